From an optimization exercise on the open Yosys and OpenROAD flow, aimed at small area; shortcuts taken in it are not production practice.
The RTL was checked by simulation tests, not by an equivalence proof against the original design.
Order is by start time. A run may have started before the one above it ended, and the first run may already hold edits.
Not every run is shown, and edits may drop behaviour that the tests do not exercise.

==> flow/config.mk <==
export PLATFORM = sky130hd
export DESIGN_NAME = vsc
export DESIGN_NICKNAME = vsc
export VERILOG_FILES = /design/flow/design.v
export SDC_FILE = /design/flow/constraint.sdc
export NUM_CORES = 4
export LEC_CHECK = 0
export CAP_MARGIN = 20
export CORE_MARGIN = 2
export CORE_UTILIZATION = 40
export SLEW_MARGIN = 20
==> flow/constraint.sdc <==
create_clock -name core_clock -period 25.0 [get_ports {clk}]
set_input_delay 5.0000 -clock core_clock [delete_from_list [all_inputs] [get_ports {clk}]]
set_output_delay 5.0000 -clock core_clock [all_outputs]
set_load 0.01 [all_outputs]
==> flow/design.v <==
module vsc_cct_unit (
    input  wire        clk,
    input  wire        rst,
    input  wire        start,      
    input  wire [17:0] p,          
    input  wire [16:0] q,          
    output reg         done,       
    output reg  [31:0] result
);
    localparam [31:0] K_EXP  = 32'h4fb645a2;   
    localparam [31:0] C_LOG  = 32'h0c101bba;   
    localparam [2:0] S_IDLE = 3'd0, S_LOGQ = 3'd1, S_LOGP = 3'd2, S_MULK = 3'd3,
                     S_EXP  = 3'd4, S_OUT  = 3'd5;
    reg  [2:0]  state;
    reg  [4:0]  cnt;
    reg  [17:0] p_r;
    reg  [31:0] z;         
    reg  [23:0] bits;      
    reg  [28:0] log_q;     
    reg  [28:0] log_p;     
    reg  [31:0] y;         
    reg  [4:0]  y_int;
    reg  [23:0] y_frac;
    reg  [31:0] mul_a, mul_b;
    wire [63:0] mul_p = mul_a * mul_b;
    function [31:0] exp_const;
        input [4:0] i;
        case (i)
            5'd1:  exp_const = 32'hb504f334;
            5'd2:  exp_const = 32'h9837f052;
            5'd3:  exp_const = 32'h8b95c1e4;
            5'd4:  exp_const = 32'h85aac368;
            5'd5:  exp_const = 32'h82cd8699;
            5'd6:  exp_const = 32'h8164d1f4;
            5'd7:  exp_const = 32'h80b1ed50;
            5'd8:  exp_const = 32'h8058d7d3;
            5'd9:  exp_const = 32'h802c6437;
            5'd10: exp_const = 32'h8016302f;
            5'd11: exp_const = 32'h800b179d;
            5'd12: exp_const = 32'h80058baf;
            5'd13: exp_const = 32'h8002c5d0;
            5'd14: exp_const = 32'h800162e6;
            5'd15: exp_const = 32'h8000b173;
            5'd16: exp_const = 32'h800058b9;
            5'd17: exp_const = 32'h80002c5d;
            5'd18: exp_const = 32'h8000162e;
            5'd19: exp_const = 32'h80000b17;
            5'd20: exp_const = 32'h8000058c;
            5'd21: exp_const = 32'h800002c6;
            5'd22: exp_const = 32'h80000163;
            5'd23: exp_const = 32'h800000b1;
            5'd24: exp_const = 32'h80000059;
            default: exp_const = 32'h80000000;
        endcase
    endfunction
    function [4:0] msb18;
        input [17:0] v;
        integer k;
        begin
            msb18 = 5'd0;
            for (k = 0; k < 18; k = k + 1)
                if (v[k]) msb18 = k[4:0];
        end
    endfunction
    function [31:0] norm18;
        input [17:0] v;
        input [4:0]  e;
        begin
            norm18 = {v, 14'b0} << (5'd17 - e);
        end
    endfunction
    wire [17:0] q18 = {1'b0, q};
    wire [4:0]  e_q = msb18(q18);
    wire [4:0]  e_p = msb18(p_r);
    wire signed [29:0] l_diff = $signed({1'b0, log_q}) - $signed({1'b0, log_p});
    wire        l_neg = l_diff[29];
    wire [29:0] l_abs = l_neg ? (~l_diff + 30'd1) : l_diff;
    wire [31:0] ky    = mul_p[61:30];                   
    wire signed [32:0] y_full = l_neg ? ($signed({1'b0, C_LOG}) - $signed({1'b0, ky}))
                                      : ($signed({1'b0, C_LOG}) + $signed({1'b0, ky}));
    wire [62:0] shifted = {31'b0, z} << y_int;
    always @(*) begin
        mul_a = z;
        mul_b = z;
        if (state == S_MULK) begin
            mul_a = {2'b0, l_abs};
            mul_b = K_EXP;
        end else if (state == S_EXP) begin
            mul_a = z;
            mul_b = y_frac[23] ? exp_const(cnt) : 32'h80000000;
        end
    end
    always @(posedge clk) begin
        done <= 1'b0;
        if (rst) begin
            state  <= S_IDLE;
            result <= 32'd0;
        end else begin
            case (state)
                S_IDLE: if (start) begin
                    p_r   <= p;
                    log_q <= {e_q, 24'b0};
                    z     <= norm18(q18, e_q);
                    bits  <= 24'd0;
                    cnt   <= 5'd0;
                    state <= S_LOGQ;
                end
                S_LOGQ, S_LOGP: begin
                    if (mul_p[63]) begin
                        z    <= mul_p[63:32];
                        bits <= {bits[22:0], 1'b1};
                    end else begin
                        z    <= mul_p[62:31];
                        bits <= {bits[22:0], 1'b0};
                    end
                    cnt <= cnt + 5'd1;
                    if (cnt == 5'd23) begin
                        cnt <= 5'd0;
                        if (state == S_LOGQ) begin
                            log_q[23:0] <= {bits[22:0], mul_p[63]};
                            log_p <= {e_p, 24'b0};
                            z     <= norm18(p_r, e_p);
                            bits  <= 24'd0;
                            state <= S_LOGP;
                        end else begin
                            log_p[23:0] <= {bits[22:0], mul_p[63]};
                            state <= S_MULK;
                        end
                    end
                end
                S_MULK: begin
                    y     <= y_full[31:0];
                    if (y_full[32]) begin
                        result <= 32'd0;                       
                        done   <= 1'b1;
                        state  <= S_IDLE;
                    end else if (y_full[31:29] != 3'd0) begin
                        result <= 32'hffffffff;                
                        done   <= 1'b1;
                        state  <= S_IDLE;
                    end else begin
                        y_int  <= y_full[28:24];
                        y_frac <= y_full[23:0];
                        z      <= 32'h80000000;
                        cnt    <= 5'd1;
                        state  <= S_EXP;
                    end
                end
                S_EXP: begin
                    z      <= mul_p[62:31];
                    y_frac <= {y_frac[22:0], 1'b0};
                    cnt    <= cnt + 5'd1;
                    if (cnt == 5'd24) state <= S_OUT;
                end
                S_OUT: begin
                    result <= shifted[62:31];
                    done   <= 1'b1;
                    state  <= S_IDLE;
                end
                default: state <= S_IDLE;
            endcase
        end
    end
endmodule
module vsc (
    input  wire        clk,
    input  wire        rst,             
    input  wire        host_wr,
    input  wire [3:0]  host_addr,       
    input  wire [31:0] host_wdata,
    output reg  [31:0] host_rdata,
    output wire        busy,
    output reg         bus_req,
    output reg  [2:0]  bus_op,          
    output wire [6:0]  bus_addr,
    output reg         bus_dir,         
    output reg  [7:0]  bus_wdata,
    output reg         bus_nack,        
    input  wire        bus_rsp_valid,
    input  wire        bus_rsp_fail,    
    input  wire [7:0]  bus_rsp_data     
);
    localparam [6:0] DEV_ADDR = 7'h10;
    localparam [3:0] OP_CHKP = 4'h1, OP_SETCFG = 4'h2, OP_RDCH = 4'h3,
                     OP_CCT  = 4'h4, OP_LUX    = 4'h5, OP_TRIG = 4'h6;
    localparam [3:0] C_OK = 4'd0, C_BUS_ERROR = 4'd1, C_DIV_FAULT = 4'd2,
                     C_UNMAPPED_GAIN = 4'd3, C_CCT_DOMAIN = 4'd4, C_ILLEGAL = 4'd5;
    localparam [2:0] B_START = 3'd1, B_RESTART = 3'd2, B_WRITE = 3'd3,
                     B_READ  = 3'd4, B_STOP    = 3'd5;
    localparam [2:0] S_IDLE = 3'd0, S_RUN = 3'd1, S_ABORT = 3'd2, S_FIN = 3'd3,
                     S_CCT  = 3'd4;
    reg        st_busy, st_done, st_ovr;
    reg [3:0]  st_code;
    reg [31:0] result;
    reg [7:0]  cfg_cache;
    reg [2:0]  state;
    reg [3:0]  op;
    reg [7:0]  arg;
    reg [7:0]  v;
    reg        illegal;
    reg [2:0]  sub;           
    reg [1:0]  grp;           
    reg [7:0]  b0, b1;
    reg [15:0] tmp_r, tmp_g, tmp_b;
    assign busy     = st_busy;
    assign bus_addr = DEV_ADDR;
    wire cmd_wr = host_wr && (host_addr[3:2] == 2'd0);
    wire accept = cmd_wr && !st_busy;
    always @(*) begin
        case (host_addr[3:2])
            2'd0: host_rdata = 32'd0;
            2'd1: host_rdata = {24'd0, st_code, 1'b0, st_ovr, st_done, st_busy};
            2'd2: host_rdata = result;
            default: host_rdata = {24'd0, cfg_cache};
        endcase
    end
    wire [3:0] w_op  = host_wdata[3:0];
    wire [7:0] w_arg = host_wdata[15:8];
    reg        w_illegal;
    always @(*) begin
        w_illegal = 1'b0;
        if (host_wdata[31:16] != 16'd0 || host_wdata[7:4] != 4'd0)
            w_illegal = 1'b1;
        else if (w_op == 4'd0 || w_op > 4'd6)
            w_illegal = 1'b1;
        else if ((w_op == OP_CHKP || w_op == OP_CCT || w_op == OP_LUX || w_op == OP_TRIG) && w_arg != 8'd0)
            w_illegal = 1'b1;
        else if (w_op == OP_RDCH && (w_arg < 8'h08 || w_arg > 8'h0b))
            w_illegal = 1'b1;
    end
    reg [2:0] step_kind;
    reg [7:0] step_byte;
    reg       step_last;
    always @(*) begin
        step_kind = B_STOP;
        step_byte = 8'd0;
        step_last = 1'b0;
        case (op)
            OP_CHKP: begin
                step_kind = (sub == 3'd0) ? B_START : B_STOP;
                step_last = (sub == 3'd1);
            end
            OP_SETCFG, OP_TRIG: begin
                case (sub)
                    3'd0: step_kind = B_START;
                    3'd1: begin step_kind = B_WRITE; step_byte = 8'h00; end
                    3'd2: begin step_kind = B_WRITE; step_byte = v;     end
                    default: begin step_kind = B_STOP; step_last = 1'b1; end
                endcase
            end
            default: begin  
                case (sub)
                    3'd0: step_kind = B_START;
                    3'd1: begin
                        step_kind = B_WRITE;
                        if (op == OP_RDCH)     step_byte = arg;
                        else if (op == OP_LUX) step_byte = 8'h09;
                        else                   step_byte = {6'b000010, grp};
                    end
                    3'd2: step_kind = B_RESTART;
                    3'd3: step_kind = B_READ;
                    3'd4: step_kind = B_READ;
                    default: begin
                        step_kind = B_STOP;
                        step_last = (op != OP_CCT) || (grp == 2'd2);
                    end
                endcase
            end
        endcase
    end
    always @(*) begin
        bus_req   = 1'b0;
        bus_op    = 3'd0;
        bus_dir   = 1'b0;
        bus_wdata = 8'd0;
        bus_nack  = 1'b0;
        if (state == S_RUN) begin
            bus_req   = 1'b1;
            bus_op    = step_kind;
            bus_dir   = (step_kind == B_RESTART);
            bus_wdata = step_byte;
            bus_nack  = (step_kind == B_READ) && (sub == 3'd4);
        end else if (state == S_ABORT) begin
            bus_req   = 1'b1;
            bus_op    = B_STOP;
        end
    end
    wire [15:0] count = {b1, b0};
    wire [2:0]  it_k     = cfg_cache[6:4];
    wire [15:0] gain_q   = 16'd50336 >> it_k;
    wire [31:0] lux_prod = tmp_g * gain_q;
    wire signed [18:0] cct_p = $signed({2'b0, tmp_r, 1'b0}) - $signed({2'b0, tmp_b, 1'b0})
                             + $signed({3'b0, tmp_g});
    wire [16:0] cct_q = {tmp_g, 1'b0};
    reg         cct_start;
    wire        cct_done;
    wire [31:0] cct_result;
    vsc_cct_unit u_cct (
        .clk    (clk),
        .rst    (rst),
        .start  (cct_start),
        .p      (cct_p[17:0]),
        .q      (cct_q),
        .done   (cct_done),
        .result (cct_result)
    );
    task finish;
        input [3:0]  code;
        input [31:0] res;
        begin
            st_code <= code;
            result  <= res;
            st_busy <= 1'b0;
            st_done <= 1'b1;
            state   <= S_IDLE;
        end
    endtask
    always @(posedge clk) begin
        cct_start <= 1'b0;
        if (rst) begin
            state     <= S_IDLE;
            st_busy   <= 1'b0;
            st_done   <= 1'b0;
            st_ovr    <= 1'b0;
            st_code   <= C_OK;
            result    <= 32'd0;
            cfg_cache <= 8'h00;
        end else begin
            if (cmd_wr && st_busy)
                st_ovr <= 1'b1;
            case (state)
                S_IDLE: if (accept) begin
                    op      <= w_op;
                    arg     <= w_arg;
                    illegal <= w_illegal;
                    v       <= (w_op == OP_TRIG) ? (cfg_cache | 8'h04) : w_arg;
                    sub     <= 3'd0;
                    grp     <= 2'd0;
                    st_busy <= 1'b1;
                    st_done <= 1'b0;
                    st_ovr  <= 1'b0;
                    state   <= w_illegal ? S_FIN : S_RUN;
                end
                S_RUN: if (bus_rsp_valid) begin
                    if (bus_rsp_fail && (step_kind == B_START || step_kind == B_WRITE ||
                                         step_kind == B_RESTART)) begin
                        state <= S_ABORT;
                    end else begin
                        if (step_kind == B_READ) begin
                            if (sub == 3'd3) b0 <= bus_rsp_data;
                            else             b1 <= bus_rsp_data;
                        end
                        if (step_kind == B_STOP) begin
                            if (op == OP_LUX) tmp_g <= count;
                            if (op == OP_CCT) begin
                                case (grp)
                                    2'd0:    tmp_r <= count;
                                    2'd1:    tmp_g <= count;
                                    default: tmp_b <= count;
                                endcase
                            end
                        end
                        if (step_last) begin
                            state <= S_FIN;
                        end else if (step_kind == B_STOP) begin
                            sub <= 3'd0;
                            grp <= grp + 2'd1;
                        end else begin
                            sub <= sub + 3'd1;
                        end
                    end
                end
                S_ABORT: if (bus_rsp_valid) begin
                    finish(C_BUS_ERROR, 32'd0);
                end
                S_FIN: begin
                    if (illegal) begin
                        finish(C_ILLEGAL, 32'd0);
                    end else begin
                        case (op)
                            OP_SETCFG, OP_TRIG: begin
                                cfg_cache <= v;
                                finish(C_OK, 32'd0);
                            end
                            OP_RDCH: finish(C_OK, {16'd0, count});
                            OP_LUX: begin
                                if (it_k > 3'd5) finish(C_UNMAPPED_GAIN, 32'hffffffff);
                                else             finish(C_OK, lux_prod);
                            end
                            OP_CCT: begin
                                if (tmp_g == 16'd0)      finish(C_DIV_FAULT, 32'd0);
                                else if (cct_p <= 0)     finish(C_CCT_DOMAIN, 32'd0);
                                else begin
                                    cct_start <= 1'b1;
                                    state     <= S_CCT;
                                end
                            end
                            default: finish(C_OK, 32'd0);    
                        endcase
                    end
                end
                S_CCT: if (cct_done) begin
                    finish(C_OK, cct_result);
                end
                default: state <= S_IDLE;
            endcase
        end
    end
endmodule
==> flow/run.sh <==
#!/bin/bash
# synth_recipe.tcl (not shown) runs the flow's synth.tcl, then flattens the netlist and writes it again
# the make line also repeats each setting of config.mk as NAME=value (left out here)
make -C /OpenROAD-flow-scripts/flow DESIGN_CONFIG=/design/flow/config.mk WORK_HOME=/design/flow/orfs CLKGATE_MAP_FILE= SYNTH_SCRIPT=/design/flow/synth_recipe.tcl finish
==> impl_metrics.env, run 1 <==
export IMPL_endpoint_kind="register"
export IMPL_clock_path_buffers=3
export IMPL_synth_commonest_cells="inv_1 (1,288), fa_1 (1,092), nand2_1 (992)"
export IMPL_synth_largest_area_cell="fa_1"
export IMPL_synth_compound_area_share_pct=11.5
export IMPL_rsz0062_at_grt="false"
export IMPL_cp_common_cell="fa_1"
export IMPL_slowest_delay_ns=0.99
export IMPL_use_met1_pct=35.7
export IMPL_route_final_wire_length_um=221000
export IMPL_synthesis_instances=7607
export IMPL_fillers=16264
export IMPL_drive_gt1_share_pct=5.38
export IMPL_stdcell_count=9703
export IMPL_synth_cell_area_um2=65900
export IMPL_grt_start_max_net_pins=76
export IMPL_synth_top_flop_cell="edfxtp_1"
export IMPL_critPathTopFamily="compound AO/OA/AOI/OAI gates"
export IMPL_worstSkewPairLatency_ns=0.59
export IMPL_grt_use_total_pct=26.5
export IMPL_worst_pin_slew_ns=1.25
export IMPL_drc_errors=0
export IMPL_start_util_pct=40.4
export IMPL_synth_xor_area_share_pct=1.93
export IMPL_clk_pin_slew_worst_paths_ns=0.06
export IMPL_final_cell_area_um2=70800
export IMPL_numClockSinks=371
export IMPL_ys_types=98
export IMPL_slew_viol_final=0
export IMPL_synth_comb_area_leader="adder cells"
export IMPL_cp_slowest_cell="o21ai_1"
export IMPL_setup_viol=0
export IMPL_drv_cap=0
export IMPL_cts_root_buf="clkbuf_16"
export IMPL_row_count=148
export IMPL_port_buffers=93
export IMPL_cp_arrival_ns=19.09
export IMPL_holdWs_ns=0.470
export IMPL_vias=54217
export IMPL_overflow=0
export IMPL_grt_pass1_wl_um=340000
export IMPL_place_area_um2=69400
export IMPL_ys_seq_area_share_pct=15.1
export IMPL_hold_viol_final=0
export IMPL_synth_warnings=2
export IMPL_cp_num_buf_inv=5
export IMPL_drt_wirelength_per_cell_um=22.8
export IMPL_drt_initial_drc_count=4827
export IMPL_outcome="finished clean"
export IMPL_slew_headroom_pct=16.6
export IMPL_cts_hold_buffers_added=0
export IMPL_fin_crit_ns=18.67
export IMPL_viasPerCell=5.59
export IMPL_cts_setup_buffers=0
export IMPL_async_flop_share_pct=0
export IMPL_first_global_vias=55668
export IMPL_top_usage_layer="met2"
export IMPL_antenna_found_initial=4
export IMPL_htreeDepth=2
export IMPL_coreArea_um2=163000
export IMPL_cts_tree="built"
export IMPL_rrSetupSlack_ns=6.33
export IMPL_max_freq_mhz=53.6
export IMPL_yosys_area_share_simple_pct=16.6
export IMPL_required_ns=25.42
export IMPL_cts_buffers=44
export IMPL_timing_hold_worst_class="register to register"
export IMPL_cp_start_kind="register"
export IMPL_dp_cells=9617
export IMPL_die_y_um=410
export IMPL_die_area_um2=168000
export IMPL_hpwl_um=176000
export IMPL_synth_fa_ha_area_share_pct=41.8
export IMPL_muxShareOfSynthArea_pct=3.11
export IMPL_synth_top_area_share_pct=33.2
export IMPL_synth_area_per_cell_um2=8.66
export IMPL_cts_resized=0
export IMPL_critPathMaxFanout=41
export IMPL_worstSetupPathType="register to register"
export IMPL_ys_ff_latch=371
export IMPL_num_io_pins=103
export IMPL_synth_edf_count=255
export IMPL_use_met2_pct=42.6
export IMPL_final_antenna_net_count=0
export IMPL_skew_ns=0.0216
export IMPL_firstDrtPassIters=7
export IMPL_grtUsageMet3_pct=4.33
export IMPL_fp_dieW_um=410
export IMPL_yosysMostFrequentCell="inv_1"
export IMPL_nNetsFinal=9082
export IMPL_routabilityCongestion=0.988
export IMPL_syn_to_final_growth_pct=7.41
export IMPL_setup_tns_ns=0
export IMPL_synth_area_top_cells="fa_1 (33%), edfxtp_1 (12%), ha_1 (8.6%)"
export IMPL_fin_crit_sh_pct=74.7
[final cells by class]
class | count | area (µm²) | share of cell area, %
inverters | 1294 | 4860 | 6.86
well taps | 2175 | 2720 | 3.84
clock inverters | 26 | 234 | 0.331
diodes | 6 | 15.0 | 0.0212
clock buffers | 54 | 1160 | 1.64
flip-flops and latches | 371 | 9980 | 14.1
repair buffers | 251 | 2110 | 2.99
multi-input cells | 5526 | 49700 | 70.2
[path summary, 6_finish.rpt]
| path | cells past startpoint | end | from |
|---|---|---|---|
| max | 54 | register | u_cct.log_p[0]$_SDFFCE_PP0P_ |
| min reg2reg | 2 | register | register |
| min | 2 | register | register |
| max reg2reg | 54 | register | u_cct.log_p[0]$_SDFFCE_PP0P_ |
[sequential cells by signal, summed over array words and instances (netlist names), 18 cells and up, named ones only]
name and count:
u_cct.log_q 29, result 32, u_cct.bits 23, u_cct.y_frac 24
u_cct.z 32, u_cct.p_r 18, u_cct.log_p 29, u_cct.result 32
[worst reg2reg max path, delay by kind of cell (launching register included)]
| kind | cells | cell delay, ns |
|---|---|---|
| flip-flops | 1 | 0.37 |
| AO/OA/AOI/OAI | 22 | 7.16 |
| XOR/XNOR | 1 | 0.36 |
| adder cells (fa/ha/maj) | 12 | 5.48 |
| AND/OR/NAND/NOR | 14 | 3.89 |
| buffers and inverters | 5 | 1.25 |
[cell usage in the layout, fill, tap and decap left out, drive strengths merged, types with 92 or more instances in the layout]
master            n
buf             159
and2            177
clkdlybuf4s50    92
nor2            806
mux2i           103
edfxtp          255
xnor2            93
nand2           992
fa             1092
o21ai           213
inv            1297
ha              453
a21oi           357
nor3            114
dfxtp           116
[through the flow]
stage / setup slack, ns / utilization, %
3_5_place_dp: 6.52 / 42.5
6_report: 6.33 / 43.4
4_1_cts: 6.44 / 43.4
5_1_grt: 5.37 / 43.4
3_3_place_gp: 6.68 / 42.5
2_1_floorplan: 9.45 / -
[layer usage]
metal / vias to the layer above / wire [µm]
met2: 2016 / 102000
met5: - / 0
met1: 27702 / 92700
met4: 0 / 9850
met3: 329 / 16700
li1: 24170 / -
[logic make-up after synthesis]
family / after synthesis
AO/OA/AOI/OAI: 1173
buffers and inverters: 1715
XOR/XNOR: 145
flip-flops: 371
multiplexers: 173
adder cells (fa/ha/maj): 1545
other: 2
AND/OR/NAND/NOR: 2483
Power of run 1 is not shown: the default activity estimate is doubtful for this run.
==> inputs of run 2 (changes only) <==
==> flow/design.v (replaced) <==
module vsc_cct_unit (
    input  wire [4:0] k,
    input  wire [4:0] ph,
    input  wire [2:0] g,
    output wire       ck,
    output wire       kin,
    output wire       ab,
    output wire       lb
);
    reg [31:0] w;
    always @(*) begin
        case (k)
            5'd1: w = 32'h12b8034;
            5'd2: w = 32'h0a4d3c2;
            5'd3: w = 32'h0570069;
            5'd4: w = 32'h02cc7ee;
            5'd5: w = 32'h016bad3;
            5'd6: w = 32'h00b73cb;
            5'd7: w = 32'h005bf94;
            5'd8: w = 32'h002e139;
            5'd9: w = 32'h00170f8;
            5'd10: w = 32'h000b893;
            5'd11: w = 32'h0005c4f;
            5'd12: w = 32'h0002e29;
            5'd13: w = 32'h0001715;
            5'd14: w = 32'h0000b8b;
            5'd15: w = 32'h00005c5;
            5'd16: w = 32'h00002e3;
            5'd17: w = 32'h0000171;
            5'd18: w = 32'h00000b9;
            5'd19: w = 32'h000005c;
            5'd20: w = 32'h000002e;
            5'd21: w = 32'h0000017;
            5'd22: w = 32'h000000c;
            5'd23: w = 32'h0000006;
            5'd24: w = 32'h0000003;
            default: w = 32'h0;
        endcase
    end
    assign ck  = w[ph];
    wire [31:0] kc = 32'h155ed338;
    assign kin = kc[ph];
    wire [31:0] ac = 32'h4fb645a2;
    assign ab  = ac[k];
    wire [15:0] lc = 16'd1573 << (3'd5 - g);
    assign lb  = lc[k[3:0]];
endmodule
module vsc (
    input  wire        clk,
    input  wire        rst,             
    input  wire        host_wr,
    input  wire [3:0]  host_addr,       
    input  wire [31:0] host_wdata,
    output reg  [31:0] host_rdata,
    output wire        busy,
    output wire        bus_req,
    output reg  [2:0]  bus_op,          
    output wire [6:0]  bus_addr,
    output wire        bus_dir,         
    output wire [7:0]  bus_wdata,
    output wire        bus_nack,        
    input  wire        bus_rsp_valid,
    input  wire        bus_rsp_fail,    
    input  wire [7:0]  bus_rsp_data     
);
    localparam [2:0] B_START = 3'd1, B_RESTART = 3'd2, B_WRITE = 3'd3,
                     B_READ  = 3'd4, B_STOP    = 3'd5;
    localparam [3:0] S_IDLE = 4'd0,  S_REQ  = 4'd1,  S_ABORT = 4'd2,  S_FIN   = 4'd3,
                     S_GLO  = 4'd4,  S_GHI  = 4'd5,  S_NORM  = 4'd6,  S_LSTEP = 4'd7,
                     S_COPYP = 4'd8, S_COPYL = 4'd9, S_HORN  = 4'd10, S_EINIT = 4'd11,
                     S_ESTEP = 4'd12, S_EXTR = 4'd13, S_SHIFT = 4'd14, S_CLR  = 4'd15;
    reg        st_busy, st_done, st_ovr;
    reg [2:0]  st_code;
    reg [31:0] res;
    reg        res_ok;         
    reg [7:0]  cfg;
    reg [3:0]  st;
    reg        wt;             
    reg [2:0]  op;             
    reg [2:0]  pcode;          
    reg [2:0]  sub;
    reg [1:0]  grp;
    reg [7:0]  byt;            
    reg [4:0]  ph;
    reg [4:0]  kreg;
    reg        tc;             
    reg        ok, nz;
    reg        prev;
    reg        cw, cl, cp;
    reg [31:0] ws, lr, pr;
    assign busy     = st_busy;
    assign bus_addr = 7'h10;
    wire is_cfgw = (op == 3'd2) || (op == 3'd6);
    wire is_rdch = (op == 3'd3);
    wire is_cct  = (op == 3'd4);
    wire is_lux  = (op == 3'd5);
    wire cmd_wr = host_wr && (host_addr[3:2] == 2'd0);
    wire accept = cmd_wr && !st_busy;
    always @(*) begin
        case (host_addr[3:2])
            2'd0: host_rdata = 32'd0;
            2'd1: host_rdata = {24'd0, 1'b0, st_code, 1'b0, st_ovr, st_done, st_busy};
            2'd2: host_rdata = res_ok ? res : 32'd0;
            default: host_rdata = {24'd0, cfg};
        endcase
    end
    wire [3:0] w_op  = host_wdata[3:0];
    wire [7:0] w_arg = host_wdata[15:8];
    reg        w_illegal;
    always @(*) begin
        w_illegal = 1'b0;
        if (host_wdata[31:16] != 16'd0 || host_wdata[7:4] != 4'd0)
            w_illegal = 1'b1;
        else if (w_op == 4'd0 || w_op > 4'd6)
            w_illegal = 1'b1;
        else if ((w_op == 4'd1 || w_op == 4'd4 || w_op == 4'd5 || w_op == 4'd6) && w_arg != 8'd0)
            w_illegal = 1'b1;
        else if (w_op == 4'd3 && (w_arg < 8'h08 || w_arg > 8'h0b))
            w_illegal = 1'b1;
    end
    reg step_last;
    always @(*) begin
        bus_op    = B_STOP;
        step_last = 1'b0;
        if (op == 3'd1) begin
            bus_op    = (sub == 3'd0) ? B_START : B_STOP;
            step_last = (sub != 3'd0);
        end else if (is_cfgw) begin
            case (sub)
                3'd0:    bus_op = B_START;
                3'd1:    bus_op = B_WRITE;
                3'd2:    bus_op = B_WRITE;
                default: step_last = 1'b1;
            endcase
        end else begin
            case (sub)
                3'd0:    bus_op = B_START;
                3'd1:    bus_op = B_WRITE;
                3'd2:    bus_op = B_RESTART;
                3'd3:    bus_op = B_READ;
                3'd4:    bus_op = B_READ;
                default: step_last = !is_cct || (grp == 2'd2);
            endcase
        end
        if (st == S_ABORT) bus_op = B_STOP;
    end
    assign bus_req   = (st == S_REQ) || (st == S_ABORT);
    assign bus_dir   = (bus_op == B_RESTART);
    assign bus_nack  = sub[2];
    assign bus_wdata = (is_cct || is_lux) ? {6'b000010, is_lux ? 2'b01 : grp}
                     : (sub == 3'd1 && is_cfgw) ? 8'd0 : byt;
    wire failable = (bus_op == B_START) || (bus_op == B_WRITE) || (bus_op == B_RESTART);
    wire ckb, kinb, ab, lb;
    vsc_cct_unit u_rom (.k(kreg), .ph(ph), .g(cfg[6:4]), .ck(ckb), .kin(kinb), .ab(ab), .lb(lb));
    wire pass  = st[3] || st[2];            
    wire act   = pass && !wt;
    wire ph0   = (ph == 5'd0);
    wire ph31  = (ph == 5'd31);
    wire pend  = act && ph31;
    wire ws0 = ws[0];
    wire l0  = lr[0];
    wire p0  = pr[0];
    wire [4:0] woff = (is_rdch ? 5'd0 : is_lux ? 5'd15 : (grp == 2'd1) ? 5'd13 : 5'd14)
                    + {1'b0, (st == S_GHI), 3'b0};
    wire [4:0] wd   = ph - woff;
    wire       win  = (wd[4:3] == 2'b00);
    wire       bsel = byt[wd[2:0]];
    wire       bw   = win && bsel;
    wire       gws  = !is_cct || (grp == 2'd1);
    wire [5:0] phk = {1'b0, ph} + {1'b0, kreg};
    wire       tap = !phk[5] && ws[kreg];
    wire cwi  = ph0 ? 1'b0 : cw;
    wire sumw = ws0 ^ tap ^ cwi;
    wire cwo  = (ws0 & tap) | (ws0 & cwi) | (tap & cwi);
    wire ltap = ph31 ? (is_cct & l0) : lr[1];   
    wire la   = (st == S_HORN) ? ltap : l0;
    reg  lb_raw;
    always @(*) begin
        case (st)
            S_NORM:           lb_raw = (ph == 5'd25);
            S_LSTEP, S_ESTEP: lb_raw = ckb;
            S_HORN:           lb_raw = (is_lux ? lb : ab) & ws0;
            default:          lb_raw = 1'b0;
        endcase
    end
    wire lsub = (st == S_ESTEP) || ((st == S_NORM || st == S_LSTEP) && grp == 2'd1);
    wire lbb  = lb_raw ^ lsub;
    wire cli  = ph0 ? lsub : cl;
    wire suml = la ^ lbb ^ cli;
    wire clo  = (la & lbb) | (la & cli) | (lbb & cli);
    wire psub = (grp == 2'd2);
    wire pa   = (st == S_GLO && grp == 2'd0) ? 1'b0 : p0;
    wire pbb  = bw ^ psub;
    wire cpi  = ph0 ? psub : cp;
    wire sump = pa ^ pbb ^ cpi;
    wire cpo  = (pa & pbb) | (pa & cpi) | (pbb & cpi);
    wire commit = tc && ok;
    reg ws_in, l_in, p_in;
    always @(*) begin
        ws_in = ws0;
        l_in  = l0;
        p_in  = p0;
        if (act) begin
            case (st)
                S_GLO: begin
                    if (gws) ws_in = bw;
                    if (is_lux) l_in = 1'b0;
                    else if (is_cct && grp == 2'd1) l_in = kinb;
                    if (is_cct) p_in = sump;
                end
                S_GHI: begin
                    if (gws && win) ws_in = bsel;
                    if (is_cct) p_in = sump;
                end
                S_NORM: begin
                    ws_in = prev & !ph0;
                    l_in  = suml;
                end
                S_LSTEP: begin
                    if (commit) begin ws_in = sumw; l_in = suml; end
                end
                S_ESTEP: begin
                    if (commit) begin ws_in = sumw; l_in = suml; end
                end
                S_COPYP: ws_in = p0;
                S_COPYL: begin ws_in = l0; l_in = 1'b0; end
                S_HORN:  l_in = suml;
                S_EINIT: ws_in = !nz && (ok || ph31);
                S_SHIFT: ws_in = tap;
                S_CLR:   ws_in = (pcode == 3'd3);
                default: ;
            endcase
        end
    end
    wire [2:0] k3 = cfg[6:4];
    always @(posedge clk) begin
        ph   <= ph + 5'd1;
        ws   <= {ws_in, ws[31:1]};
        lr   <= {l_in, lr[31:1]};
        pr   <= {p_in, pr[31:1]};
        prev <= ws0;
        cw   <= cwo;
        cl   <= clo;
        cp   <= cpo;
        case (st)
            S_LSTEP, S_ESTEP: begin
                if (pend) begin
                    tc <= !tc;
                    if (tc) kreg <= kreg + 5'd1;
                end
            end
            S_HORN: if (pend) kreg <= kreg + 5'd1;
            S_EXTR: if (act && ph >= 5'd25 && ph <= 5'd29) kreg <= {!l0, kreg[4:1]};
            S_SHIFT: ;
            default: begin kreg <= 5'd0; tc <= 1'b0; end
        endcase
        if (act) begin
            if (st == S_LSTEP && !tc && ph31) ok <= !cwo;
            if (st == S_ESTEP && !tc && ph == 5'd24) ok <= clo && (kreg != 5'd0);
            if (st == S_HORN && ph == 5'd30) ok <= l_in;
            if (st == S_HORN && ph31) nz <= l_in;
            if (st == S_GHI) nz <= (!ph0 && nz) || ((grp == 2'd1) ? ws_in : p_in);
        end
        if (pend) wt <= 1'b0;
        if (rst) begin
            ph      <= 5'd0;
            st      <= S_IDLE;
            st_busy <= 1'b0;
            st_done <= 1'b0;
            st_ovr  <= 1'b0;
            st_code <= 3'd0;
            res_ok  <= 1'b0;
            cfg     <= 8'h00;
        end else begin
            if (cmd_wr && st_busy)
                st_ovr <= 1'b1;
            if (wt && ph31) wt <= 1'b0;
            case (st)
                S_IDLE: if (accept) begin
                    op      <= w_illegal ? 3'd0 : w_op[2:0];
                    pcode   <= w_illegal ? 3'd5 : (w_op == 4'd5 && cfg[6:4] > 3'd5) ? 3'd3 : 3'd0;
                    byt     <= w_arg | ((w_op == 4'd6) ? (cfg | 8'h04) : 8'h00);
                    sub     <= 3'd0;
                    grp     <= 2'd0;
                    st_busy <= 1'b1;
                    st_done <= 1'b0;
                    st_ovr  <= 1'b0;
                    wt      <= 1'b1;
                    st      <= w_illegal ? S_CLR : S_REQ;
                end
                S_REQ: if (bus_rsp_valid) begin
                    wt <= 1'b1;
                    if (bus_rsp_fail && failable) begin
                        st <= S_ABORT;
                    end else if (bus_op == B_READ) begin
                        byt <= bus_rsp_data;
                        sub <= sub + 3'd1;
                        st  <= sub[2] ? S_GHI : S_GLO;
                    end else if (step_last) begin
                        if (is_rdch)                 st <= S_FIN;
                        else if (pcode != 3'd0)      st <= S_CLR;
                        else if (is_lux)             st <= S_HORN;
                        else if (is_cct)             st <= S_COPYL;
                        else                         st <= S_CLR;
                    end else if (bus_op == B_STOP) begin
                        sub <= 3'd0;
                        grp <= grp + 2'd1;
                    end else begin
                        sub <= sub + 3'd1;
                    end
                end
                S_ABORT: if (bus_rsp_valid) begin
                    pcode <= 3'd1;
                    wt    <= 1'b1;
                    st    <= S_CLR;
                end
                S_FIN: if (ph0) begin
                    res     <= ws;
                    res_ok  <= 1'b1;
                    st_code <= pcode;
                    if (is_cfgw && pcode == 3'd0) cfg <= byt;
                    st_busy <= 1'b0;
                    st_done <= 1'b1;
                    st      <= S_IDLE;
                end
                default: if (pend) begin
                    case (st)
                        S_GLO: st <= S_REQ;
                        S_GHI: begin
                            st <= S_REQ;
                            if (is_cct && grp == 2'd1) begin
                                if (nz) st <= S_NORM;
                                else    pcode <= 3'd2;
                            end else if (is_cct && grp == 2'd2 && pcode == 3'd0) begin
                                if (nz && !p_in) st <= S_COPYP;
                                else             pcode <= 3'd4;
                            end
                        end
                        S_COPYP: st <= S_NORM;
                        S_NORM:  if (ws_in) st <= S_LSTEP;
                        S_LSTEP: if (tc && kreg == 5'd24) st <= S_REQ;
                        S_COPYL: st <= is_lux ? S_FIN : S_HORN;
                        S_HORN:  if (kreg == (is_lux ? 5'd15 : 5'd30)) st <= is_lux ? S_COPYL : S_EINIT;
                        S_EINIT: st <= (nz || ok) ? S_FIN : S_ESTEP;
                        S_ESTEP: if (tc && kreg == 5'd24) st <= S_EXTR;
                        S_EXTR:  st <= S_SHIFT;
                        default: st <= S_FIN;           
                    endcase
                end
            endcase
        end
    end
endmodule
==> impl_metrics.env, run 2 <==
export IMPL_r2r_start="st[0]$_SDFFE_PP0P_"
export IMPL_hpwl_um=18600
export IMPL_grt_start_max_net_pins=38
export IMPL_row_count=58
export IMPL_fin_crit_sh_pct=47.8
export IMPL_viasPerCell=5.63
export IMPL_grt_pass1_wl_um=41800
export IMPL_die_area_um2=27000
export IMPL_ys_ff_latch=209
export IMPL_firstDrtPassIters=5
export IMPL_yosysMostFrequentCell="dfxtp_1"
export IMPL_synth_cell_area_um2=10300
export IMPL_place_ws_ns=12.75
export IMPL_synth_fa_ha_area_share_pct=5.93
export IMPL_drv_cap=0
export IMPL_synth_warnings=2
export IMPL_final_common_cell="dfxtp_1"
export IMPL_drt_wirelength_per_cell_um=18.4
export IMPL_rrSetupSlack_ns=20.01
export IMPL_route_final_wire_length_um=26300
export IMPL_dp_cells=1389
export IMPL_skew_ns=0.0175
export IMPL_startpoint="host_addr[2]"
export IMPL_max_freq_mhz=83.6
export IMPL_slowest_delay_ns=0.61
export IMPL_synth_xor_area_share_pct=1.28
export IMPL_overflow=0
export IMPL_rsz0062_at_grt="false"
export IMPL_cts_root_buf="clkbuf_16"
export IMPL_ys_seq_area_share_pct=46.4
export IMPL_hold_viol_final=0
export IMPL_cts_setup_buffers=0
export IMPL_synth_top_area_share_pct=29.2
export IMPL_numClockSinks=209
export IMPL_slew_viol_final=0
export IMPL_endpoint_kind="output port"
export IMPL_final_antenna_net_count=0
export IMPL_n_antenna_cell=0
export IMPL_synth_area_per_cell_um2=10.1
export IMPL_reg2reg_to="pcode[1]$_DFFE_PP_"
export IMPL_cp_arrival_ns=6.95
export IMPL_cp_start_kind="primary input"
export IMPL_crit_path_cell_trace="clkdlybuf4s50_1, nor2b_1, buf_4, and2_1, a22o_1, clkdlybuf4s50_1"
export IMPL_nNetsFinal=1177
export IMPL_mostFrequentLayoutCells="dfxtp_1 (150), clkdlybuf4s50_1 (92), nor2_1 (73), nand2_1 (68), a21oi_1 (64)"
export IMPL_timing_hold_worst_class="register to register"
export IMPL_port_buffers=93
export IMPL_cp_slowest_cell="clkdlybuf4s50_1"
export IMPL_synth_area_top_cells="dfxtp_1 (29%), edfxtp_1 (17%), ha_1 (4.9%)"
export IMPL_num_io_pins=103
export IMPL_antenna_found_initial=0
export IMPL_grt_use_total_pct=19.4
export IMPL_coreArea_um2=25300
export IMPL_worst_slack_ns=13.05
export IMPL_setup_tns_ns=0
export IMPL_critPathMaxFanout=30
export IMPL_fin_crit_ns=11.95
export IMPL_slew_headroom_pct=40.1
export IMPL_synth_largest_area_cell="dfxtp_1"
export IMPL_fp_dieW_um=164
export IMPL_cts_buffers=22
export IMPL_clk_pin_slew_worst_paths_ns=0.06
export IMPL_outcome="finished clean"
export IMPL_first_global_vias=7569
export IMPL_async_flop_share_pct=0
export IMPL_synth_compound_area_share_pct=17.0
export IMPL_routabilityCongestion=0.923
export IMPL_vias=8050
export IMPL_r2r_cells=17
export IMPL_synth_edf_count=59
export IMPL_setup_viol=0
export IMPL_cts_tree="built"
export IMPL_clock_path_buffers=3
export IMPL_drive_gt1_share_pct=8.74
export IMPL_drc_errors=0
export IMPL_syn_to_final_growth_pct=17.9
export IMPL_critPathCapture="host_rdata[0]"
export IMPL_die_y_um=164
export IMPL_cts_resized=0
export IMPL_muxShareOfSynthArea_pct=7.33
export IMPL_synth_top_flop_cell="dfxtp_1"
export IMPL_synth_comb_area_leader="simple AND/OR/NAND/NOR gates"
export IMPL_synthesis_instances=1019
export IMPL_required_ns=20.00
export IMPL_synth_commonest_cells="dfxtp_1 (150), nor2_1 (74), nand2_1 (68)"
export IMPL_worstSkewPairLatency_ns=0.51
export IMPL_yosys_area_share_simple_pct=17.0
export IMPL_cp_common_cell="clkdlybuf4s50_1"
export IMPL_worst_pin_slew_ns=0.882
export IMPL_htreeDepth=1
export IMPL_holdWs_ns=0.324
export IMPL_drt_initial_drc_count=677
export IMPL_ys_types=95
export IMPL_stdcell_count=1429
export IMPL_worstSetupPathType="primary input to output port"
export IMPL_cts_hold_buffers_added=0
export IMPL_start_util_pct=40.8
## run 2: layout make-up
| class | instances | area (µm²) |
|---|---|---|
| inverter | 42 | 160 |
| fill | 2370 | 13100 |
| timing repair buffer | 103 | 1000 |
| clock buffer | 25 | 603 |
| tap | 330 | 413 |
| clock inverter | 15 | 150 |
| multi-input combinational | 705 | 5040 |
| sequential | 209 | 4770 |
## run 2: through the flow
| stage | cell area [µm²] | util, % |
|---|---|---|
| 2_1_floorplan | 10300 | - |
| 3_3_place_gp | 11400 | 45.1 |
| 3_5_place_dp | 11400 | 45.1 |
| 4_1_cts | 12100 | 48.1 |
| 5_1_grt | 12100 | 48.1 |
| 6_report | 12100 | 48.1 |
## run 2: how the worst min path moves through the flow
stage	start	to	slack (ns)	cells after the start
2_1_floorplan	lr[11]$_DFF_P_	lr[10]$_DFF_P_	0.31	0
3_3_place_gp	lr[14]$_DFF_P_	lr[13]$_DFF_P_	0.31	0
3_5_place_dp	pr[8]$_DFF_P_	pr[7]$_DFF_P_	0.31	0
4_1_cts	pr[24]$_DFF_P_	pr[23]$_DFF_P_	0.33	0
5_1_grt	pr[4]$_DFF_P_	pr[3]$_DFF_P_	0.33	0
6_report	lr[3]$_DFF_P_	lr[2]$_DFF_P_	0.32	0
## run 2: cells by family (layout without fill, tap and decap cells)
group	count (synthesis)	count (layout)
muxes	48	48
other	2	7
adders and majority gates	46	46
DFF	209	209
AOI/OAI and AO/OA	256	256
buffers and inverters	110	185
xor gates and xnor gates	15	15
and+or+nand+nor	333	333
## run 2: worst max-delay path, delay by kind of cell
kind / cells / cell delay [ns]
buffers and inverters: 3 / 1.42
and+or+nand+nor: 2 / 0.39
AOI/OAI and AO/OA: 1 / 0.15
## run 2: metal layers
metal | vias to the layer above | global-route usage, % | wire, µm
met2 | 252 | 29.8 | 11500
met3 | 44 | 2.86 | 1550
met5 | - | 0 | 0
met1 | 3860 | 28.5 | 12700
li1 | 3894 | - | -
met4 | 0 | 5.45 | 618
Power of run 2 is not shown: the default activity estimate is doubtful for this run.
==> inputs of run 3 (changes only) <==
--- a/flow/design.v
+++ b/flow/design.v
@@ -7,37 +7,8 @@
     output wire       ab,
     output wire       lb
 );
-    reg [31:0] w;
-    always @(*) begin
-        case (k)
-            5'd1: w = 32'h12b8034;
-            5'd2: w = 32'h0a4d3c2;
-            5'd3: w = 32'h0570069;
-            5'd4: w = 32'h02cc7ee;
-            5'd5: w = 32'h016bad3;
-            5'd6: w = 32'h00b73cb;
-            5'd7: w = 32'h005bf94;
-            5'd8: w = 32'h002e139;
-            5'd9: w = 32'h00170f8;
-            5'd10: w = 32'h000b893;
-            5'd11: w = 32'h0005c4f;
-            5'd12: w = 32'h0002e29;
-            5'd13: w = 32'h0001715;
-            5'd14: w = 32'h0000b8b;
-            5'd15: w = 32'h00005c5;
-            5'd16: w = 32'h00002e3;
-            5'd17: w = 32'h0000171;
-            5'd18: w = 32'h00000b9;
-            5'd19: w = 32'h000005c;
-            5'd20: w = 32'h000002e;
-            5'd21: w = 32'h0000017;
-            5'd22: w = 32'h000000c;
-            5'd23: w = 32'h0000006;
-            5'd24: w = 32'h0000003;
-            default: w = 32'h0;
-        endcase
-    end
-    assign ck  = w[ph];
+    wire [1023:0] ct = 1024'h0000000000000000000000000000000000000000000000000000000000000003000000060000000c000000170000002e0000005c000000b900000171000002e3000005c500000b8b0000171500002e2900005c4f0000b893000170f80002e1390005bf94000b73cb0016bad3002cc7ee0057006900a4d3c2012b803400000000;
+    assign ck  = ct[{k, ph}];
     wire [31:0] kc = 32'h155ed338;
     assign kin = kc[ph];
     wire [31:0] ac = 32'h4fb645a2;
@@ -257,9 +228,9 @@
         if (act) begin
             if (st == S_LSTEP && !tc && ph31) ok <= !cwo;
             if (st == S_ESTEP && !tc && ph == 5'd24) ok <= clo && (kreg != 5'd0);
-            if (st == S_HORN && ph == 5'd30) ok <= l_in;
-            if (st == S_HORN && ph31) nz <= l_in;
-            if (st == S_GHI) nz <= (!ph0 && nz) || ((grp == 2'd1) ? ws_in : p_in);
+            if (st == S_HORN && ph == 5'd30) ok <= suml;
+            if (st == S_HORN && ph31) nz <= suml;
+            if (st == S_GHI) nz <= (!ph0 && nz) || ((grp == 2'd1) ? (win ? bsel : ws0) : sump);
         end
         if (pend) wt <= 1'b0;
         if (rst) begin
@@ -332,12 +303,12 @@
                                 if (nz) st <= S_NORM;
                                 else    pcode <= 3'd2;
                             end else if (is_cct && grp == 2'd2 && pcode == 3'd0) begin
-                                if (nz && !p_in) st <= S_COPYP;
+                                if (nz && !sump) st <= S_COPYP;
                                 else             pcode <= 3'd4;
                             end
                         end
                         S_COPYP: st <= S_NORM;
-                        S_NORM:  if (ws_in) st <= S_LSTEP;
+                        S_NORM:  if (prev) st <= S_LSTEP;
                         S_LSTEP: if (tc && kreg == 5'd24) st <= S_REQ;
                         S_COPYL: st <= is_lux ? S_FIN : S_HORN;
                         S_HORN:  if (kreg == (is_lux ? 5'd15 : 5'd30)) st <= is_lux ? S_COPYL : S_EINIT;
==> flow/flow/run.sh (new file) <==
#!/bin/bash
# Own layout flow: the standard ORFS flow (standard.sh, standard synthesis unchanged),
# with two changes to how the layout is built:
#  - port buffers use the smallest buffer cell (buf_1) instead of buffer_ports' default pick;
#  - CTS builds the clock tree from clkbuf_8 cells and inserts no dummy loads.
# make's full output goes to standard.log in this folder; each ORFS step also keeps its own
# log under orfs/logs/.
set -euo pipefail
export BUFFER_PORTS_ARGS="-buffer_cell sky130_fd_sc_hd__buf_1"
export CTS_ARGS="-sink_clustering_enable -repair_clock_nets -dont_use_dummy_load -buf_list sky130_fd_sc_hd__clkbuf_8"
bash standard.sh > standard.log 2>&1
==> flow/standard.sh (new file) <==
#!/bin/bash
# synth_recipe.tcl (not shown) runs the flow's synth.tcl, then flattens the netlist and writes it again
# the make line also repeats each setting of config.mk as NAME=value (left out here)
make -C /OpenROAD-flow-scripts/flow DESIGN_CONFIG=/design/flow/config.mk WORK_HOME=/design/flow/orfs CLKGATE_MAP_FILE= SYNTH_SCRIPT=/design/flow/synth_recipe.tcl "${@:-finish}"
--- a/flow/config.mk
+++ b/flow/config.mk
@@ -5,6 +5,7 @@
 export SDC_FILE = /design/flow/constraint.sdc
 export NUM_CORES = 4
 export LEC_CHECK = 0
+export ABC_AREA = 1
 export CAP_MARGIN = 20
 export CORE_MARGIN = 2
 export CORE_UTILIZATION = 40
removed: flow/run.sh
==> impl_metrics.env, run 3 <==
export IMPL_numClockSinks=184
export IMPL_critPathMaxFanout=29
export IMPL_drive_gt1_share_pct=4.24
export IMPL_n_antenna_cell=0
export IMPL_slew_viol_final=0
export IMPL_synth_area_top_cells="dfxtp_1 (28%), edfxtp_1 (20%), nand2_1 (8.4%)"
export IMPL_syn_to_final_growth_pct=8.73
export IMPL_cts_hold_buffers_added=0
export IMPL_yosysMostFrequentCell="nand2_1"
export IMPL_max_freq_mhz=87.7
export IMPL_cts_buffers=17
export IMPL_synth_fa_ha_area_share_pct=6.12
export IMPL_ys_ff_latch=184
export IMPL_yosys_area_share_simple_pct=23.5
export IMPL_cts_setup_buffers=0
export IMPL_cts_resized=0
export IMPL_overflow=0
export IMPL_rsz0062_at_grt="false"
export IMPL_place_area_um2=9550
export IMPL_grt_use_total_pct=19.8
export IMPL_num_io_pins=103
export IMPL_start_util_pct=41.0
export IMPL_die_area_um2=23700
export IMPL_synth_top_area_share_pct=27.8
export IMPL_final_common_cell="nand2_1"
export IMPL_slew_headroom_pct=27.7
export IMPL_hpwl_um=17100
export IMPL_synth_xor_area_share_pct=0.584
export IMPL_worst_slack_ns=13.59
export IMPL_worst_pin_slew_ns=1.07
export IMPL_final_antenna_net_count=0
export IMPL_setup_viol=0
export IMPL_fillers=2246
export IMPL_timing_hold_worst_class="register to register"
export IMPL_cts_tree="built"
export IMPL_cp_arrival_ns=6.41
export IMPL_antenna_found_initial=1
export IMPL_grt_start_max_net_pins=46
export IMPL_first_global_vias=7267
export IMPL_fin_crit_ns=11.41
export IMPL_endpoint_kind="output port"
export IMPL_met2WireLength_um=10200
export IMPL_final_cell_area_um2=9790
export IMPL_row_count=54
export IMPL_firstDrtPassIters=5
export IMPL_drt_wirelength_per_cell_um=15.5
export IMPL_crit_path_cell_trace="buf_1, nand3_2, o221ai_1, buf_1"
export IMPL_synth_compound_area_share_pct=13.2
export IMPL_wl_met3_um=1420
export IMPL_worstSkewPairLatency_ns=0.48
export IMPL_drc_errors=0
export IMPL_die_y_um=154
export IMPL_ys_types=51
export IMPL_grt_pass1_wl_um=37500
export IMPL_viasPerCell=5.19
export IMPL_coreArea_um2=22000
export IMPL_cp_start_kind="primary input"
export IMPL_drt_met1_wl_um=10800
export IMPL_required_ns=20.00
export IMPL_top_layer_used="met5"
export IMPL_synthesis_instances=1124
export IMPL_cts_root_buf="clkbuf_8"
export IMPL_routabilityCongestion=0.915
export IMPL_cp_num_buf_inv=2
export IMPL_port_buffers=93
export IMPL_synth_top_flop_cell="dfxtp_1"
export IMPL_ys_seq_area_share_pct=47.5
export IMPL_synth_area_per_cell_um2=8.01
export IMPL_nNetsFinal=1296
export IMPL_muxShareOfSynthArea_pct=0.111
export IMPL_synth_largest_area_cell="dfxtp_1"
export IMPL_drt_initial_drc_count=672
export IMPL_clock_path_buffers=2
export IMPL_synth_comb_area_leader="simple AND/OR/NAND/NOR gates"
export IMPL_fin_util_pct=44.6
export IMPL_worstSetupPathType="primary input to output port"
export IMPL_slowest_delay_ns=0.52
export IMPL_critPathTopFamily="buffers and inverters"
export IMPL_cp_common_cell="buf_1"
export IMPL_async_flop_share_pct=0
export IMPL_skew_ns=0.0372
export IMPL_synth_commonest_cells="nand2_1 (202), inv_1 (149), nor2_1 (135)"
export IMPL_mostFrequentLayoutCells="nand2_1 (202), inv_1 (149), nor2_1 (134), dfxtp_1 (125), buf_1 (93)"
export IMPL_place_ws_ns=13.13
export IMPL_drv_cap=0
export IMPL_route_final_wire_length_um=23100
export IMPL_setup_tns_ns=0
export IMPL_hold_viol_final=0
export IMPL_vias=7703
export IMPL_cp_slowest_cell="nand3_2"
export IMPL_synth_edf_count=59
export IMPL_fin_crit_sh_pct=45.6
export IMPL_htreeDepth=4
export IMPL_fp_dieW_um=154
export IMPL_clk_pin_slew_worst_paths_ns=0.11
export IMPL_synth_cell_area_um2=9000
export IMPL_synth_warnings=1
export IMPL_outcome="finished clean"
run 3: worst paths after layout:
check	endpoint	from	slack [ns]	depth (start not counted)
worst min register to register	pr[8]$_DFF_P_	pr[9]$_DFF_P_	0.29	0
worst max-delay path	host_rdata[6]	host_addr[3]	13.59	4
worst max register to register	pcode[2]$_DFFE_PP_	ph[2]$_SDFF_PP0_	20.24	15
worst min-delay path	pr[8]$_DFF_P_	pr[9]$_DFF_P_	0.29	0
run 3: area by class of cell:
type	instances	area, µm²	area share, %
sequential	184	4270	43.7
multi-input combinational	747	3950	40.3
inverter	158	593	6.06
timing repair buffer	98	387	3.95
tap	280	350	3.58
clock buffer	17	234	2.39
run 3: cells by family after synthesis:
| group | Yosys count |
|---|---|
| compound gates | 206 |
| fa+ha+maj | 41 |
| xor+xnor | 6 |
| flops | 184 |
| buf+inv | 198 |
| mux | 1 |
| simple gates | 486 |
| other cells | 2 |
run 3: per-stage QoR:
stage	hold WS (ns)	instances
after floorplan	0.310	1129
after global placement	0.312	1467
after detailed placement	0.312	1467
after CTS	0.291	1484
after global routing	0.277	1484
final	0.287	1484
run 3: per-layer routing:
| layer | global-route usage, % | vias up |
|---|---|---|
| li1 | - | 3866 |
| met1 | 27.1 | 3487 |
| met2 | 31.0 | 298 |
| met3 | 3.69 | 50 |
| met4 | 7.79 | 2 |
| met5 | 0 | - |
Power of run 3 is not shown: the default activity estimate is doubtful for this run.
==> inputs of run 4 (changes only) <==
==> flow/flow/run.sh (replaced) <==
#!/bin/bash
# Own layout flow: the standard ORFS flow (standard.sh) with these changes to how the
# layout is made:
#  - synthesis is the standard flow's (synth_recipe.tcl, unchanged), except that Yosys's abc maps the
#    combinational logic with flow/area.abc (area-oriented) instead of ORFS's script; the
#    registers are untouched by abc, so they are the standard synthesis's;
#  - port buffers use the smallest buffer cell (buf_1) instead of buffer_ports' default pick;
#  - CTS builds the clock tree from clkbuf_8 cells and inserts no dummy loads.
# make's full output goes to standard.log in this folder; each ORFS step also keeps its own
# log under orfs/logs/.
set -euo pipefail
export BUFFER_PORTS_ARGS="-buffer_cell sky130_fd_sc_hd__buf_1"
export CTS_ARGS="-sink_clustering_enable -repair_clock_nets -dont_use_dummy_load -buf_list sky130_fd_sc_hd__clkbuf_8"
export OWN_ABC_SCRIPT="$PWD/flow/area.abc"
cat flow/abc_hook.tcl synth_recipe.tcl > own_synth.tcl
sed 's#/synth_recipe\.tcl#/own_synth.tcl#g' standard.sh > own_standard.sh
grep -q own_synth.tcl own_standard.sh
bash own_standard.sh > standard.log 2>&1
==> flow/flow/abc_hook.tcl (new file) <==
# Yosys's abc, run with this flow's own ABC script (flow/area.abc, an area-oriented mapping)
# in place of the one ORFS picks. Everything else in the synthesis is the standard flow's, unchanged.
proc abc {args} {
  set i [lsearch -exact $args -script]
  if {$i >= 0} { lset args [expr {$i + 1}] $::env(OWN_ABC_SCRIPT) }
  yosys abc {*}$args
}
==> flow/flow/area.abc (new file) <==
strash
dch
amap
--- a/flow/config.mk
+++ b/flow/config.mk
@@ -5,7 +5,6 @@
 export SDC_FILE = /design/flow/constraint.sdc
 export NUM_CORES = 4
 export LEC_CHECK = 0
-export ABC_AREA = 1
 export CAP_MARGIN = 20
 export CORE_MARGIN = 2
 export CORE_UTILIZATION = 40
==> impl_metrics.env, run 4 <==
export IMPL_synth_warnings=1
export IMPL_worstSetupPathType="primary input to output port"
export IMPL_drc_errors=0
export IMPL_nNetsFinal=1123
export IMPL_slew_viol_final=0
export IMPL_cts_resized=0
export IMPL_drt_initial_drc_count=813
export IMPL_yosysMostFrequentCell="nor2_1"
export IMPL_synth_cell_area_um2=8410
export IMPL_htreeDepth=4
export IMPL_critPathMaxFanout=25
export IMPL_async_flop_share_pct=0
export IMPL_fp_dieW_um=149
export IMPL_cts_setup_buffers=0
export IMPL_routabilityCongestion=0.935
export IMPL_die_y_um=149
export IMPL_max_freq_mhz=84.1
export IMPL_cp_start_kind="primary input"
export IMPL_place_area_um2=9130
export IMPL_fin_crit_sh_pct=47.5
export IMPL_endpoint_kind="output port"
export IMPL_required_ns=20.00
export IMPL_synthesis_instances=916
export IMPL_fin_crit_ns=11.88
export IMPL_start_util_pct=40.4
export IMPL_antenna_found_initial=0
export IMPL_synth_top_area_share_pct=29.7
export IMPL_row_count=53
export IMPL_numClockSinks=184
export IMPL_slew_headroom_pct=40.5
export IMPL_worstSkewPairLatency_ns=0.46
export IMPL_vias=7281
export IMPL_drt_wirelength_per_cell_um=17.1
export IMPL_firstDrtPassIters=7
export IMPL_synth_largest_area_cell="dfxtp_1"
export IMPL_cts_tree="built"
export IMPL_worst_pin_slew_ns=0.891
export IMPL_startpoint="host_addr[2]"
export IMPL_final_cell_area_um2=9360
export IMPL_grt_pass1_wl_um=35500
export IMPL_rsz0062_at_grt="false"
export IMPL_synth_edf_count=59
export IMPL_setup_tns_ns=0
export IMPL_holdPathStages=0
export IMPL_fin_util_pct=45.0
export IMPL_overflow=0
export IMPL_cts_buffers=17
export IMPL_first_global_vias=6719
export IMPL_fillers=2124
export IMPL_synth_area_top_cells="dfxtp_1 (30%), edfxtp_1 (21%), nor2_1 (7.0%)"
export IMPL_ys_ff_latch=184
export IMPL_coreArea_um2=20800
export IMPL_synth_area_per_cell_um2=9.19
export IMPL_syn_to_final_growth_pct=11.3
export IMPL_synth_commonest_cells="nor2_1 (158), dfxtp_1 (125), clkinv_1 (107)"
export IMPL_final_antenna_net_count=0
export IMPL_cts_root_buf="clkbuf_8"
export IMPL_grt_start_max_net_pins=42
export IMPL_timing_hold_worst_class="register to register"
export IMPL_cts_hold_buffers_added=0
export IMPL_clock_path_buffers=2
export IMPL_mostFrequentLayoutCells="nor2_1 (157), dfxtp_1 (125), clkinv_1 (107), buf_1 (93), edfxtp_1 (59)"
export IMPL_r2r_cells=15
export IMPL_setup_viol=0
export IMPL_port_buffers=93
export IMPL_die_area_um2=22200
export IMPL_ys_types=44
export IMPL_route_final_wire_length_um=22300
export IMPL_hold_viol_final=0
export IMPL_viasPerCell=5.58
export IMPL_num_io_pins=103
export IMPL_ys_seq_area_share_pct=50.8
export IMPL_drv_cap=0
export IMPL_final_common_cell="nor2_1"
export IMPL_hold_path_startpoint="pr[5]$_DFF_P_"
export IMPL_n_antenna_cell=0
export IMPL_hpwl_um=16700
export IMPL_clk_pin_slew_worst_paths_ns=0.09
export IMPL_drive_gt1_share_pct=2.42
export IMPL_outcome="finished clean"
export IMPL_grt_use_total_pct=20.5
export IMPL_synth_top_flop_cell="dfxtp_1"
export IMPL_r2r_start="ph[3]$_SDFF_PP0_"
export IMPL_cp_arrival_ns=6.88
export IMPL_skew_ns=0.0299
run 4: changes by cell type after synthesis, moves of 13 or more:
cell,change
inv_1,-149
nand2_1,-148
clkinv_1,+104
nand3_1,-79
o21ai_0,-36
nor2b_1,+33
nor3_1,+29
o22ai_1,+27
a21oi_1,-23
nor2_1,+23
a221oi_1,+17
clkbuf_1,-16
buf_2,-13
nand4_1,-13
run 4: critical path, stage by stage:
cell and delay (ns):
buf_1 0.12, clkinv_1 0.09, nand3_1 0.67, clkinv_1 0.44
a22oi_1 0.28, o21ai_0 0.14, buf_1 0.15
run 4: cell families (layout without fill, tap and decap cells):
family | after synthesis | after routing | synth area share [%]
buf+inv | 114 | 224 | 5.40
compound gates | 239 | 239 | 19.1
simple gates | 336 | 336 | 18.1
fa+ha+maj | 41 | 41 | 6.54
other cells | 2 | 7 | 0.0893
flops | 184 | 184 | 50.8
run 4: through the flow:
stage	instances	hold slack, ns	setup slack, ns
after floorplan	921	0.310	13.73
after detailed placement	1289	0.312	13.07
after global routing	1306	0.317	12.84
final	1306	0.305	13.12
after CTS	1306	0.309	13.07
after global placement	1289	0.311	13.14
run 4: final cells by class:
type / instances / area [µm²] / share of cell area (%)
multi-input combinational: 623 / 3710 / 39.6
clock buffer: 17 / 234 / 2.50
tap: 275 / 344 / 3.67
inverter: 107 / 402 / 4.29
timing repair buffer: 100 / 402 / 4.29
sequential: 184 / 4270 / 45.7
run 4: path summary, 6_finish.rpt:
check,end,slack [ns]
worst max-delay path,host_rdata[4],13.12
worst min-delay path,pr[4]$_DFF_P_,0.31
worst min register to register,pr[4]$_DFF_P_,0.31
worst max register to register,pcode[0]$_DFFE_PP_,19.22
run 4: routing by layer:
layer	up-vias	wire length [µm]	global-route usage [%]
met2	299	10400	33.5
met3	31	1250	3.52
met1	3401	10400	28.0
met5	-	0	0
li1	3550	-	-
met4	0	312	5.48
Power of run 4 is not shown: the default activity estimate is doubtful for this run.
==> inputs of run 5 (changes only) <==
==> flow/flow/area.abc (replaced) <==
strash
dch -f
amap
strash
dch -f
amap
==> impl_metrics.env, run 5 <==
export IMPL_rsz0062_at_grt="false"
export IMPL_nNetsFinal=1117
export IMPL_synth_xor_area_share_pct=0
export IMPL_synthesis_instances=910
export IMPL_cp_slowest_cell="nand3_1"
export IMPL_hpwl_um=16900
export IMPL_numClockSinks=184
export IMPL_syn_to_final_growth_pct=11.2
export IMPL_mostFrequentLayoutCells="nor2_1 (155), dfxtp_1 (125), clkinv_1 (113), buf_1 (93)"
export IMPL_fin_crit_sh_pct=48.5
export IMPL_synth_area_per_cell_um2=9.21
export IMPL_ys_ff_latch=184
export IMPL_ys_types=48
export IMPL_clk_pin_slew_worst_paths_ns=0.10
export IMPL_cts_resized=0
export IMPL_min_to="lr[14]$_DFF_P_"
export IMPL_outcome="finished clean"
export IMPL_route_final_wire_length_um=22800
export IMPL_use_met1_pct=28.8
export IMPL_drv_cap=0
export IMPL_fin_crit_ns=12.12
export IMPL_viasPerCell=5.52
export IMPL_final_common_cell="nor2_1"
export IMPL_routabilityCongestion=0.921
export IMPL_start_util_pct=41.0
export IMPL_slew_viol_final=0
export IMPL_first_global_vias=6638
export IMPL_synth_largest_area_cell="dfxtp_1"
export IMPL_die_area_um2=22100
export IMPL_use_met2_pct=33.1
export IMPL_hold_viol_final=0
export IMPL_synth_compound_area_share_pct=19.7
export IMPL_rrSetupSlack_ns=19.72
export IMPL_setup_viol=0
export IMPL_holdPathStages=0
export IMPL_fp_dieW_um=149
export IMPL_synth_top_area_share_pct=29.9
export IMPL_final_cell_area_um2=9320
export IMPL_crit_path_cell_trace="buf_1, clkinv_1, nand3_1, clkinv_1, a22oi_1, o21ai_0, buf_1"
export IMPL_reg2reg_to="lr[31]$_DFF_P_"
export IMPL_cp_arrival_ns=7.12
export IMPL_drt_wirelength_per_cell_um=17.6
export IMPL_top_usage_layer="met2"
export IMPL_vias=7145
export IMPL_ys_seq_area_share_pct=51.0
export IMPL_drt_initial_drc_count=764
export IMPL_cts_root_buf="clkbuf_8"
export IMPL_n_antenna_cell=0
export IMPL_slowest_delay_ns=0.68
export IMPL_cts_setup_buffers=0
export IMPL_grtUsageMet3_pct=4.80
export IMPL_synth_fa_ha_area_share_pct=6.57
export IMPL_max_freq_mhz=82.5
export IMPL_setup_tns_ns=0
export IMPL_hold_path_startpoint="lr[15]$_DFF_P_"
export IMPL_synth_top_flop_cell="dfxtp_1"
export IMPL_worstSkewPairLatency_ns=0.46
export IMPL_antenna_found_initial=0
export IMPL_r2r_start="ph[2]$_SDFF_PP0_"
export IMPL_clock_path_buffers=2
export IMPL_synth_cell_area_um2=8380
export IMPL_fillers=2040
export IMPL_synth_commonest_cells="nor2_1 (156), dfxtp_1 (125), clkinv_1 (113)"
export IMPL_synth_warnings=1
export IMPL_place_area_um2=9090
export IMPL_r2r_cells=24
export IMPL_coreArea_um2=20400
export IMPL_timing_hold_worst_class="register to register"
export IMPL_cts_hold_buffers_added=0
export IMPL_port_buffers=93
export IMPL_stdcell_count=1295
export IMPL_synth_area_top_cells="dfxtp_1 (30%), edfxtp_1 (21%), nor2_1 (7.0%)"
export IMPL_htreeDepth=4
export IMPL_muxShareOfSynthArea_pct=0
export IMPL_required_ns=20.00
export IMPL_worstSetupPathType="primary input to output port"
export IMPL_grt_use_total_pct=21.0
export IMPL_worst_pin_slew_ns=1.02
export IMPL_async_flop_share_pct=0
export IMPL_yosysMostFrequentCell="nor2_1"
export IMPL_dp_cells=1278
export IMPL_synth_comb_area_leader="compound AO/OA/AOI/OAI gates"
export IMPL_num_io_pins=103
export IMPL_row_count=52
export IMPL_yosys_area_share_simple_pct=17.0
export IMPL_cts_buffers=17
export IMPL_cp_start_kind="primary input"
export IMPL_critPathMaxFanout=25
export IMPL_skew_ns=0.0379
export IMPL_drc_errors=0
export IMPL_final_antenna_net_count=0
export IMPL_grt_start_max_net_pins=42
export IMPL_endpoint_kind="output port"
export IMPL_die_y_um=149
export IMPL_grt_pass1_wl_um=36200
export IMPL_firstDrtPassIters=6
export IMPL_drive_gt1_share_pct=2.44
export IMPL_overflow=0
export IMPL_synth_edf_count=59
export IMPL_slew_headroom_pct=31.8
export IMPL_cts_tree="built"
-- run 5: metrics by stage --
step / setup WS (ns) / hold slack [ns] / util (%)
after floorplan: 13.73 / 0.310 / -
after global placement: 12.85 / 0.311 / 44.5
after CTS: 12.77 / 0.305 / 45.6
after global routing: 12.59 / 0.316 / 45.6
final: 12.88 / 0.312 / 45.6
after detailed placement: 12.77 / 0.312 / 44.5
-- run 5: final cells by class --
cell class | count | area, µm² | area share, %
Tap cell | 270 | 338 | 3.62
Multi-Input combinational cell | 611 | 3650 | 39.2
Clock buffer | 17 | 234 | 2.51
Sequential cell | 184 | 4270 | 45.8
Inverter | 113 | 424 | 4.55
Timing Repair Buffer | 100 | 402 | 4.31
-- run 5: layer usage --
layer / vias up / routed length [µm]
met5: - / 0
met4: 0 / 589
met3: 47 / 1800
met2: 338 / 10100
met1: 3263 / 10300
li1: 3497 / -
-- run 5: cell families (layout without fill, tap and decap cells) --
logic type      Yosys count  in the layout
compound gates          243            243
other cells               2              7
simple gates            320            320
fa+ha+maj                41             41
flops                   184            184
buf+inv                 120            230
-- run 5: worst max path at each step --
| stage | start | to | slack [ns] | cells after the start |
|---|---|---|---|---|
| 4_1_cts | host_addr[2] | host_rdata[1] | 12.77 | 7 |
| 5_1_grt | host_addr[2] | host_rdata[1] | 12.59 | 7 |
| 2_1_floorplan | host_addr[2] | host_rdata[0] | 13.73 | 5 |
| 6_report | host_addr[2] | host_rdata[1] | 12.88 | 7 |
| 3_5_place_dp | host_addr[2] | host_rdata[1] | 12.77 | 7 |
| 3_3_place_gp | host_addr[2] | host_rdata[1] | 12.85 | 7 |
-- run 5: critical path, delay by kind of cell --
kind	cells	cell delay [ns]
AOI/OAI and AO/OA	2	0.57
buffers and inverters	4	0.87
and+or+nand+nor	1	0.68
Power of run 5 is not shown: the default activity estimate is doubtful for this run.
==> inputs of run 6 (changes only) <==
--- a/flow/flow/run.sh
+++ b/flow/flow/run.sh
@@ -1,9 +1,9 @@
 #!/bin/bash
 # Own layout flow: the standard ORFS flow (standard.sh) with these changes to how the
 # layout is made:
-#  - synthesis is the standard flow's (synth_recipe.tcl, unchanged), except that Yosys's abc maps the
-#    combinational logic with flow/area.abc (area-oriented) instead of ORFS's script; the
-#    registers are untouched by abc, so they are the standard synthesis's;
+#  - synthesis is the standard flow's (synth_recipe.tcl, unchanged), except that extract_fa is skipped and
+#    Yosys's abc maps the combinational logic with flow/area.abc (area-oriented) instead of
+#    ORFS's script (see flow/abc_hook.tcl); the registers are the standard synthesis's;
 #  - port buffers use the smallest buffer cell (buf_1) instead of buffer_ports' default pick;
 #  - CTS builds the clock tree from clkbuf_8 cells and inserts no dummy loads.
 # make's full output goes to standard.log in this folder; each ORFS step also keeps its own
==> flow/flow/abc_hook.tcl (replaced) <==
# Two changes to how the standard flow's synthesis (synth_recipe.tcl, otherwise unchanged) maps the
# combinational logic; neither touches the registers, which dfflibmap has already mapped:
#  - extract_fa is skipped, so adders are left as plain gates for abc instead of being
#    mapped to fa/ha cells;
#  - abc runs with this flow's own script (flow/area.abc, an area-oriented mapping) in
#    place of the one ORFS picks.
proc extract_fa {args} {}
proc abc {args} {
  set i [lsearch -exact $args -script]
  if {$i >= 0} { lset args [expr {$i + 1}] $::env(OWN_ABC_SCRIPT) }
  yosys abc {*}$args
}
==> flow/flow/area.abc (replaced) <==
strash
dch
amap
==> impl_metrics.env, run 6 <==
export IMPL_grt_start_max_net_pins=35
export IMPL_cp_slowest_cell="nand3_1"
export IMPL_start_util_pct=40.5
export IMPL_coreArea_um2=19300
export IMPL_drc_errors=0
export IMPL_antenna_found_initial=0
export IMPL_synth_compound_area_share_pct=21.2
export IMPL_numClockSinks=184
export IMPL_final_common_cell="nor2_1"
export IMPL_hold_viol_final=0
export IMPL_drv_cap=0
export IMPL_synthesis_instances=876
export IMPL_ys_types=45
export IMPL_cts_setup_buffers=0
export IMPL_synth_area_top_cells="dfxtp_1 (32%), edfxtp_1 (23%), nor2_1 (8.3%)"
export IMPL_clk_pin_slew_worst_paths_ns=0.09
export IMPL_cp_start_kind="primary input"
export IMPL_synth_area_per_cell_um2=8.94
export IMPL_first_global_vias=6380
export IMPL_worst_pin_slew_ns=0.869
export IMPL_synth_warnings=1
export IMPL_cts_root_buf="clkbuf_8"
export IMPL_worstSkewPairLatency_ns=0.47
export IMPL_die_area_um2=20700
export IMPL_dp_cells=1238
export IMPL_cts_buffers=17
export IMPL_synth_commonest_cells="nor2_1 (173), dfxtp_1 (125), clkinv_1 (90)"
export IMPL_max_freq_mhz=84.7
export IMPL_viasPerCell=5.60
export IMPL_drive_gt1_share_pct=2.42
export IMPL_crit_path_cell_trace="buf_1, clkinv_1, nand3_1, clkinv_1, a22oi_1, o21ai_0, buf_1"
export IMPL_synth_xor_area_share_pct=0
export IMPL_slew_viol_final=0
export IMPL_setup_tns_ns=0
export IMPL_timing_hold_worst_class="register to register"
export IMPL_clock_path_buffers=2
export IMPL_row_count=51
export IMPL_fin_util_pct=45.3
export IMPL_synth_fa_ha_area_share_pct=0
export IMPL_slowest_delay_ns=0.65
export IMPL_startpoint="host_addr[2]"
export IMPL_grt_pass1_wl_um=33600
export IMPL_grt_use_total_pct=21.1
export IMPL_port_buffers=93
export IMPL_fp_dieW_um=144
export IMPL_fin_crit_ns=11.81
export IMPL_synth_top_area_share_pct=31.9
export IMPL_fin_crit_sh_pct=47.2
export IMPL_setup_viol=0
export IMPL_die_y_um=144
export IMPL_synth_top_flop_cell="dfxtp_1"
export IMPL_drt_wirelength_per_cell_um=17.2
export IMPL_syn_to_final_growth_pct=11.9
export IMPL_critPathMaxFanout=25
export IMPL_endpoint_kind="output port"
export IMPL_cp_arrival_ns=6.81
export IMPL_critPathTopFamily="buffers and inverters"
export IMPL_outcome="finished clean"
export IMPL_n_antenna_cell=0
export IMPL_cp_num_buf_inv=4
export IMPL_muxShareOfSynthArea_pct=0
export IMPL_synth_comb_area_leader="compound AO/OA/AOI/OAI gates"
export IMPL_ys_ff_latch=184
export IMPL_skew_ns=0.0401
export IMPL_firstDrtPassIters=6
export IMPL_routabilityCongestion=0.958
export IMPL_final_antenna_net_count=0
export IMPL_drt_initial_drc_count=753
export IMPL_vias=7029
export IMPL_htreeDepth=4
export IMPL_stdcell_count=1255
export IMPL_async_flop_share_pct=0
export IMPL_hpwl_um=16000
export IMPL_synth_edf_count=59
export IMPL_slew_headroom_pct=41.9
export IMPL_rsz0062_at_grt="false"
export IMPL_cts_resized=0
export IMPL_nNetsFinal=1041
export IMPL_cts_hold_buffers_added=0
export IMPL_worstSetupPathType="primary input to output port"
export IMPL_cts_tree="built"
export IMPL_r2r_start="op[1]$_SDFFCE_PN0P_"
export IMPL_ys_seq_area_share_pct=54.6
export IMPL_mostFrequentLayoutCells="nor2_1 (172), dfxtp_1 (125), buf_1 (93), clkinv_1 (90)"
export IMPL_route_final_wire_length_um=21600
export IMPL_num_io_pins=103
export IMPL_synth_largest_area_cell="dfxtp_1"
export IMPL_synth_cell_area_um2=7830
export IMPL_required_ns=20.00
export IMPL_yosys_area_share_simple_pct=19.2
export IMPL_yosysMostFrequentCell="nor2_1"
export IMPL_overflow=0
export IMPL_hold_path_startpoint="pr[11]$_DFF_P_"
==> run 6: changes by cell type in the layout (fill, tap and decap cells not counted), sizes merged, moves of 4 or more <==
cell and delta:
o221ai +8, nor3 +9, nor2 +17, ha -36, fa -5, clkinv -23, o22ai +5, a21oi +18
a221oi -20, nor2b -4
==> run 6: area by class of cell <==
| cell class | instances | area (µm²) |
|---|---|---|
| Clock buffer | 17 | 234 |
| Fill cell | 1913 | 10600 |
| Inverter | 90 | 338 |
| Multi-Input combinational cell | 600 | 3190 |
| Sequential cell | 184 | 4270 |
| Tap cell | 265 | 332 |
| Timing Repair Buffer | 99 | 394 |
==> run 6: path summary, 6_finish.rpt <==
path	endpoint	slack [ns]	depth (start not counted)
worst max-delay path	host_rdata[2]	13.19	7
worst min register to register	pr[10]$_DFF_P_	0.31	0
worst max register to register	pcode[2]$_DFFE_PP_	19.77	20
worst min-delay path	pr[10]$_DFF_P_	0.31	0
==> run 6: stage by stage <==
| stage | area [µm²] | setup WS, ns | hold WS, ns |
|---|---|---|---|
| after CTS | 8760 | 13.11 | 0.313 |
| final | 8760 | 13.19 | 0.309 |
| after global routing | 8760 | 12.75 | 0.313 |
| after global placement | 8530 | 13.15 | 0.311 |
| after detailed placement | 8530 | 13.11 | 0.312 |
| after floorplan | 7850 | 13.73 | 0.310 |
==> run 6: cell families after synthesis <==
logic type / after synthesis
buffers and inverters: 97
DFF: 184
and+or+nand+nor: 341
AOI/OAI and AO/OA: 252
other: 2
==> run 6: routing by layer <==
layer	vias up	wire length, µm	global-route usage [%]
met5	-	0	0
met4	0	556	7.28
li1	3416	-	-
met1	3249	9850	28.7
met3	46	1450	4.23
met2	318	9740	33.7
Power of run 6 is not shown: the default activity estimate is doubtful for this run.
==> inputs of run 7 (changes only) <==
--- a/flow/design.v
+++ b/flow/design.v
@@ -1,7 +1,6 @@
 module vsc_cct_unit (
     input  wire [4:0] k,
     input  wire [4:0] ph,
-    input  wire [2:0] g,
     output wire       ck,
     output wire       kin,
     output wire       ab,
@@ -9,11 +8,11 @@
 );
     wire [1023:0] ct = 1024'h0000000000000000000000000000000000000000000000000000000000000003000000060000000c000000170000002e0000005c000000b900000171000002e3000005c500000b8b0000171500002e2900005c4f0000b893000170f80002e1390005bf94000b73cb0016bad3002cc7ee0057006900a4d3c2012b803400000000;
     assign ck  = ct[{k, ph}];
-    wire [31:0] kc = 32'h155ed338;
+    wire [31:0] kc = 32'h0f5ed338;
     assign kin = kc[ph];
     wire [31:0] ac = 32'h4fb645a2;
     assign ab  = ac[k];
-    wire [15:0] lc = 16'd1573 << (3'd5 - g);
+    wire [15:0] lc = 16'd1573;
     assign lb  = lc[k[3:0]];
 endmodule
 module vsc (
@@ -37,7 +36,7 @@
     localparam [2:0] B_START = 3'd1, B_RESTART = 3'd2, B_WRITE = 3'd3,
                      B_READ  = 3'd4, B_STOP    = 3'd5;
     localparam [3:0] S_IDLE = 4'd0,  S_REQ  = 4'd1,  S_ABORT = 4'd2,  S_FIN   = 4'd3,
-                     S_GLO  = 4'd4,  S_GHI  = 4'd5,  S_NORM  = 4'd6,  S_LSTEP = 4'd7,
+                     S_GATH = 4'd4,  S_PADD = 4'd5,  S_NORM  = 4'd6,  S_LSTEP = 4'd7,
                      S_COPYP = 4'd8, S_COPYL = 4'd9, S_HORN  = 4'd10, S_EINIT = 4'd11,
                      S_ESTEP = 4'd12, S_EXTR = 4'd13, S_SHIFT = 4'd14, S_CLR  = 4'd15;
     reg        st_busy, st_done, st_ovr;
@@ -122,7 +121,7 @@
                      : (sub == 3'd1 && is_cfgw) ? 8'd0 : byt;
     wire failable = (bus_op == B_START) || (bus_op == B_WRITE) || (bus_op == B_RESTART);
     wire ckb, kinb, ab, lb;
-    vsc_cct_unit u_rom (.k(kreg), .ph(ph), .g(cfg[6:4]), .ck(ckb), .kin(kinb), .ab(ab), .lb(lb));
+    vsc_cct_unit u_rom (.k(kreg), .ph(ph), .ck(ckb), .kin(kinb), .ab(ab), .lb(lb));
     wire pass  = st[3] || st[2];            
     wire act   = pass && !wt;
     wire ph0   = (ph == 5'd0);
@@ -131,15 +130,20 @@
     wire ws0 = ws[0];
     wire l0  = lr[0];
     wire p0  = pr[0];
-    wire [4:0] woff = (is_rdch ? 5'd0 : is_lux ? 5'd15 : (grp == 2'd1) ? 5'd13 : 5'd14)
-                    + {1'b0, (st == S_GHI), 3'b0};
-    wire [4:0] wd   = ph - woff;
-    wire       win  = (wd[4:3] == 2'b00);
-    wire       bsel = byt[wd[2:0]];
-    wire       bw   = win && bsel;
-    wire       gws  = !is_cct || (grp == 2'd1);
-    wire [5:0] phk = {1'b0, ph} + {1'b0, kreg};
-    wire       tap = !phk[5] && ws[kreg];
+    wire       ghi  = sub[0];
+    wire       win  = ph[4] && (ph[3] == ghi);
+    wire       bsel = byt[ph[2:0]];
+    reg  [4:0] tidx;
+    always @(*) begin
+        case (st)
+            S_PADD:  tidx = (grp == 2'd1) ? 5'd3 : 5'd2;    
+            S_HORN:  tidx = {4'd0, is_lux};                 
+            S_SHIFT: tidx = is_rdch ? 5'd16 : kreg;
+            default: tidx = kreg;
+        endcase
+    end
+    wire [5:0] phk = {1'b0, ph} + {1'b0, tidx};
+    wire       tap = !phk[5] && ws[tidx];
     wire cwi  = ph0 ? 1'b0 : cw;
     wire sumw = ws0 ^ tap ^ cwi;
     wire cwo  = (ws0 & tap) | (ws0 & cwi) | (tap & cwi);
@@ -150,7 +154,7 @@
         case (st)
             S_NORM:           lb_raw = (ph == 5'd25);
             S_LSTEP, S_ESTEP: lb_raw = ckb;
-            S_HORN:           lb_raw = (is_lux ? lb : ab) & ws0;
+            S_HORN:           lb_raw = (is_lux ? lb : ab) & tap;
             default:          lb_raw = 1'b0;
         endcase
     end
@@ -160,8 +164,8 @@
     wire suml = la ^ lbb ^ cli;
     wire clo  = (la & lbb) | (la & cli) | (lbb & cli);
     wire psub = (grp == 2'd2);
-    wire pa   = (st == S_GLO && grp == 2'd0) ? 1'b0 : p0;
-    wire pbb  = bw ^ psub;
+    wire pa   = (grp == 2'd0) ? 1'b0 : p0;
+    wire pbb  = tap ^ psub;
     wire cpi  = ph0 ? psub : cp;
     wire sump = pa ^ pbb ^ cpi;
     wire cpo  = (pa & pbb) | (pa & cpi) | (pbb & cpi);
@@ -173,16 +177,14 @@
         p_in  = p0;
         if (act) begin
             case (st)
-                S_GLO: begin
-                    if (gws) ws_in = bw;
-                    if (is_lux) l_in = 1'b0;
-                    else if (is_cct && grp == 2'd1) l_in = kinb;
-                    if (is_cct) p_in = sump;
-                end
-                S_GHI: begin
-                    if (gws && win) ws_in = bsel;
-                    if (is_cct) p_in = sump;
+                S_GATH: begin
+                    ws_in = win ? bsel : (ghi && ws0);
+                    if (!ghi) begin
+                        if (is_lux) l_in = 1'b0;
+                        else if (grp == 2'd1) l_in = kinb;
+                    end
                 end
+                S_PADD: p_in = sump;
                 S_NORM: begin
                     ws_in = prev & !ph0;
                     l_in  = suml;
@@ -230,7 +232,8 @@
             if (st == S_ESTEP && !tc && ph == 5'd24) ok <= clo && (kreg != 5'd0);
             if (st == S_HORN && ph == 5'd30) ok <= suml;
             if (st == S_HORN && ph31) nz <= suml;
-            if (st == S_GHI) nz <= (!ph0 && nz) || ((grp == 2'd1) ? (win ? bsel : ws0) : sump);
+            if (st == S_GATH && ghi) nz <= (!ph0 && nz) || (win ? bsel : ws0);
+            if (st == S_PADD && grp == 2'd2) nz <= (!ph0 && nz) || sump;
         end
         if (pend) wt <= 1'b0;
         if (rst) begin
@@ -243,8 +246,8 @@
             res_ok  <= 1'b0;
             cfg     <= 8'h00;
         end else begin
-            if (cmd_wr && st_busy)
-                st_ovr <= 1'b1;
+            if (cmd_wr)                  
+                st_ovr <= st_busy;
             if (wt && ph31) wt <= 1'b0;
             case (st)
                 S_IDLE: if (accept) begin
@@ -255,7 +258,6 @@
                     grp     <= 2'd0;
                     st_busy <= 1'b1;
                     st_done <= 1'b0;
-                    st_ovr  <= 1'b0;
                     wt      <= 1'b1;
                     st      <= w_illegal ? S_CLR : S_REQ;
                 end
@@ -266,9 +268,9 @@
                     end else if (bus_op == B_READ) begin
                         byt <= bus_rsp_data;
                         sub <= sub + 3'd1;
-                        st  <= sub[2] ? S_GHI : S_GLO;
+                        st  <= S_GATH;
                     end else if (step_last) begin
-                        if (is_rdch)                 st <= S_FIN;
+                        if (is_rdch)                 st <= S_SHIFT;
                         else if (pcode != 3'd0)      st <= S_CLR;
                         else if (is_lux)             st <= S_HORN;
                         else if (is_cct)             st <= S_COPYL;
@@ -296,13 +298,13 @@
                 end
                 default: if (pend) begin
                     case (st)
-                        S_GLO: st <= S_REQ;
-                        S_GHI: begin
+                        S_GATH: st <= (ghi && is_cct) ? S_PADD : S_REQ;
+                        S_PADD: begin
                             st <= S_REQ;
-                            if (is_cct && grp == 2'd1) begin
-                                if (nz) st <= S_NORM;
+                            if (grp == 2'd1) begin
+                                if (nz) st <= ws0 ? S_LSTEP : S_NORM;   
                                 else    pcode <= 3'd2;
-                            end else if (is_cct && grp == 2'd2 && pcode == 3'd0) begin
+                            end else if (grp == 2'd2 && pcode == 3'd0) begin
                                 if (nz && !sump) st <= S_COPYP;
                                 else             pcode <= 3'd4;
                             end
@@ -311,7 +313,7 @@
                         S_NORM:  if (prev) st <= S_LSTEP;
                         S_LSTEP: if (tc && kreg == 5'd24) st <= S_REQ;
                         S_COPYL: st <= is_lux ? S_FIN : S_HORN;
-                        S_HORN:  if (kreg == (is_lux ? 5'd15 : 5'd30)) st <= is_lux ? S_COPYL : S_EINIT;
+                        S_HORN:  if (kreg == (is_lux ? {1'b0, 4'd10 + {1'b0, k3}} : 5'd30)) st <= is_lux ? S_COPYL : S_EINIT;
                         S_EINIT: st <= (nz || ok) ? S_FIN : S_ESTEP;
                         S_ESTEP: if (tc && kreg == 5'd24) st <= S_EXTR;
                         S_EXTR:  st <= S_SHIFT;
==> impl_metrics.env, run 7 <==
export IMPL_outcome="finished clean"
export IMPL_num_io_pins=103
export IMPL_r2r_start="st[2]$_SDFFE_PP0P_"
export IMPL_worstSetupPathType="primary input to output port"
export IMPL_overflow=0
export IMPL_endpoint_kind="output port"
export IMPL_coreArea_um2=18800
export IMPL_synth_warnings=1
export IMPL_mostFrequentLayoutCells="nor2_1 (153), dfxtp_1 (125), clkinv_1 (110), buf_1 (93), edfxtp_1 (59)"
export IMPL_holdWs_ns=0.288
export IMPL_crit_path_cell_trace="buf_1, clkinv_1, nor3_1, clkinv_1, nor2b_1, buf_1"
export IMPL_n_antenna_cell=0
export IMPL_synth_cell_area_um2=7700
export IMPL_cts_hold_buffers_added=0
export IMPL_cp_arrival_ns=7.28
export IMPL_synth_area_top_cells="dfxtp_1 (33%), edfxtp_1 (23%), nor2_1 (7.5%)"
export IMPL_synth_top_area_share_pct=32.5
export IMPL_port_buffers=93
export IMPL_fillers=1831
export IMPL_max_freq_mhz=81.4
export IMPL_async_flop_share_pct=0
export IMPL_antenna_found_initial=0
export IMPL_grt_use_total_pct=21.4
export IMPL_cts_setup_buffers=0
export IMPL_drive_gt1_share_pct=2.74
export IMPL_hold_viol_final=0
export IMPL_startpoint="host_addr[3]"
export IMPL_start_util_pct=41.0
export IMPL_synth_commonest_cells="nor2_1 (154), dfxtp_1 (125), clkinv_1 (110)"
export IMPL_row_count=50
export IMPL_routabilityCongestion=0.967
export IMPL_critPathMaxFanout=24
export IMPL_drt_initial_drc_count=571
export IMPL_rrSetupSlack_ns=18.94
export IMPL_synthesis_instances=833
export IMPL_grt_pass1_wl_um=33700
export IMPL_final_antenna_net_count=0
export IMPL_synth_largest_area_cell="dfxtp_1"
export IMPL_place_area_um2=8360
export IMPL_cp_start_kind="primary input"
export IMPL_ys_ff_latch=184
export IMPL_timing_hold_worst_class="register to register"
export IMPL_drc_errors=0
export IMPL_clk_pin_slew_worst_paths_ns=0.11
export IMPL_final_cell_area_um2=8600
export IMPL_firstDrtPassIters=7
export IMPL_dp_cells=1165
export IMPL_die_area_um2=20400
export IMPL_hpwl_um=15500
export IMPL_viasPerCell=5.69
export IMPL_drt_wirelength_per_cell_um=17.8
export IMPL_nNetsFinal=999
export IMPL_r2r_cells=25
export IMPL_cp_slowest_cell="nor3_1"
export IMPL_numClockSinks=184
export IMPL_synth_area_per_cell_um2=9.24
export IMPL_syn_to_final_growth_pct=11.7
export IMPL_cts_root_buf="clkbuf_8"
export IMPL_fin_crit_sh_pct=49.1
export IMPL_reg2reg_to="pcode[0]$_DFFE_PP_"
export IMPL_cts_resized=0
export IMPL_slew_headroom_pct=34.3
export IMPL_synth_top_flop_cell="dfxtp_1"
export IMPL_cts_tree="built"
export IMPL_rsz0062_at_grt="false"
export IMPL_stdcell_count=1182
export IMPL_worstSkewPairLatency_ns=0.47
export IMPL_htreeDepth=4
export IMPL_synth_edf_count=59
export IMPL_fp_dieW_um=143
export IMPL_vias=6726
export IMPL_grt_start_max_net_pins=32
export IMPL_critPathCapture="host_rdata[22]"
export IMPL_ys_seq_area_share_pct=55.5
export IMPL_skew_ns=0.0394
export IMPL_route_final_wire_length_um=21000
export IMPL_clock_path_buffers=2
export IMPL_slowest_delay_ns=0.82
export IMPL_fin_crit_ns=12.28
export IMPL_worst_pin_slew_ns=0.978
export IMPL_ys_types=45
export IMPL_slew_viol_final=0
export IMPL_yosysMostFrequentCell="nor2_1"
export IMPL_setup_viol=0
export IMPL_cts_buffers=17
export IMPL_setup_tns_ns=0
export IMPL_first_global_vias=6348
export IMPL_required_ns=20.00
export IMPL_die_y_um=143
export IMPL_final_common_cell="nor2_1"
export IMPL_drv_cap=0
## run 7: cell count changes after synthesis, sizes merged, moves of 4 or more
cell / previous run / this run
nand2: 59 / 38
clkinv: 90 / 110
nor2: 173 / 154
a21oi: 51 / 35
o21ai: 57 / 42
a221oi: 7 / 19
nand3: 13 / 7
a211oi: 10 / 15
a31oi: 12 / 17
and3: 5 / 0
o31ai: 6 / 2
o32ai: 5 / 9
## run 7: kinds of logic after synthesis
logic type | Yosys count | share of synthesized area (%)
other cells | 2 | 0.0976
compound gates | 236 | 21.1
buf+inv | 117 | 6.05
flops | 184 | 55.5
xor+xnor | 1 | 0.114
simple gates | 293 | 17.1
## run 7: critical path, delay by kind of cell
family	cells	cell delay, ns
buffers and inverters	4	1.18
and+or+nand+nor	2	1.10
## run 7: routing by layer
layer / track usage, % / vias to the layer above / part of all wire, %
met5: 0 / - / 0
met4: 9.48 / 0 / 3.3
met3: 3.99 / 59 / 7.2
met2: 33.0 / 330 / 45
met1: 29.3 / 3056 / 45
li1: - / 3281 / -
## run 7: stage by stage
step	setup slack (ns)	util, %
global placement	12.75	44.5
CTS	12.72	45.8
global route	12.35	45.8
finish	12.72	45.8
floorplan	13.40	-
detailed placement	12.71	44.5
## run 7: worst min path at each step
stage | startpoint | endpoint | slack [ns] | cells past startpoint
2_1_floorplan | lr[11]$_DFF_P_ | lr[10]$_DFF_P_ | 0.31 | 0
3_3_place_gp | lr[3]$_DFF_P_ | lr[2]$_DFF_P_ | 0.31 | 0
3_5_place_dp | pr[14]$_DFF_P_ | pr[13]$_DFF_P_ | 0.31 | 0
4_1_cts | lr[2]$_DFF_P_ | lr[1]$_DFF_P_ | 0.28 | 0
5_1_grt | lr[2]$_DFF_P_ | lr[1]$_DFF_P_ | 0.28 | 0
6_report | lr[2]$_DFF_P_ | lr[1]$_DFF_P_ | 0.29 | 0
## run 7: layout make-up
cell class,count,area (µm²),area share [%]
multi-input cells,537,2980,34.7
inverters,110,413,4.80
well taps,234,293,3.40
repair buffers,100,402,4.67
flip-flops and latches,184,4270,49.7
clock buffers,17,234,2.72
Power of run 7 is not shown: the default activity estimate is doubtful for this run.
==> inputs of run 8 (changes only) <==
--- a/flow/config.mk
+++ b/flow/config.mk
@@ -5,7 +5,7 @@
 export SDC_FILE = /design/flow/constraint.sdc
 export NUM_CORES = 4
 export LEC_CHECK = 0
-export CAP_MARGIN = 20
+export CAP_MARGIN = 0
 export CORE_MARGIN = 2
 export CORE_UTILIZATION = 40
-export SLEW_MARGIN = 20
+export SLEW_MARGIN = 0
==> impl_metrics.env, run 8 <==
export IMPL_outcome="finished clean"
export IMPL_n_antenna_cell=0
export IMPL_route_final_wire_length_um=21000
export IMPL_synth_edf_count=59
export IMPL_timing_hold_worst_class="register to register"
export IMPL_mostFrequentLayoutCells="nor2_1 (153), dfxtp_1 (125), clkinv_1 (110), buf_1 (93), edfxtp_1 (59)"
export IMPL_worst_pin_slew_ns=1.05
export IMPL_multiInputGateArea_um2=2980
export IMPL_synth_area_top_cells="dfxtp_1 (33%), edfxtp_1 (23%), nor2_1 (7.5%)"
export IMPL_endpoint_kind="output port"
export IMPL_hold_viol_final=0
export IMPL_syn_to_final_growth_pct=11.7
export IMPL_die_area_um2=20400
export IMPL_num_io_pins=103
export IMPL_first_global_vias=6348
export IMPL_ys_ff_latch=184
export IMPL_clk_pin_slew_worst_paths_ns=0.11
export IMPL_overflow=0
export IMPL_yosysMostFrequentCell="nor2_1"
export IMPL_clock_path_buffers=2
export IMPL_drt_wirelength_per_cell_um=17.8
export IMPL_ys_seq_area_share_pct=55.5
export IMPL_drt_initial_drc_count=571
export IMPL_critPathMaxFanout=24
export IMPL_fillers=1832
export IMPL_viasPerCell=5.71
export IMPL_regArea_um2=4270
export IMPL_hpwl_um=15500
export IMPL_ys_types=45
export IMPL_cts_root_buf="clkbuf_8"
export IMPL_cts_tree="built"
export IMPL_grt_pass1_wl_um=33700
export IMPL_synthesis_instances=833
export IMPL_grt_use_total_pct=21.4
export IMPL_synth_cell_area_um2=7700
export IMPL_row_count=50
export IMPL_rsz0062_at_grt="false"
export IMPL_grt_start_max_net_pins=32
export IMPL_routabilityCongestion=0.967
export IMPL_worstSkewPairLatency_ns=0.47
export IMPL_drive_gt1_share_pct=2.64
export IMPL_fin_crit_ns=12.30
export IMPL_cp_slowest_cell="nor3_1"
export IMPL_synth_area_per_cell_um2=9.24
export IMPL_final_antenna_net_count=0
export IMPL_cts_buffers=17
export IMPL_cts_hold_buffers_added=0
export IMPL_synth_top_area_share_pct=32.5
export IMPL_cp_arrival_ns=7.30
export IMPL_async_flop_share_pct=0
export IMPL_die_y_um=143
export IMPL_slew_viol_final=0
export IMPL_numClockSinks=184
export IMPL_start_util_pct=41.0
export IMPL_setup_tns_ns=0
export IMPL_crit_path_cell_trace="buf_1, clkinv_1, nor3_1, clkinv_1, nor2b_1, buf_1"
export IMPL_nNetsFinal=999
export IMPL_cts_resized=0
export IMPL_worstSetupPathType="primary input to output port"
export IMPL_coreArea_um2=18800
export IMPL_final_common_cell="nor2_1"
export IMPL_drv_cap=0
export IMPL_skew_ns=0.0394
export IMPL_antenna_found_initial=0
export IMPL_slowest_delay_ns=0.83
export IMPL_setup_viol=0
export IMPL_drc_errors=0
export IMPL_synth_largest_area_cell="dfxtp_1"
export IMPL_cts_setup_buffers=0
export IMPL_max_freq_mhz=81.3
export IMPL_fin_crit_sh_pct=49.2
export IMPL_synth_top_flop_cell="dfxtp_1"
export IMPL_firstDrtPassIters=5
export IMPL_htreeDepth=4
export IMPL_vias=6747
export IMPL_fp_dieW_um=143
export IMPL_synth_warnings=1
export IMPL_slew_headroom_pct=29.6
export IMPL_port_buffers=93
export IMPL_required_ns=20.00
export IMPL_cp_start_kind="primary input"
export IMPL_synth_commonest_cells="nor2_1 (154), dfxtp_1 (125), clkinv_1 (110)"
==> run 8: cell counts after synthesis <==
Identical to the previous run, type by type.
==> run 8: worst paths after layout <==
kind	cells past startpoint	slack, ns	end	from
max	6	12.70	host_rdata[22]	host_addr[3]
min	0	0.29	lr[1]$_DFF_P_	lr[2]$_DFF_P_
max reg2reg	25	18.92	pcode[0]$_DFFE_PP_	st[2]$_SDFFE_PP0P_
min reg2reg	0	0.29	lr[1]$_DFF_P_	lr[2]$_DFF_P_
==> run 8: logic make-up after synthesis <==
logic type             synth area share [%]
buffers and inverters                  6.05
AO/OA/AOI/OAI                          21.1
flip-flops                             55.5
AND/OR/NAND/NOR                        17.1
XOR/XNOR                              0.114
other                                0.0976
==> run 8: per-stage QoR <==
step                      setup slack, ns  hold slack [ns]  utilization [%]  instance area (µm²)  instances
after floorplan                     13.40            0.310                -                 7720        838
after global placement              12.75            0.311             44.5                 8360       1165
after detailed placement            12.71            0.312             44.5                 8360       1165
after CTS                           12.72            0.282             45.8                 8590       1182
after global routing                12.35            0.276             45.8                 8590       1182
final                               12.70            0.288             45.8                 8590       1182
==> run 8: routing by layer <==
metal  global-route usage, %  vias up  share of wire [%]
li1                        -     3280                  -
met1                    29.3     3064                 45
met2                    33.0      344                 44
met3                    3.99       59                7.5
met4                    9.48        0                3.4
met5                       0        -                  0
==> run 8: area by class of cell <==
type / count / area share [%]
flip-flops and latches: 184 / 49.7
clock buffers: 17 / 2.72
multi-input cells: 537 / 34.7
repair buffers: 100 / 4.67
well taps: 234 / 3.41
inverters: 110 / 4.80
==> run 8: worst max-delay path, delay by kind of cell <==
family                 cells  cell delay (ns)
buffers and inverters      4             1.18
and+or+nand+nor            2             1.11
Power of run 8 is not shown: the default activity estimate is doubtful for this run.
==> inputs of run 9 (changes only) <==
--- a/flow/design.v
+++ b/flow/design.v
@@ -38,7 +38,7 @@
     localparam [3:0] S_IDLE = 4'd0,  S_REQ  = 4'd1,  S_ABORT = 4'd2,  S_FIN   = 4'd3,
                      S_GATH = 4'd4,  S_PADD = 4'd5,  S_NORM  = 4'd6,  S_LSTEP = 4'd7,
                      S_COPYP = 4'd8, S_COPYL = 4'd9, S_HORN  = 4'd10, S_EINIT = 4'd11,
-                     S_ESTEP = 4'd12, S_EXTR = 4'd13, S_SHIFT = 4'd14, S_CLR  = 4'd15;
+                     S_ESTEP = 4'd12, S_SPARE = 4'd13, S_SHIFT = 4'd14, S_CLR  = 4'd15;
     reg        st_busy, st_done, st_ovr;
     reg [2:0]  st_code;
     reg [31:0] res;
@@ -220,10 +220,10 @@
                 if (pend) begin
                     tc <= !tc;
                     if (tc) kreg <= kreg + 5'd1;
+                    if (tc && st == S_ESTEP && kreg == 5'd24) kreg <= ~lr[30:26];
                 end
             end
             S_HORN: if (pend) kreg <= kreg + 5'd1;
-            S_EXTR: if (act && ph >= 5'd25 && ph <= 5'd29) kreg <= {!l0, kreg[4:1]};
             S_SHIFT: ;
             default: begin kreg <= 5'd0; tc <= 1'b0; end
         endcase
@@ -315,8 +315,7 @@
                         S_COPYL: st <= is_lux ? S_FIN : S_HORN;
                         S_HORN:  if (kreg == (is_lux ? {1'b0, 4'd10 + {1'b0, k3}} : 5'd30)) st <= is_lux ? S_COPYL : S_EINIT;
                         S_EINIT: st <= (nz || ok) ? S_FIN : S_ESTEP;
-                        S_ESTEP: if (tc && kreg == 5'd24) st <= S_EXTR;
-                        S_EXTR:  st <= S_SHIFT;
+                        S_ESTEP: if (tc && kreg == 5'd24) st <= S_SHIFT;
                         default: st <= S_FIN;           
                     endcase
                 end
--- a/flow/config.mk
+++ b/flow/config.mk
@@ -5,7 +5,7 @@
 export SDC_FILE = /design/flow/constraint.sdc
 export NUM_CORES = 4
 export LEC_CHECK = 0
-export CAP_MARGIN = 0
+export CAP_MARGIN = 20
 export CORE_MARGIN = 2
 export CORE_UTILIZATION = 40
-export SLEW_MARGIN = 0
+export SLEW_MARGIN = 20
==> impl_metrics.env, run 9 <==
export IMPL_nNetsFinal=999
export IMPL_die_area_um2=20300
export IMPL_r2r_start="st[1]$_SDFFE_PP0P_"
export IMPL_rsz0062_at_grt="false"
export IMPL_first_global_vias=6220
export IMPL_clock_path_buffers=2
export IMPL_syn_to_final_growth_pct=11.7
export IMPL_drt_initial_drc_count=554
export IMPL_row_count=50
export IMPL_hold_path_startpoint="lr[6]$_DFF_P_"
export IMPL_drc_errors=0
export IMPL_timing_hold_worst_class="register to register"
export IMPL_cts_setup_buffers=0
export IMPL_startpoint="host_addr[2]"
export IMPL_clk_pin_slew_worst_paths_ns=0.07
export IMPL_synth_top_flop_cell="dfxtp_1"
export IMPL_final_common_cell="nor2_1"
export IMPL_worstSkewPairLatency_ns=0.48
export IMPL_max_freq_mhz=84.5
export IMPL_die_y_um=142
export IMPL_htreeDepth=4
export IMPL_synth_cell_area_um2=7660
export IMPL_synth_area_per_cell_um2=9.19
export IMPL_port_buffers=93
export IMPL_synth_top_area_share_pct=32.6
export IMPL_critPathTopFamily="buffers and inverters"
export IMPL_start_util_pct=40.8
export IMPL_slew_headroom_pct=29.9
export IMPL_grt_start_max_net_pins=31
export IMPL_drv_cap=0
export IMPL_required_ns=20.00
export IMPL_critPathMaxFanout=25
export IMPL_async_flop_share_pct=0
export IMPL_ys_seq_area_share_pct=55.8
export IMPL_outcome="finished clean"
export IMPL_grt_pass1_wl_um=33100
export IMPL_cp_arrival_ns=6.83
export IMPL_n_antenna_cell=0
export IMPL_setup_tns_ns=0
export IMPL_rrSetupSlack_ns=17.72
export IMPL_worstSetupPathType="primary input to output port"
export IMPL_cp_start_kind="primary input"
export IMPL_numClockSinks=184
export IMPL_synthesis_instances=834
export IMPL_fin_crit_sh_pct=47.3
export IMPL_mostFrequentLayoutCells="nor2_1 (167), dfxtp_1 (125), clkinv_1 (101), buf_1 (93), edfxtp_1 (59)"
export IMPL_cp_num_buf_inv=4
export IMPL_hpwl_um=15600
export IMPL_firstDrtPassIters=5
export IMPL_synth_warnings=1
export IMPL_crit_path_cell_trace="buf_1, clkinv_1, nand3_1, clkinv_1, a22oi_1, o21ai_0, buf_1"
export IMPL_drive_gt1_share_pct=2.64
export IMPL_slew_viol_final=0
export IMPL_ys_ff_latch=184
export IMPL_synth_largest_area_cell="dfxtp_1"
export IMPL_cts_root_buf="clkbuf_8"
export IMPL_skew_ns=0.0452
export IMPL_hold_viol_final=0
export IMPL_synth_edf_count=59
export IMPL_ys_types=46
export IMPL_synth_area_top_cells="dfxtp_1 (33%), edfxtp_1 (23%), nor2_1 (8.2%)"
export IMPL_fp_dieW_um=142
export IMPL_coreArea_um2=18800
export IMPL_cts_tree="built"
export IMPL_routabilityCongestion=0.978
export IMPL_overflow=0
export IMPL_slowest_delay_ns=0.64
export IMPL_grt_use_total_pct=21.2
export IMPL_drt_wirelength_per_cell_um=17.8
export IMPL_endpoint_kind="output port"
export IMPL_yosysMostFrequentCell="nor2_1"
export IMPL_vias=6760
export IMPL_fin_crit_ns=11.83
export IMPL_route_final_wire_length_um=21000
export IMPL_viasPerCell=5.72
export IMPL_setup_viol=0
export IMPL_synth_commonest_cells="nor2_1 (168), dfxtp_1 (125), clkinv_1 (101)"
export IMPL_cts_resized=0
export IMPL_cts_buffers=17
export IMPL_num_io_pins=103
export IMPL_cp_slowest_cell="nand3_1"
export IMPL_worst_pin_slew_ns=1.04
export IMPL_cts_hold_buffers_added=0
export IMPL_antenna_found_initial=0
export IMPL_final_antenna_net_count=0
==> run 9: cell types whose count changed after synthesis, sizes merged, moves of 4 or more <==
cell | before | now
nor2 | 154 | 168
nor3 | 36 | 49
a211oi | 15 | 5
clkinv | 110 | 101
a2111oi | 4 | 10
a31oi | 17 | 12
a21oi | 35 | 31
o221ai | 8 | 4
o311ai | 0 | 4
==> run 9: per-layer routing <==
| layer | wire (µm) | up-vias | track usage, % | part of all wire, % |
|---|---|---|---|---|
| met5 | 0 | - | 0 | 0 |
| met4 | 633 | 0 | 8.91 | 3.0 |
| met3 | 1620 | 51 | 4.58 | 7.7 |
| met2 | 9390 | 307 | 32.8 | 45 |
| met1 | 9400 | 3141 | 28.8 | 45 |
| li1 | - | 3261 | - | - |
==> run 9: cells by family (layout without fill, tap and decap cells) <==
kind of cell    count (synthesis)  after routing  synth area share (%)
compound gates                222            222                  20.1
xor+xnor                        1              1                 0.114
buf+inv                       108            217                  5.63
flops                         184            184                  55.8
other cells                     2              7                0.0980
simple gates                  317            317                  18.3
==> run 9: final timing paths <==
kind,endpoint,cells past startpoint
worst min register to register,lr[5]$_DFF_P_,0
worst max-delay path,host_rdata[5],7
worst max register to register,st[0]$_SDFFE_PP0P_,26
worst min-delay path,lr[5]$_DFF_P_,0
==> run 9: final cells by class <==
| type | count | area [µm²] |
|---|---|---|
| fill | 1867 | 10200 |
| sequential | 184 | 4270 |
| multi-input combinational | 547 | 2990 |
| timing repair buffer | 99 | 394 |
| inverter | 101 | 379 |
| tap | 234 | 293 |
| clock buffer | 17 | 234 |
==> run 9: per-stage QoR <==
step | setup slack, ns | area [µm²] | cells | util (%) | hold slack [ns]
global route | 12.88 | 8560 | 1182 | 45.6 | 0.313
CTS | 13.09 | 8550 | 1182 | 45.6 | 0.314
finish | 13.17 | 8560 | 1182 | 45.6 | 0.310
floorplan | 13.73 | 7680 | 839 | - | 0.310
global placement | 13.12 | 8320 | 1165 | 44.3 | 0.310
detailed placement | 13.10 | 8320 | 1165 | 44.3 | 0.312
Power of run 9 is not shown: the default activity estimate is doubtful for this run.
==> inputs of run 10 (changes only) <==
--- a/flow/design.v
+++ b/flow/design.v
@@ -47,7 +47,7 @@
     reg [3:0]  st;
     reg        wt;             
     reg [2:0]  op;             
-    reg [2:0]  pcode;          
+    reg [1:0]  err;            
     reg [2:0]  sub;
     reg [1:0]  grp;
     reg [7:0]  byt;            
@@ -170,6 +170,13 @@
     wire sump = pa ^ pbb ^ cpi;
     wire cpo  = (pa & pbb) | (pa & cpi) | (pbb & cpi);
     wire commit = tc && ok;
+    wire [2:0] k3 = cfg[6:4];
+    wire       unmapped = is_lux && (k3 > 3'd5) && (err == 2'd0);    
+    wire [2:0] fcode = (op == 3'd0)   ? 3'd5 :
+                       (err == 2'd1)  ? 3'd1 :
+                       (err == 2'd2)  ? 3'd2 :
+                       (err == 2'd3)  ? 3'd4 :
+                       unmapped       ? 3'd3 : 3'd0;
     reg ws_in, l_in, p_in;
     always @(*) begin
         ws_in = ws0;
@@ -200,12 +207,11 @@
                 S_HORN:  l_in = suml;
                 S_EINIT: ws_in = !nz && (ok || ph31);
                 S_SHIFT: ws_in = tap;
-                S_CLR:   ws_in = (pcode == 3'd3);
+                S_CLR:   ws_in = unmapped;
                 default: ;
             endcase
         end
     end
-    wire [2:0] k3 = cfg[6:4];
     always @(posedge clk) begin
         ph   <= ph + 5'd1;
         ws   <= {ws_in, ws[31:1]};
@@ -252,7 +258,7 @@
             case (st)
                 S_IDLE: if (accept) begin
                     op      <= w_illegal ? 3'd0 : w_op[2:0];
-                    pcode   <= w_illegal ? 3'd5 : (w_op == 4'd5 && cfg[6:4] > 3'd5) ? 3'd3 : 3'd0;
+                    err     <= 2'd0;
                     byt     <= w_arg | ((w_op == 4'd6) ? (cfg | 8'h04) : 8'h00);
                     sub     <= 3'd0;
                     grp     <= 2'd0;
@@ -271,7 +277,7 @@
                         st  <= S_GATH;
                     end else if (step_last) begin
                         if (is_rdch)                 st <= S_SHIFT;
-                        else if (pcode != 3'd0)      st <= S_CLR;
+                        else if (err != 2'd0 || unmapped) st <= S_CLR;
                         else if (is_lux)             st <= S_HORN;
                         else if (is_cct)             st <= S_COPYL;
                         else                         st <= S_CLR;
@@ -283,15 +289,15 @@
                     end
                 end
                 S_ABORT: if (bus_rsp_valid) begin
-                    pcode <= 3'd1;
+                    err   <= 2'd1;
                     wt    <= 1'b1;
                     st    <= S_CLR;
                 end
                 S_FIN: if (ph0) begin
                     res     <= ws;
                     res_ok  <= 1'b1;
-                    st_code <= pcode;
-                    if (is_cfgw && pcode == 3'd0) cfg <= byt;
+                    st_code <= fcode;
+                    if (is_cfgw && err == 2'd0) cfg <= byt;
                     st_busy <= 1'b0;
                     st_done <= 1'b1;
                     st      <= S_IDLE;
@@ -303,10 +309,10 @@
                             st <= S_REQ;
                             if (grp == 2'd1) begin
                                 if (nz) st <= ws0 ? S_LSTEP : S_NORM;   
-                                else    pcode <= 3'd2;
-                            end else if (grp == 2'd2 && pcode == 3'd0) begin
+                                else    err <= 2'd2;
+                            end else if (grp == 2'd2 && err == 2'd0) begin
                                 if (nz && !sump) st <= S_COPYP;
-                                else             pcode <= 3'd4;
+                                else             err <= 2'd3;
                             end
                         end
                         S_COPYP: st <= S_NORM;
==> impl_metrics.env, run 10 <==
export IMPL_coreArea_um2=18700
export IMPL_stdcell_count=1175
export IMPL_die_area_um2=20100
export IMPL_worst_pin_slew_ns=0.853
export IMPL_r2r_start="st[2]$_SDFFE_PP0P_"
export IMPL_drt_initial_drc_count=747
export IMPL_worstSkewPairLatency_ns=0.48
export IMPL_synth_top_flop_cell="dfxtp_1"
export IMPL_fp_dieW_um=142
export IMPL_fillers=1864
export IMPL_synth_top_area_share_pct=32.9
export IMPL_hpwl_um=15400
export IMPL_reg2reg_to="st[3]$_SDFFE_PP0P_"
export IMPL_cts_root_buf="clkbuf_8"
export IMPL_die_y_um=142
export IMPL_r2r_cells=22
export IMPL_drt_wirelength_per_cell_um=17.9
export IMPL_grt_pass1_wl_um=33800
export IMPL_synth_area_per_cell_um2=9.20
export IMPL_fin_crit_ns=11.85
export IMPL_viasPerCell=5.69
export IMPL_synth_edf_count=58
export IMPL_n_antenna_cell=0
export IMPL_critPathMaxFanout=25
export IMPL_outcome="finished clean"
export IMPL_ys_ff_latch=183
export IMPL_first_global_vias=6219
export IMPL_rsz0062_at_grt="false"
export IMPL_grt_start_max_net_pins=34
export IMPL_regArea_um2=4240
export IMPL_crit_path_cell_trace="buf_1, clkinv_1, nand3_1, clkinv_1, a22oi_1, o21ai_0, buf_1"
export IMPL_start_util_pct=40.7
export IMPL_multiInputGateArea_um2=2970
export IMPL_vias=6687
export IMPL_ys_seq_area_share_pct=55.8
export IMPL_async_flop_share_pct=0
export IMPL_fin_crit_sh_pct=47.4
export IMPL_hold_viol_final=0
export IMPL_worstSetupPathType="primary input to output port"
export IMPL_firstDrtPassIters=6
export IMPL_clk_pin_slew_worst_paths_ns=0.10
export IMPL_max_freq_mhz=84.4
export IMPL_dp_cells=1158
export IMPL_cp_start_kind="primary input"
export IMPL_yosysMostFrequentCell="nor2_1"
export IMPL_startpoint="host_addr[2]"
export IMPL_cp_arrival_ns=6.85
export IMPL_num_io_pins=103
export IMPL_numClockSinks=183
export IMPL_cp_slowest_cell="nand3_1"
export IMPL_drc_errors=0
export IMPL_overflow=0
export IMPL_drv_cap=0
export IMPL_syn_to_final_growth_pct=11.7
export IMPL_synthesis_instances=827
export IMPL_required_ns=20.00
export IMPL_nNetsFinal=992
export IMPL_cts_buffers=17
export IMPL_setup_viol=0
export IMPL_route_final_wire_length_um=21000
export IMPL_cts_tree="built"
export IMPL_final_common_cell="nor2_1"
export IMPL_rrSetupSlack_ns=18.12
export IMPL_critPathCapture="host_rdata[1]"
export IMPL_skew_ns=0.0487
export IMPL_synth_cell_area_um2=7610
export IMPL_synth_warnings=1
export IMPL_synth_area_top_cells="dfxtp_1 (33%), edfxtp_1 (23%), nor2_1 (8.0%)"
export IMPL_synth_commonest_cells="nor2_1 (163), dfxtp_1 (125), clkinv_1 (98)"
export IMPL_slowest_delay_ns=0.64
export IMPL_slew_headroom_pct=43.0
export IMPL_cts_resized=0
export IMPL_setup_tns_ns=0
export IMPL_cts_hold_buffers_added=0
export IMPL_final_antenna_net_count=0
export IMPL_clock_path_buffers=2
export IMPL_drive_gt1_share_pct=2.55
export IMPL_routabilityCongestion=0.924
export IMPL_port_buffers=93
export IMPL_synth_largest_area_cell="dfxtp_1"
export IMPL_mostFrequentLayoutCells="nor2_1 (162), dfxtp_1 (125), clkinv_1 (98), buf_1 (93), edfxtp_1 (58)"
export IMPL_cts_setup_buffers=0
export IMPL_row_count=50
export IMPL_htreeDepth=4
export IMPL_ys_types=46
export IMPL_slew_viol_final=0
export IMPL_grt_use_total_pct=21.4
export IMPL_antenna_found_initial=0
export IMPL_timing_hold_worst_class="register to register"
export IMPL_endpoint_kind="output port"
==> run 10: changes by cell type after synthesis, moves of 3 or more <==
cell       change
a2111oi_0      -7
a211oi_1       +3
a22oi_1        -4
clkinv_1       -3
nand3_1        +5
nor2_1         -5
nor3_1         -9
nor4_1         +4
o21ai_0        +5
o311ai_0       -3
o31ai_1        +3
==> run 10: worst min path at each step <==
stage	start	endpoint	slack, ns	depth (start not counted)
after floorplan	lr[11]$_DFF_P_	lr[10]$_DFF_P_	0.31	0
after global placement	pr[8]$_DFF_P_	pr[7]$_DFF_P_	0.31	0
after detailed placement	pr[19]$_DFF_P_	pr[18]$_DFF_P_	0.31	0
after CTS	pr[18]$_DFF_P_	pr[17]$_DFF_P_	0.30	0
after global routing	pr[18]$_DFF_P_	pr[17]$_DFF_P_	0.29	0
final	pr[18]$_DFF_P_	pr[17]$_DFF_P_	0.30	0
==> run 10: cell families (layout without fill, tap and decap cells) <==
| family | Yosys count | in the layout | share of synthesized area, % |
|---|---|---|---|
| other | 2 | 7 | 0.0987 |
| AOI/OAI and AO/OA | 224 | 224 | 20.2 |
| buffers and inverters | 105 | 214 | 5.53 |
| DFF | 183 | 183 | 55.8 |
| and+or+nand+nor | 313 | 313 | 18.4 |
==> run 10: final cells by class <==
class	instances	area share [%]
sequential	183	49.9
multi-input combinational	544	34.9
timing repair buffer	99	4.64
inverter	98	4.33
tap	234	3.45
clock buffer	17	2.75
==> run 10: worst max-delay path, delay by kind of cell <==
| family | cells | cell delay (ns) |
|---|---|---|
| AND/OR/NAND/NOR | 1 | 0.64 |
| AO/OA/AOI/OAI | 2 | 0.43 |
| buffers and inverters | 4 | 0.78 |
==> run 10: per-layer routing <==
| layer | GRT usage, % | share of wire, % |
|---|---|---|
| met1 | 30.3 | 47 |
| met2 | 33.0 | 45 |
| met3 | 4.25 | 6.8 |
| met4 | 7.11 | 1.7 |
| met5 | 0 | 0 |
==> run 10: through the flow <==
stage               utilization [%]  hold slack (ns)  worst slack, ns  area [µm²]
finish                         45.4            0.296            13.15        8500
detailed placement             44.2            0.313            13.12        8260
floorplan                         -            0.310            13.73        7630
global route                   45.4            0.290            12.89        8500
CTS                            45.4            0.297            13.12        8500
global placement               44.2            0.310            13.18        8260
Power of run 10 is not shown: the default activity estimate is doubtful for this run.
==> inputs of run 11 (changes only) <==
--- a/flow/config.mk
+++ b/flow/config.mk
@@ -8,4 +8,5 @@
 export CAP_MARGIN = 20
 export CORE_MARGIN = 2
 export CORE_UTILIZATION = 40
+export GPL_TIMING_DRIVEN = 0
 export SLEW_MARGIN = 20
==> impl_metrics.env, run 11 <==
export IMPL_cts_root_buf="clkbuf_8"
export IMPL_ys_types=46
export IMPL_r2r_cells=22
export IMPL_cp_arrival_ns=6.91
export IMPL_critPathMaxFanout=25
export IMPL_hpwl_um=15600
export IMPL_outcome="finished clean"
export IMPL_antenna_found_initial=0
export IMPL_ys_ff_latch=183
export IMPL_fillers=1834
export IMPL_multiInputGateArea_um2=2980
export IMPL_port_buffers=93
export IMPL_nNetsFinal=996
export IMPL_drv_cap=0
export IMPL_slew_viol_final=0
export IMPL_holdPathStages=0
export IMPL_setup_viol=0
export IMPL_cp_num_buf_inv=4
export IMPL_hold_viol_final=0
export IMPL_firstDrtPassIters=6
export IMPL_start_util_pct=40.7
export IMPL_die_y_um=142
export IMPL_crit_path_cell_trace="buf_1, clkinv_1, nand3_1, clkinv_1, a22oi_1, o21ai_0, buf_1"
export IMPL_clk_pin_slew_worst_paths_ns=0.08
export IMPL_synth_top_flop_cell="dfxtp_1"
export IMPL_final_common_cell="nor2_1"
export IMPL_synthesis_instances=827
export IMPL_wl_met3_um=1350
export IMPL_cts_setup_buffers=0
export IMPL_r2r_start="st[2]$_SDFFE_PP0P_"
export IMPL_reg2reg_to="st[3]$_SDFFE_PP0P_"
export IMPL_worstSkewPairLatency_ns=0.48
export IMPL_yosysMostFrequentCell="nor2_1"
export IMPL_grt_start_max_net_pins=27
export IMPL_critPathTopFamily="buffers and inverters"
export IMPL_synth_largest_area_cell="dfxtp_1"
export IMPL_timing_hold_worst_class="register to register"
export IMPL_drt_initial_drc_count=709
export IMPL_cp_start_kind="primary input"
export IMPL_mostFrequentLayoutCells="nor2_1 (162), dfxtp_1 (125), clkinv_1 (98), buf_1 (92), edfxtp_1 (58)"
export IMPL_cp_num_cells=7
export IMPL_cp_slowest_cell="nand3_1"
export IMPL_row_count=50
export IMPL_synth_area_top_cells="dfxtp_1 (33%), edfxtp_1 (23%), nor2_1 (8.0%)"
export IMPL_viasPerCell=5.87
export IMPL_synth_cell_area_um2=7610
export IMPL_fp_dieW_um=142
export IMPL_endpoint_kind="output port"
export IMPL_overflow=0
export IMPL_cts_hold_buffers_added=0
export IMPL_top_layer_used="met4"
export IMPL_drc_errors=0
export IMPL_route_final_wire_length_um=21300
export IMPL_grt_use_total_pct=21.8
export IMPL_fin_crit_ns=11.91
export IMPL_routabilityCongestion=0.934
export IMPL_setup_tns_ns=0
export IMPL_rrSetupSlack_ns=17.62
export IMPL_clock_path_buffers=2
export IMPL_num_io_pins=103
export IMPL_vias=6925
export IMPL_worstSetupPathType="primary input to output port"
export IMPL_skew_ns=0.0457
export IMPL_min_to="pr[16]$_DFF_P_"
export IMPL_synth_area_per_cell_um2=9.20
export IMPL_met2WireLength_um=9660
export IMPL_worst_pin_slew_ns=0.909
export IMPL_ys_seq_area_share_pct=55.8
export IMPL_synth_commonest_cells="nor2_1 (163), dfxtp_1 (125), clkinv_1 (98)"
export IMPL_synth_edf_count=58
export IMPL_first_global_vias=6432
export IMPL_slew_headroom_pct=39.4
export IMPL_synth_top_area_share_pct=32.9
export IMPL_cts_buffers=17
export IMPL_cts_tree="built"
export IMPL_rsz0062_at_grt="false"
export IMPL_htreeDepth=4
export IMPL_final_antenna_net_count=0
export IMPL_n_antenna_cell=0
export IMPL_grt_pass1_wl_um=34400
export IMPL_drt_met1_wl_um=9820
export IMPL_hold_path_startpoint="pr[17]$_DFF_P_"
export IMPL_syn_to_final_growth_pct=12.5
export IMPL_required_ns=20.00
export IMPL_coreArea_um2=18700
export IMPL_fin_util_pct=45.8
export IMPL_slowest_delay_ns=0.67
export IMPL_numClockSinks=183
export IMPL_cts_resized=0
export IMPL_regArea_um2=4240
export IMPL_synth_warnings=1
export IMPL_drive_gt1_share_pct=3.28
export IMPL_fin_crit_sh_pct=47.7
export IMPL_die_area_um2=20100
export IMPL_drt_wirelength_per_cell_um=18.1
export IMPL_async_flop_share_pct=0
export IMPL_max_freq_mhz=83.9
run 11: cell count changes in the layout (fill, tap and decap cells not counted), sizes merged:
cell,delta
buf,+4
run 11: final cells by class:
class	count	share of cell area (%)
Tap cell	234	3.42
Inverter	98	4.30
Multi-Input combinational cell	544	34.8
Sequential cell	183	49.6
Buffer	7	0.614
Timing Repair Buffer	96	4.53
Clock buffer	17	2.73
run 11: worst reg2reg max path, stage by stage, from the launching register on:
cell and delay (ns):
dfxtp_1 0.37, clkinv_1 0.17, or2_0 0.40, nor2_1 0.36
clkinv_1 0.35, a21oi_1 0.30, nor3_1 0.12, a222oi_1 0.78
buf_2 0.33, clkinv_1 0.41, a221o_1 0.49, a221oi_1 0.28
a2111oi_0 0.10, nor2_1 0.49, clkinv_1 0.32, o22ai_1 0.33
and2_0 0.21, nor2_1 0.07, o21ai_0 0.30, or2_0 0.27
nor3_1 0.11, a2111oi_0 0.54, a31oi_1 0.14
run 11: worst max path at each step:
stage,start,end,slack (ns)
floorplan,host_addr[2],host_rdata[0],13.73
global placement,host_addr[2],host_rdata[1],13.12
detailed placement,host_addr[2],host_rdata[1],13.04
CTS,host_addr[2],host_rdata[1],13.03
global route,host_addr[2],host_rdata[6],12.83
finish,host_addr[2],host_rdata[1],13.09
run 11: cell families (layout without fill, tap and decap cells):
family | Yosys count | count (layout) | synth area share, %
buffers and inverters | 105 | 218 | 5.53
AO/OA/AOI/OAI | 224 | 224 | 20.2
other | 2 | 7 | 0.0987
AND/OR/NAND/NOR | 313 | 313 | 18.4
flip-flops | 183 | 183 | 55.8
run 11: per-stage QoR:
stage | instance area, µm² | worst slack [ns] | std cells | hold WS [ns]
global route | 8560 | 12.83 | 1179 | 0.313
finish | 8560 | 13.09 | 1179 | 0.312
global placement | 8270 | 13.12 | 1159 | 0.311
detailed placement | 8330 | 13.04 | 1162 | 0.312
floorplan | 7630 | 13.73 | 832 | 0.310
CTS | 8560 | 13.03 | 1179 | 0.319
run 11: metal layers:
metal  vias up  GRT usage (%)
met5         -              0
met4         0           7.00
met3        47           4.42
met2       327           34.3
met1      3313           30.2
li1       3238              -
Power of run 11 is not shown: the default activity estimate is doubtful for this run.
==> inputs of run 12 (changes only) <==
--- a/flow/config.mk
+++ b/flow/config.mk
@@ -7,6 +7,5 @@
 export LEC_CHECK = 0
 export CAP_MARGIN = 20
 export CORE_MARGIN = 2
-export CORE_UTILIZATION = 40
-export GPL_TIMING_DRIVEN = 0
+export CORE_UTILIZATION = 60
 export SLEW_MARGIN = 20
==> impl_metrics.env, run 12 <==
export IMPL_grt_start_max_net_pins=35
export IMPL_synth_warnings=1
export IMPL_htreeDepth=4
export IMPL_timing_hold_worst_class="register to register"
export IMPL_critPathMaxFanout=25
export IMPL_cp_start_kind="primary input"
export IMPL_synth_top_area_share_pct=32.9
export IMPL_grt_pass1_wl_um=33600
export IMPL_cts_resized=0
export IMPL_synth_area_top_cells="dfxtp_1 (33%), edfxtp_1 (23%), nor2_1 (8.0%)"
export IMPL_slew_viol_final=0
export IMPL_final_antenna_net_count=0
export IMPL_place_ws_ns=13.12
export IMPL_worst_pin_slew_ns=0.909
export IMPL_numClockSinks=183
export IMPL_fin_crit_ns=11.88
export IMPL_synth_cell_area_um2=7610
export IMPL_overflow=0
export IMPL_drv_cap=0
export IMPL_die_area_um2=13600
export IMPL_cts_buffers=17
export IMPL_cp_arrival_ns=6.88
export IMPL_synth_commonest_cells="nor2_1 (163), dfxtp_1 (125), clkinv_1 (98)"
export IMPL_nNetsFinal=992
export IMPL_mostFrequentLayoutCells="nor2_1 (162), dfxtp_1 (125), clkinv_1 (98), buf_1 (93), edfxtp_1 (58)"
export IMPL_yosysMostFrequentCell="nor2_1"
export IMPL_synthesis_instances=827
export IMPL_hold_viol_final=0
export IMPL_vias=7036
export IMPL_endpoint_kind="output port"
export IMPL_synth_largest_area_cell="dfxtp_1"
export IMPL_die_y_um=117
export IMPL_cts_root_buf="clkbuf_8"
export IMPL_hpwl_um=16300
export IMPL_synth_edf_count=58
export IMPL_worstSetupPathType="primary input to output port"
export IMPL_port_buffers=93
export IMPL_setup_viol=0
export IMPL_cts_setup_buffers=0
export IMPL_drt_wirelength_per_cell_um=19.5
export IMPL_row_count=41
export IMPL_max_freq_mhz=84.2
export IMPL_drt_initial_drc_count=958
export IMPL_firstDrtPassIters=6
export IMPL_cts_hold_buffers_added=0
export IMPL_async_flop_share_pct=0
export IMPL_viasPerCell=6.32
export IMPL_n_antenna_cell=0
export IMPL_drive_gt1_share_pct=2.66
export IMPL_ys_types=46
export IMPL_synth_area_per_cell_um2=9.20
export IMPL_fin_crit_sh_pct=47.5
export IMPL_setup_tns_ns=0
export IMPL_first_global_vias=6648
export IMPL_syn_to_final_growth_pct=10.8
export IMPL_ys_seq_area_share_pct=55.8
export IMPL_rsz0062_at_grt="false"
export IMPL_coreArea_um2=12500
export IMPL_required_ns=20.00
export IMPL_antenna_found_initial=0
export IMPL_drc_errors=0
export IMPL_fillers=1020
export IMPL_worst_slack_ns=13.12
export IMPL_clk_pin_slew_worst_paths_ns=0.08
export IMPL_ys_ff_latch=183
export IMPL_synth_top_flop_cell="dfxtp_1"
export IMPL_route_final_wire_length_um=21700
export IMPL_outcome="finished clean"
export IMPL_slew_headroom_pct=38.9
export IMPL_routabilityCongestion=0.935
export IMPL_num_io_pins=103
export IMPL_grt_use_total_pct=32.7
export IMPL_worstSkewPairLatency_ns=0.48
export IMPL_skew_ns=0.0446
export IMPL_cts_tree="built"
export IMPL_start_util_pct=60.8
export IMPL_fp_dieW_um=117
export IMPL_final_common_cell="nor2_1"
export IMPL_clock_path_buffers=2
==> run 12: cell types whose count changed in the layout (fill, tap and decap cells not counted), sizes merged <==
cell / delta
buf: -4
==> run 12: routing by layer <==
metal / vias up / routed length (µm) / GRT usage, %
met3: 71 / 2130 / 7.52
li1: 3241 / - / -
met5: - / 0 / 0
met4: 0 / 686 / 15.1
met2: 440 / 10200 / 53.1
met1: 3284 / 8670 / 41.9
==> run 12: path summary, 6_finish.rpt <==
kind / start / to / slack (ns) / cells after the start
worst max-delay path: host_addr[2] / host_rdata[0] / 13.12 / 7
worst min-delay path: pr[27]$_DFF_P_ / pr[26]$_DFF_P_ / 0.30 / 0
worst max register to register: st[1]$_SDFFE_PP0P_ / st[3]$_SDFFE_PP0P_ / 18.08 / 23
worst min register to register: pr[27]$_DFF_P_ / pr[26]$_DFF_P_ / 0.30 / 0
==> run 12: through the flow <==
stage	hold slack, ns	utilization (%)	area, µm²	instances
floorplan	0.310	-	7630	832
global placement	0.312	65.4	8190	1096
detailed placement	0.313	65.4	8190	1096
CTS	0.302	67.3	8420	1113
global route	0.310	67.3	8430	1113
finish	0.302	67.3	8430	1113
==> run 12: layout make-up <==
type	count	area, µm²	area share, %
sequential	183	4240	50.4
multi-input combinational	544	2970	35.3
timing repair buffer	99	394	4.68
inverter	98	368	4.37
clock buffer	17	234	2.78
tap	172	215	2.55
==> run 12: critical path, cell delays in order <==
cell	delay [ns]
buf_1	0.13
clkinv_1	0.10
nand3_1	0.63
clkinv_1	0.45
a22oi_1	0.31
o21ai_0	0.11
buf_1	0.14
==> run 12: kinds of logic (layout without fill, tap and decap cells) <==
group,Yosys count,count (layout),share of synthesized area [%]
flip-flops,183,183,55.8
buffers and inverters,105,214,5.53
AO/OA/AOI/OAI,224,224,20.2
AND/OR/NAND/NOR,313,313,18.4
other,2,7,0.0987
Power of run 12 is not shown: the default activity estimate is doubtful for this run.
==> inputs of run 13 (changes only) <==
--- a/flow/config.mk
+++ b/flow/config.mk
@@ -7,5 +7,5 @@
 export LEC_CHECK = 0
 export CAP_MARGIN = 20
 export CORE_MARGIN = 2
-export CORE_UTILIZATION = 60
+export CORE_UTILIZATION = 75
 export SLEW_MARGIN = 20
==> impl_metrics.env, run 13 <==
export IMPL_synth_top_area_share_pct=32.9
export IMPL_slew_viol_final=0
export IMPL_worst_pin_slew_ns=1.09
export IMPL_drive_gt1_share_pct=2.45
export IMPL_fin_util_pct=85.2
export IMPL_cp_start_kind="primary input"
export IMPL_htreeDepth=4
export IMPL_final_cell_area_um2=8360
export IMPL_cts_resized=0
export IMPL_die_y_um=105
export IMPL_grt_use_total_pct=38.3
export IMPL_vias=7234
export IMPL_syn_to_final_growth_pct=9.93
export IMPL_coreArea_um2=9820
export IMPL_routabilityCongestion=1.11
export IMPL_mostFrequentLayoutCells="nor2_1 (162), dfxtp_1 (125), clkinv_1 (98), buf_1 (93), edfxtp_1 (58)"
export IMPL_r2r_start="st[1]$_SDFFE_PP0P_"
export IMPL_fillers=591
export IMPL_yosysMostFrequentCell="nor2_1"
export IMPL_viasPerCell=6.74
export IMPL_holdWs_ns=0.323
export IMPL_cp_arrival_ns=6.97
export IMPL_required_ns=20.00
export IMPL_fin_crit_sh_pct=47.9
export IMPL_drv_cap=0
export IMPL_ys_seq_area_share_pct=55.8
export IMPL_synth_commonest_cells="nor2_1 (163), dfxtp_1 (125), clkinv_1 (98)"
export IMPL_timing_hold_worst_class="register to register"
export IMPL_async_flop_share_pct=0
export IMPL_cts_setup_buffers=0
export IMPL_numClockSinks=183
export IMPL_n_antenna_cell=0
export IMPL_ys_ff_latch=183
export IMPL_drt_wirelength_per_cell_um=19.4
export IMPL_synth_top_flop_cell="dfxtp_1"
export IMPL_rsz0062_at_grt="false"
export IMPL_nNetsFinal=991
export IMPL_cts_buffers=17
export IMPL_grt_start_max_net_pins=35
export IMPL_holdPathStages=0
export IMPL_worstSetupPathType="primary input to output port"
export IMPL_route_final_wire_length_um=20800
export IMPL_skew_ns=0.0108
export IMPL_hold_viol_final=0
export IMPL_slew_headroom_pct=26.6
export IMPL_cts_hold_buffers_added=0
export IMPL_synth_largest_area_cell="dfxtp_1"
export IMPL_cts_tree="built"
export IMPL_max_freq_mhz=83.6
export IMPL_synthesis_instances=827
export IMPL_hold_path_startpoint="pr[21]$_DFF_P_"
export IMPL_critPathMaxFanout=25
export IMPL_final_common_cell="nor2_1"
export IMPL_synth_warnings=1
export IMPL_r2r_cells=23
export IMPL_outcome="finished clean"
export IMPL_firstDrtPassIters=12
export IMPL_synth_area_per_cell_um2=9.20
export IMPL_port_buffers=93
export IMPL_reg2reg_to="st[3]$_SDFFE_PP0P_"
export IMPL_die_area_um2=11000
export IMPL_setup_viol=0
export IMPL_startpoint="host_addr[2]"
export IMPL_first_global_vias=6863
export IMPL_clock_path_buffers=2
export IMPL_drc_errors=0
export IMPL_antenna_found_initial=0
export IMPL_multiInputGateArea_um2=2970
export IMPL_place_area_um2=8130
export IMPL_drt_initial_drc_count=1257
export IMPL_min_to="pr[20]$_DFF_P_"
export IMPL_endpoint_kind="output port"
export IMPL_num_io_pins=103
export IMPL_cts_root_buf="clkbuf_8"
export IMPL_fp_dieW_um=105
export IMPL_ys_types=46
export IMPL_regArea_um2=4240
export IMPL_final_antenna_net_count=0
export IMPL_synth_edf_count=58
export IMPL_clk_pin_slew_worst_paths_ns=0.08
export IMPL_rrSetupSlack_ns=18.30
export IMPL_start_util_pct=77.5
export IMPL_synth_cell_area_um2=7610
export IMPL_synth_area_top_cells="dfxtp_1 (33%), edfxtp_1 (23%), nor2_1 (8.0%)"
export IMPL_worstSkewPairLatency_ns=0.46
export IMPL_setup_tns_ns=0
export IMPL_grt_pass1_wl_um=32900
export IMPL_row_count=36
export IMPL_overflow=0
export IMPL_fin_crit_ns=11.97
export IMPL_hpwl_um=14900
run 13: worst max path at each step:
| stage | to | slack (ns) | cells after the start |
|---|---|---|---|
| finish | host_rdata[6] | 13.03 | 7 |
| global route | host_rdata[5] | 12.73 | 7 |
| CTS | host_rdata[2] | 13.07 | 7 |
| detailed placement | host_rdata[2] | 13.08 | 7 |
| global placement | host_rdata[5] | 13.25 | 7 |
| floorplan | host_rdata[0] | 13.73 | 5 |
run 13: per-layer routing:
metal | share of wire (%) | global-route usage [%] | vias to the layer above
li1 | - | - | 3237
met1 | 37 | 47.0 | 3196
met2 | 45 | 61.2 | 645
met3 | 13 | 11.3 | 156
met4 | 5.3 | 20.1 | 0
met5 | 0 | 0 | -
run 13: area by class of cell:
class	instances	area share [%]
well taps	133	1.99
inverters	98	4.40
clock buffers	17	2.80
repair buffers	98	4.62
flip-flops and latches	183	50.7
multi-input cells	544	35.5
run 13: per-stage QoR:
step,std cells,setup slack [ns]
2_1_floorplan,832,13.73
3_3_place_gp,1056,13.25
3_5_place_dp,1056,13.08
4_1_cts,1073,13.07
5_1_grt,1073,12.73
6_report,1073,13.03
run 13: logic make-up after synthesis:
logic type / count (synthesis) / share of synthesized area (%)
and+or+nand+nor: 313 / 18.4
AOI/OAI and AO/OA: 224 / 20.2
DFF: 183 / 55.8
buffers and inverters: 105 / 5.53
other: 2 / 0.0987
run 13: critical path, cell delays in order:
cell      delay [ns]
buf_1           0.17
clkinv_1        0.12
nand3_1         0.66
clkinv_1        0.43
a22oi_1         0.27
o21ai_0         0.15
buf_1           0.16
Power of run 13 is not shown: the default activity estimate is doubtful for this run.
==> inputs of run 14 (changes only) <==
--- a/flow/flow/run.sh
+++ b/flow/flow/run.sh
@@ -10,7 +10,7 @@
 # log under orfs/logs/.
 set -euo pipefail
 export BUFFER_PORTS_ARGS="-buffer_cell sky130_fd_sc_hd__buf_1"
-export CTS_ARGS="-sink_clustering_enable -repair_clock_nets -dont_use_dummy_load -buf_list sky130_fd_sc_hd__clkbuf_8"
+export CTS_ARGS="-sink_clustering_enable -repair_clock_nets -dont_use_dummy_load -buf_list sky130_fd_sc_hd__clkbuf_4"
 export OWN_ABC_SCRIPT="$PWD/flow/area.abc"
 cat flow/abc_hook.tcl synth_recipe.tcl > own_synth.tcl
 sed 's#/synth_recipe\.tcl#/own_synth.tcl#g' standard.sh > own_standard.sh
==> impl_metrics.env, run 14 <==
export IMPL_final_common_cell="nor2_1"
export IMPL_worst_pin_slew_ns=1.07
export IMPL_cp_start_kind="primary input"
export IMPL_skew_ns=0.0168
export IMPL_final_cell_area_um2=8260
export IMPL_slowest_delay_ns=0.67
export IMPL_fin_util_pct=84.1
export IMPL_synth_edf_count=58
export IMPL_synth_top_flop_cell="dfxtp_1"
export IMPL_final_antenna_net_count=0
export IMPL_setup_viol=0
export IMPL_slew_viol_final=0
export IMPL_rrSetupSlack_ns=18.26
export IMPL_outcome="finished clean"
export IMPL_rsz0062_at_grt="false"
export IMPL_mostFrequentLayoutCells="nor2_1 (162), dfxtp_1 (125), clkinv_1 (98), buf_1 (93), edfxtp_1 (58)"
export IMPL_port_buffers=93
export IMPL_start_util_pct=77.5
export IMPL_synth_commonest_cells="nor2_1 (163), dfxtp_1 (125), clkinv_1 (98)"
export IMPL_reg2reg_to="st[0]$_SDFFE_PP0P_"
export IMPL_r2r_cells=25
export IMPL_synth_area_top_cells="dfxtp_1 (33%), edfxtp_1 (23%), nor2_1 (8.0%)"
export IMPL_drt_initial_drc_count=1353
export IMPL_grt_start_max_net_pins=35
export IMPL_n_antenna_cell=0
export IMPL_syn_to_final_growth_pct=8.53
export IMPL_die_area_um2=11000
export IMPL_first_global_vias=6884
export IMPL_slew_headroom_pct=27.7
export IMPL_fin_crit_sh_pct=47.9
export IMPL_drive_gt1_share_pct=2.45
export IMPL_drt_wirelength_per_cell_um=19.5
export IMPL_synth_cell_area_um2=7610
export IMPL_place_area_um2=8130
export IMPL_critPathCapture="host_rdata[6]"
export IMPL_routabilityCongestion=1.11
export IMPL_synthesis_instances=827
export IMPL_viasPerCell=6.81
export IMPL_cts_resized=0
export IMPL_vias=7303
export IMPL_hpwl_um=14900
export IMPL_cts_root_buf="clkbuf_4"
export IMPL_cp_arrival_ns=6.98
export IMPL_startpoint="host_addr[2]"
export IMPL_ys_types=46
export IMPL_timing_hold_worst_class="register to register"
export IMPL_cts_setup_buffers=0
export IMPL_row_count=36
export IMPL_worstSetupPathType="primary input to output port"
export IMPL_critPathMaxFanout=25
export IMPL_max_freq_mhz=83.5
export IMPL_overflow=0
export IMPL_r2r_start="st[1]$_SDFFE_PP0P_"
export IMPL_numClockSinks=183
export IMPL_crit_path_cell_trace="buf_1, clkinv_1, nand3_1, clkinv_1, a22oi_1, o21ai_0, buf_1"
export IMPL_endpoint_kind="output port"
export IMPL_worstSkewPairLatency_ns=0.57
export IMPL_ys_seq_area_share_pct=55.8
export IMPL_coreArea_um2=9820
export IMPL_grt_pass1_wl_um=33300
export IMPL_synth_area_per_cell_um2=9.20
export IMPL_htreeDepth=4
export IMPL_cp_slowest_cell="nand3_1"
export IMPL_firstDrtPassIters=20
export IMPL_clock_path_buffers=2
export IMPL_synth_top_area_share_pct=32.9
export IMPL_grt_use_total_pct=38.8
export IMPL_drc_errors=0
export IMPL_fin_crit_ns=11.98
export IMPL_fillers=609
export IMPL_die_y_um=105
export IMPL_fp_dieW_um=105
export IMPL_yosysMostFrequentCell="nor2_1"
export IMPL_nNetsFinal=991
export IMPL_required_ns=20.00
export IMPL_num_io_pins=103
export IMPL_route_final_wire_length_um=21000
export IMPL_synth_largest_area_cell="dfxtp_1"
export IMPL_cts_hold_buffers_added=0
export IMPL_hold_viol_final=0
export IMPL_ys_ff_latch=183
export IMPL_cts_buffers=17
export IMPL_drv_cap=0
export IMPL_cts_tree="built"
export IMPL_antenna_found_initial=0
export IMPL_setup_tns_ns=0
export IMPL_clk_pin_slew_worst_paths_ns=0.12
export IMPL_synth_warnings=1
export IMPL_async_flop_share_pct=0
==> run 14: per-layer routing <==
layer,vias up,part of all wire [%],global-route usage [%]
met4,0,5.8,20.9
met2,702,45,61.1
li1,3245,-,-
met1,3174,35,47.9
met5,-,0,0
met3,182,13,12.2
==> run 14: worst max-delay path: cells and delay by family <==
kind	cells	cell delay (ns)
AND/OR/NAND/NOR	1	0.67
AO/OA/AOI/OAI	2	0.44
buffers and inverters	4	0.86
==> run 14: final cells by class <==
cell class	count	area [µm²]	share of cell area (%)
clock buffers	17	128	1.55
flip-flops and latches	183	4240	51.4
inverters	98	368	4.45
well taps	133	166	2.02
repair buffers	98	387	4.68
multi-input cells	544	2970	35.9
==> run 14: how the worst min path moves through the flow <==
stage	slack, ns	endpoint	cells after the start	from
final	0.33	lr[23]$_DFF_P_	0	lr[24]$_DFF_P_
after global routing	0.33	pr[9]$_DFF_P_	0	pr[10]$_DFF_P_
after CTS	0.33	pr[9]$_DFF_P_	0	pr[10]$_DFF_P_
after detailed placement	0.31	pr[4]$_DFF_P_	0	pr[5]$_DFF_P_
after global placement	0.31	pr[4]$_DFF_P_	0	pr[5]$_DFF_P_
after floorplan	0.31	lr[10]$_DFF_P_	0	lr[11]$_DFF_P_
==> run 14: stage by stage <==
| stage | setup slack (ns) | hold slack [ns] | instances |
|---|---|---|---|
| after floorplan | 13.73 | 0.310 | 832 |
| after global placement | 13.25 | 0.310 | 1056 |
| after detailed placement | 13.08 | 0.312 | 1056 |
| after CTS | 13.04 | 0.332 | 1073 |
| after global routing | 12.74 | 0.334 | 1073 |
| final | 13.02 | 0.326 | 1073 |
==> run 14: kinds of logic (layout without fill, tap and decap cells) <==
logic type / count (synthesis) / count (layout) / share of synthesized area [%]
buffers and inverters: 105 / 213 / 5.53
and+or+nand+nor: 313 / 313 / 18.4
AOI/OAI and AO/OA: 224 / 224 / 20.2
other: 2 / 7 / 0.0987
DFF: 183 / 183 / 55.8
Power of run 14 is not shown: the default activity estimate is doubtful for this run.
==> inputs of run 15 (changes only) <==
--- a/flow/flow/run.sh
+++ b/flow/flow/run.sh
@@ -5,12 +5,13 @@
 #    Yosys's abc maps the combinational logic with flow/area.abc (area-oriented) instead of
 #    ORFS's script (see flow/abc_hook.tcl); the registers are the standard synthesis's;
 #  - port buffers use the smallest buffer cell (buf_1) instead of buffer_ports' default pick;
-#  - CTS builds the clock tree from clkbuf_8 cells and inserts no dummy loads.
+#  - CTS builds the clock tree from clkbuf_4 cells (clkbuf_16 at the root) and inserts no
+#    dummy loads.
 # make's full output goes to standard.log in this folder; each ORFS step also keeps its own
 # log under orfs/logs/.
 set -euo pipefail
 export BUFFER_PORTS_ARGS="-buffer_cell sky130_fd_sc_hd__buf_1"
-export CTS_ARGS="-sink_clustering_enable -repair_clock_nets -dont_use_dummy_load -buf_list sky130_fd_sc_hd__clkbuf_4"
+export CTS_ARGS="-sink_clustering_enable -repair_clock_nets -dont_use_dummy_load -buf_list sky130_fd_sc_hd__clkbuf_4 -root_buf sky130_fd_sc_hd__clkbuf_16"
 export OWN_ABC_SCRIPT="$PWD/flow/area.abc"
 cat flow/abc_hook.tcl synth_recipe.tcl > own_synth.tcl
 sed 's#/synth_recipe\.tcl#/own_synth.tcl#g' standard.sh > own_standard.sh
==> impl_metrics.env, run 15 <==
export IMPL_routabilityCongestion=1.11
export IMPL_drc_errors=0
export IMPL_stdcell_count=1073
export IMPL_holdPathStages=0
export IMPL_slew_headroom_pct=22.5
export IMPL_grt_use_total_pct=38.7
export IMPL_die_area_um2=11000
export IMPL_ys_ff_latch=183
export IMPL_fin_crit_ns=11.96
export IMPL_worst_pin_slew_ns=1.15
export IMPL_row_count=36
export IMPL_hold_path_startpoint="lr[24]$_DFF_P_"
export IMPL_drive_gt1_share_pct=2.45
export IMPL_start_util_pct=77.5
export IMPL_ys_seq_area_share_pct=55.8
export IMPL_die_y_um=105
export IMPL_n_antenna_cell=0
export IMPL_slew_viol_final=0
export IMPL_grt_start_max_net_pins=35
export IMPL_first_global_vias=6901
export IMPL_synth_commonest_cells="nor2_1 (163), dfxtp_1 (125), clkinv_1 (98)"
export IMPL_final_common_cell="nor2_1"
export IMPL_mostFrequentLayoutCells="nor2_1 (162), dfxtp_1 (125), clkinv_1 (98), buf_1 (93), edfxtp_1 (58)"
export IMPL_cts_hold_buffers_added=0
export IMPL_endpoint_kind="output port"
export IMPL_cts_buffers=17
export IMPL_cp_start_kind="primary input"
export IMPL_timing_hold_worst_class="register to register"
export IMPL_required_ns=20.00
export IMPL_ys_types=46
export IMPL_vias=7357
export IMPL_r2r_start="st[1]$_SDFFE_PP0P_"
export IMPL_num_io_pins=103
export IMPL_drv_cap=0
export IMPL_rrSetupSlack_ns=18.26
export IMPL_outcome="finished clean"
export IMPL_min_to="lr[23]$_DFF_P_"
export IMPL_async_flop_share_pct=0
export IMPL_route_final_wire_length_um=20900
export IMPL_cts_setup_buffers=0
export IMPL_drt_initial_drc_count=1424
export IMPL_fp_dieW_um=105
export IMPL_rsz0062_at_grt="false"
export IMPL_synthesis_instances=827
export IMPL_viasPerCell=6.86
export IMPL_grt_pass1_wl_um=33300
export IMPL_synth_top_flop_cell="dfxtp_1"
export IMPL_cts_resized=0
export IMPL_syn_to_final_growth_pct=8.77
export IMPL_synth_cell_area_um2=7610
export IMPL_final_antenna_net_count=0
export IMPL_htreeDepth=4
export IMPL_nNetsFinal=991
export IMPL_yosysMostFrequentCell="nor2_1"
export IMPL_hpwl_um=14900
export IMPL_worstSetupPathType="primary input to output port"
export IMPL_setup_viol=0
export IMPL_cp_arrival_ns=6.96
export IMPL_synth_largest_area_cell="dfxtp_1"
export IMPL_worstSkewPairLatency_ns=0.39
export IMPL_cts_root_buf="clkbuf_16"
export IMPL_drt_wirelength_per_cell_um=19.5
export IMPL_synth_warnings=1
export IMPL_coreArea_um2=9820
export IMPL_reg2reg_to="st[0]$_SDFFE_PP0P_"
export IMPL_synth_area_top_cells="dfxtp_1 (33%), edfxtp_1 (23%), nor2_1 (8.0%)"
export IMPL_firstDrtPassIters=11
export IMPL_dp_cells=1056
export IMPL_antenna_found_initial=0
export IMPL_hold_viol_final=0
export IMPL_fin_crit_sh_pct=47.8
export IMPL_skew_ns=0.0185
export IMPL_r2r_cells=25
export IMPL_numClockSinks=183
export IMPL_fillers=607
export IMPL_overflow=0
export IMPL_synth_top_area_share_pct=32.9
export IMPL_clk_pin_slew_worst_paths_ns=0.12
export IMPL_fin_util_pct=84.3
export IMPL_synth_edf_count=58
export IMPL_max_freq_mhz=83.6
export IMPL_clock_path_buffers=2
export IMPL_synth_area_per_cell_um2=9.20
export IMPL_critPathMaxFanout=25
export IMPL_setup_tns_ns=0
export IMPL_port_buffers=93
export IMPL_cts_tree="built"
-- run 15: how the worst max path moves through the flow --
stage / cells past startpoint / to / from / slack (ns)
after detailed placement: 7 / host_rdata[2] / host_addr[2] / 13.08
after global placement: 7 / host_rdata[5] / host_addr[2] / 13.25
after floorplan: 5 / host_rdata[0] / host_addr[2] / 13.73
after CTS: 7 / host_rdata[6] / host_addr[2] / 13.04
after global routing: 7 / host_rdata[6] / host_addr[2] / 12.74
final: 7 / host_rdata[6] / host_addr[2] / 13.04
-- run 15: layout make-up --
cell class	instances	area (µm²)	share of cell area, %
timing repair buffer	98	387	4.67
sequential	183	4240	51.3
tap	133	166	2.01
multi-input combinational	544	2970	35.8
inverter	98	368	4.45
clock buffer	17	145	1.75
-- run 15: critical path: stages --
cell,delay (ns)
buf_1,0.14
clkinv_1,0.11
nand3_1,0.67
clkinv_1,0.46
a22oi_1,0.29
o21ai_0,0.15
buf_1,0.15
-- run 15: cells by family (layout without fill, tap and decap cells) --
group | Yosys count | after routing | synth area share [%]
AND/OR/NAND/NOR | 313 | 313 | 18.4
buffers and inverters | 105 | 213 | 5.53
flip-flops | 183 | 183 | 55.8
AO/OA/AOI/OAI | 224 | 224 | 20.2
other | 2 | 7 | 0.0987
-- run 15: per-layer routing --
metal | wire (µm) | vias up | global-route usage (%)
li1 | - | 3243 | -
met1 | 7570 | 3246 | 47.7
met2 | 9470 | 684 | 61.5
met3 | 2680 | 184 | 11.9
met4 | 1150 | 0 | 20.2
met5 | 0 | - | 0
-- run 15: through the flow --
stage | hold WS [ns] | cell area [µm²] | worst slack (ns)
after floorplan | 0.310 | 7630 | 13.73
after global placement | 0.310 | 8130 | 13.25
after detailed placement | 0.312 | 8130 | 13.08
after CTS | 0.332 | 8280 | 13.04
after global routing | 0.334 | 8280 | 12.74
final | 0.322 | 8280 | 13.04
Power of run 15 is not shown: the default activity estimate is doubtful for this run.
==> inputs of run 16 (changes only) <==
==> flow/flow/run.sh (replaced) <==
#!/bin/bash
# Own layout flow: the standard ORFS flow (standard.sh) with these changes to how the
# layout is made:
#  - synthesis is the standard flow's (synth_recipe.tcl, unchanged), except that extract_fa is skipped and
#    Yosys's abc maps the combinational logic with flow/area.abc (area-oriented) instead of
#    ORFS's script (see flow/abc_hook.tcl); the registers are the standard synthesis's;
#  - port buffers use the smallest buffer cell (buf_1) instead of buffer_ports' default pick;
#  - CTS builds the clock tree from clkbuf_4 cells and inserts no dummy loads.
# make's full output goes to standard.log in this folder; each ORFS step also keeps its own
# log under orfs/logs/.
set -euo pipefail
export BUFFER_PORTS_ARGS="-buffer_cell sky130_fd_sc_hd__buf_1"
export CTS_ARGS="-sink_clustering_enable -repair_clock_nets -dont_use_dummy_load -buf_list sky130_fd_sc_hd__clkbuf_4"
export OWN_ABC_SCRIPT="$PWD/flow/area.abc"
cat flow/abc_hook.tcl synth_recipe.tcl > own_synth.tcl
sed 's#/synth_recipe\.tcl#/own_synth.tcl#g' standard.sh > own_standard.sh
grep -q own_synth.tcl own_standard.sh
bash own_standard.sh > standard.log 2>&1
==> impl_metrics.env, run 16 <==
export IMPL_drt_wirelength_per_cell_um=19.5
export IMPL_setup_tns_ns=0
export IMPL_slew_headroom_pct=27.7
export IMPL_coreArea_um2=9820
export IMPL_die_y_um=105
export IMPL_fin_crit_sh_pct=47.9
export IMPL_port_buffers=93
export IMPL_cts_root_buf="clkbuf_4"
export IMPL_mostFrequentLayoutCells="nor2_1 (162), dfxtp_1 (125), clkinv_1 (98), buf_1 (93), edfxtp_1 (58)"
export IMPL_max_freq_mhz=83.5
export IMPL_cts_setup_buffers=0
export IMPL_synthesis_instances=827
export IMPL_hpwl_um=14900
export IMPL_worstSkewPairLatency_ns=0.57
export IMPL_fin_crit_ns=11.98
export IMPL_overflow=0
export IMPL_ys_types=46
export IMPL_drv_cap=0
export IMPL_nNetsFinal=991
export IMPL_drc_errors=0
export IMPL_synth_commonest_cells="nor2_1 (163), dfxtp_1 (125), clkinv_1 (98)"
export IMPL_endpoint_kind="output port"
export IMPL_final_antenna_net_count=0
export IMPL_clock_path_buffers=2
export IMPL_stdcell_count=1073
export IMPL_cp_arrival_ns=6.98
export IMPL_critPathMaxFanout=25
export IMPL_start_util_pct=77.5
export IMPL_die_area_um2=11000
export IMPL_final_common_cell="nor2_1"
export IMPL_grt_use_total_pct=38.8
export IMPL_row_count=36
export IMPL_route_final_wire_length_um=21000
export IMPL_htreeDepth=4
export IMPL_vias=7303
export IMPL_cts_hold_buffers_added=0
export IMPL_async_flop_share_pct=0
export IMPL_cts_buffers=17
export IMPL_synth_edf_count=58
export IMPL_ys_ff_latch=183
export IMPL_setup_viol=0
export IMPL_synth_warnings=1
export IMPL_holdWs_ns=0.326
export IMPL_outcome="finished clean"
export IMPL_first_global_vias=6884
export IMPL_cts_resized=0
export IMPL_yosysMostFrequentCell="nor2_1"
export IMPL_grt_start_max_net_pins=35
export IMPL_worstSetupPathType="primary input to output port"
export IMPL_cp_start_kind="primary input"
export IMPL_grt_pass1_wl_um=33300
export IMPL_n_antenna_cell=0
export IMPL_synth_area_top_cells="dfxtp_1 (33%), edfxtp_1 (23%), nor2_1 (8.0%)"
export IMPL_syn_to_final_growth_pct=8.53
export IMPL_required_ns=20.00
export IMPL_synth_largest_area_cell="dfxtp_1"
export IMPL_rsz0062_at_grt="false"
export IMPL_clk_pin_slew_worst_paths_ns=0.12
export IMPL_firstDrtPassIters=20
export IMPL_ys_seq_area_share_pct=55.8
export IMPL_slew_viol_final=0
export IMPL_hold_viol_final=0
export IMPL_timing_hold_worst_class="register to register"
export IMPL_numClockSinks=183
export IMPL_dp_cells=1056
export IMPL_synth_cell_area_um2=7610
export IMPL_synth_area_per_cell_um2=9.20
export IMPL_drt_initial_drc_count=1353
export IMPL_fp_dieW_um=105
export IMPL_skew_ns=0.0168
export IMPL_viasPerCell=6.81
export IMPL_routabilityCongestion=1.11
export IMPL_antenna_found_initial=0
export IMPL_cts_tree="built"
export IMPL_drive_gt1_share_pct=2.45
export IMPL_num_io_pins=103
export IMPL_worst_pin_slew_ns=1.07
export IMPL_synth_top_area_share_pct=32.9
export IMPL_synth_top_flop_cell="dfxtp_1"
run 16: cell counts after synthesis:
Identical to the previous run, type by type.
run 16: cell type report:
| type | instances | area [µm²] |
|---|---|---|
| flip-flops and latches | 183 | 4240 |
| multi-input cells | 544 | 2970 |
| well taps | 133 | 166 |
| repair buffers | 98 | 387 |
| fillers | 609 | 1560 |
| inverters | 98 | 368 |
| clock buffers | 17 | 128 |
run 16: final timing paths:
path	start	end	slack, ns	cells past startpoint
min reg2reg	lr[24]$_DFF_P_	lr[23]$_DFF_P_	0.33	0
min	lr[24]$_DFF_P_	lr[23]$_DFF_P_	0.33	0
max	host_addr[2]	host_rdata[6]	13.02	7
max reg2reg	st[1]$_SDFFE_PP0P_	st[0]$_SDFFE_PP0P_	18.26	25
run 16: critical path, stage by stage:
cell and delay, ns:
buf_1 0.15, clkinv_1 0.11, nand3_1 0.67, clkinv_1 0.45
a22oi_1 0.29, o21ai_0 0.15, buf_1 0.15
run 16: routing by layer:
metal	wire length [µm]	track usage [%]	vias up
met5	0	0	-
met4	1210	20.9	0
met3	2820	12.2	182
met2	9500	61.1	702
met1	7440	47.9	3174
li1	-	-	3245
run 16: cell families (layout without fill, tap and decap cells):
group           Yosys count  count (layout)  synth area share, %
compound gates          224             224                 20.2
simple gates            313             313                 18.4
other cells               2               7               0.0987
flops                   183             183                 55.8
buf+inv                 105             213                 5.53
run 16: stage by stage:
stage               area [µm²]  setup WS, ns  util, %
finish                    8260         13.02     84.1
global route              8260         12.74     84.1
global placement          8130         13.25     82.8
CTS                       8260         13.04     84.1
detailed placement        8130         13.08     82.8
floorplan                 7630         13.73        -
Power of run 16 is not shown: the default activity estimate is doubtful for this run.

what the ideal ports hide:
Ports are ideal in the flow. The routed layouts listed here were re-timed in OpenROAD. Step 1 sets driving cells, clkbuf_16 on the clock port and buf_2 on the other inputs (assumed; they add their load-dependent delay and slew). Step 2 adds t to the input delays and takes it off the output delays; t is the mean of the earliest and latest rising clock arrival at the registers after step 1. Input paths then give back, and output paths get back, about the clock's delay inside the block. Three values: ideal ports, drivers, drivers and shift; two values: the first two.
| run | shift t [ns] | slack for setup (ns) | hold WS [ns] | slew at the worst register clock pin (ns) |
|---|---|---|---|---|
| run 1 | 0.644 | 6.334 / 6.334 / 6.334 | 0.470 / 0.470 / 0.470 | 0.07 / 0.07 |
| run 2 | 0.546 | 13.045 / 13.022 / 13.022 | 0.324 / 0.324 / 0.324 | 0.07 / 0.07 |
| run 3 | 0.497 | 13.595 / 13.570 / 13.570 | 0.287 / 0.287 / 0.287 | 0.11 / 0.11 |
| run 4 | 0.486 | 13.116 / 13.095 / 13.095 | 0.305 / 0.305 / 0.305 | 0.10 / 0.10 |
| run 5 | 0.479 | 12.881 / 12.858 / 12.858 | 0.312 / 0.312 / 0.312 | 0.10 / 0.10 |
| run 6 | 0.489 | 13.190 / 13.168 / 13.168 | 0.309 / 0.309 / 0.309 | 0.11 / 0.11 |
| run 7 | 0.490 | 12.718 / 12.696 / 12.696 | 0.288 / 0.288 / 0.288 | 0.11 / 0.11 |
| run 8 | 0.491 | 12.703 / 12.681 / 12.681 | 0.288 / 0.288 / 0.288 | 0.11 / 0.11 |
| run 9 | 0.488 | 13.169 / 13.147 / 13.147 | 0.310 / 0.310 / 0.310 | 0.12 / 0.12 |
| run 10 | 0.492 | 13.146 / 13.119 / 13.119 | 0.296 / 0.296 / 0.296 | 0.12 / 0.12 |
| run 11 | 0.498 | 13.087 / 13.065 / 13.065 | 0.312 / 0.312 / 0.312 | 0.11 / 0.11 |
| run 12 | 0.493 | 13.122 / 13.098 / 13.098 | 0.302 / 0.302 / 0.302 | 0.10 / 0.10 |
| run 13 | 0.492 | 13.033 / 12.997 / 12.997 | 0.323 / 0.323 / 0.323 | 0.08 / 0.08 |
| run 14 | 0.597 | 13.023 / 12.987 / 12.987 | 0.326 / 0.326 / 0.326 | 0.12 / 0.13 |
| run 15 | 0.420 | 13.041 / 13.005 / 13.005 | 0.322 / 0.322 / 0.322 | 0.12 / 0.12 |
| run 16 | 0.597 | 13.023 / 12.987 / 12.987 | 0.326 / 0.326 / 0.326 | 0.12 / 0.13 |
After both steps setup and hold are still met in every run listed.
